What follows belongs to an exercise in optimizing a design on an open flow for small area; a production flow would make more cautious choices. At most, simulation tests tie the RTL to the original design; equivalence was not proved. Order is by start time. A run may have started before the one above it ended, and the first run may already hold edits. Not every run is shown, and edits may drop behaviour that the tests do not exercise. Only the layout flow was run in runs 9, 10 and 15; the RTL was not checked for function there. No driver is modelled on the clock port, so clocking that relies on it looks cheaper here than on a real chip.

### design/flow/config.mk
export PLATFORM = sky130hd
export DESIGN_NAME = tc_onewire
export DESIGN_NICKNAME = tc_onewire
export VERILOG_FILES = /design/flow/design.v
export SDC_FILE = /design/flow/constraint.sdc
export NUM_CORES = 4
export LEC_CHECK = 0
export CAP_MARGIN = 20
export CORE_MARGIN = 2
export CORE_UTILIZATION = 40
export SLEW_MARGIN = 20
### design/flow/constraint.sdc
create_clock -name core_clock -period 100.0 [get_ports {clk}]
set_input_delay 20.0000 -clock core_clock [delete_from_list [all_inputs] [get_ports {clk}]]
set_output_delay 20.0000 -clock core_clock [all_outputs]
set_load 0.01 [all_outputs]
### design/flow/design.v
module ow_slot #(
    parameter integer CLKS_PER_US = 10
) (
    input  wire       clk,
    input  wire       rst_n,
    input  wire       start,      
    input  wire [1:0] kind,       
    input  wire       dq_in,      
    output reg        dq_oe,      
    output reg        done,       
    output reg        sample      
);
    localparam [1:0] KIND_RST = 2'd0;
    localparam [1:0] KIND_W0  = 2'd1;
    localparam [1:0] KIND_W1  = 2'd2;
    localparam [9:0] T_RSTL   = 10'd480;   
    localparam [9:0] T_RSMP   = 10'd550;   
    localparam [9:0] T_RSLOT  = 10'd962;   
    localparam [9:0] T_W0L    = 10'd60;    
    localparam [9:0] T_W1L    = 10'd6;     
    localparam [9:0] T_RL     = 10'd6;     
    localparam [9:0] T_RSMPB  = 10'd15;    
    localparam [9:0] T_SLOT   = 10'd72;    
    localparam integer PW = $clog2(CLKS_PER_US);
    reg        active;
    reg [1:0]  kind_q;
    reg [PW-1:0] pre;       
    reg [9:0]  us;        
    reg [9:0] t_low, t_smp, t_len;
    always @(*) begin
        case (kind_q)
            KIND_RST: begin t_low = T_RSTL; t_smp = T_RSMP;  t_len = T_RSLOT; end
            KIND_W0:  begin t_low = T_W0L;  t_smp = T_RSMPB; t_len = T_SLOT;  end
            KIND_W1:  begin t_low = T_W1L;  t_smp = T_RSMPB; t_len = T_SLOT;  end
            default:  begin t_low = T_RL;   t_smp = T_RSMPB; t_len = T_SLOT;  end
        endcase
    end
    wire us_end = (pre == CLKS_PER_US[PW-1:0] - 1'b1);
    always @(posedge clk) begin
        if (!rst_n) begin
            active <= 1'b0;
            kind_q <= KIND_RST;
            pre    <= {PW{1'b0}};
            us     <= 10'd0;
            dq_oe  <= 1'b0;
            done   <= 1'b0;
            sample <= 1'b1;
        end else begin
            done <= 1'b0;
            if (!active) begin
                if (start) begin
                    active <= 1'b1;
                    kind_q <= kind;
                    pre    <= {PW{1'b0}};
                    us     <= 10'd0;
                    dq_oe  <= 1'b1;
                end
            end else if (us_end) begin
                pre <= {PW{1'b0}};
                us  <= us + 10'd1;
                if (us == t_low - 10'd1)
                    dq_oe <= 1'b0;
                if (us == t_smp - 10'd1)
                    sample <= dq_in;
                if (us == t_len - 10'd1) begin
                    active <= 1'b0;
                    done   <= 1'b1;
                end
            end else begin
                pre <= pre + 1'b1;
            end
        end
    end
endmodule
module tc_onewire (
    input  wire        clk,
    input  wire        rst_n,
    input  wire        cmd_valid,
    output wire        cmd_ready,
    input  wire [15:0] cmd_word,
    output wire        rsp_valid,
    input  wire        rsp_ready,
    output wire [31:0] rsp_word,
    output wire        dq_oe,
    input  wire        dq_in
);
    localparam integer CLKS_PER_US = 10;
    localparam [15:0]  POLL_LIMIT  = 16'd1000;
    localparam [3:0] OP_RESET  = 4'h1, OP_WBIT  = 4'h2, OP_RBIT   = 4'h3,
                     OP_WBYTE  = 4'h4, OP_RBYTE = 4'h5, OP_RBYTES = 4'h6,
                     OP_SPRD   = 4'h7, OP_CCLR  = 4'h8, OP_CUPD   = 4'h9,
                     OP_CBUF   = 4'hA, OP_START = 4'hB, OP_STEP   = 4'hC,
                     OP_ABORT  = 4'hD, OP_STATUS = 4'hE;
    localparam [2:0] TS_IDLE = 3'd0, TS_APC = 3'd1, TS_WCD = 3'd2, TS_APR = 3'd3,
                     TS_RSP  = 3'd4, TS_DONE = 3'd5, TS_ERR = 3'd6;
    localparam [1:0] EV_NONE = 2'd0, EV_A = 2'd1, EV_B = 2'd2, EV_C = 2'd3;
    localparam [1:0] ST_OK = 2'd0, ST_ILLEGAL = 2'd1, ST_BUSY = 2'd2;
    localparam [1:0] KIND_RST = 2'd0, KIND_W0 = 2'd1, KIND_W1 = 2'd2, KIND_RD = 2'd3;
    localparam [7:0] B_SKIPROM = 8'hCC, B_CONVERT = 8'h44, B_READSP = 8'hBE;
    localparam [1:0] M_IDLE = 2'd0, M_BUS = 2'd1, M_CRC = 2'd2, M_RSP = 2'd3;
    localparam [1:0] EX_RST = 2'd0, EX_WR = 2'd1, EX_RD = 2'd2;
    function [7:0] crc8_step;
        input [7:0] c;
        input [7:0] d;
        integer k;
        reg [7:0] cc, dd;
        reg mix;
        begin
            cc = c;
            dd = d;
            for (k = 0; k < 8; k = k + 1) begin
                mix = cc[0] ^ dd[0];
                cc  = cc >> 1;
                if (mix) cc = cc ^ 8'h8C;
                dd  = dd >> 1;
            end
            crc8_step = cc;
        end
    endfunction
    reg [2:0]  txn_state;
    reg [1:0]  err_var;
    reg [15:0] poll_cnt;
    reg [3:0]  sp_idx;
    reg [7:0]  sp [0:8];
    reg [7:0]  temp_hi, temp_lo;
    reg [7:0]  crc_acc;
    reg [1:0]  mstate;
    reg [7:0]  cmd_q;        
    reg [31:0] rsp_q;
    reg [1:0]  ex_phase;
    reg [7:0]  ex_shift;
    reg [2:0]  ex_bit;
    reg [3:0]  ex_byte;      
    reg        ex_more;      
    reg        slot_go;
    reg [3:0]  crc_idx;
    wire [3:0] op   = cmd_word[15:12];
    wire [3:0] nfld = cmd_word[11:8];
    wire [7:0] dfld = cmd_word[7:0];
    wire [3:0] q_op   = cmd_q[7:4];
    wire [3:0] q_n    = cmd_q[3:0];
    wire in_flight = (txn_state == TS_APC) || (txn_state == TS_WCD) ||
                     (txn_state == TS_APR) || (txn_state == TS_RSP);
    reg legal;
    always @(*) begin
        case (op)
            OP_RESET, OP_RBIT, OP_RBYTE, OP_CCLR,
            OP_START, OP_STEP, OP_ABORT, OP_STATUS:
                legal = (cmd_word[11:0] == 12'h000);
            OP_WBIT:           legal = (cmd_word[11:1] == 11'h000);
            OP_WBYTE, OP_CUPD: legal = (nfld == 4'd0);
            OP_RBYTES, OP_CBUF:
                legal = (dfld == 8'h00) && (nfld >= 4'd1) && (nfld <= 4'd9);
            OP_SPRD:           legal = (dfld == 8'h00) && (nfld <= 4'd8);
            default:           legal = 1'b0;
        endcase
    end
    wire gated = (op == OP_RESET) || (op == OP_WBIT) || (op == OP_RBIT) ||
                 (op == OP_WBYTE) || (op == OP_RBYTE) || (op == OP_RBYTES) ||
                 (op == OP_START);
    wire       slot_done;
    wire       slot_sample;
    reg  [1:0] slot_kind;
    always @(*) begin
        case (ex_phase)
            EX_RST:  slot_kind = KIND_RST;
            EX_WR:   slot_kind = ex_shift[0] ? KIND_W1 : KIND_W0;
            default: slot_kind = KIND_RD;
        endcase
    end
    ow_slot #(.CLKS_PER_US(CLKS_PER_US)) u_slot (
        .clk    (clk),
        .rst_n  (rst_n),
        .start  (slot_go),
        .kind   (slot_kind),
        .dq_in  (dq_in),
        .dq_oe  (dq_oe),
        .done   (slot_done),
        .sample (slot_sample)
    );
    wire [7:0] rd_byte = {slot_sample, ex_shift[7:1]};    
    wire       presence = ~slot_sample;
    wire [7:0] tf_hi = {sp[1][3:0], sp[0][7:4]};
    wire [7:0] tf_lo = {sp[0][3:0], 4'h0};
    assign cmd_ready = (mstate == M_IDLE);
    assign rsp_valid = (mstate == M_RSP);
    assign rsp_word  = rsp_q;
    function [31:0] mk_rsp;
        input [1:0] status;
        input       pres;
        input       dn;
        input [1:0] ev;
        input [2:0] ts;
        input [7:0] d1;
        input [7:0] d0;
        begin
            mk_rsp = {6'd0, status, pres, dn, ev, 1'b0, ts, d1, d0};
        end
    endfunction
    always @(posedge clk) begin
        if (!rst_n) begin
            txn_state <= TS_IDLE;
            err_var   <= EV_NONE;
            poll_cnt  <= 16'd0;
            sp_idx    <= 4'd0;
            temp_hi   <= 8'h00;
            temp_lo   <= 8'h00;
            crc_acc   <= 8'h00;
            mstate    <= M_IDLE;
            cmd_q     <= 8'h00;
            rsp_q     <= 32'h0;
            ex_phase  <= EX_RST;
            ex_shift  <= 8'h00;
            ex_bit    <= 3'd0;
            ex_byte   <= 4'd0;
            ex_more   <= 1'b0;
            slot_go   <= 1'b0;
            crc_idx   <= 4'd0;
        end else begin
            slot_go <= 1'b0;
            case (mstate)
            M_IDLE: if (cmd_valid) begin
                cmd_q  <= cmd_word[15:8];
                mstate <= M_RSP;
                if (!legal) begin
                    rsp_q <= mk_rsp(ST_ILLEGAL, 1'b0, 1'b0, err_var, txn_state, 8'h00, 8'h00);
                end else if (gated && in_flight) begin
                    rsp_q <= mk_rsp(ST_BUSY, 1'b0, 1'b0, err_var, txn_state, 8'h00, 8'h00);
                end else begin
                    case (op)
                    OP_RESET: begin
                        ex_phase <= EX_RST;
                        slot_go  <= 1'b1;
                        mstate   <= M_BUS;
                    end
                    OP_WBIT: begin
                        ex_phase <= EX_WR;
                        ex_shift <= {7'd0, dfld[0]};
                        ex_bit   <= 3'd7;            
                        ex_more  <= 1'b0;
                        slot_go  <= 1'b1;
                        mstate   <= M_BUS;
                    end
                    OP_WBYTE: begin
                        ex_phase <= EX_WR;
                        ex_shift <= dfld;
                        ex_bit   <= 3'd0;
                        ex_more  <= 1'b0;
                        slot_go  <= 1'b1;
                        mstate   <= M_BUS;
                    end
                    OP_RBIT: begin
                        ex_phase <= EX_RD;
                        ex_bit   <= 3'd7;            
                        ex_byte  <= 4'd0;
                        slot_go  <= 1'b1;
                        mstate   <= M_BUS;
                    end
                    OP_RBYTE, OP_RBYTES: begin
                        ex_phase <= EX_RD;
                        ex_bit   <= 3'd0;
                        ex_byte  <= 4'd0;
                        slot_go  <= 1'b1;
                        mstate   <= M_BUS;
                    end
                    OP_SPRD: begin
                        rsp_q <= mk_rsp(ST_OK, 1'b0, 1'b0, err_var, txn_state, 8'h00, sp[nfld]);
                    end
                    OP_CCLR: begin
                        crc_acc <= 8'h00;
                        rsp_q   <= mk_rsp(ST_OK, 1'b0, 1'b0, err_var, txn_state, 8'h00, 8'h00);
                    end
                    OP_CUPD: begin
                        crc_acc <= crc8_step(crc_acc, dfld);
                        rsp_q   <= mk_rsp(ST_OK, 1'b0, 1'b0, err_var, txn_state, 8'h00,
                                          crc8_step(crc_acc, dfld));
                    end
                    OP_CBUF: begin
                        crc_acc <= 8'h00;
                        crc_idx <= 4'd0;
                        mstate  <= M_CRC;
                    end
                    OP_START: begin
                        txn_state <= TS_APC;
                        err_var   <= EV_NONE;
                        poll_cnt  <= 16'd0;
                        sp_idx    <= 4'd0;
                        rsp_q     <= mk_rsp(ST_OK, 1'b0, 1'b0, EV_NONE, TS_APC, 8'h00, 8'h00);
                    end
                    OP_ABORT: begin
                        txn_state <= TS_IDLE;
                        err_var   <= EV_NONE;
                        poll_cnt  <= 16'd0;
                        sp_idx    <= 4'd0;
                        rsp_q     <= mk_rsp(ST_OK, 1'b0, 1'b0, EV_NONE, TS_IDLE, 8'h00, 8'h00);
                    end
                    OP_STATUS: begin
                        if (txn_state == TS_DONE || txn_state == TS_ERR)
                            rsp_q <= mk_rsp(ST_OK, 1'b0, 1'b0, err_var, txn_state, temp_hi, temp_lo);
                        else
                            rsp_q <= mk_rsp(ST_OK, 1'b0, 1'b0, err_var, txn_state, 8'h00, 8'h00);
                    end
                    default: begin  
                        case (txn_state)
                        TS_APC, TS_APR: begin
                            ex_phase <= EX_RST;
                            slot_go  <= 1'b1;
                            mstate   <= M_BUS;
                        end
                        TS_WCD: begin
                            ex_phase <= EX_RD;
                            ex_bit   <= 3'd7;        
                            slot_go  <= 1'b1;
                            mstate   <= M_BUS;
                        end
                        TS_RSP: begin
                            ex_phase <= EX_RD;
                            ex_bit   <= 3'd0;        
                            slot_go  <= 1'b1;
                            mstate   <= M_BUS;
                        end
                        default: begin               
                            rsp_q <= mk_rsp(ST_OK, 1'b0, 1'b0, err_var, txn_state, 8'h00, 8'h00);
                        end
                        endcase
                    end
                    endcase
                end
            end
            M_BUS: if (slot_done) begin
                case (ex_phase)
                EX_RST: begin
                    if (q_op == OP_RESET) begin
                        rsp_q  <= mk_rsp(ST_OK, presence, 1'b0, err_var, txn_state, 8'h00, 8'h00);
                        mstate <= M_RSP;
                    end else if (!presence) begin
                        txn_state <= TS_ERR;
                        temp_hi   <= 8'hFF;
                        if (txn_state == TS_APC) begin
                            err_var <= EV_A;
                            temp_lo <= 8'hFF;
                            rsp_q   <= mk_rsp(ST_OK, 1'b0, 1'b1, EV_A, TS_ERR, 8'hFF, 8'hFF);
                        end else begin
                            err_var <= EV_B;
                            temp_lo <= 8'hFE;
                            rsp_q   <= mk_rsp(ST_OK, 1'b0, 1'b1, EV_B, TS_ERR, 8'hFF, 8'hFE);
                        end
                        mstate <= M_RSP;
                    end else begin
                        ex_phase <= EX_WR;
                        ex_shift <= B_SKIPROM;
                        ex_bit   <= 3'd0;
                        ex_more  <= 1'b1;
                        slot_go  <= 1'b1;
                    end
                end
                EX_WR: begin
                    if (ex_bit != 3'd7) begin
                        ex_shift <= ex_shift >> 1;
                        ex_bit   <= ex_bit + 3'd1;
                        slot_go  <= 1'b1;
                    end else if (ex_more) begin
                        ex_shift <= (txn_state == TS_APC) ? B_CONVERT : B_READSP;
                        ex_bit   <= 3'd0;
                        ex_more  <= 1'b0;
                        slot_go  <= 1'b1;
                    end else if (q_op == OP_STEP) begin
                        if (txn_state == TS_APC) begin
                            txn_state <= TS_WCD;
                            poll_cnt  <= 16'd0;
                            rsp_q     <= mk_rsp(ST_OK, 1'b1, 1'b0, err_var, TS_WCD, 8'h00, 8'h00);
                        end else begin
                            txn_state <= TS_RSP;
                            sp_idx    <= 4'd0;
                            rsp_q     <= mk_rsp(ST_OK, 1'b1, 1'b0, err_var, TS_RSP, 8'h00, 8'h00);
                        end
                        mstate <= M_RSP;
                    end else begin
                        rsp_q  <= mk_rsp(ST_OK, 1'b0, 1'b0, err_var, txn_state, 8'h00, 8'h00);
                        mstate <= M_RSP;
                    end
                end
                default: begin  
                    ex_shift <= rd_byte;
                    if (ex_bit != 3'd7) begin
                        ex_bit  <= ex_bit + 3'd1;
                        slot_go <= 1'b1;
                    end else begin
                        case (q_op)
                        OP_RBIT: begin
                            rsp_q  <= mk_rsp(ST_OK, 1'b0, 1'b0, err_var, txn_state,
                                             8'h00, {7'd0, slot_sample});
                            mstate <= M_RSP;
                        end
                        OP_RBYTE: begin
                            rsp_q  <= mk_rsp(ST_OK, 1'b0, 1'b0, err_var, txn_state, 8'h00, rd_byte);
                            mstate <= M_RSP;
                        end
                        OP_RBYTES: begin
                            sp[ex_byte] <= rd_byte;
                            if (ex_byte + 4'd1 == q_n) begin
                                rsp_q  <= mk_rsp(ST_OK, 1'b0, 1'b0, err_var, txn_state, 8'h00, 8'h00);
                                mstate <= M_RSP;
                            end else begin
                                ex_byte <= ex_byte + 4'd1;
                                ex_bit  <= 3'd0;
                                slot_go <= 1'b1;
                            end
                        end
                        default: begin  
                            if (txn_state == TS_WCD) begin
                                if (slot_sample) begin
                                    txn_state <= TS_APR;
                                    rsp_q <= mk_rsp(ST_OK, 1'b0, 1'b0, err_var, TS_APR, 8'h00, 8'h00);
                                end else begin
                                    if (poll_cnt != 16'hFFFF)
                                        poll_cnt <= poll_cnt + 16'd1;
                                    if (poll_cnt + 16'd1 >= POLL_LIMIT) begin
                                        txn_state <= TS_ERR;
                                        err_var   <= EV_C;
                                        temp_hi   <= 8'hFF;
                                        temp_lo   <= 8'hFD;
                                        rsp_q <= mk_rsp(ST_OK, 1'b0, 1'b1, EV_C, TS_ERR, 8'hFF, 8'hFD);
                                    end else begin
                                        rsp_q <= mk_rsp(ST_OK, 1'b0, 1'b0, err_var, TS_WCD, 8'h00, 8'h00);
                                    end
                                end
                            end else begin
                                sp[sp_idx] <= rd_byte;
                                sp_idx     <= sp_idx + 4'd1;
                                if (sp_idx == 4'd8) begin
                                    txn_state <= TS_DONE;
                                    temp_hi   <= tf_hi;
                                    temp_lo   <= tf_lo;
                                    rsp_q <= mk_rsp(ST_OK, 1'b0, 1'b1, err_var, TS_DONE, tf_hi, tf_lo);
                                end else begin
                                    rsp_q <= mk_rsp(ST_OK, 1'b0, 1'b0, err_var, TS_RSP, 8'h00, 8'h00);
                                end
                            end
                            mstate <= M_RSP;
                        end
                        endcase
                    end
                end
                endcase
            end
            M_CRC: begin
                crc_acc <= crc8_step(crc_acc, sp[crc_idx]);
                if (crc_idx + 4'd1 == q_n) begin
                    rsp_q  <= mk_rsp(ST_OK, 1'b0, 1'b0, err_var, txn_state, 8'h00,
                                     crc8_step(crc_acc, sp[crc_idx]));
                    mstate <= M_RSP;
                end else begin
                    crc_idx <= crc_idx + 4'd1;
                end
            end
            default: begin  
                if (rsp_ready)
                    mstate <= M_IDLE;
            end
            endcase
        end
    end
endmodule
### design/flow/run.sh
#!/bin/bash
# synth_recipe.tcl (not shown) runs the flow's synth.tcl, then flattens the netlist and writes it again
# the make line also repeats each setting of config.mk as NAME=value (left out here)
make -C /OpenROAD-flow-scripts/flow DESIGN_CONFIG=/design/flow/config.mk WORK_HOME=/design/flow/orfs CLKGATE_MAP_FILE= SYNTH_SCRIPT=/design/flow/synth_recipe.tcl finish
==> flow_summary.ini, run 1 <==
[clock_network]
clockRootBuffer = clkbuf_16
cts_tree = done
clkSinkCount = 210
ctsHtreeMaxLevel = 1
post_cts_buffers = 0
cts_buffers = 25
path_clk_slew_ps = 50
cts_resized = 0
postCtsHoldBufs = 0
clock_path_buffers = 3
clock_latency_ps = 550

[global_route]
gr-usage-met3_pct = 3.810
grt_pass1_wl_mm = 61.13
grt_usage_pct = 23.69
grt_pass1_vias = 10277
busiest_layer = met2
grt_max_degree = 90
grt_use_met1_pct = 33.68
grt_overflow_total = 0
met2_usage_pct = 36.68
antenna_found_initial = 1

[placement]
place_hpwl_mm = 27.75
gp_congestion = 0.9364
portBuffers = 48

[critical_path]
cp_top_family = compound AO/OA/AOI/OAI gates
crit_arrival_ps = 23730
worstPathMaxFanout = 18
required_ps = 100400
critPathMaxStageDelay_ps = 830
path_cells = clkdlybuf4s50_1 > nor4_1 > a211o_1 > a22oi_1 > o211ai_1 > a21oi_1 > or2_1 > a2111oi_0 > nor2_1
critPathLaunchType = input port
cpMaxStageDelayCell = clkdlybuf4s50_1
worstSetupEndpointType = flip-flop
crit_buf_inv = 1
worstSetupPathType = input port to flip-flop

[detailed_routing]
wl_per_cell_um = 21.98
dr.pass1.iters = 6
ant_nets = 0
vias = 11002
avgViaCountPerCell = 6.126
first_iter_violations = 1164
drc = 0
finalWirelength_mm = 39.47

[sta]
timing.hold.ws_ps = 457.5
fin_crit_sh_pct = 23.33
fmax_mhz = 42.86
period_minus_slack_ps = 23330
tightest_slew_ps = 1217
tns_ps = 0
drv_slew = 0
hold_violations = 0
max_slew_margin_pct = 18.72
fin_skew_ps = 19.61
setup_viol = 0
rsz0062_at_grt = false

[finish]
multi_input_area_um2 = 6994
regArea_um2 = 5005
n_fill_cell = 2976
antenna_cells = 0
nNetsFinal = 1417
syn_to_final_growth_pct = 12.16
drive_gt1_share_pct = 8.500

[job]
cap_violations = 0

[floorplanning]
start_util_pct = 40.74
fp.dieArea_um2 = 32750
die_h_um = 181.0
num_rows = 64
core_area_um2 = 30750
die_w_um = 181.0
io_pins = 56

[outcome]
status = complete, no violations

[logic_synthesis]
synthTopCellsByArea = dfxtp_1 (21%), edfxtp_1 (19%), mux4_2 (6.3%), a21oi_1 (4.8%), nand2_1 (4.5%)
synth_seq_cells = 210
yosys_warnings = 2
synth_cells = 1387
ys_async_sr_fraction_pct = 0
syn_area_per_cell_um2 = 9.033
synth_common_cells = nand2_1 (149), dfxtp_1 (130), a21oi_1 (121)
synth_top_cell_area_share_pct = 20.77
syn_area_um2 = 12530
yosysTopAreaCell = dfxtp_1
yosysSeqAreaShare_pct = 39.95
synth.most_common_cell = nand2_1
synth_cell_type_count = 88
synth-edff-count = 80
synth_flop_cell = dfxtp_1

[hold_path]
hold_class = flip-flop to flip-flop
registers in the layout (all words and copies together) (netlist names), 3 cells and up, named ones only:
name,flops
sp,80
rsp_q,25
poll_cnt,16
u_slot.us,10
cmd_q,8
crc_acc,8
ex_shift,8
temp_hi,8
temp_lo,7
crc_idx,4
ex_byte,4
sp_idx,4
u_slot.pre,4
ex_bit,3
txn_state,3
per-stage QoR:
step	utilization [%]	instance area [um^2]	setup slack [ps]	std cells
final	45.70	14050	76670	1796
after global placement	43.01	13230	76040	1751
after global routing	45.70	14050	76390	1796
after detailed placement	43.01	13230	75930	1751
after floorplan	-	12550	77440	1393
after CTS	45.68	14050	76480	1796
layout by cell type (no fill, tap or decap), drive strengths merged, types with 10 or more instances in the layout:
cell type      Yosys  final
nor2             116    116
nor3b             12     12
o21ai             98     98
and2              10     10
nor3              47     47
dfxtp            130    130
clkdlybuf4s50      0     48
o221ai            11     11
ha                14     14
inv               28     30
nand4             11     11
xor2              24     24
nand3             34     34
nand2            149    149
a31oi             27     27
mux4              35     35
edfxtp            80     80
o211ai            17     17
nand2b            11     11
nor2b             29     29
or3               10     10
a211oi            23     23
mux2i             31     31
buf               33     19
a21oi            122    122
xnor2             43     43
a22oi             15     15
clkbuf            72     40
tightest hold or removal path, delay by kind of cell, from the launching register on:
family	cells	cell delay (ps)
and+or+nand+nor	1	50
DFF	1	310
AOI/OAI and AO/OA	1	50
area by class of cell:
type	instances	area share (%)
tap	396	3.526
timing repair buffer	67	4.434
multi-input combinational	1048	49.77
clock inverter	5	0.4719
sequential	210	35.62
clock buffer	40	5.378
inverter	30	0.8014
routing by layer:
layer	wire [um]	vias to the layer above
met1	17200	5283
met5	13	-
li1	-	5130
met4	1282	2
met2	17510	496
met3	3460	91
cells by family after synthesis:
logic type	after synthesis	share of synthesized area (%)
XOR/XNOR	72	5.743
multiplexers	73	9.428
flip-flops	210	39.95
AND/OR/NAND/NOR	488	19.11
other	1	0.02993
adder cells (fa/ha/maj)	14	1.398
AO/OA/AOI/OAI	394	19.84
buffers and inverters	135	4.504
path summary, 6_finish.rpt:
kind / startpoint / end / slack [ps] / depth (start not counted)
worst min register to register: rsp_q[22] / rsp_q[22] / 460 / 2
worst max register to register: flip-flop / rsp_q[1] / 96190 / 8
worst min-delay path: rsp_q[22] / rsp_q[22] / 460 / 2
worst max-delay path: cmd_word[10] / rsp_q[1] / 76670 / 9
Power of run 1 is not shown: the default activity estimate is doubtful for this run.
==> inputs of run 2 (changes only) <==
==> design/flow/design.v (replaced) <==
module tc_onewire (
    input  wire        clk,
    input  wire        rst_n,
    input  wire        cmd_valid,
    output wire        cmd_ready,
    input  wire [15:0] cmd_word,
    output wire        rsp_valid,
    input  wire        rsp_ready,
    output wire [31:0] rsp_word,
    output wire        dq_oe,
    input  wire        dq_in
);
    localparam [3:0] OP_RESET  = 4'h1, OP_WBIT  = 4'h2, OP_RBIT   = 4'h3,
                     OP_WBYTE  = 4'h4, OP_RBYTE = 4'h5, OP_RBYTES = 4'h6,
                     OP_SPRD   = 4'h7, OP_CCLR  = 4'h8, OP_CUPD   = 4'h9,
                     OP_CBUF   = 4'hA, OP_START = 4'hB, OP_STEP   = 4'hC,
                     OP_ABORT  = 4'hD, OP_STATUS = 4'hE;
    localparam [2:0] TS_IDLE = 3'd0, TS_APC = 3'd1, TS_WCD = 3'd2, TS_APR = 3'd3,
                     TS_RSP  = 3'd4, TS_DONE = 3'd5, TS_ERR = 3'd6;
    localparam [1:0] M_IDLE = 2'd0, M_WORK = 2'd1, M_RSP = 2'd2;
    reg [71:0] ring;
    reg [2:0]  bitp;
    reg [3:0]  bytep;
    wire       p0  = (bitp == 3'd0) && (bytep == 4'd0);
    wire       p32 = (bitp == 3'd0) && (bytep == 4'd4);
    wire       tail = ring[71];           
    reg [1:0]  ms;
    reg [3:0]  op;
    reg [3:0]  nreg;
    reg [7:0]  d0;
    reg        ill, bsy, pres, done;
    reg [2:0]  txn;
    reg [1:0]  ev;
    reg [11:0] temp;
    reg [7:0]  crc;
    reg [3:0]  idx;
    reg [2:0]  bcnt;
    reg        phase;
    reg        sreq;
    reg        wpend, wact;
    reg        active, oe;
    reg [7:0]  tmr;
    assign dq_oe     = oe;
    assign cmd_ready = (ms == M_IDLE);
    assign rsp_valid = (ms == M_RSP);
    wire [3:0] c_op = cmd_word[15:12];
    wire [3:0] c_n  = cmd_word[11:8];
    wire [7:0] c_d  = cmd_word[7:0];
    reg legal;
    always @(*) begin
        case (c_op)
            OP_RESET, OP_RBIT, OP_RBYTE, OP_CCLR,
            OP_START, OP_STEP, OP_ABORT, OP_STATUS:
                legal = (cmd_word[11:0] == 12'h000);
            OP_WBIT:           legal = (cmd_word[11:1] == 11'h000);
            OP_WBYTE, OP_CUPD: legal = (c_n == 4'd0);
            OP_RBYTES, OP_CBUF:
                legal = (c_d == 8'h00) && (c_n >= 4'd1) && (c_n <= 4'd9);
            OP_SPRD:           legal = (c_d == 8'h00) && (c_n <= 4'd8);
            default:           legal = 1'b0;
        endcase
    end
    wire gated = (c_op >= OP_RESET && c_op <= OP_RBYTES) || (c_op == OP_START);
    wire in_flight = (txn >= TS_APC) && (txn <= TS_RSP);
    wire c_ok = legal && !(gated && in_flight);
    wire step    = (op == OP_STEP);
    wire seq_rw  = step && (txn == TS_APC || txn == TS_APR);
    wire k_rst   = (op == OP_RESET) || (seq_rw && !phase);
    wire k_wr    = (op == OP_WBIT) || (op == OP_WBYTE) || (seq_rw && phase);
    wire k_rd    = !k_rst && !k_wr;
    wire seq_bit = !idx[0] ? bcnt[1] :
                   (txn == TS_APC) ? (bcnt[1] && !bcnt[0]) :
                                     (bcnt != 3'd0 && bcnt != 3'd6);
    wire wbit    = seq_rw ? seq_bit : d0[0];
    wire k_w0    = k_wr && !wbit;
    wire ev_low = active && (k_rst ? (p32 && tmr == 8'd66) :
                             k_w0  ? (p32 && tmr == 8'd8)  :
                                     (p0  && tmr == 8'd0));
    wire ev_smp = active && (k_rst ? (p32 && tmr == 8'd76) :
                             k_rd  ? (p0  && tmr == 8'd1)  : 1'b0);
    wire ev_end = active && p0 && (k_rst ? (tmr == 8'd132) : (tmr == 8'd8));
    wire w_sprd = (op == OP_SPRD);
    wire w_cupd = (op == OP_CUPD);
    wire w_cbuf = (op == OP_CBUF);
    wire w_wr   = !w_sprd && !w_cupd && !w_cbuf;
    wire w_start = w_sprd ? (bytep == nreg) :
                   w_cbuf ? (bytep == 4'd0) :
                   w_cupd ? 1'b1 : (bytep == idx);
    wire wcyc  = wpend && (wact || (bitp == 3'd0 && w_start));
    wire wlast = (bitp == 3'd7) && (!w_cbuf || (bytep + 4'd1 == nreg));
    wire crc_d   = w_cupd ? d0[0] : tail;
    wire crc_mix = crc[0] ^ crc_d;
    wire [7:0] crc_nx = {crc_mix, crc[7:5], crc[4] ^ crc_mix, crc[3] ^ crc_mix, crc[2:1]};
    wire poll_hit = temp[0] & temp[1] & temp[4] & temp[5] & temp[6] & temp[7] & temp[8] & temp[10];
    wire poll_fb  = ~(temp[1] ^ temp[10]);
    always @(posedge clk) begin
        ring <= {ring[70:0], (wcyc && w_wr) ? d0[0] : tail};
        if (!rst_n) begin
            bitp  <= 3'd0;
            bytep <= 4'd0;
        end else begin
            bitp <= bitp + 3'd1;
            if (bitp == 3'd7)
                bytep <= bytep[3] ? 4'd0 : bytep + 4'd1;
        end
        if (!rst_n) begin
            ms     <= M_IDLE;
            txn    <= TS_IDLE;
            ev     <= 2'd0;
            crc    <= 8'h00;
            sreq   <= 1'b0;
            wpend  <= 1'b0;
            wact   <= 1'b0;
            active <= 1'b0;
            oe     <= 1'b0;
        end else begin
            if (!active) begin
                if (sreq && p0) begin
                    active <= 1'b1;
                    oe     <= 1'b1;
                    tmr    <= 8'd0;
                    sreq   <= 1'b0;
                end
            end else begin
                if (p0) tmr <= tmr + 8'd1;
                if (ev_low) oe <= 1'b0;
                if (ev_end) active <= 1'b0;
            end
            if (txn == TS_APC)
                temp <= {1'b0, temp[11:1]};
            if (ev_smp) begin
                if (k_rst)
                    pres <= ~dq_in;
                else if (op == OP_RBIT || (step && txn == TS_WCD))
                    d0[0] <= dq_in;
                else begin
                    d0 <= {dq_in, d0[7:1]};
                    if (step && (idx == 4'd0 || (idx == 4'd1 && !bcnt[2])))
                        temp <= {dq_in, temp[11:1]};
                    if (bcnt == 3'd7 && (op == OP_RBYTES || step))
                        wpend <= 1'b1;
                end
            end
            if (wcyc) begin
                wact <= !wlast;
                if (wlast) begin
                    wpend <= 1'b0;
                    if (!w_wr) ms <= M_RSP;
                end
                if (w_cupd || w_cbuf)
                    crc <= crc_nx;
                d0 <= {tail, d0[7:1]};
            end
            if (ev_end) begin
                if (k_wr) d0 <= {1'b0, d0[7:1]};
                case (op)
                OP_RESET, OP_WBIT, OP_RBIT: ms <= M_RSP;
                OP_WBYTE, OP_RBYTE: begin
                    bcnt <= bcnt + 3'd1;
                    if (bcnt == 3'd7) ms <= M_RSP; else sreq <= 1'b1;
                end
                OP_RBYTES: begin
                    bcnt <= bcnt + 3'd1;
                    if (bcnt == 3'd7) begin
                        idx <= idx + 4'd1;
                        if (idx + 4'd1 == nreg) ms <= M_RSP; else sreq <= 1'b1;
                    end else
                        sreq <= 1'b1;
                end
                default: begin  
                    if (seq_rw) begin
                        if (!phase) begin
                            if (!pres) begin
                                txn  <= TS_ERR;
                                ev   <= (txn == TS_APC) ? 2'd1 : 2'd2;
                                done <= 1'b1;
                                ms   <= M_RSP;
                            end else begin
                                phase <= 1'b1;
                                sreq  <= 1'b1;
                            end
                        end else begin
                            bcnt <= bcnt + 3'd1;
                            if (bcnt == 3'd7) begin
                                idx <= idx + 4'd1;
                                if (idx[0]) begin
                                    txn <= (txn == TS_APC) ? TS_WCD : TS_RSP;
                                    idx <= 4'd0;
                                    ms  <= M_RSP;
                                end else
                                    sreq <= 1'b1;
                            end else
                                sreq <= 1'b1;
                        end
                    end else if (txn == TS_WCD) begin
                        if (d0[0])
                            txn <= TS_APR;
                        else begin
                            temp <= {poll_fb, temp[11:1]};
                            if (poll_hit) begin
                                txn  <= TS_ERR;
                                ev   <= 2'd3;
                                done <= 1'b1;
                            end
                        end
                        ms <= M_RSP;
                    end else begin  
                        bcnt <= bcnt + 3'd1;
                        if (bcnt == 3'd7) begin
                            idx <= idx + 4'd1;
                            if (idx == 4'd8) begin
                                txn  <= TS_DONE;
                                done <= 1'b1;
                            end
                            ms <= M_RSP;
                        end else
                            sreq <= 1'b1;
                    end
                end
                endcase
            end
            if (ms == M_RSP && rsp_ready)
                ms <= M_IDLE;
            if (ms == M_IDLE && cmd_valid) begin
                op    <= c_op;
                nreg  <= c_n;
                d0    <= c_d;
                ill   <= !legal;
                bsy   <= legal && gated && in_flight;
                pres  <= 1'b0;
                done  <= 1'b0;
                phase <= 1'b0;
                bcnt  <= 3'd0;
                ms    <= M_RSP;
                if (c_ok) begin
                    case (c_op)
                    OP_RESET, OP_WBIT, OP_WBYTE, OP_RBIT, OP_RBYTE: begin
                        ms <= M_WORK; sreq <= 1'b1;
                    end
                    OP_RBYTES: begin
                        ms <= M_WORK; sreq <= 1'b1; idx <= 4'd0;
                    end
                    OP_SPRD, OP_CUPD: begin
                        ms <= M_WORK; wpend <= 1'b1;
                    end
                    OP_CBUF: begin
                        ms <= M_WORK; wpend <= 1'b1; crc <= 8'h00;
                    end
                    OP_CCLR:  crc <= 8'h00;
                    OP_START: begin txn <= TS_APC;  ev <= 2'd0; end
                    OP_ABORT: begin txn <= TS_IDLE; ev <= 2'd0; end
                    OP_STEP: begin
                        if (in_flight) begin
                            ms <= M_WORK; sreq <= 1'b1;
                            if (txn == TS_APC || txn == TS_APR) idx <= 4'd0;
                        end
                    end
                    default: ;
                    endcase
                end
            end
        end
    end
    wire ts_fin = (txn == TS_DONE) || (txn == TS_ERR);
    wire show_t = ts_fin && (done || (op == OP_STATUS && !ill));
    wire show_c = (op == OP_CUPD || op == OP_CBUF) && !ill;
    wire show_d = (op == OP_RBIT || op == OP_RBYTE || op == OP_SPRD) && !ill;
    wire errv   = (ev != 2'd0);
    wire [7:0] t_hi = errv ? 8'hFF : temp[11:4];
    wire [7:0] t_lo = errv ? {6'b111111, ~(ev[1] & ev[0]), ev[0]} : {temp[3:0], 4'h0};
    wire [7:0] data1 = show_t ? t_hi : 8'h00;
    wire [7:0] data0 = show_t ? t_lo : show_c ? crc : show_d ? d0 : 8'h00;
    assign rsp_word = {6'd0, bsy, ill, pres, done, ev, 1'b0, txn, data1, data0};
endmodule
==> run 2 against run 1 <==
Against the previous run: clock skew shrank 11 ps; synthesized area is 45% lower; register-to-register slack improved by 450 ps; via count fell by 52%; largest cell class is now sequential cells.
==> flow_summary.ini, run 2 <==
[sta]
fin_crit_sh_pct = 23.24
tightest_slew_ps = 1009
setup_viol = 0
drv_slew = 0
rsz0062_at_grt = false
period_minus_slack_ps = 23240
fin_skew_ps = 8.454
hold_violations = 0
tns_ps = 0
fmax_mhz = 43.02
max_slew_margin_pct = 32.59

[floorplanning]
start_util_pct = 41.26
io_pins = 56
die_w_um = 135.2
num_rows = 47
fp.dieArea_um2 = 18290
core_area_um2 = 16700
die_h_um = 135.2

[global_route]
grt_max_degree = 37
grt_pass1_vias = 5077
antenna_found_initial = 0
grt_overflow_total = 0
grt_pass1_wl_mm = 27.35
grt_usage_pct = 19.30

[critical_path]
r2r_start = op[1]
crit_arrival_ps = 3240
path_cells = inv_1 > nor4_1 > o211ai_1 > or3_1 > o21ai_0 > clkdlybuf4s50_1
cpMaxStageDelayCell = edfxtp_1
worstPathMaxFanout = 19
critPathLaunchType = flip-flop
critPathLaunch = op[1]
worstSetupEndpointType = primary output
required_ps = 80000
critPathMaxStageDelay_ps = 750
worstSetupPathType = flip-flop to primary output

[clock_network]
clockRootBuffer = clkbuf_16
path_clk_slew_ps = 60
clkSinkCount = 147
clock_latency_ps = 430
ctsHtreeMaxLevel = 4
cts_resized = 0
cts_tree = done
postCtsHoldBufs = 0
cts_buffers = 17
post_cts_buffers = 0
clock_path_buffers = 2

[finish]
mostFrequentLayoutCells = dfxtp_1 (99), nor2_1 (49), edfxtp_1 (48), clkdlybuf4s50_1 (48), a21oi_1 (39)
top_register = ring
reg.largest.list = ring: 72 flops, temp: 12 flops
drive_gt1_share_pct = 7.003
final_common_cell = dfxtp_1
syn_to_final_growth_pct = 15.96
largest_reg_flops = 72
nNetsFinal = 742
n_fill_cell = 1551
antenna_cells = 0

[logic_synthesis]
synth_adder_area_share_pct = 3.450
synth_common_cells = dfxtp_1 (99), nor2_1 (49), edfxtp_1 (48)
yosys_warnings = 1
synth_top_cell_area_share_pct = 28.76
synth_cells = 675
synth_compound_area_share_pct = 15.51
yosysSeqAreaShare_pct = 49.68
syn_area_per_cell_um2 = 10.21
syn_area_um2 = 6890
synth.most_common_cell = dfxtp_1
synthMuxAreaShare_pct = 4.322
synth_cell_type_count = 84
synth-simple-area-share_pct = 17.21
yosysTopAreaCell = dfxtp_1
synth-edff-count = 48
synth_comb_area_leader = simple AND/OR/NAND/NOR gates
synth_seq_cells = 147
synth_xor_area_share_pct = 4.285
synthTopCellsByArea = dfxtp_1 (29%), edfxtp_1 (21%), mux2i_1 (3.8%), ha_1 (3.5%), a21oi_1 (2.8%)
ys_async_sr_fraction_pct = 0
synth_flop_cell = dfxtp_1

[outcome]
status = complete, no violations

[hold_path]
hold_class = flip-flop to flip-flop
min_from = ring[11]

[detailed_routing]
ant_nets = 0
dr.pass1.iters = 5
drc = 0
vias = 5288
avgViaCountPerCell = 5.662
wl_per_cell_um = 18.10
first_iter_violations = 395
finalWirelength_mm = 16.91

[job]
cap_violations = 0

[placement]
place_hpwl_mm = 11.96
portBuffers = 48
gp_congestion = 0.8871
-- run 2: cell count changes after synthesis, moves of 30 or more --
cell / delta
a21oi_1: -82
clkbuf_1: -51
dfxtp_1: -31
edfxtp_1: -32
mux4_2: -35
nand2_1: -117
nor2_1: -67
nor3_1: -30
o21ai_0: -50
-- run 2: stage by stage --
step	setup slack, ps	hold slack (ps)	cell area, um^2	util [%]	cells
2_1_floorplan	77960	309.6	6913	-	681
4_1_cts	76740	325.3	7983	47.80	934
6_report	76760	325.4	7990	47.84	934
5_1_grt	76470	329.6	7990	47.84	934
3_5_place_dp	77010	312.1	7445	44.58	903
3_3_place_gp	77130	313.2	7445	44.58	903
-- run 2: layer usage --
layer  GRT usage (%)  part of all wire (%)  vias to the layer above
li1                -                     -                     2500
met1           27.66                    48                     2555
met2           27.89                    44                      201
met3           4.676                   6.2                       32
met4           7.870                   2.0                        0
met5               0                     0                        -
-- run 2: worst max-delay path, delay by kind of cell, from the launching register on --
family                 cells  cell delay, ps
AOI/OAI and AO/OA          2             440
and+or+nand+nor            2             870
DFF                        1             750
buffers and inverters      2             750
-- run 2: worst paths after layout --
kind | slack, ps | to | cells after the start
worst max-delay path | 76760 | rsp_word[0] | 6
worst min-delay path | 330 | ring[12] | 0
worst max register to register | 96640 | temp[11] | 7
worst min register to register | 330 | ring[12] | 0
-- run 2: cells by family after synthesis --
| kind of cell | Yosys count |
|---|---|
| fa+ha+maj | 19 |
| flops | 147 |
| simple gates | 210 |
| other cells | 1 |
| buf+inv | 84 |
| compound gates | 153 |
| xor+xnor | 32 |
| mux | 29 |
-- run 2: layout make-up --
class	instances	area, um^2	area share (%)
Timing Repair Buffer	51	503.0	6.295
Inverter	35	131.4	1.644
Tap cell	220	275.3	3.445
Multi-Input combinational cell	450	3119	39.04
Clock inverter	12	95.09	1.190
Clock buffer	19	442.9	5.543
Sequential cell	147	3423	42.84
Power of run 2 is not shown: the default activity estimate is doubtful for this run.
==> inputs of run 3 (changes only) <==
--- a/design/flow/design.v
+++ b/design/flow/design.v
@@ -38,3 +38,2 @@
     reg        phase;
-    reg        sreq;
     reg        wpend, wact;
@@ -75,8 +74,12 @@
     wire k_w0    = k_wr && !wbit;
-    wire ev_low = active && (k_rst ? (p32 && tmr == 8'd66) :
-                             k_w0  ? (p32 && tmr == 8'd8)  :
-                                     (p0  && tmr == 8'd0));
-    wire ev_smp = active && (k_rst ? (p32 && tmr == 8'd76) :
-                             k_rd  ? (p0  && tmr == 8'd1)  : 1'b0);
-    wire ev_end = active && p0 && (k_rst ? (tmr == 8'd132) : (tmr == 8'd8));
+    wire t_8   = tmr[0];                                          
+    wire t_66  = tmr[2] & ~tmr[3] & ~tmr[6] & tmr[7];             
+    wire t_1   = ~tmr[6] & tmr[7];                                
+    wire t_76  = ~tmr[0] & tmr[1] & ~tmr[2] & ~tmr[3] & tmr[6] & ~tmr[7];  
+    wire t_132 = tmr[1] & tmr[2] & tmr[4] & tmr[6] & tmr[7];      
+    wire ev_low = active && (k_rst ? (p32 && t_66) :
+                             k_w0  ? (p32 && t_8)  : p0);
+    wire ev_smp = active && (k_rst ? (p32 && t_76) :
+                             k_rd  ? (p0  && t_1)  : 1'b0);
+    wire ev_end = active && p0 && (k_rst ? t_132 : t_8);
     wire w_sprd = (op == OP_SPRD);
@@ -89,2 +92,3 @@
     wire wcyc  = wpend && (wact || (bitp == 3'd0 && w_start));
+    wire sreq  = (ms == M_WORK) && w_wr;
     wire wlast = (bitp == 3'd7) && (!w_cbuf || (bytep + 4'd1 == nreg));
@@ -110,3 +114,2 @@
             crc    <= 8'h00;
-            sreq   <= 1'b0;
             wpend  <= 1'b0;
@@ -117,2 +120,3 @@
             if (!active) begin
+                tmr <= {1'b0, tmr[7:1]};           
                 if (sreq && p0) begin
@@ -120,7 +124,5 @@
                     oe     <= 1'b1;
-                    tmr    <= 8'd0;
-                    sreq   <= 1'b0;
                 end
             end else begin
-                if (p0) tmr <= tmr + 8'd1;
+                if (p0) tmr <= {~(tmr[0] ^ tmr[3]), tmr[7:1]};
                 if (ev_low) oe <= 1'b0;
@@ -148,2 +150,3 @@
                     if (!w_wr) ms <= M_RSP;
+                    else idx <= idx + 4'd1;
                 end
@@ -159,3 +162,3 @@
                     bcnt <= bcnt + 3'd1;
-                    if (bcnt == 3'd7) ms <= M_RSP; else sreq <= 1'b1;
+                    if (bcnt == 3'd7) ms <= M_RSP;
                 end
@@ -163,7 +166,3 @@
                     bcnt <= bcnt + 3'd1;
-                    if (bcnt == 3'd7) begin
-                        idx <= idx + 4'd1;
-                        if (idx + 4'd1 == nreg) ms <= M_RSP; else sreq <= 1'b1;
-                    end else
-                        sreq <= 1'b1;
+                    if (bcnt == 3'd7 && idx == nreg) ms <= M_RSP;
                 end
@@ -177,6 +176,4 @@
                                 ms   <= M_RSP;
-                            end else begin
+                            end else
                                 phase <= 1'b1;
-                                sreq  <= 1'b1;
-                            end
                         end else begin
@@ -189,6 +186,4 @@
                                     ms  <= M_RSP;
-                                end else
-                                    sreq <= 1'b1;
-                            end else
-                                sreq <= 1'b1;
+                                end
+                            end
                         end
@@ -209,4 +204,3 @@
                         if (bcnt == 3'd7) begin
-                            idx <= idx + 4'd1;
-                            if (idx == 4'd8) begin
+                            if (idx[3] & idx[0]) begin    
                                 txn  <= TS_DONE;
@@ -215,4 +209,3 @@
                             ms <= M_RSP;
-                        end else
-                            sreq <= 1'b1;
+                        end
                     end
@@ -236,7 +229,6 @@
                     case (c_op)
-                    OP_RESET, OP_WBIT, OP_WBYTE, OP_RBIT, OP_RBYTE: begin
-                        ms <= M_WORK; sreq <= 1'b1;
-                    end
+                    OP_RESET, OP_WBIT, OP_WBYTE, OP_RBIT, OP_RBYTE:
+                        ms <= M_WORK;
                     OP_RBYTES: begin
-                        ms <= M_WORK; sreq <= 1'b1; idx <= 4'd0;
+                        ms <= M_WORK; idx <= 4'd0;
                     end
@@ -253,3 +245,3 @@
                         if (in_flight) begin
-                            ms <= M_WORK; sreq <= 1'b1;
+                            ms <= M_WORK;
                             if (txn == TS_APC || txn == TS_APR) idx <= 4'd0;
==> run 3 against run 2 <==
Against the previous run: fmax rose by 1.0%; via count fell by 12%; still clean; critical endpoint unchanged; highest routed layer unchanged; setup slack improved by 240 ps; critical path type unchanged; sequential share of layout area increased by 1.6 points; final cell count shrank 5.5%; hold slack improved by 0.81 ps; cell area shrank 4.1%; non-clock buffer count down 2.
==> flow_summary.ini, run 3 <==
[outcome]
status = complete, no violations

[critical_path]
path_cells = nand4b_1 > nor2_1 > o221ai_1 > or3_1 > o21ai_0 > clkdlybuf4s50_1
worstPathMaxFanout = 18
crit_buf_inv = 1
worstSetupEndpointType = primary output
worstSetupPathType = flip-flop to primary output
crit_arrival_ps = 3010
critPathLaunchType = flip-flop
required_ps = 80000
critPathMaxStageDelay_ps = 710
cp_top_family = simple AND/OR/NAND/NOR gates
cpMaxStageDelayCell = edfxtp_1

[sta]
fmax_mhz = 43.46
max_slew_margin_pct = 38.76
tns_ps = 0
hold_violations = 0
fin_skew_ps = 6.600
fin_ws_ps = 76990
tightest_slew_ps = 915.2
period_minus_slack_ps = 23010
setup_viol = 0
fin_crit_sh_pct = 23.01
rsz0062_at_grt = false
drv_slew = 0

[finish]
final_common_cell = dfxtp_1
nNetsFinal = 690
reg.largest.list = ring: 72 flops, temp: 12 flops
syn_to_final_growth_pct = 18.73
antenna_cells = 0
drive_gt1_share_pct = 8.996
top_register = ring
largest_reg_flops = 72
n_fill_cell = 1489
mostFrequentLayoutCells = dfxtp_1 (98), nor2_1 (54), edfxtp_1 (48), clkdlybuf4s50_1 (48), a21oi_1 (44)
design_area_um2 = 7662

[global_route]
grt_usage_pct = 18.18
antenna_found_initial = 0
grt_pass1_wl_mm = 23.77
grt_pass1_vias = 4492
grt_max_degree = 33
grt_overflow_total = 0

[floorplanning]
fp.dieArea_um2 = 17170
die_w_um = 131.0
io_pins = 56
num_rows = 46
start_util_pct = 40.77
core_area_um2 = 15830
die_h_um = 131.0

[placement]
place_area_um2 = 7028
gp_congestion = 0.8975
portBuffers = 48
pre_cts_slack_ps = 77090
place_hpwl_mm = 10.34

[clock_network]
cts_resized = 0
cts_tree = done
postCtsHoldBufs = 0
clockRootBuffer = clkbuf_16
clkSinkCount = 146
ctsHtreeMaxLevel = 4
clock_latency_ps = 410
clock_path_buffers = 2
post_cts_buffers = 0
path_clk_slew_ps = 60
cts_buffers = 17

[logic_synthesis]
synth_common_cells = dfxtp_1 (98), nor2_1 (54), edfxtp_1 (48)
yosysSeqAreaShare_pct = 52.73
synth_flop_cell = dfxtp_1
synth_comb_area_leader = simple AND/OR/NAND/NOR gates
syn_area_per_cell_um2 = 10.46
ys_async_sr_fraction_pct = 0
syn_area_um2 = 6454
yosysTopAreaCell = dfxtp_1
synth-edff-count = 48
synth_cells = 617
yosys_warnings = 1
synth_cell_type_count = 74
synth_compound_area_share_pct = 13.63
synth_adder_area_share_pct = 2.908
synth_top_cell_area_share_pct = 30.40
synth_xor_area_share_pct = 3.393
synth.most_common_cell = dfxtp_1
synth_seq_cells = 146
synth-simple-area-share_pct = 16.50
synthTopCellsByArea = dfxtp_1 (30%), edfxtp_1 (22%), mux2i_1 (4.5%), a21oi_1 (3.4%), nor2_1 (3.1%)
synthMuxAreaShare_pct = 5.603

[detailed_routing]
wl_per_cell_um = 16.43
vias = 4631
ant_nets = 0
dr.pass1.iters = 5
finalWirelength_mm = 14.51
first_iter_violations = 309
avgViaCountPerCell = 5.245
drc = 0

[job]
cap_violations = 0

[hold_path]
hold_class = flip-flop to flip-flop
==> run 3: cell types whose count changed after synthesis, sizes merged, moves of 7 or more <==
cell,before,now
nand2b,3,14
o21ai,26,16
and2,18,9
xnor2,18,9
nand4,9,2
==> run 3: path summary, 6_finish.rpt <==
check,cells past startpoint,startpoint,slack [ps],to
max,6,op[1],76990,rsp_word[0]
min,0,ring[66],330,ring[67]
max reg2reg,7,op[1],96830,temp[2]
min reg2reg,0,ring[66],330,ring[67]
==> run 3: layout make-up <==
cell class | instances | area, um^2 | area share, %
Multi-Input combinational cell | 406 | 2739 | 35.74
Tap cell | 216 | 270.3 | 3.527
Clock inverter | 14 | 183.9 | 2.400
Inverter | 34 | 127.6 | 1.666
Timing Repair Buffer | 49 | 488.0 | 6.368
Sequential cell | 146 | 3403 | 44.42
Clock buffer | 18 | 450.4 | 5.879
==> run 3: cells by family after synthesis <==
group                      after synthesis
buffers and inverters                   71
adders and majority gates               15
other                                    1
and+or+nand+nor                        195
AOI/OAI and AO/OA                      129
muxes                                   35
DFF                                    146
xor gates and xnor gates                25
==> run 3: routing by layer <==
metal	vias up	share of wire (%)	GRT usage, %	wire length, um
met4	0	1.3	7.196	186
li1	2288	-	-	-
met2	132	46	28.13	6698
met1	2197	47	24.82	6844
met3	14	5.4	4.072	780
met5	-	0	0	0
==> run 3: worst reg2reg max path, cell delays in order, from the launching register on <==
cell,delay (ps)
edfxtp_1,710
and4bb_2,350
a31oi_2,370
mux2i_1,280
nor2_4,270
a31oi_1,140
o21ai_2,610
mux2i_1,170
==> run 3: metrics by stage <==
stage,utilization [%],hold slack [ps],std cells
2_1_floorplan,-,309.6,623
3_3_place_gp,44.40,311.6,851
3_5_place_dp,44.40,312.1,851
4_1_cts,48.41,326.8,883
5_1_grt,48.41,325.5,883
6_report,48.41,326.2,883
Power of run 3 is not shown: the default activity estimate is doubtful for this run.
==> inputs of run 4 (changes only) <==
==> design/flow/design.v (replaced) <==
module tc_onewire (
    input  wire        clk,
    input  wire        rst_n,
    input  wire        cmd_valid,
    output wire        cmd_ready,
    input  wire [15:0] cmd_word,
    output wire        rsp_valid,
    input  wire        rsp_ready,
    output wire [31:0] rsp_word,
    output wire        dq_oe,
    input  wire        dq_in
);
    localparam [3:0] OP_RESET  = 4'h1, OP_WBIT  = 4'h2, OP_RBIT   = 4'h3,
                     OP_WBYTE  = 4'h4, OP_RBYTE = 4'h5, OP_RBYTES = 4'h6,
                     OP_SPRD   = 4'h7, OP_CCLR  = 4'h8, OP_CUPD   = 4'h9,
                     OP_CBUF   = 4'hA, OP_START = 4'hB, OP_STEP   = 4'hC,
                     OP_ABORT  = 4'hD, OP_STATUS = 4'hE;
    localparam [2:0] TS_IDLE = 3'd0, TS_APC = 3'd1, TS_WCD = 3'd2, TS_APR = 3'd3,
                     TS_RSP  = 3'd4, TS_DONE = 3'd5, TS_ERR = 3'd6;
    localparam [1:0] M_IDLE = 2'd0, M_WORK = 2'd1, M_RSP = 2'd2;
    reg [71:0] ring;         
    reg [2:0]  bitp;         
    reg [3:0]  bytep;        
    reg [1:0]  ms;           
    reg [3:0]  op;           
    reg [3:0]  nreg;         
    reg [7:0]  d0;           
    reg        ill, bsy, pres, done;
    reg [2:0]  txn;
    reg [1:0]  ev;
    reg [11:0] temp;         
    reg [7:0]  crc;
    reg [3:0]  idx;          
    reg [3:0]  bcnt;         
    reg        phase;        
    reg        wpend, wact;  
    reg        active, oe;   
    reg [7:0]  tmr;          
    assign dq_oe     = oe;
    assign cmd_ready = (ms == M_IDLE);
    assign rsp_valid = (ms == M_RSP);
    wire       tail = ring[71];           
    wire       b0   = (bitp == 3'd0);
    wire       p0   = b0 && (bytep == 4'd0);
    wire       p32  = b0 && (bytep == 4'd4);
    wire [3:0] c_op = cmd_word[15:12];
    wire [3:0] c_n  = cmd_word[11:8];
    wire [7:0] c_d  = cmd_word[7:0];
    reg legal;
    always @(*) begin
        case (c_op)
            OP_RESET, OP_RBIT, OP_RBYTE, OP_CCLR,
            OP_START, OP_STEP, OP_ABORT, OP_STATUS:
                legal = (cmd_word[11:0] == 12'h000);
            OP_WBIT:           legal = (cmd_word[11:1] == 11'h000);
            OP_WBYTE, OP_CUPD: legal = (c_n == 4'd0);
            OP_RBYTES, OP_CBUF:
                legal = (c_d == 8'h00) && (c_n >= 4'd1) && (c_n <= 4'd9);
            OP_SPRD:           legal = (c_d == 8'h00) && (c_n <= 4'd8);
            default:           legal = 1'b0;
        endcase
    end
    wire gated     = (c_op >= OP_RESET && c_op <= OP_RBYTES) || (c_op == OP_START);
    wire in_flight = (txn >= TS_APC) && (txn <= TS_RSP);
    wire accept    = (ms == M_IDLE) && cmd_valid;
    wire c_busy    = legal && gated && in_flight;
    wire c_ok      = legal && !c_busy;
    wire c_step    = (c_op == OP_STEP);
    wire c_bus     = (c_op >= OP_RESET && c_op <= OP_RBYTES) || (c_step && in_flight);
    wire c_win     = (c_op == OP_SPRD) || (c_op == OP_CUPD) || (c_op == OP_CBUF);
    wire c_single  = (c_op == OP_RESET) || (c_op == OP_WBIT) || (c_op == OP_RBIT) || (c_step && txn == TS_WCD);
    wire o_rbit  = (op == OP_RBIT);
    wire o_rbytes= (op == OP_RBYTES);
    wire o_step  = (op == OP_STEP);
    wire o_sprd  = (op == OP_SPRD);
    wire o_cupd  = (op == OP_CUPD);
    wire o_cbuf  = (op == OP_CBUF);
    wire o_win   = o_sprd || o_cupd || o_cbuf;
    wire s_apc   = (txn == TS_APC);
    wire s_wcd   = (txn == TS_WCD);
    wire s_rsp   = (txn == TS_RSP);
    wire seq_rw  = o_step && (s_apc || txn == TS_APR);
    wire seq_wr  = seq_rw && phase;
    wire k_rst   = (op == OP_RESET) || (seq_rw && !phase);
    wire k_wr    = (op == OP_WBIT) || (op == OP_WBYTE) || seq_wr;
    wire k_rd    = !k_rst && !k_wr;
    wire [2:0] bb = bcnt[2:0];
    wire seq_bit = !bcnt[3] ? bb[1] :
                   s_apc    ? (bb[1] && !bb[0]) : (bb != 3'd0 && bb != 3'd6);
    wire wbit    = seq_wr ? seq_bit : d0[0];
    wire k_w0    = k_wr && !wbit;
    wire t_8   = tmr[0];                                                
    wire t_66  = tmr[2] & ~tmr[3] & ~tmr[6] & tmr[7];                   
    wire t_1   = ~tmr[6] & tmr[7];                                      
    wire t_76  = ~tmr[0] & tmr[1] & ~tmr[2] & ~tmr[3] & tmr[6] & ~tmr[7];  
    wire t_132 = tmr[1] & tmr[2] & tmr[4] & tmr[6] & tmr[7];            
    wire ev_low = active && (k_rst ? (p32 && t_66) :
                             k_w0  ? (p32 && t_8)  : p0);
    wire ev_smp = active && (k_rst ? (p32 && t_76) : (k_rd && p0 && t_1));
    wire ev_end = active && p0 && (k_rst ? t_132 : t_8);
    wire smp_rd = ev_smp && !k_rst;
    wire byte_end = (bb == 3'd7);
    wire seq_fail = seq_rw && !phase && !pres;
    wire last = o_rbytes ? (byte_end && idx == nreg) :
                seq_rw   ? (phase ? (bcnt == 4'hF) : !pres) :
                           byte_end;
    wire bmatch  = (bytep == nreg);
    wire w_start = o_sprd ? bmatch :
                   o_cbuf ? (bytep == 4'd0) :
                   o_cupd ? 1'b1 : (bytep == idx);
    wire cb_stop = o_cbuf && wact && b0 && (bmatch || bytep == 4'd0);
    wire wcyc    = wpend && (wact || (b0 && w_start)) && !cb_stop;
    wire wlast   = (bitp == 3'd7) && !o_cbuf;
    wire w_done  = (wcyc && wlast) || cb_stop;
    wire ring_wr = wcyc && !o_win;
    wire crc_in  = o_cupd ? d0[0] : tail;
    wire crc_mix = crc[0] ^ crc_in;
    wire [7:0] crc_nx = {crc_mix, crc[7:5], crc[4] ^ crc_mix, crc[3] ^ crc_mix, crc[2:1]};
    wire crc_clr = !rst_n || (accept && c_ok && (c_op == OP_CCLR || c_op == OP_CBUF));
    wire crc_en  = crc_clr || (wcyc && (o_cupd || o_cbuf));
    wire poll_hit = temp[0] & temp[1] & temp[4] & temp[5] & temp[6] & temp[7] & temp[8] & temp[10];
    wire poll_fb  = ~(temp[1] ^ temp[10]);
    wire wcd_end  = ev_end && o_step && s_wcd;
    wire t_cap    = smp_rd && o_step && s_rsp && (idx == 4'd0 || (idx == 4'd1 && !bcnt[2]));
    wire temp_en  = s_apc || t_cap || (wcd_end && !d0[7]);
    wire temp_in  = (s_rsp && dq_in) || (s_wcd && poll_fb);
    wire d0_sh  = (smp_rd && !o_rbit) || wcyc || (ev_end && k_wr);
    wire d0_in  = ev_smp ? dq_in : tail;
    wire idx_clr = accept && c_ok && ((c_op == OP_RBYTES) || (c_step && txn == TS_APR));
    wire idx_inc = ring_wr && wlast;
    always @(posedge clk) begin
        ring <= {ring[70:0], ring_wr ? d0[0] : tail};
        if (temp_en) temp <= {temp_in, temp[11:1]};
        if (crc_en)  crc  <= crc_clr ? 8'h00 : crc_nx;
        if (accept)
            d0 <= c_d;
        else if (d0_sh)
            d0 <= {d0_in, d0[7:1]};
        else if (smp_rd)
            d0[0] <= dq_in;
        if (idx_clr)      idx <= 4'd0;
        else if (idx_inc) idx <= idx + 4'd1;
        if (accept)
            bcnt <= c_single ? 4'h7 : 4'h0;
        else if (ev_end && (k_wr || k_rd))
            bcnt <= bcnt + 4'd1;
        if (accept) begin
            op   <= c_op;
            nreg <= c_n;
            ill  <= !legal;
            bsy  <= c_busy;
        end
        if (!active)
            tmr <= {1'b0, tmr[7:1]};
        else if (p0)
            tmr <= {~(tmr[0] ^ tmr[3]), tmr[7:1]};
        if (!rst_n) begin
            bitp  <= 3'd0;
            bytep <= 4'd0;
        end else begin
            bitp <= bitp + 3'd1;
            if (bitp == 3'd7)
                bytep <= bytep[3] ? 4'd0 : bytep + 4'd1;
        end
        if (accept) begin
            pres  <= 1'b0;
            phase <= 1'b0;
        end else begin
            if (ev_smp && k_rst) pres  <= ~dq_in;
            if (ev_end && k_rst) phase <= 1'b1;
        end
        if (!rst_n) begin
            ms     <= M_IDLE;
            txn    <= TS_IDLE;
            ev     <= 2'd0;
            wpend  <= 1'b0;
            wact   <= 1'b0;
            active <= 1'b0;
            oe     <= 1'b0;
        end else begin
            if (!active) begin
                if (ms == M_WORK && !o_win && p0) begin
                    active <= 1'b1;
                    oe     <= 1'b1;
                end
            end else begin
                if (ev_low) oe     <= 1'b0;
                if (ev_end) active <= 1'b0;
            end
            if (accept)
                wpend <= c_ok && c_win;
            else if (smp_rd && byte_end && (o_rbytes || (o_step && s_rsp)))
                wpend <= 1'b1;
            else if (w_done)
                wpend <= 1'b0;
            wact <= wcyc && !wlast;
            if (accept)
                ms <= (c_ok && (c_bus || c_win)) ? M_WORK : M_RSP;
            else if ((ev_end && last) || (w_done && o_win))
                ms <= M_RSP;
            else if (ms == M_RSP && rsp_ready)
                ms <= M_IDLE;
            if (accept) begin
                done <= 1'b0;
                if (c_ok && c_op == OP_START) begin
                    txn <= TS_APC;
                    ev  <= 2'd0;
                end
                if (c_ok && c_op == OP_ABORT) begin
                    txn <= TS_IDLE;
                    ev  <= 2'd0;
                end
            end else if (ev_end && o_step) begin
                if (seq_fail) begin
                    txn  <= TS_ERR;
                    ev   <= s_apc ? 2'd1 : 2'd2;
                    done <= 1'b1;
                end else if (seq_wr && last) begin
                    txn <= s_apc ? TS_WCD : TS_RSP;
                end else if (s_wcd) begin
                    if (d0[7])
                        txn <= TS_APR;
                    else if (poll_hit) begin
                        txn  <= TS_ERR;
                        ev   <= 2'd3;
                        done <= 1'b1;
                    end
                end else if (s_rsp && byte_end && idx == 4'd9) begin
                    txn  <= TS_DONE;
                    done <= 1'b1;
                end
            end
        end
    end
    wire ts_fin = (txn == TS_DONE) || (txn == TS_ERR);
    wire show_t = ts_fin && (done || (op == OP_STATUS && !ill));
    wire show_c = (o_cupd || o_cbuf) && !ill;
    wire show_d = (o_rbit || op == OP_RBYTE || o_sprd) && !ill;
    wire errv   = (ev != 2'd0);
    wire [7:0] t_hi = errv ? 8'hFF : temp[11:4];
    wire [7:0] t_lo = errv ? {6'b111111, ~(ev[1] & ev[0]), ev[0]} : {temp[3:0], 4'h0};
    wire [7:0] data1 = show_t ? t_hi : 8'h00;
    wire [7:0] data0 = show_t ? t_lo : show_c ? crc : show_d ? d0 : 8'h00;
    assign rsp_word = {6'd0, bsy, ill, pres, done, ev, 1'b0, txn, data1, data0};
endmodule
==> run 4 against run 3 <==
Against the previous run: register-to-register slack gained 270 ps; first-iteration DRC count shrank 3.2%; critical path depth is the same; hold slack got worse by 0.95 ps; utilization fell by 0.65 points; setup slack lost 60 ps; routed wire length decreased by 0.47%; via count down 1.7%; die area is 1.6% lower; highest routed layer unchanged.
==> flow_summary.ini, run 4 <==
[outcome]
status = complete, no violations

[critical_path]
critPathLaunchType = flip-flop
worstSetupEndpointType = primary output
critPathLaunch = op[1]
required_ps = 80000
path_cells = nand4b_1 > nor2_1 > o221ai_1 > or3_1 > o21ai_0 > clkdlybuf4s50_1
crit_path_end = rsp_word[0]
r2r-end = temp[9]
crit_arrival_ps = 3070
r2r_start = bitp[0]
r2r_slack_ps = 97100
critPathMaxStageDelay_ps = 720
reg2reg_depth = 7
cpMaxStageDelayCell = edfxtp_1
worstSetupPathType = flip-flop to primary output
worstPathMaxFanout = 15

[floorplanning]
die_h_um = 129.9
fp.dieArea_um2 = 16890
start_util_pct = 40.38
core_area_um2 = 15710
die_w_um = 129.9
io_pins = 56
num_rows = 46

[detailed_routing]
avgViaCountPerCell = 5.300
ant_nets = 0
first_iter_violations = 299
vias = 4553
finalWirelength_mm = 14.44
drc = 0
wl_per_cell_um = 16.81
dr.pass1.iters = 4

[clock_network]
path_clk_slew_ps = 60
cts_tree = done
clock_path_buffers = 2
cts_resized = 0
ctsHtreeMaxLevel = 4
clkSinkCount = 147
clock_latency_ps = 420
post_cts_buffers = 0
postCtsHoldBufs = 0
clockRootBuffer = clkbuf_16
cts_buffers = 17

[global_route]
grt_max_degree = 34
grt_pass1_wl_mm = 23.47
antenna_found_initial = 0
grt_pass1_vias = 4431
grt_usage_pct = 18.08
grt_overflow_total = 0

[finish]
mostFrequentLayoutCells = dfxtp_1 (97), edfxtp_1 (50), clkdlybuf4s50_1 (48), nand2_1 (47), inv_1 (29)
reg.largest.list = ring: 72 flops, temp: 12 flops
largest_reg_flops = 72
n_fill_cell = 1421
multi_input_area_um2 = 2615
nNetsFinal = 664
syn_to_final_growth_pct = 18.28
design_area_um2 = 7505
regArea_um2 = 3443
final_common_cell = dfxtp_1
final_util_pct = 47.76
top_register = ring
antenna_cells = 0
drive_gt1_share_pct = 9.798

[logic_synthesis]
synth-edff-count = 50
synth_common_cells = dfxtp_1 (97), edfxtp_1 (50), nand2_1 (47)
synth_flop_cell = dfxtp_1
syn_area_um2 = 6345
synth_seq_cells = 147
synth_cells = 588
synthTopCellsByArea = dfxtp_1 (31%), edfxtp_1 (24%), nand2_1 (2.8%), ha_1 (2.6%), a21oi_1 (1.9%)
synth_cell_type_count = 86
yosysSeqAreaShare_pct = 54.27
synth_top_cell_area_share_pct = 30.61
synth.most_common_cell = dfxtp_1
ys_async_sr_fraction_pct = 0
yosys_warnings = 1
syn_area_per_cell_um2 = 10.79
yosysTopAreaCell = dfxtp_1

[placement]
portBuffers = 48
gp_congestion = 0.9141
place_hpwl_mm = 10.33
place_area_um2 = 6932

[sta]
rsz0062_at_grt = false
drv_slew = 0
tightest_slew_ps = 946.3
fin_skew_ps = 15.22
fmax_mhz = 43.35
setup_viol = 0
tns_ps = 0
fin_crit_sh_pct = 23.07
period_minus_slack_ps = 23070
max_slew_margin_pct = 36.71
hold_violations = 0

[hold_path]
hold_class = flip-flop to flip-flop

[job]
cap_violations = 0
[run 4: how the worst min path moves through the flow]
stage	startpoint	end	depth (start not counted)	slack [ps]
final	ring[45]	ring[46]	0	330
after detailed placement	ring[47]	ring[48]	0	310
after CTS	ring[68]	ring[69]	0	320
after global placement	ring[69]	ring[70]	0	310
after global routing	ring[68]	ring[69]	0	330
after floorplan	ring[9]	ring[10]	0	310
[run 4: through the flow]
stage	hold slack (ps)	worst slack, ps	instances
floorplan	309.6	77920	594
global placement	311.8	77120	827
detailed placement	312.1	77010	827
CTS	324.5	76910	859
global route	325.6	76670	859
finish	325.3	76930	859
[run 4: final cells by class]
| class | count | area share, % |
|---|---|---|
| clock buffers | 21 | 6.285 |
| repair buffers | 51 | 6.702 |
| clock inverters | 11 | 1.234 |
| flip-flops and latches | 147 | 45.88 |
| inverters | 29 | 1.450 |
| multi-input cells | 384 | 34.84 |
| well taps | 216 | 3.601 |
[run 4: critical path: cells and delay by family (launching register included)]
kind                   cells  cell delay (ps)
buffers and inverters      1              590
AO/OA/AOI/OAI              2              490
AND/OR/NAND/NOR            3              850
flip-flops                 1              720
[run 4: layer usage]
metal	wire length (um)	track usage [%]	up-vias
li1	-	-	2217
met1	7071	24.77	2202
met2	6543	28.06	120
met3	613	4.428	14
met4	213	6.325	0
met5	0	0	-
[run 4: cells by family after synthesis]
kind of cell | share of synthesized area, %
other | 0.05910
adder cells (fa/ha/maj) | 2.564
XOR/XNOR | 2.899
flip-flops | 54.27
multiplexers | 1.459
buffers and inverters | 5.088
AND/OR/NAND/NOR | 19.72
AO/OA/AOI/OAI | 13.94
Power of run 4 is not shown: the default activity estimate is doubtful for this run.
==> inputs of run 5 (changes only) <==
==> design/flow/flow/run.sh (new file) <==
#!/bin/bash
set -euo pipefail
F=$(pwd)/flow
export BUFFER_PORTS_ARGS="-buffer_cell sky130_fd_sc_hd__buf_1"
export CTS_ARGS="-sink_clustering_enable -repair_clock_nets -dont_use_dummy_load -root_buf sky130_fd_sc_hd__clkbuf_8 -buf_list sky130_fd_sc_hd__clkbuf_4 -sink_clustering_size 10"
export PRE_CTS_TCL=$F/downsize.tcl
export POST_CTS_TCL=$F/clkfix.tcl
bash standard.sh > standard_flow.log 2>&1
==> design/flow/flow/clkfix.tcl (new file) <==
set db [ord::get_db]
set block [ord::get_db_block]
set big [$db findMaster sky130_fd_sc_hd__clkbuf_8]
set n_up 0
foreach inst [$block getInsts] {
  if {[[$inst getMaster] getName] != "sky130_fd_sc_hd__clkbuf_4"} { continue }
  set net [[$inst findITerm X] getNet]
  if {$net == "NULL"} { continue }
  set n 0
  foreach it [$net getITerms] { if {[$it isInputSignal]} { incr n } }
  if {$n >= 12} { $inst swapMaster $big; incr n_up }
}
puts "clkfix: upsized $n_up clock buffers"
detailed_placement
check_placement -verbose
==> design/flow/flow/downsize.tcl (new file) <==
# Runs in the CTS step before clock tree synthesis (PRE_CTS_TCL): swap each
# logic cell to the smallest cell of its family (the setup slack is large),
# then let repair_design fix any slew or capacitance limit that breaks.
set db [ord::get_db]
set block [ord::get_db_block]
set swapped 0
set saved 0
foreach inst [$block getInsts] {
  set m [$inst getMaster]
  set name [$m getName]
  if {![string match "sky130_fd_sc_hd__*" $name]} { continue }
  if {[regexp {__(df|edf|sdf|dl|clk|tap|fill|decap|conb|diode)} $name]} { continue }
  if {![regexp {^(.*)_([0-9]+)$} $name -> base sz]} { continue }
  set best $m
  foreach s {0 1 2} {
    set c [$db findMaster ${base}_$s]
    if {$c != "NULL" && [$c getWidth] < [$best getWidth]} { set best $c }
  }
  if {$best != $m} {
    set saved [expr {$saved + [$m getWidth] - [$best getWidth]}]
    $inst swapMaster $best
    incr swapped
  }
}
puts "downsize: swapped $swapped cells, width saved [expr {$saved / 1000.0}] um"
estimate_parasitics -placement
repair_design -slew_margin $::env(SLEW_MARGIN) -cap_margin $::env(CAP_MARGIN)
==> design/flow/standard.sh (new file) <==
#!/bin/bash
# synth_recipe.tcl (not shown) runs the flow's synth.tcl, then flattens the netlist and writes it again
# the make line also repeats each setting of config.mk as NAME=value (left out here)
make -C /OpenROAD-flow-scripts/flow DESIGN_CONFIG=/design/flow/config.mk WORK_HOME=/design/flow/orfs CLKGATE_MAP_FILE= SYNTH_SCRIPT=/design/flow/synth_recipe.tcl "${@:-finish}"
removed: design/flow/run.sh
==> run 5 against run 4 <==
Against the previous run: still clean; count of clock-buffer cells in the layout is 4 lower; largest cell class unchanged; critical endpoint unchanged; final cell count is 1.4% lower; setup slack better by 450 ps.
==> flow_summary.ini, run 5 <==
[logic_synthesis]
synth_common_cells = dfxtp_1 (97), edfxtp_1 (50), nand2_1 (47)
synth.most_common_cell = dfxtp_1
synth_cell_type_count = 86
syn_area_um2 = 6345
ys_async_sr_fraction_pct = 0
yosysTopAreaCell = dfxtp_1
synthTopCellsByArea = dfxtp_1 (31%), edfxtp_1 (24%), nand2_1 (2.8%), ha_1 (2.6%), a21oi_1 (1.9%)
syn_area_per_cell_um2 = 10.79
yosysSeqAreaShare_pct = 54.27
synth_top_cell_area_share_pct = 30.61
yosys_warnings = 1
synth_flop_cell = dfxtp_1
synth_seq_cells = 147
synth-edff-count = 50
synth_cells = 588

[hold_path]
hold_class = flip-flop to flip-flop
holdPathStages = 0
min_to = ring[68]
min_from = ring[67]

[finish]
syn_to_final_growth_pct = 5.443
mostFrequentLayoutCells = dfxtp_1 (97), buf_1 (51), edfxtp_1 (50), nand2_1 (47), inv_1 (29)
reg.largest.list = ring: 72 flops, temp: 12 flops
drive_gt1_share_pct = 4.596
n_fill_cell = 1531
final_common_cell = dfxtp_1
top_register = ring
design_area_um2 = 6690
final_util_pct = 42.58
antenna_cells = 0
multi_input_area_um2 = 2490
nNetsFinal = 667
largest_reg_flops = 72
regArea_um2 = 3443

[placement]
place_hpwl_mm = 10.28
gp_congestion = 0.8885
portBuffers = 48
place_area_um2 = 6639

[detailed_routing]
first_iter_violations = 310
dr.pass1.iters = 5
wl_per_cell_um = 16.89
drc = 0
avgViaCountPerCell = 5.355
vias = 4536
finalWirelength_mm = 14.30
ant_nets = 0

[clock_network]
clock_latency_ps = 420
path_clk_slew_ps = 100
cts_tree = done
clkSinkCount = 147

[sta]
rsz0062_at_grt = false
fin_crit_sh_pct = 22.62
fmax_mhz = 44.22
drv_slew = 0
hold_violations = 0
period_minus_slack_ps = 22620
fin_skew_ps = 30.81
tightest_slew_ps = 1057
tns_ps = 0
max_slew_margin_pct = 28.80
setup_viol = 0

[floorplanning]
fp.dieArea_um2 = 16890
core_area_um2 = 15710
io_pins = 56
start_util_pct = 40.38
die_w_um = 129.9
num_rows = 46
die_h_um = 129.9

[critical_path]
reg2reg_depth = 6
r2r_start = op[1]
r2r-end = d0[7]
worstSetupPathType = flip-flop to primary output
r2r_slack_ps = 96940
worstSetupEndpointType = primary output
crit_arrival_ps = 2620
critPathLaunchType = flip-flop
worstPathMaxFanout = 15
required_ps = 80000

[global_route]
antenna_found_initial = 0
grt_usage_pct = 17.66
grt_pass1_wl_mm = 22.80
grt_max_degree = 34
grt_pass1_vias = 4256
grt_overflow_total = 0

[outcome]
status = complete, no violations

[job]
cap_violations = 0
## run 5: cell counts after synthesis
Identical to the previous run, type by type.
## run 5: layout make-up
type                    instances  share of cell area, %
clock buffers                  17                  2.375
inverters                      29                  1.627
multi-input cells             384                  37.22
flip-flops and latches        147                  51.47
well taps                     216                  4.040
repair buffers                 54                  3.273
## run 5: how the worst max path moves through the flow
stage / from / end / slack (ps)
floorplan: cmd_word[9] / crc[0] / 77920
global placement: cmd_word[14] / crc[2] / 77490
detailed placement: cmd_word[14] / crc[2] / 77360
global route: op[1] / rsp_word[0] / 77130
finish: op[1] / rsp_word[0] / 77380
## run 5: kinds of logic (layout without fill, tap and decap cells)
kind of cell / count (synthesis) / count (layout) / synth area share, %
adder cells (fa/ha/maj): 13 / 13 / 2.564
AO/OA/AOI/OAI: 123 / 123 / 13.94
AND/OR/NAND/NOR: 211 / 211 / 19.72
multiplexers: 9 / 9 / 1.459
XOR/XNOR: 21 / 21 / 2.899
buffers and inverters: 63 / 100 / 5.088
other: 1 / 7 / 0.05910
flip-flops: 147 / 147 / 54.27
## run 5: layer usage
layer | GRT usage, % | vias up | wire length [um]
li1 | - | 2199 | -
met1 | 24.04 | 2184 | 6812
met2 | 27.32 | 141 | 6538
met3 | 5.125 | 12 | 775
met4 | 5.503 | 0 | 176
met5 | 0 | - | 0
## run 5: through the flow
| step | hold WS (ps) | instances | setup slack [ps] |
|---|---|---|---|
| floorplan | 309.6 | 594 | 77920 |
| global placement | 310.9 | 828 | 77490 |
| detailed placement | 312.1 | 828 | 77360 |
| global route | 308.1 | 847 | 77130 |
| finish | 298.1 | 847 | 77380 |
## run 5: worst max-delay path, stage by stage (launching register included)
cell,delay (ps)
edfxtp_1,700
nor2_1,110
nor3_1,730
a22oi_1,210
o21ai_0,270
buf_1,180
Power of run 5 is not shown: the default activity estimate is doubtful for this run.
==> inputs of run 6 (changes only) <==
--- a/design/flow/design.v
+++ b/design/flow/design.v
@@ -33,3 +33,4 @@
     reg [3:0]  idx;          
-    reg [3:0]  bcnt;         
+    reg [3:0]  hi;           
+    reg [3:0]  lo;           
     reg        phase;        
@@ -37,3 +38,2 @@
     reg        active, oe;   
-    reg [7:0]  tmr;          
     assign dq_oe     = oe;
@@ -70,3 +70,3 @@
     wire c_win     = (c_op == OP_SPRD) || (c_op == OP_CUPD) || (c_op == OP_CBUF);
-    wire c_single  = (c_op == OP_RESET) || (c_op == OP_WBIT) || (c_op == OP_RBIT) || (c_step && txn == TS_WCD);
+    wire c_single  = (c_op == OP_WBIT) || (c_op == OP_RBIT) || (c_step && txn == TS_WCD);
     wire o_rbit  = (op == OP_RBIT);
@@ -86,4 +86,4 @@
     wire k_rd    = !k_rst && !k_wr;
-    wire [2:0] bb = bcnt[2:0];
-    wire seq_bit = !bcnt[3] ? bb[1] :
+    wire [2:0] bb = hi[2:0];
+    wire seq_bit = !hi[3]   ? bb[1] :
                    s_apc    ? (bb[1] && !bb[0]) : (bb != 3'd0 && bb != 3'd6);
@@ -91,11 +91,11 @@
     wire k_w0    = k_wr && !wbit;
-    wire t_8   = tmr[0];                                                
-    wire t_66  = tmr[2] & ~tmr[3] & ~tmr[6] & tmr[7];                   
-    wire t_1   = ~tmr[6] & tmr[7];                                      
-    wire t_76  = ~tmr[0] & tmr[1] & ~tmr[2] & ~tmr[3] & tmr[6] & ~tmr[7];  
-    wire t_132 = tmr[1] & tmr[2] & tmr[4] & tmr[6] & tmr[7];            
-    wire ev_low = active && (k_rst ? (p32 && t_66) :
-                             k_w0  ? (p32 && t_8)  : p0);
-    wire ev_smp = active && (k_rst ? (p32 && t_76) : (k_rd && p0 && t_1));
-    wire ev_end = active && p0 && (k_rst ? t_132 : t_8);
+    wire lo0 = (lo == 4'd0), lo1 = (lo == 4'd1), lo6 = (lo == 4'd6),
+         lo8 = (lo == 4'd8), lo9 = (lo[3] && lo[0]);
+    wire ev_low = active && (k_rst ? (p32 && lo6 && hi == 4'd6) :       
+                             k_w0  ? (p32 && lo8) :                     
+                                     (p0 && lo0));                      
+    wire ev_smp = active && (k_rst ? (p32 && lo6 && hi == 4'd7) :       
+                             (k_rd && p0 && lo1));                      
+    wire wrap   = active && p0 && lo9;
+    wire ev_end = wrap && (!k_rst || hi == 4'hF);                      
     wire smp_rd = ev_smp && !k_rst;
@@ -104,4 +104,4 @@
     wire last = o_rbytes ? (byte_end && idx == nreg) :
-                seq_rw   ? (phase ? (bcnt == 4'hF) : !pres) :
-                           byte_end;
+                seq_rw   ? (phase ? hi[3] && byte_end : !pres) :
+                k_rst    ? 1'b1 : byte_end;
     wire bmatch  = (bytep == nreg);
@@ -123,3 +123,3 @@
     wire wcd_end  = ev_end && o_step && s_wcd;
-    wire t_cap    = smp_rd && o_step && s_rsp && (idx == 4'd0 || (idx == 4'd1 && !bcnt[2]));
+    wire t_cap    = smp_rd && o_step && s_rsp && (idx == 4'd0 || (idx == 4'd1 && !hi[2]));
     wire temp_en  = s_apc || t_cap || (wcd_end && !d0[7]);
@@ -142,6 +142,9 @@
         else if (idx_inc) idx <= idx + 4'd1;
-        if (accept)
-            bcnt <= c_single ? 4'h7 : 4'h0;
-        else if (ev_end && (k_wr || k_rd))
-            bcnt <= bcnt + 4'd1;
+        if (accept) begin
+            hi <= c_single ? 4'h7 : 4'h0;
+            lo <= 4'd0;
+        end else if (active && p0) begin
+            lo <= lo9 ? 4'd0 : lo + 4'd1;
+            if (lo9) hi <= hi + 4'd1;
+        end
         if (accept) begin
@@ -152,6 +155,2 @@
         end
-        if (!active)
-            tmr <= {1'b0, tmr[7:1]};
-        else if (p0)
-            tmr <= {~(tmr[0] ^ tmr[3]), tmr[7:1]};
         if (!rst_n) begin
@@ -186,4 +185,7 @@
             end else begin
-                if (ev_low) oe     <= 1'b0;
-                if (ev_end) active <= 1'b0;
+                if (ev_low) oe <= 1'b0;
+                if (ev_end) begin
+                    if (last) active <= 1'b0;
+                    else      oe     <= 1'b1;     
+                end
             end
==> run 6 against run 5 <==
Against the previous run: fmax rose by 0.41%; sequential cell count shrank 4; die area decreased by 3.6%; clock skew grew 16 ps; count of clock-buffer cells in the layout is the same; first-iteration DRC count up 10%; setup slack improved by 92 ps; global-route usage decreased by 1.2 points; utilization hardly changed; critical path depth grew 2; cell area shrank 4.0%; critical endpoint is now crc[0]; highest routed layer unchanged.
==> flow_summary.ini, run 6 <==
[clock_network]
cts_tree = done
path_clk_slew_ps = 100
clkSinkCount = 143
clock_latency_ps = 420

[floorplanning]
fp.dieArea_um2 = 16290
die_w_um = 127.6
core_area_um2 = 15090
start_util_pct = 40.51
io_pins = 56
die_h_um = 127.6
num_rows = 45

[finish]
largest_reg_flops = 72
nNetsFinal = 659
syn_to_final_growth_pct = 5.097
multi_input_area_um2 = 2444
top_register = ring
n_fill_cell = 1446
reg.largest.list = ring: 72 flops, temp: 12 flops
drive_gt1_share_pct = 4.200
regArea_um2 = 3293
antenna_cells = 0
final_common_cell = dfxtp_1
mostFrequentLayoutCells = dfxtp_1 (100), nor2_1 (53), nand2_1 (51), buf_1 (48), edfxtp_1 (43)

[logic_synthesis]
synthTopCellsByArea = dfxtp_1 (33%), edfxtp_1 (21%), ha_1 (3.5%), nor2_1 (3.2%), nand2_1 (3.1%)
synth_top_cell_area_share_pct = 32.75
syn_area_per_cell_um2 = 10.48
synth.most_common_cell = dfxtp_1
synth_common_cells = dfxtp_1 (100), nor2_1 (52), nand2_1 (51)
yosys_warnings = 1
yosysSeqAreaShare_pct = 53.88
synth_seq_cells = 143
synth_flop_cell = dfxtp_1
synth_cells = 583
yosysTopAreaCell = dfxtp_1
synth_cell_type_count = 73
syn_area_um2 = 6112
synth-edff-count = 43
ys_async_sr_fraction_pct = 0

[placement]
gp_congestion = 0.9360
place_hpwl_mm = 9.380
portBuffers = 48

[detailed_routing]
drc = 0
dr.pass1.iters = 5
avgViaCountPerCell = 5.450
first_iter_violations = 341
vias = 4398
wl_per_cell_um = 15.98
ant_nets = 0
finalWirelength_mm = 12.90

[sta]
timing.hold.ws_ps = 320.1
period_minus_slack_ps = 22520
setup_viol = 0
fin_skew_ps = 46.45
tightest_slew_ps = 1106
hold_violations = 0
tns_ps = 0
drv_slew = 0
rsz0062_at_grt = false
fin_crit_sh_pct = 22.52
max_slew_margin_pct = 25.60
fmax_mhz = 44.40

[critical_path]
r2r_slack_ps = 96660
worstSetupPathType = input port to flip-flop
crit_arrival_ps = 22540
reg2reg_depth = 6
r2r_start = op[1]
worstSetupEndpointType = flip-flop
r2r-end = d0[7]
critPathLaunchType = input port
worstPathMaxFanout = 15
critPathLaunch = cmd_word[13]
required_ps = 100020
crit_path_end = crc[0]

[global_route]
met2_usage_pct = 24.25
busiest_layer = met2
gr-usage-met3_pct = 4.648
grt_overflow_total = 0
grt_pass1_vias = 4077
grt_use_met1_pct = 23.07
grt_usage_pct = 16.47
antenna_found_initial = 0
grt_pass1_wl_mm = 20.99
grt_max_degree = 31

[outcome]
status = complete, no violations

[hold_path]
hold_class = flip-flop to flip-flop

[job]
cap_violations = 0
## run 6: cell types whose count changed after synthesis, sizes merged, moves of 6 or more
cell,previous run,this run
nor2,26,53
o21ai,23,14
and2,12,5
and3,5,12
edfxtp,50,43
nand2b,12,6
o21a,8,2
## run 6: per-layer routing
metal / share of wire, % / wire (um) / vias up
li1: - / - / 2139
met1: 48 / 6180 / 2088
met2: 44 / 5699 / 150
met3: 6.0 / 776 / 21
met4: 1.9 / 240 / 0
met5: 0 / 0 / -
## run 6: worst min-delay path by stage
stage	startpoint	depth (start not counted)	slack (ps)	endpoint
after floorplan	ring[9]	0	310	ring[10]
after global placement	ring[29]	0	310	ring[30]
after detailed placement	ring[56]	0	310	ring[57]
after global routing	ring[43]	0	330	ring[44]
final	ring[14]	0	320	ring[15]
## run 6: worst max-delay path, cell delays in order
cell and delay (ps):
buf_1 430, or4b_1 490, nor4_1 360, a21o_1 150, o311a_1 280, nand4_1 300, o211ai_1 520
## run 6: kinds of logic after synthesis
kind of cell / synth area share [%]
buffers and inverters: 5.118
xor gates and xnor gates: 3.726
adders and majority gates: 3.480
AOI/OAI and AO/OA: 12.90
and+or+nand+nor: 19.35
other: 0.06135
DFF: 53.88
muxes: 1.494
## run 6: final cells by class
class / count / area share, %
clock buffers: 17 / 2.376
flip-flops and latches: 143 / 51.27
multi-input cells: 380 / 38.04
repair buffers: 50 / 2.961
well taps: 188 / 3.662
inverters: 29 / 1.695
## run 6: stage by stage
step	instance area [um^2]	utilization [%]	cells	worst slack (ps)
after detailed placement	6361	42.16	790	77400
after global routing	6424	42.57	807	77190
after global placement	6361	42.16	790	77510
after floorplan	6135	-	589	77980
final	6424	42.57	807	77480
Power of run 6 is not shown: the default activity estimate is doubtful for this run.
==> inputs of run 7 (changes only) <==
==> design/flow/design.v: back to that of run 4 <==
--- a/design/flow/config.mk
+++ b/design/flow/config.mk
@@ -7,5 +7,5 @@
 export LEC_CHECK = 0
-export CAP_MARGIN = 20
+export CAP_MARGIN = 5
 export CORE_MARGIN = 2
-export CORE_UTILIZATION = 40
-export SLEW_MARGIN = 20
+export CORE_UTILIZATION = 65
+export SLEW_MARGIN = 5
==> run 7 against run 6 <==
Against the previous run: first-iteration DRC count fell by 23%; clock skew fell by 11 ps; count of clock-buffer cells in the layout unchanged; die area down 35%; routed wire length grew 4.8%; setup slack lost 51 ps; critical endpoint is now rsp_word[4].
==> flow_summary.ini, run 7 <==
[logic_synthesis]
synth_cell_type_count = 86
ys_async_sr_fraction_pct = 0
synth_common_cells = dfxtp_1 (97), edfxtp_1 (50), nand2_1 (47)
synth_compound_area_share_pct = 13.94
synth_adder_area_share_pct = 2.564
synth.most_common_cell = dfxtp_1
synthTopCellsByArea = dfxtp_1 (31%), edfxtp_1 (24%), nand2_1 (2.8%), ha_1 (2.6%), a21oi_1 (1.9%)
synth_flop_cell = dfxtp_1
yosysTopAreaCell = dfxtp_1
yosysSeqAreaShare_pct = 54.27
synth-edff-count = 50
synth_cells = 588
yosys_warnings = 1
syn_area_per_cell_um2 = 10.79
synth_top_cell_area_share_pct = 30.61
synth_seq_cells = 147
synthMuxAreaShare_pct = 1.459
synth-simple-area-share_pct = 19.72
synth_comb_area_leader = simple AND/OR/NAND/NOR gates
syn_area_um2 = 6345
synth_xor_area_share_pct = 2.899

[clock_network]
clkSinkCount = 147
clock_latency_ps = 430
path_clk_slew_ps = 110
cts_tree = done

[critical_path]
critPathLaunchType = flip-flop
required_ps = 80000
worstSetupEndpointType = primary output
crit_arrival_ps = 2570
worstSetupPathType = flip-flop to primary output
worstPathMaxFanout = 13

[detailed_routing]
dr.pass1.iters = 5
first_iter_violations = 263
finalWirelength_mm = 13.51
wl_per_cell_um = 17.73
avgViaCountPerCell = 6.030
drc = 0
vias = 4595
ant_nets = 0

[placement]
portBuffers = 48
dp.cells = 745
gp_congestion = 0.8758
place_hpwl_mm = 9.784

[finish]
mostFrequentLayoutCells = dfxtp_1 (97), buf_1 (51), edfxtp_1 (50), nand2_1 (47), inv_1 (29)
top_register = ring
syn_to_final_growth_pct = 3.273
nNetsFinal = 665
antenna_cells = 0
drive_gt1_share_pct = 4.134
reg.largest.list = ring: 72 flops, temp: 12 flops
final_common_cell = dfxtp_1
largest_reg_flops = 72
final_cells = 762

[sta]
fmax_mhz = 44.30
fin_skew_ps = 35.56
max_slew_margin_pct = 26.74
hold_violations = 0
tns_ps = 0
period_minus_slack_ps = 22570
drv_slew = 0
setup_viol = 0
rsz0062_at_grt = false
tightest_slew_ps = 1099
fin_crit_sh_pct = 22.57

[floorplanning]
die_h_um = 102.8
num_rows = 36
io_pins = 56
fp.dieArea_um2 = 10570
start_util_pct = 65.82
core_area_um2 = 9639
die_w_um = 102.8

[global_route]
grt_usage_pct = 27.60
grt_pass1_vias = 4327
grt_overflow_total = 0
grt_pass1_wl_mm = 21.70
antenna_found_initial = 0
grt_max_degree = 34

[outcome]
status = complete, no violations

[job]
cap_violations = 0

[hold_path]
hold_class = flip-flop to flip-flop
-- run 7: cell types whose count changed in the layout (fill, tap and decap cells not counted), sizes merged, moves of 5 or more --
cell and change:
nor2 -27, o21ai +9, and2 +7, and3 -7, edfxtp +7, nand2b +6
o21a +6, a211oi +5, nor2b +5
-- run 7: per-stage QoR --
stage	cell area, um^2	hold slack, ps	utilization, %	worst slack [ps]
after global routing	6553	303.8	67.98	77240
after global placement	6530	311.9	67.74	77510
after detailed placement	6530	312.1	67.74	77380
after floorplan	6367	309.6	-	77920
final	6553	294.4	67.98	77430
-- run 7: cell type report --
cell class	count	area, um^2
clock buffers	17	152.6
repair buffers	52	196.4
flip-flops and latches	147	3443
fillers	796	3087
multi-input cells	384	2485
well taps	133	166.4
inverters	29	108.9
-- run 7: logic make-up after synthesis --
family / after synthesis
AND/OR/NAND/NOR: 211
other: 1
XOR/XNOR: 21
AO/OA/AOI/OAI: 123
adder cells (fa/ha/maj): 13
flip-flops: 147
buffers and inverters: 63
multiplexers: 9
-- run 7: path summary, 6_finish.rpt --
kind | start | endpoint | slack (ps) | cells past startpoint
max reg2reg | op[1] | d0[7] | 96940 | 6
max | op[2] | rsp_word[4] | 77430 | 6
min reg2reg | ring[0] | ring[1] | 290 | 0
min | ring[0] | ring[1] | 290 | 0
-- run 7: routing by layer --
layer | part of all wire, % | track usage, % | vias up
met3 | 6.4 | 7.525 | 30
met5 | 0 | 0 | -
met1 | 46 | 38.40 | 2206
met2 | 45 | 40.67 | 157
li1 | - | - | 2202
met4 | 2.8 | 12.25 | 0
-- run 7: worst max-delay path: stages, from the launching register on --
cell and delay, ps:
edfxtp_1 580, nand2b_1 270, nand2b_1 280, nor2_1 460, a221oi_1 190, a31oi_1 220
buf_1 170
Power of run 7 is not shown: the default activity estimate is doubtful for this run.
==> inputs of run 8 (changes only) <==
==> design/flow/design.v: back to that of run 6 <==
==> run 8 against run 7 <==
Against the previous run: final cell count decreased by 4.2%; sequential cell count shrank 4; via count shrank 3.2%; critical endpoint is now rsp_word[5]; highest routed layer unchanged; setup slack got worse by 150 ps; synthesized area down 3.7%.
==> flow_summary.ini, run 8 <==
[finish]
largest_reg_flops = 72
nNetsFinal = 659
n_fill_cell = 741
final_common_cell = dfxtp_1
multi_input_area_um2 = 2431
mostFrequentLayoutCells = dfxtp_1 (100), nor2_1 (53), nand2_1 (51), buf_1 (49), edfxtp_1 (43)
top_register = ring
drive_gt1_share_pct = 3.716
regArea_um2 = 3293
reg.largest.list = ring: 72 flops, temp: 12 flops
syn_to_final_growth_pct = 3.398
antenna_cells = 0

[sta]
fin_ws_ps = 77280
period_minus_slack_ps = 22720
fin_skew_ps = 30.89
tightest_slew_ps = 1245
setup_viol = 0
tns_ps = 0
timing.hold.ws_ps = 313.6
drv_slew = 0
fin_crit_sh_pct = 22.72
hold_violations = 0
max_slew_margin_pct = 17.00
fmax_mhz = 44.01
rsz0062_at_grt = false

[placement]
place_hpwl_mm = 9.578
pre_cts_slack_ps = 77410
portBuffers = 48
gp_congestion = 0.9564

[clock_network]
path_clk_slew_ps = 80
clkSinkCount = 143
clock_latency_ps = 410
cts_tree = done

[logic_synthesis]
synth_cells = 583
yosysSeqAreaShare_pct = 53.88
ys_async_sr_fraction_pct = 0
synth_flop_cell = dfxtp_1
syn_area_um2 = 6112
synth_top_cell_area_share_pct = 32.75
synth.most_common_cell = dfxtp_1
synth_seq_cells = 143
synthTopCellsByArea = dfxtp_1 (33%), edfxtp_1 (21%), ha_1 (3.5%), nor2_1 (3.2%), nand2_1 (3.1%)
synth-edff-count = 43
yosys_warnings = 1
yosysTopAreaCell = dfxtp_1
synth_common_cells = dfxtp_1 (100), nor2_1 (52), nand2_1 (51)
syn_area_per_cell_um2 = 10.48
synth_cell_type_count = 73

[critical_path]
crit_arrival_ps = 2720
required_ps = 80000
worstSetupEndpointType = primary output
worstPathMaxFanout = 13
worstSetupPathType = flip-flop to primary output
critPathLaunchType = flip-flop

[global_route]
grt_usage_pct = 27.05
grt_overflow_total = 0
grt_pass1_wl_mm = 20.75
grt_max_degree = 35
antenna_found_initial = 0
grt_pass1_vias = 4025

[detailed_routing]
finalWirelength_mm = 13.29
ant_nets = 0
vias = 4449
dr.pass1.iters = 5
first_iter_violations = 307
wl_per_cell_um = 18.20
avgViaCountPerCell = 6.095
drc = 0

[floorplanning]
die_h_um = 101.0
fp.dieArea_um2 = 10190
core_area_um2 = 9196
die_w_um = 101.0
num_rows = 35
io_pins = 56
start_util_pct = 66.46

[hold_path]
hold_class = flip-flop to flip-flop

[outcome]
status = complete, no violations

[job]
cap_violations = 0
## run 8: routing by layer
layer / routed length, um / global-route usage, %
met5: 0 / 0
met4: 147 / 7.588
met3: 795 / 6.727
met2: 5994 / 40.97
met1: 6351 / 38.78
## run 8: final cells by class
| class | instances | share of cell area (%) |
|---|---|---|
| inverters | 29 | 1.722 |
| repair buffers | 50 | 2.990 |
| multi-input cells | 380 | 38.47 |
| well taps | 111 | 2.198 |
| flip-flops and latches | 143 | 52.11 |
| clock buffers | 17 | 2.514 |
## run 8: cell families after synthesis
| kind of cell | Yosys count | share of synthesized area (%) |
|---|---|---|
| compound gates | 108 | 12.90 |
| mux | 9 | 1.494 |
| xor+xnor | 26 | 3.726 |
| simple gates | 213 | 19.35 |
| flops | 143 | 53.88 |
| fa+ha+maj | 17 | 3.480 |
| other cells | 1 | 0.06135 |
| buf+inv | 66 | 5.118 |
## run 8: final timing paths
kind	slack [ps]	cells after the start	end	from
min	310	0	ring[70]	ring[69]
min reg2reg	310	0	ring[70]	ring[69]
max	77280	5	rsp_word[5]	op[1]
max reg2reg	96580	8	temp[0]	bytep[0]
## run 8: through the flow
stage          instance area [um^2]  util (%)  cells
2_1_floorplan                  6135         -    589
3_3_place_gp                   6265     68.12    713
3_5_place_dp                   6265     68.12    713
5_1_grt                        6320     68.72    730
6_report                       6320     68.72    730
## run 8: worst max-delay path, cell delays in order, from the launching register on
cell,delay [ps]
edfxtp_1,580
nor2_1,90
nor4b_1,990
a221oi_1,280
a31oi_1,210
buf_1,170
Power of run 8 is not shown: the default activity estimate is doubtful for this run.
==> inputs of run 9 (changes only) <==
--- a/design/flow/design.v
+++ b/design/flow/design.v
@@ -44,3 +44,3 @@
     wire       p0   = b0 && (bytep == 4'd0);
-    wire       p32  = b0 && (bytep == 4'd4);
+    wire       p32  = b0 && bytep[2] && !bytep[1] && !bytep[0];    
     wire [3:0] c_op = cmd_word[15:12];
@@ -62,25 +62,32 @@
     end
-    wire gated     = (c_op >= OP_RESET && c_op <= OP_RBYTES) || (c_op == OP_START);
-    wire in_flight = (txn >= TS_APC) && (txn <= TS_RSP);
+    wire s_fin     = txn[2] && (txn[1] || txn[0]);                   
+    wire in_flight = (txn != TS_IDLE) && !s_fin;
+    wire s_apc     = (txn == TS_APC);
+    wire s_rsp     = txn[2] && !txn[1] && !txn[0];
     wire accept    = (ms == M_IDLE) && cmd_valid;
-    wire c_busy    = legal && gated && in_flight;
+    wire c_op1to6  = !c_op[3] && !(c_op[2] && c_op[1] && c_op[0]);
+    wire c_start   = c_op[3] && !c_op[2] && c_op[1] && c_op[0];
+    wire c_abort   = c_op[3] && c_op[2] && !c_op[1] && c_op[0];
+    wire c_step    = c_op[3] && c_op[2] && !c_op[1] && !c_op[0];
+    wire c_busy    = legal && (c_op1to6 || c_start) && in_flight;
     wire c_ok      = legal && !c_busy;
-    wire c_step    = (c_op == OP_STEP);
-    wire c_bus     = (c_op >= OP_RESET && c_op <= OP_RBYTES) || (c_step && in_flight);
-    wire c_win     = (c_op == OP_SPRD) || (c_op == OP_CUPD) || (c_op == OP_CBUF);
-    wire c_single  = (c_op == OP_WBIT) || (c_op == OP_RBIT) || (c_step && txn == TS_WCD);
-    wire o_rbit  = (op == OP_RBIT);
-    wire o_rbytes= (op == OP_RBYTES);
-    wire o_step  = (op == OP_STEP);
-    wire o_sprd  = (op == OP_SPRD);
-    wire o_cupd  = (op == OP_CUPD);
-    wire o_cbuf  = (op == OP_CBUF);
-    wire o_win   = o_sprd || o_cupd || o_cbuf;
-    wire s_apc   = (txn == TS_APC);
-    wire s_wcd   = (txn == TS_WCD);
-    wire s_rsp   = (txn == TS_RSP);
-    wire seq_rw  = o_step && (s_apc || txn == TS_APR);
+    wire c_bus     = c_op1to6 || (c_step && in_flight);
+    wire c_win     = (!c_op[3] && c_op[2] && c_op[1] && c_op[0]) ||      
+                     (c_op[3] && !c_op[2] && (c_op[1] ^ c_op[0]));      
+    wire c_single  = c_op[3] ? (txn[1] && !txn[0]) : (!c_op[2] && c_op[1]);
+    wire o_rbit  = !op[2] && op[1] && op[0];                   
+    wire o_rbytes= op[2] && op[1] && !op[0];                   
+    wire o_step  = op[3] && op[2];                             
+    wire o_sprd  = op[2] && op[1] && op[0];                    
+    wire o_cupd  = op[3] && op[0];                             
+    wire o_cbuf  = op[3] && op[1];                             
+    wire o_win   = (op[3] && !op[2]) || o_sprd;                
+    wire o_reset = !op[3] && !op[2] && !op[1];                 
+    wire o_wr    = !op[3] && !op[0] && (op[1] ^ op[2]);        
+    wire r_wcd   = txn[1] && !txn[0];                          
+    wire r_rsp   = txn[2];                                     
+    wire seq_rw  = o_step && txn[0];                           
     wire seq_wr  = seq_rw && phase;
-    wire k_rst   = (op == OP_RESET) || (seq_rw && !phase);
-    wire k_wr    = (op == OP_WBIT) || (op == OP_WBYTE) || seq_wr;
+    wire k_rst   = o_reset || (seq_rw && !phase);
+    wire k_wr    = o_wr || seq_wr;
     wire k_rd    = !k_rst && !k_wr;
@@ -88,7 +95,7 @@
     wire seq_bit = !hi[3]   ? bb[1] :
-                   s_apc    ? (bb[1] && !bb[0]) : (bb != 3'd0 && bb != 3'd6);
+                   !txn[1]  ? (bb[1] && !bb[0]) : (bb != 3'd0 && bb != 3'd6);
     wire wbit    = seq_wr ? seq_bit : d0[0];
     wire k_w0    = k_wr && !wbit;
-    wire lo0 = (lo == 4'd0), lo1 = (lo == 4'd1), lo6 = (lo == 4'd6),
-         lo8 = (lo == 4'd8), lo9 = (lo[3] && lo[0]);
+    wire lo0 = (lo == 4'd0), lo1 = (lo == 4'd1), lo6 = lo[2] && lo[1] && !lo[0],
+         lo8 = lo[3] && !lo[0], lo9 = lo[3] && lo[0];
     wire ev_low = active && (k_rst ? (p32 && lo6 && hi == 4'd6) :       
@@ -118,3 +125,3 @@
     wire [7:0] crc_nx = {crc_mix, crc[7:5], crc[4] ^ crc_mix, crc[3] ^ crc_mix, crc[2:1]};
-    wire crc_clr = !rst_n || (accept && c_ok && (c_op == OP_CCLR || c_op == OP_CBUF));
+    wire crc_clr = !rst_n || (accept && c_ok && c_op[3] && !c_op[2] && !c_op[0]);    
     wire crc_en  = crc_clr || (wcyc && (o_cupd || o_cbuf));
@@ -122,9 +129,9 @@
     wire poll_fb  = ~(temp[1] ^ temp[10]);
-    wire wcd_end  = ev_end && o_step && s_wcd;
-    wire t_cap    = smp_rd && o_step && s_rsp && (idx == 4'd0 || (idx == 4'd1 && !hi[2]));
+    wire wcd_end  = ev_end && o_step && r_wcd;
+    wire t_cap    = smp_rd && o_step && r_rsp && (idx == 4'd0 || (idx == 4'd1 && !hi[2]));
     wire temp_en  = s_apc || t_cap || (wcd_end && !d0[7]);
-    wire temp_in  = (s_rsp && dq_in) || (s_wcd && poll_fb);
+    wire temp_in  = (txn[2] && dq_in) || (txn[1] && !txn[0] && poll_fb);   
     wire d0_sh  = (smp_rd && !o_rbit) || wcyc || (ev_end && k_wr);
     wire d0_in  = ev_smp ? dq_in : tail;
-    wire idx_clr = accept && c_ok && ((c_op == OP_RBYTES) || (c_step && txn == TS_APR));
+    wire idx_clr = accept && !s_rsp;
     wire idx_inc = ring_wr && wlast;
@@ -193,3 +200,3 @@
                 wpend <= c_ok && c_win;
-            else if (smp_rd && byte_end && (o_rbytes || (o_step && s_rsp)))
+            else if (smp_rd && byte_end && (o_rbytes || (o_step && r_rsp)))
                 wpend <= 1'b1;
@@ -206,3 +213,3 @@
                 done <= 1'b0;
-                if (c_ok && c_op == OP_START) begin
+                if (c_ok && c_start) begin
                     txn <= TS_APC;
@@ -210,3 +217,3 @@
                 end
-                if (c_ok && c_op == OP_ABORT) begin
+                if (c_ok && c_abort) begin
                     txn <= TS_IDLE;
@@ -217,7 +224,7 @@
                     txn  <= TS_ERR;
-                    ev   <= s_apc ? 2'd1 : 2'd2;
+                    ev   <= txn[1] ? 2'd2 : 2'd1;
                     done <= 1'b1;
                 end else if (seq_wr && last) begin
-                    txn <= s_apc ? TS_WCD : TS_RSP;
-                end else if (s_wcd) begin
+                    txn <= txn[1] ? TS_RSP : TS_WCD;
+                end else if (r_wcd) begin
                     if (d0[7])
@@ -229,3 +236,3 @@
                     end
-                end else if (s_rsp && byte_end && idx == 4'd9) begin
+                end else if (r_rsp && byte_end && idx[3] && idx[0]) begin    
                     txn  <= TS_DONE;
@@ -236,6 +243,5 @@
     end
-    wire ts_fin = (txn == TS_DONE) || (txn == TS_ERR);
-    wire show_t = ts_fin && (done || (op == OP_STATUS && !ill));
-    wire show_c = (o_cupd || o_cbuf) && !ill;
-    wire show_d = (o_rbit || op == OP_RBYTE || o_sprd) && !ill;
+    wire show_t = s_fin && (done || (op[3] && op[2] && op[1] && !ill));       
+    wire show_c = op[3] && !op[2] && (op[1] ^ op[0]) && !ill;                 
+    wire show_d = !op[3] && op[0] && (op[1] || op[2]) && !ill;                
     wire errv   = (ev != 2'd0);
==> run 9 against run 8 <==
Against the previous run: synthesized area fell by 2.3%; still clean; largest cell class unchanged; critical endpoint is now rsp_word[4]; via count is 2.5% higher; count of clock-buffer cells in the layout stayed put; highest routed layer unchanged.
==> flow_summary.ini, run 9 <==
[sta]
timing.hold.ws_ps = 308.8
period_minus_slack_ps = 22920
fmax_mhz = 43.63
setup_viol = 0
rsz0062_at_grt = false
tns_ps = 0
tightest_slew_ps = 1207
fin_crit_sh_pct = 22.92
hold_violations = 0
drv_slew = 0
max_slew_margin_pct = 18.38
fin_skew_ps = 39.56

[clock_network]
clkSinkCount = 143
clock_latency_ps = 420
cts_tree = done
path_clk_slew_ps = 90

[detailed_routing]
wl_per_cell_um = 18.36
avgViaCountPerCell = 6.266
first_iter_violations = 353
vias = 4562
finalWirelength_mm = 13.36
ant_nets = 0
dr.pass1.iters = 11
drc = 0

[finish]
final_common_cell = dfxtp_1
syn_to_final_growth_pct = 5.257
design_area_um2 = 6289
drive_gt1_share_pct = 3.710
largest_reg_flops = 72
antenna_cells = 0
mostFrequentLayoutCells = dfxtp_1 (100), buf_1 (49), nand2_1 (44), nor2_1 (43), edfxtp_1 (43)
reg.largest.list = ring: 72 flops, temp: 12 flops
top_register = ring
nNetsFinal = 667

[critical_path]
r2r_start = ms[0]
worstPathMaxFanout = 10
reg2reg_depth = 7
required_ps = 80000
crit_arrival_ps = 2920
critPathLaunchType = flip-flop
worstSetupPathType = flip-flop to primary output
r2r-end = ev[0]
worstSetupEndpointType = primary output
r2r_slack_ps = 96310

[hold_path]
holdPathStages = 0
min_to = ring[52]
hold_class = flip-flop to flip-flop
min_from = ring[51]

[logic_synthesis]
syn_area_um2 = 5974
yosysTopAreaCell = dfxtp_1
syn_area_per_cell_um2 = 10.34
synth_flop_cell = dfxtp_1
synth.most_common_cell = dfxtp_1
synth_common_cells = dfxtp_1 (100), nand2_1 (44), edfxtp_1 (43), nor2_1 (43), inv_1 (37)
synth_cells = 578
yosys_warnings = 1
ys_async_sr_fraction_pct = 0
synth_cell_type_count = 68
synth-edff-count = 43
yosysSeqAreaShare_pct = 55.12
synth_top_cell_area_share_pct = 33.51
synth_seq_cells = 143
synthTopCellsByArea = dfxtp_1 (34%), edfxtp_1 (22%), ha_1 (5.0%), a21oi_1 (3.0%), nand2_1 (2.8%)

[global_route]
antenna_found_initial = 0
grt_overflow_total = 0
grt_pass1_wl_mm = 21.53
grt_pass1_vias = 4362
grt_usage_pct = 27.77
grt_max_degree = 29

[floorplanning]
fp.dieArea_um2 = 9974
num_rows = 34
die_h_um = 99.87
core_area_um2 = 8806
start_util_pct = 67.85
die_w_um = 99.87
io_pins = 56

[placement]
portBuffers = 48
place_area_um2 = 6152
place_hpwl_mm = 9.552
gp_congestion = 0.9907

[outcome]
status = complete, no violations

[job]
cap_violations = 0
run 9: cells by family after synthesis:
logic type                 Yosys count  synth area share (%)
muxes                                6                 1.026
DFF                                143                 55.12
AOI/OAI and AO/OA                  129                 14.81
xor gates and xnor gates            20                 2.932
adders and majority gates           24                 5.026
and+or+nand+nor                    186                 15.77
other                                1               0.06277
buffers and inverters               69                 5.257
run 9: layout make-up:
| cell class | count | area [um^2] |
|---|---|---|
| Clock buffer | 17 | 158.9 |
| Inverter | 39 | 146.4 |
| Multi-Input combinational cell | 372 | 2371 |
| Fill cell | 700 | 2517 |
| Sequential cell | 143 | 3293 |
| Timing Repair Buffer | 49 | 183.9 |
| Tap cell | 108 | 135.1 |
run 9: critical path, stage by stage, from the launching register on:
cell and delay [ps]:
edfxtp_1 570, inv_1 120, ha_1 210, nor4b_1 1000
a221oi_1 220, a31oi_1 230, buf_1 180
run 9: routing by layer:
metal  global-route usage [%]  part of all wire (%)  vias up
li1                         -                     -     2129
met1                    38.14                    44     2149
met2                    43.50                    46      250
met3                    5.989                   8.3       34
met4                    10.64                   2.4        0
met5                        0                     0        -
run 9: worst max path at each step:
| stage | start | to | cells past startpoint |
|---|---|---|---|
| floorplan | cmd_word[12] | crc[0] | 8 |
| global route | op[2] | rsp_word[6] | 6 |
| finish | op[1] | rsp_word[4] | 6 |
| global placement | cmd_valid | txn[1] | 7 |
| detailed placement | cmd_valid | txn[1] | 7 |
run 9: per-stage QoR:
| step | worst slack, ps | std cells | utilization, % |
|---|---|---|---|
| floorplan | 77810 | 584 | - |
| global placement | 76950 | 711 | 69.86 |
| detailed placement | 76910 | 711 | 69.86 |
| global route | 76820 | 728 | 71.41 |
| finish | 77080 | 728 | 71.41 |
Power of run 9 is not shown: the default activity estimate is doubtful for this run.
==> inputs of run 10 (changes only) <==
--- a/design/flow/design.v
+++ b/design/flow/design.v
@@ -27,3 +27,3 @@
     reg [7:0]  d0;           
-    reg        ill, bsy, pres, done;
+    reg        pres, done;
     reg [2:0]  txn;
@@ -39,4 +39,5 @@
     assign dq_oe     = oe;
-    assign cmd_ready = (ms == M_IDLE);
-    assign rsp_valid = (ms == M_RSP);
+    wire   m_work    = ms[0];
+    assign cmd_ready = !ms[1] && !ms[0];
+    assign rsp_valid = ms[1];
     wire       tail = ring[71];           
@@ -66,3 +67,3 @@
     wire s_rsp     = txn[2] && !txn[1] && !txn[0];
-    wire accept    = (ms == M_IDLE) && cmd_valid;
+    wire accept    = cmd_ready && cmd_valid;
     wire c_op1to6  = !c_op[3] && !(c_op[2] && c_op[1] && c_op[0]);
@@ -157,6 +158,4 @@
         if (accept) begin
-            op   <= c_op;
+            op   <= c_busy ? 4'hF : legal ? c_op : 4'h0;
             nreg <= c_n;
-            ill  <= !legal;
-            bsy  <= c_busy;
         end
@@ -187,3 +186,3 @@
             if (!active) begin
-                if (ms == M_WORK && !o_win && p0) begin
+                if (m_work && !o_win && p0) begin
                     active <= 1'b1;
@@ -209,3 +208,3 @@
                 ms <= M_RSP;
-            else if (ms == M_RSP && rsp_ready)
+            else if (rsp_valid && rsp_ready)
                 ms <= M_IDLE;
@@ -243,5 +242,7 @@
     end
-    wire show_t = s_fin && (done || (op[3] && op[2] && op[1] && !ill));       
-    wire show_c = op[3] && !op[2] && (op[1] ^ op[0]) && !ill;                 
-    wire show_d = !op[3] && op[0] && (op[1] || op[2]) && !ill;                
+    wire ill    = (op == 4'h0);
+    wire bsy    = (op == 4'hF);
+    wire show_t = s_fin && (done || (op[3] && op[2] && op[1] && !op[0]));      
+    wire show_c = op[3] && !op[2] && (op[1] ^ op[0]);                          
+    wire show_d = !op[3] && op[0] && (op[1] || op[2]);                         
     wire errv   = (ev != 2'd0);
==> run 10 against run 9 <==
Against the previous run: global-route usage grew 0.25 points; die area grew 0.57%; count of clock-buffer cells in the layout is the same; non-clock buffer count grew 3; utilization shrank 2.5 points; critical path depth shrank 1; clock skew shrank 9.0 ps; first-iteration DRC count shrank 3.1%; cell area shrank 0.12%; still clean; hold slack gained 1.9 ps; register-to-register slack is essentially flat; highest routed layer unchanged.
==> flow_summary.ini, run 10 <==
[detailed_routing]
avgViaCountPerCell = 6.147
finalWirelength_mm = 13.30
ant_nets = 0
first_iter_violations = 342
wl_per_cell_um = 17.90
drc = 0
vias = 4567
dr.pass1.iters = 7

[hold_path]
min_from = ring[70]
hold_class = flip-flop to flip-flop

[global_route]
grt_max_degree = 27
grt_pass1_wl_mm = 21.49
grt_usage_pct = 28.01
antenna_found_initial = 0
grt_overflow_total = 0
grt_pass1_vias = 4198

[finish]
final_common_cell = dfxtp_1
largest_reg_flops = 72
antenna_cells = 0
reg.largest.list = ring: 72 flops, temp: 12 flops
nNetsFinal = 681
mostFrequentLayoutCells = dfxtp_1 (100), nand2_1 (55), buf_1 (52), nor2_1 (42), edfxtp_1 (41)
syn_to_final_growth_pct = 4.518
drive_gt1_share_pct = 3.165
top_register = ring

[logic_synthesis]
yosys_warnings = 1
synth-edff-count = 41
synth_cell_type_count = 64
synth.most_common_cell = dfxtp_1
syn_area_um2 = 6010
yosysSeqAreaShare_pct = 53.80
ys_async_sr_fraction_pct = 0
synth_common_cells = dfxtp_1 (100), nand2_1 (55), nor2_1 (42)
syn_area_per_cell_um2 = 10.15
synth_flop_cell = dfxtp_1
synth_seq_cells = 141
yosysTopAreaCell = dfxtp_1
synth_top_cell_area_share_pct = 33.31
synth_cells = 592
synthTopCellsByArea = dfxtp_1 (33%), edfxtp_1 (20%), ha_1 (5.4%), nand2_1 (3.4%), a21oi_1 (2.8%)

[critical_path]
crit_arrival_ps = 23030
r2r_start = ms[1]
worstSetupPathType = input port to flip-flop
critPathLaunchType = input port
required_ps = 100140
r2r_slack_ps = 96320
worstSetupEndpointType = flip-flop
critPathLaunch = cmd_valid
worstPathMaxFanout = 26

[sta]
fin_skew_ps = 30.60
rsz0062_at_grt = false
max_slew_margin_pct = 12.42
hold_violations = 0
drv_slew = 0
fin_crit_sh_pct = 22.90
setup_viol = 0
fmax_mhz = 43.67
tns_ps = 0
tightest_slew_ps = 1314
period_minus_slack_ps = 22900

[clock_network]
clkSinkCount = 141
path_clk_slew_ps = 100
clock_latency_ps = 410
cts_tree = done

[placement]
gp_congestion = 0.9903
place_hpwl_mm = 9.609
portBuffers = 48

[floorplanning]
num_rows = 35
core_area_um2 = 9109
fp.dieArea_um2 = 10030
die_h_um = 100.2
io_pins = 56
die_w_um = 100.2
start_util_pct = 65.98

[job]
cap_violations = 0

[outcome]
status = complete, no violations
run 10: worst paths after layout:
kind / end / cells past startpoint
max: d0[0] / 5
min: ring[71] / 0
max reg2reg: d0[0] / 5
min reg2reg: ring[71] / 0
run 10: kinds of logic (layout without fill, tap and decap cells):
| family | after synthesis | in the layout | share of synthesized area, % |
|---|---|---|---|
| muxes | 8 | 8 | 1.374 |
| other | 1 | 7 | 0.06240 |
| AOI/OAI and AO/OA | 123 | 123 | 13.85 |
| buffers and inverters | 72 | 106 | 5.372 |
| DFF | 141 | 141 | 53.80 |
| adders and majority gates | 26 | 26 | 5.413 |
| xor gates and xnor gates | 19 | 19 | 2.769 |
| and+or+nand+nor | 202 | 202 | 17.36 |
run 10: layer usage:
layer / share of wire, % / vias up / global-route usage [%]
met4: 2.0 / 0 / 9.378
met5: 0 / - / 0
met3: 7.5 / 30 / 6.755
met2: 45 / 218 / 42.13
li1: - / 2175 / -
met1: 46 / 2144 / 40.08
run 10: metrics by stage:
stage	utilization [%]	instance area [um^2]	hold WS, ps	setup slack, ps	instances
5_1_grt	68.96	6281	313.3	76990	743
3_3_place_gp	68.04	6197	310.1	77450	726
3_5_place_dp	68.04	6197	313.2	77380	726
6_report	68.96	6281	310.7	77100	743
2_1_floorplan	-	6032	309.6	77770	598
run 10: area by class of cell:
class	count	area, um^2
Fill cell	715	2828
Clock buffer	17	146.4
Inverter	37	138.9
Tap cell	111	138.9
Multi-Input combinational cell	385	2429
Timing Repair Buffer	52	195.2
Sequential cell	141	3233
run 10: critical path, cell delays in order:
cell,delay (ps)
buf_1,70
nand2_1,40
buf_1,950
clkinv_1,1160
or4_1,790
Power of run 10 is not shown: the default activity estimate is doubtful for this run.
==> inputs of run 11 (changes only) <==
--- a/design/flow/design.v
+++ b/design/flow/design.v
@@ -27,3 +27,3 @@
     reg [7:0]  d0;           
-    reg        pres, done;
+    reg        ill, bsy, pres, done;
     reg [2:0]  txn;
@@ -158,4 +158,6 @@
         if (accept) begin
-            op   <= c_busy ? 4'hF : legal ? c_op : 4'h0;
+            op   <= c_op;
             nreg <= c_n;
+            ill  <= !legal;
+            bsy  <= c_busy;
         end
@@ -242,7 +244,5 @@
     end
-    wire ill    = (op == 4'h0);
-    wire bsy    = (op == 4'hF);
-    wire show_t = s_fin && (done || (op[3] && op[2] && op[1] && !op[0]));      
-    wire show_c = op[3] && !op[2] && (op[1] ^ op[0]);                          
-    wire show_d = !op[3] && op[0] && (op[1] || op[2]);                         
+    wire show_t = s_fin && (done || (op[3] && op[2] && op[1] && !ill));       
+    wire show_c = op[3] && !op[2] && (op[1] ^ op[0]) && !ill;                 
+    wire show_d = !op[3] && op[0] && (op[1] || op[2]) && !ill;                
     wire errv   = (ev != 2'd0);
==> run 11 against run 10 <==
Against the previous run: non-clock buffer count down 3; final cell count is 3.6% lower; setup slack worse by 3.9 ps; synthesized area decreased by 2.2%; count of clock-buffer cells in the layout did not move; via count shrank 8.1%; first-iteration DRC count fell by 22%; register-to-register slack improved by 230 ps; cell area fell by 1.9%; fmax about the same; sequential cell count grew 2; critical path depth up 1; critical endpoint is now rsp_word[4]; highest routed layer unchanged.
==> flow_summary.ini, run 11 <==
[finish]
top_register = ring
final_common_cell = dfxtp_1
nNetsFinal = 655
reg.largest.list = ring: 72 flops, temp: 12 flops
largest_reg_flops = 72
drive_gt1_share_pct = 2.961
mostFrequentLayoutCells = dfxtp_1 (100), nand2_1 (70), buf_1 (49), edfxtp_1 (43), nor2_1 (39)
antenna_cells = 0
syn_to_final_growth_pct = 4.876

[hold_path]
hold_class = flip-flop to flip-flop
min_from = ring[58]

[detailed_routing]
dr.pass1.iters = 5
drc = 0
avgViaCountPerCell = 5.859
wl_per_cell_um = 17.42
first_iter_violations = 268
ant_nets = 0
finalWirelength_mm = 12.48
vias = 4195

[logic_synthesis]
synth.most_common_cell = dfxtp_1
synthTopCellsByArea = dfxtp_1 (34%), edfxtp_1 (22%), ha_1 (5.1%), nand2_1 (4.5%), nor2_1 (2.4%)
ys_async_sr_fraction_pct = 0
yosys_warnings = 1
synth_cell_type_count = 65
syn_area_um2 = 5876
synth-edff-count = 43
synth_seq_cells = 143
synth_cells = 565
synth_common_cells = dfxtp_1 (100), nand2_1 (70), edfxtp_1 (43)
yosysSeqAreaShare_pct = 56.05
synth_top_cell_area_share_pct = 34.07
syn_area_per_cell_um2 = 10.40
synth_flop_cell = dfxtp_1
yosysTopAreaCell = dfxtp_1

[clock_network]
path_clk_slew_ps = 110
clkSinkCount = 143
cts_tree = done
clock_latency_ps = 410

[global_route]
grt_use_met1_pct = 36.50
met2_usage_pct = 41.63
grt_max_degree = 32
grt_overflow_total = 0
grt_pass1_vias = 3955
grt_usage_pct = 26.64
antenna_found_initial = 0
grt_pass1_wl_mm = 20.20
busiest_layer = met2
gr-usage-met3_pct = 7.447

[sta]
fmax_mhz = 43.67
tightest_slew_ps = 1182
period_minus_slack_ps = 22900
fin_ws_ps = 77100
tns_ps = 0
setup_viol = 0
hold_violations = 0
fin_crit_sh_pct = 22.90
rsz0062_at_grt = false
timing.hold.ws_ps = 307.0
max_slew_margin_pct = 20.07
fin_skew_ps = 31.15
drv_slew = 0

[critical_path]
required_ps = 80000
r2r_slack_ps = 96550
worstSetupPathType = flip-flop to primary output
crit_arrival_ps = 2900
worstPathMaxFanout = 8
critPathLaunch = op[1]
r2r_start = bytep[1]
worstSetupEndpointType = primary output
critPathLaunchType = flip-flop

[job]
cap_violations = 0

[placement]
portBuffers = 48
place_hpwl_mm = 8.947
pre_cts_slack_ps = 77180
gp_congestion = 0.8986

[floorplanning]
die_h_um = 99.08
core_area_um2 = 8763
fp.dieArea_um2 = 9816
start_util_pct = 67.05
io_pins = 56
num_rows = 34
die_w_um = 99.08

[outcome]
status = complete, no violations
## run 11: cell types whose count changed after synthesis, sizes merged, moves of 4 or more
| cell | previous run | this run |
|---|---|---|
| xor2 | 3 | 12 |
| and3 | 12 | 6 |
| a31oi | 10 | 6 |
| xnor2 | 16 | 11 |
| clkbuf | 20 | 15 |
| nand2 | 55 | 70 |
| a21oi | 34 | 25 |
| nand4 | 16 | 11 |
| and2 | 9 | 15 |
## run 11: cells by family (layout without fill, tap and decap cells)
kind of cell / after synthesis / count (layout) / share of synthesized area (%)
xor gates and xnor gates: 23 / 23 / 3.428
and+or+nand+nor: 200 / 200 / 17.01
muxes: 9 / 9 / 1.555
AOI/OAI and AO/OA: 102 / 102 / 11.99
adders and majority gates: 24 / 24 / 5.111
buffers and inverters: 63 / 100 / 4.791
DFF: 143 / 143 / 56.05
other: 1 / 7 / 0.06382
## run 11: final timing paths
path                      end  depth (start not counted)
hold / removal       ring[59]                          0
setup reg to reg      temp[2]                          7
hold reg to reg      ring[59]                          0
setup / recovery  rsp_word[4]                          6
## run 11: final cells by class
cell class / count / area [um^2]
clock buffer: 17 / 146.4
fill: 691 / 2601
inverter: 34 / 127.6
multi-input combinational: 365 / 2276
sequential: 143 / 3293
tap: 108 / 135.1
timing repair buffer: 49 / 183.9
## run 11: stage by stage
step           instances  instance area [um^2]  utilization [%]
2_1_floorplan        571                  5898                -
3_3_place_gp         699                  6067            69.23
3_5_place_dp         699                  6067            69.23
5_1_grt              716                  6162            70.32
6_report             716                  6162            70.32
## run 11: worst max-delay path, stage by stage, from the launching register on
cell and delay (ps):
edfxtp_1 540, inv_1 110, ha_1 210, nor4b_1 980, a221oi_1 280, a31oi_1 210
buf_1 170
## run 11: layer usage
| layer | share of wire, % | up-vias |
|---|---|---|
| li1 | - | 2041 |
| met1 | 45 | 1983 |
| met2 | 46 | 154 |
| met3 | 6.9 | 17 |
| met4 | 1.4 | 0 |
| met5 | 0 | - |
Power of run 11 is not shown: the default activity estimate is doubtful for this run.
==> inputs of run 12 (changes only) <==
==> design/flow/flow/run.sh (replaced) <==
#!/bin/bash
set -euo pipefail
F=$(pwd)/flow
export BUFFER_PORTS_ARGS="-buffer_cell sky130_fd_sc_hd__buf_1"
export SKIP_REPAIR_TIE_FANOUT=1
export CTS_ARGS="-sink_clustering_enable -repair_clock_nets -dont_use_dummy_load -root_buf sky130_fd_sc_hd__clkbuf_8 -buf_list sky130_fd_sc_hd__clkbuf_8 -sink_clustering_size 20"
export PRE_CTS_TCL=$F/downsize.tcl
export POST_CTS_TCL=$F/clkfix.tcl
bash standard.sh > standard_flow.log 2>&1
==> run 12 against run 11 <==
Against the previous run: first-iteration DRC count rose by 0.37%; highest routed layer unchanged; sequential cell count did not move; register-to-register slack worse by 120 ps; global-route usage rose by 0.23 points; routed wire length rose by 0.57%; synthesized area is the same; sequential share of layout area decreased by 0.56 points.
==> flow_summary.ini, run 12 <==
[floorplanning]
die_h_um = 99.08
core_area_um2 = 8763
io_pins = 56
start_util_pct = 67.05
fp.dieArea_um2 = 9816
die_w_um = 99.08
num_rows = 34

[critical_path]
crit_buf_inv = 2
critPathLaunchType = flip-flop
cpMaxStageDelayCell = nor4b_1
worstPathMaxFanout = 8
required_ps = 80000
path_cells = inv_1 > ha_1 > nor4b_1 > a221oi_1 > a31oi_1 > buf_1
worstSetupEndpointType = primary output
critPathMaxStageDelay_ps = 970
crit_arrival_ps = 2990
cp_top_family = simple AND/OR/NAND/NOR gates
worstSetupPathType = flip-flop to primary output

[logic_synthesis]
synth.most_common_cell = dfxtp_1
syn_area_per_cell_um2 = 10.40
synth_flop_cell = dfxtp_1
ys_async_sr_fraction_pct = 0
synth_common_cells = dfxtp_1 (100), nand2_1 (70), edfxtp_1 (43)
synth_top_cell_area_share_pct = 34.07
synth-edff-count = 43
synthTopCellsByArea = dfxtp_1 (34%), edfxtp_1 (22%), ha_1 (5.1%), nand2_1 (4.5%), nor2_1 (2.4%)
yosys_warnings = 1
yosysTopAreaCell = dfxtp_1
yosysSeqAreaShare_pct = 56.05
synth_cell_type_count = 65
synth_cells = 565
synth_seq_cells = 143
syn_area_um2 = 5876

[sta]
fin_crit_sh_pct = 22.99
period_minus_slack_ps = 22990
tns_ps = 0
setup_viol = 0
max_slew_margin_pct = 21.77
drv_slew = 0
rsz0062_at_grt = false
fin_skew_ps = 30.75
fmax_mhz = 43.50
tightest_slew_ps = 1157
fin_ws_ps = 77010
hold_violations = 0

[clock_network]
cts_tree = done
path_clk_slew_ps = 80
clock_latency_ps = 440
clkSinkCount = 143

[global_route]
grt_pass1_wl_mm = 20.22
grt_use_met1_pct = 38.19
grt_max_degree = 32
gr-usage-met3_pct = 5.390
busiest_layer = met2
grt_overflow_total = 0
antenna_found_initial = 0
grt_usage_pct = 26.87
grt_pass1_vias = 3974
met2_usage_pct = 40.70

[detailed_routing]
ant_nets = 0
vias = 4183
dr.pass1.iters = 5
first_iter_violations = 269
finalWirelength_mm = 12.55
avgViaCountPerCell = 5.892
drc = 0
wl_per_cell_um = 17.67

[placement]
portBuffers = 48
place_area_um2 = 6045
gp_congestion = 0.8748
place_hpwl_mm = 8.956
pre_cts_slack_ps = 77170
dp.cells = 693

[finish]
drive_gt1_share_pct = 2.990
design_area_um2 = 6227
top_register = ring
final_cells = 710
final_common_cell = dfxtp_1
syn_to_final_growth_pct = 5.984
nNetsFinal = 649
reg.largest.list = ring: 72 flops, temp: 12 flops
antenna_cells = 0
mostFrequentLayoutCells = dfxtp_1 (100), nand2_1 (70), buf_1 (49), edfxtp_1 (43), nor2_1 (39)
largest_reg_flops = 72

[hold_path]
hold_class = flip-flop to flip-flop

[outcome]
status = complete, no violations

[job]
cap_violations = 0
[run 12: cell counts after synthesis]
Identical to the previous run, type by type.
[run 12: worst register-to-register path, stage by stage (launching register included)]
cell and delay, ps:
dfxtp_1 380, inv_1 130, ha_1 180, nor3b_1 590
and3_1 350, nand3_1 140, or3b_1 500, o21ai_1 900
[run 12: path summary, 6_finish.rpt]
check / slack [ps] / cells past startpoint / start / endpoint
min reg2reg: 310 / 0 / ring[44] / ring[45]
max reg2reg: 96430 / 7 / bytep[1] / temp[1]
min: 310 / 0 / ring[44] / ring[45]
max: 77010 / 6 / op[1] / rsp_word[4]
[run 12: kinds of logic (layout without fill, tap and decap cells)]
logic type / Yosys count / after routing / synth area share (%)
adder cells (fa/ha/maj): 24 / 24 / 5.111
buffers and inverters: 63 / 100 / 4.791
XOR/XNOR: 23 / 23 / 3.428
AO/OA/AOI/OAI: 102 / 102 / 11.99
flip-flops: 143 / 143 / 56.05
AND/OR/NAND/NOR: 200 / 200 / 17.01
multiplexers: 9 / 9 / 1.555
other: 1 / 1 / 0.06382
[run 12: per-stage QoR]
stage               util, %  hold slack [ps]
floorplan                 -            309.6
global placement      68.97            311.9
detailed placement    68.97            312.1
global route          71.06            312.2
finish                71.06            310.6
[run 12: cell type report]
cell class	instances	area, um^2
Tap cell	108	135.1
Multi-Input combinational cell	359	2253
Clock buffer	17	234.0
Fill cell	697	2536
Inverter	34	127.6
Timing Repair Buffer	49	183.9
Sequential cell	143	3293
[run 12: metal layers]
metal | vias up | share of wire, %
met5 | - | 0
met3 | 20 | 5.5
met4 | 0 | 1.9
met1 | 1958 | 47
met2 | 171 | 46
li1 | 2034 | -
Power of run 12 is not shown: the default activity estimate is doubtful for this run.
==> inputs of run 13 (changes only) <==
==> design/flow/flow/run.sh (replaced) <==
#!/bin/bash
set -euo pipefail
F=$(pwd)/flow
export BUFFER_PORTS_ARGS="-buffer_cell sky130_fd_sc_hd__buf_1"
export SKIP_REPAIR_TIE_FANOUT=1
export CTS_ARGS="-sink_clustering_enable -repair_clock_nets -dont_use_dummy_load -root_buf sky130_fd_sc_hd__clkbuf_8 -buf_list sky130_fd_sc_hd__clkbuf_4 -sink_clustering_size 10"
export PRE_CTS_TCL=$F/downsize.tcl
export POST_CTS_TCL=$F/clkfix.tcl
bash standard.sh > standard_flow.log 2>&1
==> run 13 against run 12 <==
Against the previous run: utilization is 1.0 points lower; setup slack worse by 29 ps; synthesized cell count unchanged; hold slack got worse by 17 ps; count of clock-buffer cells in the layout stayed put; routed wire length shrank 0.12%; die area is the same; first-iteration DRC count grew 4.5%; sequential share of layout area increased by 0.75 points; via count rose by 0.81%; register-to-register slack worse by 30 ps; fmax decreased by 0.13%; highest routed layer unchanged.
==> flow_summary.ini, run 13 <==
[detailed_routing]
drc = 0
wl_per_cell_um = 17.65
vias = 4217
first_iter_violations = 281
ant_nets = 0
dr.pass1.iters = 5
finalWirelength_mm = 12.53
avgViaCountPerCell = 5.939

[sta]
setup_viol = 0
fmax_mhz = 43.44
period_minus_slack_ps = 23020
tightest_slew_ps = 1227
timing.hold.ws_ps = 293.4
fin_skew_ps = 38.04
hold_violations = 0
drv_slew = 0
max_slew_margin_pct = 18.17
rsz0062_at_grt = false
fin_crit_sh_pct = 23.02
tns_ps = 0

[critical_path]
r2r_start = bytep[1]
cp_top_family = simple AND/OR/NAND/NOR gates
cpMaxStageDelayCell = nor4b_1
worstSetupEndpointType = primary output
reg2reg_depth = 7
r2r_slack_ps = 96400
critPathLaunch = op[1]
required_ps = 80000
crit_arrival_ps = 3020
r2r-end = temp[1]
path_cells = inv_1 > ha_1 > nor4b_1 > a221oi_1 > a31oi_1 > buf_1
critPathLaunchType = flip-flop
crit_buf_inv = 2
worstPathMaxFanout = 8
worstSetupPathType = flip-flop to primary output
critPathMaxStageDelay_ps = 1000

[clock_network]
path_clk_slew_ps = 120
clkSinkCount = 143
cts_tree = done
clock_latency_ps = 420

[outcome]
status = complete, no violations

[global_route]
grt_pass1_vias = 4008
grt_max_degree = 32
antenna_found_initial = 0
grt_pass1_wl_mm = 20.32
grt_usage_pct = 27.00
grt_overflow_total = 0

[logic_synthesis]
yosysTopAreaCell = dfxtp_1
synth_flop_cell = dfxtp_1
synth_common_cells = dfxtp_1 (100), nand2_1 (70), edfxtp_1 (43)
syn_area_per_cell_um2 = 10.40
synthTopCellsByArea = dfxtp_1 (34%), edfxtp_1 (22%), ha_1 (5.1%), nand2_1 (4.5%), nor2_1 (2.4%)
yosys_warnings = 1
synth_cell_type_count = 65
yosysSeqAreaShare_pct = 56.05
synth_top_cell_area_share_pct = 34.07
ys_async_sr_fraction_pct = 0
synth.most_common_cell = dfxtp_1
syn_area_um2 = 5876
synth_cells = 565
synth_seq_cells = 143
synth-edff-count = 43

[finish]
antenna_cells = 0
drive_gt1_share_pct = 2.990
largest_reg_flops = 72
top_register = ring
nNetsFinal = 649
reg.largest.list = ring: 72 flops, temp: 12 flops
design_area_um2 = 6140
final_cells = 710
final_common_cell = dfxtp_1
syn_to_final_growth_pct = 4.493
mostFrequentLayoutCells = dfxtp_1 (100), nand2_1 (70), buf_1 (49), edfxtp_1 (43), nor2_1 (39)

[floorplanning]
fp.dieArea_um2 = 9816
die_w_um = 99.08
num_rows = 34
start_util_pct = 67.05
core_area_um2 = 8763
io_pins = 56
die_h_um = 99.08

[hold_path]
hold_class = flip-flop to flip-flop
min_from = ring[55]
holdPathStages = 0
min_to = ring[56]

[placement]
gp_congestion = 0.8748
portBuffers = 48
place_hpwl_mm = 8.956
dp.cells = 693
place_area_um2 = 6045

[job]
cap_violations = 0
## run 13: metrics by stage
step,worst slack (ps),utilization [%]
3_3_place_gp,77310,68.97
5_1_grt,76760,70.06
6_report,76980,70.06
3_5_place_dp,77170,68.97
2_1_floorplan,77530,-
## run 13: worst reg2reg max path: cells and delay by family, from the launching register on
kind	cells	cell delay, ps
simple gates	4	1590
buf+inv	1	130
compound gates	1	900
flops	1	400
fa+ha+maj	1	180
## run 13: logic make-up (layout without fill, tap and decap cells)
family	after synthesis	count (layout)	synth area share, %
AOI/OAI and AO/OA	102	102	11.99
xor gates and xnor gates	23	23	3.428
adders and majority gates	24	24	5.111
buffers and inverters	63	100	4.791
DFF	143	143	56.05
muxes	9	9	1.555
other	1	1	0.06382
and+or+nand+nor	200	200	17.01
## run 13: worst max path at each step
stage,to,slack (ps),cells past startpoint
floorplan,crc[0],77530,7
global placement,crc[3],77310,8
detailed placement,crc[5],77170,10
global route,rsp_word[4],76760,6
finish,rsp_word[4],76980,6
## run 13: final cells by class
type / instances / area (um^2)
Inverter: 34 / 127.6
Tap cell: 108 / 135.1
Multi-Input combinational cell: 359 / 2253
Fill cell: 715 / 2624
Sequential cell: 143 / 3293
Clock buffer: 17 / 146.4
Timing Repair Buffer: 49 / 183.9
## run 13: per-layer routing
layer / vias to the layer above / GRT usage [%] / part of all wire (%)
met5: - / 0 / 0
met4: 0 / 11.38 / 2.2
met3: 23 / 6.241 / 7.0
met2: 177 / 40.49 / 45
met1: 1973 / 37.87 / 46
li1: 2044 / - / -
Power of run 13 is not shown: the default activity estimate is doubtful for this run.
==> inputs of run 14 (changes only) <==
--- a/design/flow/flow/run.sh
+++ b/design/flow/flow/run.sh
@@ -1,4 +1,12 @@
 #!/bin/bash
+# The standard layout (standard.sh), with these changes:
+#  - synthesis leaves adders to abc (no half/full adder cells are extracted);
+#  - ports get the smallest buffer, and one tie cell drives the constant outputs;
+#  - logic cells are downsized before CTS (downsize.tcl);
+#  - a lighter clock tree: small buffers, no dummy loads, leaf buffers upsized
+#    only where the flip-flop clock slew needs it (clkfix.tcl).
+# Each tool's log stays in orfs/logs/; make's own output goes to standard_flow.log.
 set -euo pipefail
 F=$(pwd)/flow
+export ADDER_MAP_FILE=
 export BUFFER_PORTS_ARGS="-buffer_cell sky130_fd_sc_hd__buf_1"
==> design/flow/flow/clkfix.tcl (replaced) <==
set limit_ps 95
set db [ord::get_db]
set block [ord::get_db_block]
estimate_parasitics -placement
proc pin_slew_ps {pin} {
  set worst 0
  foreach edge {rise fall} {
    foreach a {min max} {
      set s [get_property $pin slew_${a}_$edge]
      if {[string is double -strict $s]} {
        set worst [expr {max($worst, [sta::time_ui_sta $s] * 1e12)}]
      }
    }
  }
  return $worst
}
set slow {}
set max_ps 0
foreach pin [all_registers -clock_pins -edge_triggered] {
  set ps [pin_slew_ps $pin]
  set max_ps [expr {max($max_ps, $ps)}]
  if {$ps > $limit_ps} {
    set net [get_nets -of_objects $pin]
    foreach d [get_pins -of_objects $net -filter "direction==output"] {
      lappend slow [get_full_name [get_cells -of_objects $d]]
    }
  }
}
puts "clkfix: worst estimated flip-flop clock slew [format %.1f $max_ps] ps"
set n_up 0
foreach name [lsort -unique $slow] {
  set inst [$block findInst $name]
  if {$inst == "NULL"} { continue }
  set m [[$inst getMaster] getName]
  set to ""
  if {$m == "sky130_fd_sc_hd__clkbuf_2"} { set to sky130_fd_sc_hd__clkbuf_4 }
  if {$m == "sky130_fd_sc_hd__clkbuf_4"} { set to sky130_fd_sc_hd__clkbuf_8 }
  if {$m == "sky130_fd_sc_hd__clkbuf_8"} { set to sky130_fd_sc_hd__clkbuf_16 }
  if {$to != ""} { $inst swapMaster [$db findMaster $to]; incr n_up }
}
puts "clkfix: upsized $n_up clock buffers"
detailed_placement
check_placement -verbose
estimate_parasitics -placement
set max_ps 0
foreach pin [all_registers -clock_pins -edge_triggered] { set max_ps [expr {max($max_ps, [pin_slew_ps $pin])}] }
puts "clkfix: worst estimated flip-flop clock slew after [format %.1f $max_ps] ps"
==> run 14 against run 13 <==
Against the previous run: still clean on timing, DRC and antenna; cell area is 2.8% lower; setup slack better by 81 ps; global-route usage is 0.41 points higher; clock skew is 14 ps lower; die area is 2.5% lower; synthesized area is 2.6% lower; final cell count is 3.0% lower; first-iteration DRC count is 61% higher; sequential cell count stayed put; non-clock buffer count is 1 higher; critical path depth stayed put; count of clock-buffer cells in the layout stayed put; critical path type is now input port to flip-flop; largest cell class unchanged.
==> flow_summary.ini, run 14 <==
[logic_synthesis]
synth_seq_cells = 143
synth_top_cell_area_share_pct = 34.99
synth.most_common_cell = dfxtp_1
synth_common_cells = dfxtp_1 (100), nand2_1 (70), nor2_1 (46)
syn_area_um2 = 5722
yosysTopAreaCell = dfxtp_1
synthTopCellsByArea = dfxtp_1 (35%), edfxtp_1 (23%), nand2_1 (4.6%), nor2_1 (3.0%), xor2_1 (2.8%)
ys_async_sr_fraction_pct = 0
synth-edff-count = 43
synth_cell_type_count = 64
synth_flop_cell = dfxtp_1
synth_cells = 555
syn_area_per_cell_um2 = 10.31
yosysSeqAreaShare_pct = 57.56
yosys_warnings = 1

[detailed_routing]
vias = 4311
dr.pass1.iters = 5
avgViaCountPerCell = 6.257
wl_per_cell_um = 18.38
finalWirelength_mm = 12.66
first_iter_violations = 453
drc = 0
ant_nets = 0

[floorplanning]
num_rows = 34
fp.dieArea_um2 = 9569
io_pins = 56
die_h_um = 97.82
core_area_um2 = 8636
die_w_um = 97.82
start_util_pct = 66.26

[placement]
portBuffers = 48
place_hpwl_mm = 8.759
pre_cts_slack_ps = 77130
gp_congestion = 0.9588
place_area_um2 = 5828

[global_route]
grt_pass1_wl_mm = 20.90
antenna_found_initial = 0
grt_usage_pct = 27.41
grt_overflow_total = 0
grt_max_degree = 25
grt_pass1_vias = 4123

[clock_network]
cts_tree = done
path_clk_slew_ps = 90
clock_latency_ps = 410
clkSinkCount = 143

[finish]
reg.largest.list = ring: 72 flops, temp: 12 flops
syn_to_final_growth_pct = 4.308
final_common_cell = dfxtp_1
top_register = ring
nNetsFinal = 604
mostFrequentLayoutCells = dfxtp_1 (100), nand2_1 (70), buf_1 (50), nor2_1 (46), edfxtp_1 (43)
n_fill_cell = 682
largest_reg_flops = 72
drive_gt1_share_pct = 4.991
design_area_um2 = 5968
final_util_pct = 69.11
antenna_cells = 0

[critical_path]
required_ps = 100010
worstPathMaxFanout = 24
worstSetupEndpointType = flip-flop
critPathLaunchType = input port
worstSetupPathType = input port to flip-flop
crit_arrival_ps = 22950

[sta]
max_slew_margin_pct = 28.22
tns_ps = 0
hold_violations = 0
drv_slew = 0
setup_viol = 0
rsz0062_at_grt = false
fin_ws_ps = 77060
fin_crit_sh_pct = 22.94
tightest_slew_ps = 1065
fin_skew_ps = 24.32
period_minus_slack_ps = 22940
fmax_mhz = 43.59

[outcome]
status = complete, no violations

[hold_path]
hold_class = flip-flop to flip-flop

[job]
cap_violations = 0
-- run 14: worst max-delay path, stage by stage --
cell,delay (ps)
buf_1,70
nand2_1,390
inv_1,640
buf_1,860
a31oi_1,430
o21ai_0,550
-- run 14: worst paths after layout --
kind	startpoint	cells after the start	slack [ps]	to
max	cmd_valid	6	77060	crc[1]
min	ring[53]	0	310	ring[54]
max reg2reg	ms[0]	6	96230	crc[1]
min reg2reg	ring[53]	0	310	ring[54]
-- run 14: cell families (layout without fill, tap and decap cells) --
family	after synthesis	after routing	synth area share [%]
simple gates	216	216	18.83
flops	143	143	57.56
compound gates	110	110	13.30
buf+inv	48	74	4.373
xor+xnor	29	29	4.439
mux	8	8	1.443
other cells	1	1	0.06554
-- run 14: cell type report --
class,count,area (um^2),share of cell area (%)
tap,108,135.1,2.264
clock buffer,17,183.9,3.082
timing repair buffer,50,187.7,3.145
multi-input combinational,364,2142,35.89
sequential,143,3293,55.18
inverter,7,26.28,0.4403
-- run 14: through the flow --
| stage | hold slack [ps] | std cells |
|---|---|---|
| after detailed placement | 312.1 | 672 |
| final | 308.5 | 689 |
| after floorplan | 309.6 | 555 |
| after global routing | 318.6 | 689 |
| after global placement | 309.9 | 672 |
-- run 14: metal layers --
| metal | GRT usage (%) | vias up | wire length, um |
|---|---|---|---|
| li1 | - | 2023 | - |
| met1 | 39.21 | 2056 | 5610 |
| met2 | 41.68 | 207 | 5871 |
| met3 | 7.373 | 25 | 940 |
| met4 | 7.692 | 0 | 240 |
| met5 | 0 | - | 0 |
Power of run 14 is not shown: the default activity estimate is doubtful for this run.
==> inputs of run 15 (changes only) <==
--- a/design/flow/design.v
+++ b/design/flow/design.v
@@ -39,5 +39,4 @@
     assign dq_oe     = oe;
-    wire   m_work    = ms[0];
-    assign cmd_ready = !ms[1] && !ms[0];
-    assign rsp_valid = ms[1];
+    assign cmd_ready = (ms == M_IDLE);
+    assign rsp_valid = (ms == M_RSP);
     wire       tail = ring[71];           
@@ -67,3 +66,3 @@
     wire s_rsp     = txn[2] && !txn[1] && !txn[0];
-    wire accept    = cmd_ready && cmd_valid;
+    wire accept    = (ms == M_IDLE) && cmd_valid;
     wire c_op1to6  = !c_op[3] && !(c_op[2] && c_op[1] && c_op[0]);
@@ -188,3 +187,3 @@
             if (!active) begin
-                if (m_work && !o_win && p0) begin
+                if (ms == M_WORK && !o_win && p0) begin
                     active <= 1'b1;
@@ -210,3 +209,3 @@
                 ms <= M_RSP;
-            else if (rsp_valid && rsp_ready)
+            else if (ms == M_RSP && rsp_ready)
                 ms <= M_IDLE;
--- a/design/flow/flow/clkfix.tcl
+++ b/design/flow/flow/clkfix.tcl
@@ -1,2 +1,2 @@
-set limit_ps 95
+set limit_ps 105
 set db [ord::get_db]
--- a/design/flow/config.mk
+++ b/design/flow/config.mk
@@ -9,3 +9,3 @@
 export CORE_MARGIN = 2
-export CORE_UTILIZATION = 65
+export CORE_UTILIZATION = 80
 export SLEW_MARGIN = 5
==> run 15 against run 14 <==
Against the previous run: sequential share of layout area down 0.52 points; non-clock buffer count grew 2; via count up 3.3%; fmax rose by 1.0%; critical path depth rose by 1; synthesized cell count increased by 0.54%; critical endpoint is now rsp_word[5].
==> flow_summary.ini, run 15 <==
[logic_synthesis]
synth.most_common_cell = dfxtp_1
yosys_warnings = 1
syn_area_um2 = 5878
synth_common_cells = dfxtp_1 (100), nand2_1 (53), edfxtp_1 (43)
syn_area_per_cell_um2 = 10.53
synth_top_cell_area_share_pct = 34.06
synth_flop_cell = dfxtp_1
ys_async_sr_fraction_pct = 0
synthTopCellsByArea = dfxtp_1 (34%), edfxtp_1 (22%), nand2_1 (3.4%), xor2_1 (2.7%), nor2_1 (2.6%)
yosysSeqAreaShare_pct = 56.02
synth_cells = 558
synth-edff-count = 43
synth_seq_cells = 143
synth_cell_type_count = 80
yosysTopAreaCell = dfxtp_1

[critical_path]
r2r_slack_ps = 96290
worstPathMaxFanout = 19
worstSetupPathType = flip-flop to primary output
worstSetupEndpointType = primary output
required_ps = 80000
r2r-end = temp[0]
reg2reg_depth = 7
r2r_start = bytep[0]
critPathLaunch = op[3]
crit_arrival_ps = 2710
critPathLaunchType = flip-flop

[detailed_routing]
vias = 4455
finalWirelength_mm = 13.44
first_iter_violations = 568
dr.pass1.iters = 7
ant_nets = 0
avgViaCountPerCell = 6.494
wl_per_cell_um = 19.60
drc = 0

[floorplanning]
io_pins = 56
die_w_um = 89.72
core_area_um2 = 7176
die_h_um = 89.72
start_util_pct = 81.92
fp.dieArea_um2 = 8050
num_rows = 31

[clock_network]
clock_latency_ps = 430
path_clk_slew_ps = 100
cts_tree = done
clkSinkCount = 143

[hold_path]
hold_class = flip-flop to flip-flop
holdPathStages = 0
min_to = ring[5]
min_from = ring[4]

[placement]
gp_congestion = 0.9588
place_hpwl_mm = 9.410
portBuffers = 48

[sta]
fmax_mhz = 44.04
rsz0062_at_grt = false
fin_crit_sh_pct = 22.71
tns_ps = 0
tightest_slew_ps = 974.0
period_minus_slack_ps = 22710
max_slew_margin_pct = 34.38
setup_viol = 0
hold_violations = 0
drv_slew = 0
fin_skew_ps = 34.05

[finish]
final_common_cell = dfxtp_1
n_fill_cell = 417
mostFrequentLayoutCells = dfxtp_1 (100), nand2_1 (53), buf_1 (50), edfxtp_1 (43), nor2_1 (42)
reg.largest.list = ring: 72 flops, temp: 12 flops
top_register = ring
drive_gt1_share_pct = 4.940
largest_reg_flops = 72
syn_to_final_growth_pct = 2.490
antenna_cells = 0
nNetsFinal = 610

[global_route]
grt_overflow_total = 0
grt_pass1_vias = 4326
grt_max_degree = 38
grt_usage_pct = 35.70
antenna_found_initial = 0
grt_pass1_wl_mm = 22.31

[outcome]
status = complete, no violations

[job]
cap_violations = 0
[run 15: changes by cell type in the layout (fill, tap and decap cells not counted), moves of 5 or more]
cell / change
or3_1: -5
nor3b_1: +6
and2_1: -6
nand3_1: +11
nand2_1: -17
clkbuf_4: +5
o31ai_1: +5
[run 15: per-layer routing]
layer / routed length, um / global-route usage (%) / vias up
li1: - / - / 2057
met1: 5336 / 46.88 / 2070
met2: 6442 / 58.08 / 272
met3: 1255 / 8.634 / 56
met4: 409 / 13.72 / 0
met5: 0 / 0 / -
[run 15: worst max-delay path by stage]
stage	end	slack [ps]	depth (start not counted)
6_report	rsp_word[5]	77290	7
5_1_grt	rsp_word[5]	77050	7
3_5_place_dp	crc[2]	77240	7
3_3_place_gp	crc[0]	77350	7
2_1_floorplan	crc[0]	77840	7
[run 15: area by class of cell]
cell class	count	area, um^2	area share, %
sequential	143	3293	54.66
tap	99	123.9	2.056
multi-input combinational	363	2203	36.57
timing repair buffer	52	206.4	3.427
inverter	12	45.04	0.7477
clock buffer	17	152.6	2.534
[run 15: metrics by stage]
stage                     cell area [um^2]  utilization, %  hold WS [ps]  instances  worst slack [ps]
final                                 6025           83.96         309.4        686             77290
after global routing                  6025           83.96         308.2        686             77050
after detailed placement              5973           83.24         312.1        668             77240
after global placement                5973           83.24         309.8        668             77350
after floorplan                       5878               -         309.6        558             77840
[run 15: logic make-up (layout without fill, tap and decap cells)]
family / count (synthesis) / in the layout / synth area share (%)
compound gates: 117 / 117 / 14.13
xor+xnor: 30 / 30 / 4.470
fa+ha+maj: 1 / 1 / 0.1703
buf+inv: 52 / 81 / 4.704
flops: 143 / 143 / 56.02
mux: 5 / 5 / 0.8727
other cells: 1 / 1 / 0.06380
simple gates: 209 / 209 / 19.56
[run 15: worst max-delay path, stage by stage (launching register included)]
cell and delay, ps:
edfxtp_1 640, and2_1 260, a31oi_1 110, nor3b_2 470, clkbuf_8 310, a221oi_1 80, a21oi_1 230, buf_1 170
Power of run 15 is not shown: the default activity estimate is doubtful for this run.
==> inputs of run 16 (changes only) <==
--- a/design/flow/design.v
+++ b/design/flow/design.v
@@ -39,4 +39,5 @@
     assign dq_oe     = oe;
-    assign cmd_ready = (ms == M_IDLE);
-    assign rsp_valid = (ms == M_RSP);
+    wire   m_work    = ms[0];
+    assign cmd_ready = !ms[1] && !ms[0];
+    assign rsp_valid = ms[1];
     wire       tail = ring[71];           
@@ -66,3 +67,3 @@
     wire s_rsp     = txn[2] && !txn[1] && !txn[0];
-    wire accept    = (ms == M_IDLE) && cmd_valid;
+    wire accept    = cmd_ready && cmd_valid;
     wire c_op1to6  = !c_op[3] && !(c_op[2] && c_op[1] && c_op[0]);
@@ -187,3 +188,3 @@
             if (!active) begin
-                if (ms == M_WORK && !o_win && p0) begin
+                if (m_work && !o_win && p0) begin
                     active <= 1'b1;
@@ -209,3 +210,3 @@
                 ms <= M_RSP;
-            else if (ms == M_RSP && rsp_ready)
+            else if (rsp_valid && rsp_ready)
                 ms <= M_IDLE;
==> run 16 against run 15 <==
Against the previous run: first-iteration DRC count is 33% higher; critical path depth stayed put; still clean; hold slack worse by 15 ps; utilization is 2.5 points higher; highest routed layer unchanged; sequential share of layout area is 0.82 points higher; clock skew is 2.0 ps higher.
==> flow_summary.ini, run 16 <==
[sta]
fin_ws_ps = 77010
max_slew_margin_pct = 23.90
period_minus_slack_ps = 22990
fin_skew_ps = 36.03
setup_viol = 0
drv_slew = 0
hold_violations = 0
rsz0062_at_grt = false
tns_ps = 0
tightest_slew_ps = 1130
fmax_mhz = 43.51
fin_crit_sh_pct = 22.99

[logic_synthesis]
yosysSeqAreaShare_pct = 57.56
synth_common_cells = dfxtp_1 (100), nand2_1 (70), nor2_1 (46)
synth_comb_area_leader = simple AND/OR/NAND/NOR gates
syn_area_per_cell_um2 = 10.31
syn_area_um2 = 5722
synth_cell_type_count = 64
ys_async_sr_fraction_pct = 0
yosysTopAreaCell = dfxtp_1
synth.most_common_cell = dfxtp_1
synth_xor_area_share_pct = 4.439
synth_flop_cell = dfxtp_1
synth-simple-area-share_pct = 18.83
synth_cells = 555
synth_seq_cells = 143
synthTopCellsByArea = dfxtp_1 (35%), edfxtp_1 (23%), nand2_1 (4.6%), nor2_1 (3.0%), xor2_1 (2.8%)
synth_adder_area_share_pct = 0
synthMuxAreaShare_pct = 1.443
yosys_warnings = 1
synth_top_cell_area_share_pct = 34.99
synth_compound_area_share_pct = 13.30
synth-edff-count = 43

[critical_path]
required_ps = 100030
worstSetupEndpointType = flip-flop
worstSetupPathType = input port to flip-flop
crit_arrival_ps = 23010
worstPathMaxFanout = 13
critPathLaunchType = input port

[detailed_routing]
ant_nets = 0
finalWirelength_mm = 13.57
drc = 0
avgViaCountPerCell = 6.815
wl_per_cell_um = 20.04
dr.pass1.iters = 6
first_iter_violations = 758
vias = 4614

[finish]
regArea_um2 = 3293
largest_reg_flops = 72
top_register = ring
final_cells = 677
n_fill_cell = 361
final_common_cell = dfxtp_1
mostFrequentLayoutCells = dfxtp_1 (100), nand2_1 (70), buf_1 (49), nor2_1 (46), edfxtp_1 (43)
nNetsFinal = 604
multi_input_area_um2 = 2142
final_util_pct = 86.41
syn_to_final_growth_pct = 3.739
antenna_cells = 0
drive_gt1_share_pct = 5.164
reg.largest.list = ring: 72 flops, temp: 12 flops

[placement]
gp_congestion = 0.9774
dp.cells = 660
pre_cts_slack_ps = 77130
place_hpwl_mm = 9.101
portBuffers = 48

[global_route]
antenna_found_initial = 0
grt_overflow_total = 0
grt_usage_pct = 36.50
grt_pass1_wl_mm = 21.31
grt_max_degree = 39
grt_pass1_vias = 4296

[hold_path]
hold_class = flip-flop to flip-flop

[clock_network]
clkSinkCount = 143
path_clk_slew_ps = 100
cts_tree = done
clock_latency_ps = 430

[floorplanning]
core_area_um2 = 6869
start_util_pct = 83.30
fp.dieArea_um2 = 7845
die_w_um = 88.57
io_pins = 56
num_rows = 30
die_h_um = 88.57

[outcome]
status = complete, no violations

[job]
cap_violations = 0
==> run 16: final timing paths <==
kind	startpoint	end	slack [ps]	depth (start not counted)
max	cmd_word[15]	crc[1]	77010	7
min	ring[41]	ring[42]	290	0
max reg2reg	bytep[0]	temp[10]	96290	6
min reg2reg	ring[41]	ring[42]	290	0
==> run 16: logic make-up after synthesis <==
group           count (synthesis)
simple gates                  216
flops                         143
compound gates                110
buf+inv                        48
xor+xnor                       29
mux                             8
other cells                     1
==> run 16: critical path, stage by stage <==
cell and delay [ps]:
buf_1 410, nor3b_1 450, o221ai_1 200, or4b_1 540, a2bb2oi_1 500, a31oi_1 350
o21ai_0 560
==> run 16: final cells by class <==
type	count	area share (%)
well taps	96	2.024
multi-input cells	364	36.09
inverters	7	0.4427
flip-flops and latches	143	55.48
clock buffers	17	2.782
repair buffers	50	3.183
==> run 16: routing by layer <==
metal,vias up,global-route usage (%),routed length (um)
met2,392,58.51,6371
met4,0,19.01,607
met3,75,9.049,1498
li1,2032,-,-
met5,-,0,0
met1,2115,46.08,5090
==> run 16: stage by stage <==
stage,area [um^2],hold WS [ps]
2_1_floorplan,5722,309.6
3_3_place_gp,5813,309.9
3_5_place_dp,5813,312.1
5_1_grt,5936,297.8
6_report,5936,294.4
Power of run 16 is not shown: the default activity estimate is doubtful for this run.
==> inputs of run 17 (changes only) <==
--- a/design/flow/flow/clkfix.tcl
+++ b/design/flow/flow/clkfix.tcl
@@ -1,2 +1,2 @@
-set limit_ps 105
+set limit_ps 110
 set db [ord::get_db]
--- a/design/flow/config.mk
+++ b/design/flow/config.mk
@@ -9,3 +9,3 @@
 export CORE_MARGIN = 2
-export CORE_UTILIZATION = 80
+export CORE_UTILIZATION = 90
 export SLEW_MARGIN = 5
==> run 17 against run 16 <==
Against the previous run: synthesized cell count did not move; synthesized area did not move; the run now fails in 3_1_place_gp_skip_io.
==> flow_summary.ini, run 17 <==
[outcome]
status = stopped before the end
stop_stage = 3_1_place_gp_skip_io
error = [ERROR GPL-0301] Utilization 100.629 % exceeds 100%.

[logic_synthesis]
synth_seq_cells = 143
synthTopCellsByArea = dfxtp_1 (35%), edfxtp_1 (23%), nand2_1 (4.6%), nor2_1 (3.0%), xor2_1 (2.8%)
synth_common_cells = dfxtp_1 (100), nand2_1 (70), nor2_1 (46)
yosysSeqAreaShare_pct = 57.56
ys_async_sr_fraction_pct = 0
synth_flop_cell = dfxtp_1
yosys_warnings = 1
yosysTopAreaCell = dfxtp_1
syn_area_um2 = 5722
synth-edff-count = 43
synth_cell_type_count = 64
syn_area_per_cell_um2 = 10.31
synth_cells = 555
synth_top_cell_area_share_pct = 34.99
synth.most_common_cell = dfxtp_1

[floorplanning]
die_h_um = 83.74
num_rows = 29
die_w_um = 83.74
start_util_pct = 91.68
-- run 17: logic make-up after synthesis --
logic type / after synthesis / synth area share (%)
mux: 8 / 1.443
buf+inv: 48 / 4.373
simple gates: 216 / 18.83
xor+xnor: 29 / 4.439
other cells: 1 / 0.06554
compound gates: 110 / 13.30
flops: 143 / 57.56
==> inputs of run 18 (changes only) <==
--- a/design/flow/flow/clkfix.tcl
+++ b/design/flow/flow/clkfix.tcl
@@ -1,2 +1,2 @@
-set limit_ps 110
+set limit_ps 115
 set db [ord::get_db]
--- a/design/flow/config.mk
+++ b/design/flow/config.mk
@@ -9,3 +9,3 @@
 export CORE_MARGIN = 2
-export CORE_UTILIZATION = 90
+export CORE_UTILIZATION = 80
 export SLEW_MARGIN = 5
==> run 18 against run 17 <==
Against the previous run: synthesized area did not move; synthesized cell count did not move; the run now finishes clean.
==> flow_summary.ini, run 18 <==
[global_route]
grt_max_degree = 39
grt_usage_pct = 36.06
grt_pass1_vias = 4234
grt_pass1_wl_mm = 21.02
antenna_found_initial = 0
grt_overflow_total = 0

[floorplanning]
core_area_um2 = 6869
start_util_pct = 83.30
num_rows = 30
die_w_um = 88.57
io_pins = 56
fp.dieArea_um2 = 7845
die_h_um = 88.57

[logic_synthesis]
synth_cell_type_count = 64
yosysSeqAreaShare_pct = 57.56
yosys_warnings = 1
yosysTopAreaCell = dfxtp_1
synth-edff-count = 43
synth.most_common_cell = dfxtp_1
synth_top_cell_area_share_pct = 34.99
synth_common_cells = dfxtp_1 (100), nand2_1 (70), nor2_1 (46)
synth_seq_cells = 143
syn_area_per_cell_um2 = 10.31
syn_area_um2 = 5722
synthTopCellsByArea = dfxtp_1 (35%), edfxtp_1 (23%), nand2_1 (4.6%), nor2_1 (3.0%), xor2_1 (2.8%)
synth_flop_cell = dfxtp_1
ys_async_sr_fraction_pct = 0
synth_cells = 555

[placement]
place_hpwl_mm = 9.101
portBuffers = 48
dp.cells = 660
gp_congestion = 0.9774

[sta]
drv_slew = 0
hold_violations = 0
fin_crit_sh_pct = 22.95
tightest_slew_ps = 1114
fmax_mhz = 43.58
rsz0062_at_grt = false
period_minus_slack_ps = 22950
setup_viol = 0
fin_skew_ps = 42.07
tns_ps = 0
max_slew_margin_pct = 24.92

[critical_path]
critPathLaunchType = input port
reg2reg_depth = 6
worstPathMaxFanout = 13
crit_arrival_ps = 22980
required_ps = 100030
cpMaxStageDelayCell = o21ai_0
worstSetupEndpointType = flip-flop
critPathMaxStageDelay_ps = 550
worstSetupPathType = input port to flip-flop
path_cells = buf_1 > nor3b_1 > o221ai_1 > or4b_1 > a2bb2oi_1 > a31oi_1 > o21ai_0

[detailed_routing]
ant_nets = 0
avgViaCountPerCell = 6.647
drc = 0
finalWirelength_mm = 13.43
vias = 4500
dr.pass1.iters = 7
wl_per_cell_um = 19.84
first_iter_violations = 852

[hold_path]
hold_class = flip-flop to flip-flop
holdPathStages = 0

[finish]
syn_to_final_growth_pct = 3.411
antenna_cells = 0
mostFrequentLayoutCells = dfxtp_1 (100), nand2_1 (70), buf_1 (49), nor2_1 (46), edfxtp_1 (43)
reg.largest.list = ring: 72 flops, temp: 12 flops
final_cells = 677
final_util_pct = 86.14
nNetsFinal = 604
largest_reg_flops = 72
final_common_cell = dfxtp_1
drive_gt1_share_pct = 5.164
top_register = ring

[clock_network]
clkSinkCount = 143
cts_tree = done
path_clk_slew_ps = 90
clock_latency_ps = 430

[job]
cap_violations = 0

[outcome]
status = complete, no violations
[run 18: path summary, 6_finish.rpt]
check / slack [ps] / to / startpoint
max: 77050 / crc[4] / cmd_word[15]
min: 320 / ring[19] / ring[18]
max reg2reg: 96300 / temp[4] / bytep[0]
min reg2reg: 320 / ring[19] / ring[18]
[run 18: layer usage]
metal  wire (um)  track usage [%]  vias up
li1            -                -     2029
met1        5268            46.21     2053
met2        6203            57.35      340
met3        1293            8.955       78
met4         663            18.18        0
met5           0                0        -
[run 18: cells by family after synthesis]
group / count (synthesis) / share of synthesized area [%]
flops: 143 / 57.56
mux: 8 / 1.443
xor+xnor: 29 / 4.439
compound gates: 110 / 13.30
other cells: 1 / 0.06554
simple gates: 216 / 18.83
buf+inv: 48 / 4.373
[run 18: through the flow]
stage | hold WS [ps] | cell area [um^2] | setup slack (ps)
3_3_place_gp | 309.9 | 5813 | 77400
3_5_place_dp | 312.1 | 5813 | 77130
5_1_grt | 315.9 | 5917 | 76810
6_report | 316.8 | 5917 | 77050
2_1_floorplan | 309.6 | 5722 | 77850
[run 18: critical path, delay by kind of cell]
kind	cells	cell delay (ps)
compound gates	4	1590
simple gates	2	960
buf+inv	1	420
[run 18: cell type report]
cell class / count / area [um^2]
multi-input cells: 364 / 2142
well taps: 96 / 120.1
fillers: 372 / 952.2
flip-flops and latches: 143 / 3293
repair buffers: 50 / 188.9
inverters: 7 / 26.28
clock buffers: 17 / 146.4
Power of run 18 is not shown: the default activity estimate is doubtful for this run.
==> inputs of run 19 (changes only) <==
--- a/design/flow/flow/run.sh
+++ b/design/flow/flow/run.sh
@@ -13,3 +13,3 @@
 export SKIP_REPAIR_TIE_FANOUT=1
-export CTS_ARGS="-sink_clustering_enable -repair_clock_nets -dont_use_dummy_load -root_buf sky130_fd_sc_hd__clkbuf_8 -buf_list sky130_fd_sc_hd__clkbuf_4 -sink_clustering_size 10"
+export CTS_ARGS="-sink_clustering_enable -repair_clock_nets -dont_use_dummy_load -root_buf sky130_fd_sc_hd__clkbuf_8 -buf_list sky130_fd_sc_hd__clkbuf_4 -sink_clustering_size 7"
 export PRE_CTS_TCL=$F/downsize.tcl
--- a/design/flow/flow/clkfix.tcl
+++ b/design/flow/flow/clkfix.tcl
@@ -1,2 +1,2 @@
-set limit_ps 115
+set limit_ps 105
 set db [ord::get_db]
==> run 19 against run 18 <==
Against the previous run: critical path depth stayed put; non-clock buffer count stayed put; synthesized area stayed put; final cell count stayed put; hold slack worse by 22 ps; sequential share of layout area is 0.18 points lower; count of clock-buffer cells in the layout stayed put; sequential cell count stayed put; clock skew is 6.0 ps lower.
==> flow_summary.ini, run 19 <==
[critical_path]
critPathLaunchType = input port
required_ps = 100030
r2r_start = bytep[0]
r2r_slack_ps = 96290
worstSetupPathType = input port to flip-flop
reg2reg_depth = 6
worstSetupEndpointType = flip-flop
crit_arrival_ps = 23010
r2r-end = temp[10]
worstPathMaxFanout = 13

[global_route]
grt_pass1_wl_mm = 21.31
grt_use_met1_pct = 46.08
met2_usage_pct = 58.51
gr-usage-met3_pct = 9.049
grt_usage_pct = 36.50
grt_pass1_vias = 4296
grt_max_degree = 39
grt_overflow_total = 0
busiest_layer = met2
antenna_found_initial = 0

[logic_synthesis]
synth_flop_cell = dfxtp_1
synth_top_cell_area_share_pct = 34.99
synth_common_cells = dfxtp_1 (100), nand2_1 (70), nor2_1 (46)
yosysSeqAreaShare_pct = 57.56
synth_cell_type_count = 64
synth-edff-count = 43
syn_area_per_cell_um2 = 10.31
synth_cells = 555
syn_area_um2 = 5722
yosys_warnings = 1
synthTopCellsByArea = dfxtp_1 (35%), edfxtp_1 (23%), nand2_1 (4.6%), nor2_1 (3.0%), xor2_1 (2.8%)
ys_async_sr_fraction_pct = 0
synth.most_common_cell = dfxtp_1
yosysTopAreaCell = dfxtp_1
synth_seq_cells = 143

[hold_path]
holdPathStages = 0
min_to = ring[42]
hold_class = flip-flop to flip-flop
min_from = ring[41]

[floorplanning]
io_pins = 56
start_util_pct = 83.30
fp.dieArea_um2 = 7845
die_h_um = 88.57
die_w_um = 88.57
core_area_um2 = 6869
num_rows = 30

[finish]
largest_reg_flops = 72
top_register = ring
n_fill_cell = 361
drive_gt1_share_pct = 5.164
antenna_cells = 0
final_util_pct = 86.41
final_common_cell = dfxtp_1
syn_to_final_growth_pct = 3.739
nNetsFinal = 604
mostFrequentLayoutCells = dfxtp_1 (100), nand2_1 (70), buf_1 (49), nor2_1 (46), edfxtp_1 (43)
reg.largest.list = ring: 72 flops, temp: 12 flops

[placement]
place_hpwl_mm = 9.101
gp_congestion = 0.9774
portBuffers = 48

[clock_network]
path_clk_slew_ps = 100
clock_latency_ps = 430
clkSinkCount = 143
cts_tree = done

[sta]
tns_ps = 0
fin_skew_ps = 36.03
tightest_slew_ps = 1130
rsz0062_at_grt = false
period_minus_slack_ps = 22990
setup_viol = 0
drv_slew = 0
fmax_mhz = 43.51
max_slew_margin_pct = 23.90
fin_crit_sh_pct = 22.99
hold_violations = 0

[detailed_routing]
finalWirelength_mm = 13.57
vias = 4614
dr.pass1.iters = 6
ant_nets = 0
wl_per_cell_um = 20.04
drc = 0
avgViaCountPerCell = 6.815
first_iter_violations = 758

[outcome]
status = complete, no violations

[job]
cap_violations = 0
-- run 19: how the worst max path moves through the flow --
stage                        end  slack (ps)    startpoint
after detailed placement  crc[1]       77130  cmd_word[15]
after global routing      crc[3]       76840  cmd_word[15]
after global placement    crc[1]       77400  cmd_word[15]
final                     crc[1]       77010  cmd_word[15]
after floorplan           crc[0]       77850  cmd_word[13]
-- run 19: per-layer routing --
layer | vias up | wire length (um)
met1 | 2115 | 5090
met3 | 75 | 1498
met5 | - | 0
met4 | 0 | 607
met2 | 392 | 6371
li1 | 2032 | -
-- run 19: area by class of cell --
class                   instances  area [um^2]  area share (%)
inverters                       7        26.28          0.4427
flip-flops and latches        143         3293           55.48
well taps                      96        120.1           2.024
clock buffers                  17        165.2           2.782
repair buffers                 50        188.9           3.183
multi-input cells             364         2142           36.09
-- run 19: logic make-up (layout without fill, tap and decap cells) --
kind of cell | after synthesis | count (layout) | share of synthesized area [%]
other | 1 | 1 | 0.06554
AND/OR/NAND/NOR | 216 | 216 | 18.83
flip-flops | 143 | 143 | 57.56
XOR/XNOR | 29 | 29 | 4.439
multiplexers | 8 | 8 | 1.443
AO/OA/AOI/OAI | 110 | 110 | 13.30
buffers and inverters | 48 | 74 | 4.373
-- run 19: critical path, cell delays in order --
cell and delay (ps):
buf_1 410, nor3b_1 450, o221ai_1 200, or4b_1 540, a2bb2oi_1 500, a31oi_1 350, o21ai_0 560
-- run 19: stage by stage --
step                hold slack, ps  cells  area [um^2]  setup WS (ps)
floorplan                    309.6    555         5722          77850
global placement             309.9    660         5813          77400
detailed placement           312.1    660         5813          77130
global route                 297.8    677         5936          76840
finish                       294.4    677         5936          77010
Power of run 19 is not shown: the default activity estimate is doubtful for this run.

[re-timing with driven ports]
In the flow no input, the clock included, has a driving cell. The finished layouts below were timed again as built, in two steps. Step 1 sets driving cells, clkbuf_16 on the clock port and buf_2 on the other inputs (assumed; they add their load-dependent delay and slew). Step 2 moves the port delays by t, midway between the first and last clock arrival at a register: inputs arrive t later, outputs are due t later. That takes back most of the time a late clock gives input paths. a / b / c = no drivers / after step 1 / after step 2; a / b = the first two.
run | shift t [ns] | setup WS [ns] | worst hold slack (ns) | worst data-port slew with drivers (ns) | cell pins on the clock port's net
run 1 | 0.597 | 76.669 / 76.676 / 76.079 | 0.457 / 0.457 / 0.457 | 0.06 | 1
run 2 | 0.469 | 76.756 / 76.709 / 76.935 | 0.325 / 0.325 / 0.325 | 0.04 | 1
run 3 | 0.451 | 76.991 / 76.951 / 77.091 | 0.326 / 0.326 / 0.326 | 0.04 | 1
run 4 | 0.449 | 76.932 / 76.895 / 76.988 | 0.325 / 0.325 / 0.325 | 0.03 | 1
run 5 | 0.440 | 77.384 / 77.347 / 77.207 | 0.298 / 0.298 / 0.298 | 0.04 | 1
run 6 | 0.430 | 77.476 / 77.474 / 77.058 | 0.320 / 0.320 / 0.320 | 0.03 | 1
run 7 | 0.446 | 77.426 / 77.391 / 77.299 | 0.294 / 0.294 / 0.294 | 0.03 | 1
run 8 | 0.433 | 77.280 / 77.245 / 77.091 | 0.314 / 0.314 / 0.314 | 0.03 | 1
run 9 | 0.435 | 77.078 / 77.045 / 76.748 | 0.309 / 0.309 / 0.309 | 0.04 | 1
run 10 | 0.426 | 77.102 / 77.117 / 76.691 | 0.311 / 0.311 / 0.311 | 0.03 | 1
run 11 | 0.424 | 77.099 / 77.064 / 77.002 | 0.307 / 0.307 / 0.307 | 0.03 | 1
run 12 | 0.463 | 77.010 / 76.972 / 76.976 | 0.311 / 0.311 / 0.311 | 0.03 | 1
run 13 | 0.443 | 76.980 / 76.942 / 77.016 | 0.293 / 0.293 / 0.293 | 0.03 | 1
run 14 | 0.433 | 77.061 / 77.044 / 76.638 | 0.308 / 0.308 / 0.308 | 0.04 | 1
run 15 | 0.454 | 77.293 / 77.257 / 77.085 | 0.309 / 0.309 / 0.309 | 0.04 | 1
run 16 | 0.449 | 77.015 / 77.022 / 76.573 | 0.294 / 0.294 / 0.294 | 0.05 | 1
run 18 | 0.443 | 77.054 / 77.060 / 76.618 | 0.317 / 0.317 / 0.317 | 0.05 | 1
run 19 | 0.449 | 77.015 / 77.022 / 76.573 | 0.294 / 0.294 / 0.294 | 0.05 | 1
After both steps every run listed still meets setup and hold. The setup slack of run 1, which loses most, moves by +0.007 ns with the drivers and by -0.590 ns with both steps.
